This design comes from an exercise in tuning for small area and a short achievable clock period on the open sky130 flow, not from production work.
RTL that was checked went through simulation tests only; none was proved equivalent to the original.
The runs stand in the order in which they began. Some may have run side by side, so a run need not build on the results above it, and the first need not be the original design.
Some runs may be left out. An edit can pass the tests and still lose a function that they never use.
Function not checked in runs 2 to 10, 12 to 18 and 20 to 23: the RTL went through the layout flow alone.
Power is estimated from default activity; no workload was simulated.

===== flow/config.mk =====
export PLATFORM = sky130hd
export DESIGN_NAME = crc16_tfv
export DESIGN_NICKNAME = crc16_tfv
export VERILOG_FILES = /design/flow/design.v
export SDC_FILE = /design/flow/constraint.sdc
export NUM_CORES = 4
export LEC_CHECK = 0
export CAP_MARGIN = 20
export CORE_MARGIN = 2
export CORE_UTILIZATION = 40
export SLEW_MARGIN = 20

===== flow/design.v =====
module crc16_update (
    input  wire [15:0] acc_in,
    input  wire [7:0]  data,
    output wire [15:0] acc_out
);
    function [15:0] crc_table;
        input [7:0] idx;
        begin
            case (idx)
            8'h00: crc_table = 16'h0000;
            8'h01: crc_table = 16'hC0C1;
            8'h02: crc_table = 16'hC181;
            8'h03: crc_table = 16'h0140;
            8'h04: crc_table = 16'hC301;
            8'h05: crc_table = 16'h03C0;
            8'h06: crc_table = 16'h0280;
            8'h07: crc_table = 16'hC241;
            8'h08: crc_table = 16'hC601;
            8'h09: crc_table = 16'h06C0;
            8'h0A: crc_table = 16'h0780;
            8'h0B: crc_table = 16'hC741;
            8'h0C: crc_table = 16'h0500;
            8'h0D: crc_table = 16'hC5C1;
            8'h0E: crc_table = 16'hC481;
            8'h0F: crc_table = 16'h0440;
            8'h10: crc_table = 16'hCC01;
            8'h11: crc_table = 16'h0CC0;
            8'h12: crc_table = 16'h0D80;
            8'h13: crc_table = 16'hCD41;
            8'h14: crc_table = 16'h0F00;
            8'h15: crc_table = 16'hCFC1;
            8'h16: crc_table = 16'hCE81;
            8'h17: crc_table = 16'h0E40;
            8'h18: crc_table = 16'h0A00;
            8'h19: crc_table = 16'hCAC1;
            8'h1A: crc_table = 16'hCB81;
            8'h1B: crc_table = 16'h0B40;
            8'h1C: crc_table = 16'hC901;
            8'h1D: crc_table = 16'h09C0;
            8'h1E: crc_table = 16'h0880;
            8'h1F: crc_table = 16'hC841;
            8'h20: crc_table = 16'hD801;
            8'h21: crc_table = 16'h18C0;
            8'h22: crc_table = 16'h1980;
            8'h23: crc_table = 16'hD941;
            8'h24: crc_table = 16'h1B00;
            8'h25: crc_table = 16'hDBC1;
            8'h26: crc_table = 16'hDA81;
            8'h27: crc_table = 16'h1A40;
            8'h28: crc_table = 16'h1E00;
            8'h29: crc_table = 16'hDEC1;
            8'h2A: crc_table = 16'hDF81;
            8'h2B: crc_table = 16'h1F40;
            8'h2C: crc_table = 16'hDD01;
            8'h2D: crc_table = 16'h1DC0;
            8'h2E: crc_table = 16'h1C80;
            8'h2F: crc_table = 16'hDC41;
            8'h30: crc_table = 16'h1400;
            8'h31: crc_table = 16'hD4C1;
            8'h32: crc_table = 16'hD581;
            8'h33: crc_table = 16'h1540;
            8'h34: crc_table = 16'hD701;
            8'h35: crc_table = 16'h17C0;
            8'h36: crc_table = 16'h1680;
            8'h37: crc_table = 16'hD641;
            8'h38: crc_table = 16'hD201;
            8'h39: crc_table = 16'h12C0;
            8'h3A: crc_table = 16'h1380;
            8'h3B: crc_table = 16'hD341;
            8'h3C: crc_table = 16'h1100;
            8'h3D: crc_table = 16'hD1C1;
            8'h3E: crc_table = 16'hD081;
            8'h3F: crc_table = 16'h1040;
            8'h40: crc_table = 16'hF001;
            8'h41: crc_table = 16'h30C0;
            8'h42: crc_table = 16'h3180;
            8'h43: crc_table = 16'hF141;
            8'h44: crc_table = 16'h3300;
            8'h45: crc_table = 16'hF3C1;
            8'h46: crc_table = 16'hF281;
            8'h47: crc_table = 16'h3240;
            8'h48: crc_table = 16'h3600;
            8'h49: crc_table = 16'hF6C1;
            8'h4A: crc_table = 16'hF781;
            8'h4B: crc_table = 16'h3740;
            8'h4C: crc_table = 16'hF501;
            8'h4D: crc_table = 16'h35C0;
            8'h4E: crc_table = 16'h3480;
            8'h4F: crc_table = 16'hF441;
            8'h50: crc_table = 16'h3C00;
            8'h51: crc_table = 16'hFCC1;
            8'h52: crc_table = 16'hFD81;
            8'h53: crc_table = 16'h3D40;
            8'h54: crc_table = 16'hFF01;
            8'h55: crc_table = 16'h3FC0;
            8'h56: crc_table = 16'h3E80;
            8'h57: crc_table = 16'hFE41;
            8'h58: crc_table = 16'hFA01;
            8'h59: crc_table = 16'h3AC0;
            8'h5A: crc_table = 16'h3B80;
            8'h5B: crc_table = 16'hFB41;
            8'h5C: crc_table = 16'h3900;
            8'h5D: crc_table = 16'hF9C1;
            8'h5E: crc_table = 16'hF881;
            8'h5F: crc_table = 16'h3840;
            8'h60: crc_table = 16'h2800;
            8'h61: crc_table = 16'hE8C1;
            8'h62: crc_table = 16'hE981;
            8'h63: crc_table = 16'h2940;
            8'h64: crc_table = 16'hEB01;
            8'h65: crc_table = 16'h2BC0;
            8'h66: crc_table = 16'h2A80;
            8'h67: crc_table = 16'hEA41;
            8'h68: crc_table = 16'hEE01;
            8'h69: crc_table = 16'h2EC0;
            8'h6A: crc_table = 16'h2F80;
            8'h6B: crc_table = 16'hEF41;
            8'h6C: crc_table = 16'h2D00;
            8'h6D: crc_table = 16'hEDC1;
            8'h6E: crc_table = 16'hEC81;
            8'h6F: crc_table = 16'h2C40;
            8'h70: crc_table = 16'hE401;
            8'h71: crc_table = 16'h24C0;
            8'h72: crc_table = 16'h2580;
            8'h73: crc_table = 16'hE541;
            8'h74: crc_table = 16'h2700;
            8'h75: crc_table = 16'hE7C1;
            8'h76: crc_table = 16'hE681;
            8'h77: crc_table = 16'h2640;
            8'h78: crc_table = 16'h2200;
            8'h79: crc_table = 16'hE2C1;
            8'h7A: crc_table = 16'hE381;
            8'h7B: crc_table = 16'h2340;
            8'h7C: crc_table = 16'hE101;
            8'h7D: crc_table = 16'h21C0;
            8'h7E: crc_table = 16'h2080;
            8'h7F: crc_table = 16'hE041;
            8'h80: crc_table = 16'hA001;
            8'h81: crc_table = 16'h60C0;
            8'h82: crc_table = 16'h6180;
            8'h83: crc_table = 16'hA141;
            8'h84: crc_table = 16'h6300;
            8'h85: crc_table = 16'hA3C1;
            8'h86: crc_table = 16'hA281;
            8'h87: crc_table = 16'h6240;
            8'h88: crc_table = 16'h6600;
            8'h89: crc_table = 16'hA6C1;
            8'h8A: crc_table = 16'hA781;
            8'h8B: crc_table = 16'h6740;
            8'h8C: crc_table = 16'hA501;
            8'h8D: crc_table = 16'h65C0;
            8'h8E: crc_table = 16'h6480;
            8'h8F: crc_table = 16'hA441;
            8'h90: crc_table = 16'h6C00;
            8'h91: crc_table = 16'hACC1;
            8'h92: crc_table = 16'hAD81;
            8'h93: crc_table = 16'h6D40;
            8'h94: crc_table = 16'hAF01;
            8'h95: crc_table = 16'h6FC0;
            8'h96: crc_table = 16'h6E80;
            8'h97: crc_table = 16'hAE41;
            8'h98: crc_table = 16'hAA01;
            8'h99: crc_table = 16'h6AC0;
            8'h9A: crc_table = 16'h6B80;
            8'h9B: crc_table = 16'hAB41;
            8'h9C: crc_table = 16'h6900;
            8'h9D: crc_table = 16'hA9C1;
            8'h9E: crc_table = 16'hA881;
            8'h9F: crc_table = 16'h6840;
            8'hA0: crc_table = 16'h7800;
            8'hA1: crc_table = 16'hB8C1;
            8'hA2: crc_table = 16'hB981;
            8'hA3: crc_table = 16'h7940;
            8'hA4: crc_table = 16'hBB01;
            8'hA5: crc_table = 16'h7BC0;
            8'hA6: crc_table = 16'h7A80;
            8'hA7: crc_table = 16'hBA41;
            8'hA8: crc_table = 16'hBE01;
            8'hA9: crc_table = 16'h7EC0;
            8'hAA: crc_table = 16'h7F80;
            8'hAB: crc_table = 16'hBF41;
            8'hAC: crc_table = 16'h7D00;
            8'hAD: crc_table = 16'hBDC1;
            8'hAE: crc_table = 16'hBC81;
            8'hAF: crc_table = 16'h7C40;
            8'hB0: crc_table = 16'hB401;
            8'hB1: crc_table = 16'h74C0;
            8'hB2: crc_table = 16'h7580;
            8'hB3: crc_table = 16'hB541;
            8'hB4: crc_table = 16'h7700;
            8'hB5: crc_table = 16'hB7C1;
            8'hB6: crc_table = 16'hB681;
            8'hB7: crc_table = 16'h7640;
            8'hB8: crc_table = 16'h7200;
            8'hB9: crc_table = 16'hB2C1;
            8'hBA: crc_table = 16'hB381;
            8'hBB: crc_table = 16'h7340;
            8'hBC: crc_table = 16'hB101;
            8'hBD: crc_table = 16'h71C0;
            8'hBE: crc_table = 16'h7080;
            8'hBF: crc_table = 16'hB041;
            8'hC0: crc_table = 16'h5000;
            8'hC1: crc_table = 16'h90C1;
            8'hC2: crc_table = 16'h9181;
            8'hC3: crc_table = 16'h5140;
            8'hC4: crc_table = 16'h9301;
            8'hC5: crc_table = 16'h53C0;
            8'hC6: crc_table = 16'h5280;
            8'hC7: crc_table = 16'h9241;
            8'hC8: crc_table = 16'h9601;
            8'hC9: crc_table = 16'h56C0;
            8'hCA: crc_table = 16'h5780;
            8'hCB: crc_table = 16'h9741;
            8'hCC: crc_table = 16'h5500;
            8'hCD: crc_table = 16'h95C1;
            8'hCE: crc_table = 16'h9481;
            8'hCF: crc_table = 16'h5440;
            8'hD0: crc_table = 16'h9C01;
            8'hD1: crc_table = 16'h5CC0;
            8'hD2: crc_table = 16'h5D80;
            8'hD3: crc_table = 16'h9D41;
            8'hD4: crc_table = 16'h5F00;
            8'hD5: crc_table = 16'h9FC1;
            8'hD6: crc_table = 16'h9E81;
            8'hD7: crc_table = 16'h5E40;
            8'hD8: crc_table = 16'h5A00;
            8'hD9: crc_table = 16'h9AC1;
            8'hDA: crc_table = 16'h9B81;
            8'hDB: crc_table = 16'h5B40;
            8'hDC: crc_table = 16'h9901;
            8'hDD: crc_table = 16'h59C0;
            8'hDE: crc_table = 16'h5880;
            8'hDF: crc_table = 16'h9841;
            8'hE0: crc_table = 16'h8801;
            8'hE1: crc_table = 16'h48C0;
            8'hE2: crc_table = 16'h4980;
            8'hE3: crc_table = 16'h8941;
            8'hE4: crc_table = 16'h4B00;
            8'hE5: crc_table = 16'h8BC1;
            8'hE6: crc_table = 16'h8A81;
            8'hE7: crc_table = 16'h4A40;
            8'hE8: crc_table = 16'h4E00;
            8'hE9: crc_table = 16'h8EC1;
            8'hEA: crc_table = 16'h8F81;
            8'hEB: crc_table = 16'h4F40;
            8'hEC: crc_table = 16'h8D01;
            8'hED: crc_table = 16'h4DC0;
            8'hEE: crc_table = 16'h4C80;
            8'hEF: crc_table = 16'h8C41;
            8'hF0: crc_table = 16'h4400;
            8'hF1: crc_table = 16'h84C1;
            8'hF2: crc_table = 16'h8581;
            8'hF3: crc_table = 16'h4540;
            8'hF4: crc_table = 16'h8701;
            8'hF5: crc_table = 16'h47C0;
            8'hF6: crc_table = 16'h4680;
            8'hF7: crc_table = 16'h8641;
            8'hF8: crc_table = 16'h8201;
            8'hF9: crc_table = 16'h42C0;
            8'hFA: crc_table = 16'h4380;
            8'hFB: crc_table = 16'h8341;
            8'hFC: crc_table = 16'h4100;
            8'hFD: crc_table = 16'h81C1;
            8'hFE: crc_table = 16'h8081;
            8'hFF: crc_table = 16'h4040;
                default: crc_table = 16'h0000;
            endcase
        end
    endfunction
    wire [7:0] idx = acc_in[7:0] ^ data;
    assign acc_out = {8'h00, acc_in[15:8]} ^ crc_table(idx);
endmodule
module crc16_tfv (
    input  wire         clk,
    input  wire         rst,           
    input  wire         in_valid,
    input  wire [7:0]   in_byte,
    input  wire         lenient,       
    input  wire         td_reset,      
    input  wire         ce_valid,
    input  wire         ce_op,         
    input  wire [15:0]  ce_data,
    output wire [15:0]  acc,           
    output wire         busy,          
    output wire         fault,         
    output reg          rec_valid,
    output reg  [127:0] rec_id,
    output reg  [4:0]   rec_id_len,
    output reg  [255:0] rec_val,
    output reg  [5:0]   rec_val_len,
    output reg          tel_valid,
    output reg  [1:0]   tel_status,    
    output reg  [5:0]   tel_count
);
    localparam CAP_ID   = 16;
    localparam CAP_VAL  = 32;
    localparam CAP_PEND = 63;
    localparam [2:0] S_WAIT  = 3'd0,
                     S_HDR   = 3'd1,
                     S_CRLF  = 3'd2,
                     S_ID    = 3'd3,
                     S_VAL   = 3'd4,
                     S_VEND  = 3'd5,
                     S_CRC   = 3'd6;
    localparam [1:0] ST_OK       = 2'd0,
                     ST_MISMATCH = 2'd1,
                     ST_CORRUPT  = 2'd2;
    reg [2:0]   st;
    reg [15:0]  acc_q;
    reg         len_eff;
    reg         corr;
    reg         fault_q;
    reg [127:0] idb;
    reg [4:0]   id_len;
    reg [255:0] valb;
    reg [5:0]   val_len;
    reg [31:0]  crcb;        
    reg [2:0]   crc_len;     
    reg [5:0]   pend;        
    assign acc   = acc_q;
    assign busy  = (st != S_WAIT);
    assign fault = fault_q;
    wire [7:0] b = in_byte;
    wire is_ws    = (b == 8'h09) || (b == 8'h0A) || (b == 8'h0B) ||
                    (b == 8'h0C) || (b == 8'h0D) || (b == 8'h20);
    wire is_digit = (b >= 8'h30) && (b <= 8'h39);
    wire is_idch  = is_digit || (b == 8'h3A) || (b == 8'h2D) ||
                    (b == 8'h2E) || (b == 8'h2A);
    wire is_cr    = (b == 8'h0D);
    wire is_slash = (b == 8'h2F);
    wire is_bang  = (b == 8'h21);
    wire is_open  = (b == 8'h28);
    wire is_close = (b == 8'h29);
    wire        ce_cmd   = ce_valid && !td_reset;
    wire [7:0]  upd_byte = ce_cmd ? ce_data[7:0] : in_byte;
    wire [15:0] acc_upd;
    crc16_update u_update (
        .acc_in  (acc_q),
        .data    (upd_byte),
        .acc_out (acc_upd)
    );
    function is_hex;
        input [7:0] c;
        begin
            is_hex = ((c >= 8'h30) && (c <= 8'h39)) || ((c >= 8'h41) && (c <= 8'h46));
        end
    endfunction
    function [3:0] hex_val;
        input [7:0] c;
        begin
            if (c <= 8'h39)
                hex_val = c[3:0];
            else
                hex_val = c[3:0] + 4'd9;
        end
    endfunction
    wire        crc_well_formed = (crc_len == 3'd4) &&
                                  is_hex(crcb[7:0])   && is_hex(crcb[15:8]) &&
                                  is_hex(crcb[23:16]) && is_hex(crcb[31:24]);
    wire [15:0] crc_hexval = {hex_val(crcb[7:0]),   hex_val(crcb[15:8]),
                              hex_val(crcb[23:16]), hex_val(crcb[31:24])};
    reg [1:0] status;
    always @* begin
        if (corr)
            status = ST_CORRUPT;
        else if (crc_len == 3'd0)
            status = ST_OK;
        else if (!crc_well_formed)
            status = ST_MISMATCH;
        else if (crc_hexval != acc_q)
            status = ST_MISMATCH;
        else
            status = ST_OK;
    end
    reg [2:0]   n_st;
    reg [15:0]  n_acc;
    reg         n_len_eff;
    reg         n_corr;
    reg [127:0] n_idb;
    reg [4:0]   n_id_len;
    reg [255:0] n_valb;
    reg [5:0]   n_val_len;
    reg [31:0]  n_crcb;
    reg [2:0]   n_crc_len;
    reg [5:0]   n_pend;
    reg         do_fault;
    reg         do_rec;
    reg         do_tel;
    always @* begin
        n_st      = st;
        n_acc     = acc_q;
        n_len_eff = len_eff;
        n_corr    = corr;
        n_idb     = idb;
        n_id_len  = id_len;
        n_valb    = valb;
        n_val_len = val_len;
        n_crcb    = crcb;
        n_crc_len = crc_len;
        n_pend    = pend;
        do_fault  = 1'b0;
        do_rec    = 1'b0;
        do_tel    = 1'b0;
        if (fault_q) begin
        end else if (td_reset) begin
            n_st = S_WAIT; n_corr = 1'b0; n_pend = 6'd0;
            n_idb = 128'd0; n_id_len = 5'd0;
            n_valb = 256'd0; n_val_len = 6'd0;
            n_crcb = 32'd0; n_crc_len = 3'd0;
        end else if (ce_valid) begin
            if (st == S_WAIT) begin
                if (ce_op)
                    n_acc = acc_upd;
                else
                    n_acc = ce_data;
            end
        end else if (in_valid) begin
            case (st)
            S_WAIT: begin
                if (is_slash) begin
                    n_len_eff = lenient;
                    n_acc     = 16'h0000;
                    n_st      = S_HDR;
                end
            end
            S_HDR: begin
                n_acc = acc_upd;
                if (is_cr)
                    n_st = S_CRLF;
            end
            S_CRLF: begin
                if (is_ws) begin
                    n_acc = acc_upd;
                end else if (is_digit) begin
                    n_st          = S_ID;
                    n_idb[7:0]    = b;
                    n_id_len      = 5'd1;
                    n_acc         = acc_upd;
                end else begin
                    n_st = S_WAIT; n_corr = 1'b0; n_pend = 6'd0;
                    n_idb = 128'd0; n_id_len = 5'd0;
                    n_valb = 256'd0; n_val_len = 6'd0;
                    n_crcb = 32'd0; n_crc_len = 3'd0;
                end
            end
            S_ID: begin
                if (is_ws) begin
                    n_acc = acc_upd;
                end else if (is_idch) begin
                    if (id_len == CAP_ID) begin
                        do_fault = 1'b1;
                    end else begin
                        n_idb[8*id_len +: 8] = b;
                        n_id_len             = id_len + 5'd1;
                        n_acc                = acc_upd;
                    end
                end else if (is_open) begin
                    n_acc = acc_upd;
                    n_st  = S_VAL;
                end else if (len_eff) begin
                    n_corr   = 1'b1;
                    n_idb    = 128'd0;
                    n_id_len = 5'd0;
                    n_acc    = acc_upd;
                    if (is_bang) begin
                        n_valb    = 256'd0;
                        n_val_len = 6'd0;
                        n_st      = S_CRC;
                    end
                end else begin
                    n_st = S_WAIT; n_corr = 1'b0; n_pend = 6'd0;
                    n_idb = 128'd0; n_id_len = 5'd0;
                    n_valb = 256'd0; n_val_len = 6'd0;
                    n_crcb = 32'd0; n_crc_len = 3'd0;
                end
            end
            S_VAL: begin
                if (is_close) begin
                    n_acc = acc_upd;
                    n_st  = S_VEND;
                end else if (val_len == CAP_VAL) begin
                    do_fault = 1'b1;
                end else begin
                    n_valb[8*val_len +: 8] = b;
                    n_val_len              = val_len + 6'd1;
                    n_acc                  = acc_upd;
                end
            end
            S_VEND: begin
                if (is_ws) begin
                    n_acc = acc_upd;
                end else if (is_digit || is_bang) begin
                    if (id_len != 5'd0) begin
                        do_rec = 1'b1;
                        if (pend == CAP_PEND)
                            do_fault = 1'b1;
                        else
                            n_pend = pend + 6'd1;
                    end
                    n_idb     = 128'd0;
                    n_id_len  = 5'd0;
                    n_valb    = 256'd0;
                    n_val_len = 6'd0;
                    n_acc     = acc_upd;
                    if (is_digit) begin
                        n_idb[7:0] = b;
                        n_id_len   = 5'd1;
                        n_st       = S_ID;
                    end else begin
                        n_st = S_CRC;
                    end
                end else if (is_open) begin
                    n_acc = acc_upd;
                    n_st  = S_VAL;
                end else if (len_eff) begin
                    n_corr = 1'b1;
                    n_acc  = acc_upd;
                end else begin
                    n_st = S_WAIT; n_corr = 1'b0; n_pend = 6'd0;
                    n_idb = 128'd0; n_id_len = 5'd0;
                    n_valb = 256'd0; n_val_len = 6'd0;
                    n_crcb = 32'd0; n_crc_len = 3'd0;
                end
            end
            S_CRC: begin
                if (is_cr || is_slash) begin
                    do_tel = 1'b1;
                    n_st = S_WAIT; n_corr = 1'b0; n_pend = 6'd0;
                    n_idb = 128'd0; n_id_len = 5'd0;
                    n_valb = 256'd0; n_val_len = 6'd0;
                    n_crcb = 32'd0; n_crc_len = 3'd0;
                    if (is_slash) begin
                        n_len_eff = lenient;
                        n_acc     = 16'h0000;
                        n_st      = S_HDR;
                    end
                end else if (is_bang) begin
                    n_acc = acc_upd;
                end else begin
                    if (crc_len < 3'd4)
                        n_crcb[8*crc_len +: 8] = b;
                    if (crc_len != 3'd5)
                        n_crc_len = crc_len + 3'd1;
                end
            end
            default: ;
            endcase
        end
    end
    always @(posedge clk) begin
        if (rst) begin
            st          <= S_WAIT;
            acc_q       <= 16'h0000;
            len_eff     <= 1'b0;
            corr        <= 1'b0;
            fault_q     <= 1'b0;
            idb         <= 128'd0;
            id_len      <= 5'd0;
            valb        <= 256'd0;
            val_len     <= 6'd0;
            crcb        <= 32'd0;
            crc_len     <= 3'd0;
            pend        <= 6'd0;
            rec_valid   <= 1'b0;
            rec_id      <= 128'd0;
            rec_id_len  <= 5'd0;
            rec_val     <= 256'd0;
            rec_val_len <= 6'd0;
            tel_valid   <= 1'b0;
            tel_status  <= 2'd0;
            tel_count   <= 6'd0;
        end else begin
            rec_valid <= do_rec;
            tel_valid <= do_tel;
            if (do_rec) begin
                rec_id      <= idb;
                rec_id_len  <= id_len;
                rec_val     <= valb;
                rec_val_len <= val_len;
            end
            if (do_tel) begin
                tel_status <= status;
                tel_count  <= pend;
            end
            if (do_fault) begin
                fault_q <= 1'b1;
            end else begin
                st      <= n_st;
                acc_q   <= n_acc;
                len_eff <= n_len_eff;
                corr    <= n_corr;
                idb     <= n_idb;
                id_len  <= n_id_len;
                valb    <= n_valb;
                val_len <= n_val_len;
                crcb    <= n_crcb;
                crc_len <= n_crc_len;
                pend    <= n_pend;
            end
        end
    end
endmodule

===== flow/constraint.sdc =====
create_clock -name core_clock -period 5.0 [get_ports {clk}]
set_input_delay 1.0000 -clock core_clock [delete_from_list [all_inputs] [get_ports {clk}]]
set_output_delay 1.0000 -clock core_clock [all_outputs]
set_load 0.01 [all_outputs]

===== flow/run.sh =====
#!/bin/bash
# synth_recipe.tcl (not shown) runs the flow's synth.tcl, then flattens the netlist and writes it again
# the make line also repeats each setting of config.mk as NAME=value (left out here)
make -C /OpenROAD-flow-scripts/flow DESIGN_CONFIG=/design/flow/config.mk WORK_HOME=/design/flow/orfs CLKGATE_MAP_FILE= SYNTH_SCRIPT=/design/flow/synth_recipe.tcl finish

==> flow_summary.toml, run 1 <==
[timing]
hold_viol = 0
period_share = 0.819
layout_setup_ws_ps = 907
max_freq_mhz = 244
layout_min_cycle_time_ps = 4090
max_slew_margin = 0.296
hold-worst-slack_ps = 426
setup_viol = 0
drv_slew = 0
tns_ps = 0
rsz0062_at_grt = "no"
tightest_slew_ps = 1050
clock_skew_ps = 38.2

[cells_and_area]
final_util = 0.508
final_nets = 4217
layout_commonest_cell = "nand2_1"
drive_gt1_frac = 0.0685
fillers = 7910
final_cell_mix = "909 x nand2_1, 863 x dfxtp_1, 470 x a21oi_1, 444 x clkdlybuf4s50_1, 344 x nor2_1"
area_delta_synth_final_pct = 26.5

[logic_synthesis]
yosysTopAreaCell = "dfxtp_1"
yosysSeqAreaShare = 0.516
avgSynthCellArea_um2 = 8.83
ys.flop_type = "dfxtp_1"
synth_top_area_frac = 0.516
synth_edf_count = 0
postSynthCellCount = 3792
mappedNetlistArea_mm2 = 0.0335
ys_top_cells_by_area = "dfxtp_1 52%, nand2_1 10%, mux2i_1 8.3%"
ys_seq_elements = 863
ys_async_sr_fraction = 0
yosysWarnings = 2
yosysUniqueCellTypes = 77

[setup_path]
crit_fanout = 13
cp-endpoint = "valb[240]"
critPathKind = "flip-flop to flip-flop"
rr_startpoint = "id_len[0]"
crit_chain = "inv_1 > ha_1 > nor3b_1 > ha_1 > inv_1 > nand4_1 > o32ai_1 > a21oi_2 > nand2_4 > buf_4 > nor4_4 > mux2i_1 > nor2_1"
end_kind = "flip-flop"
startpoint = "id_len[0]"
r2r_cells = 13
r2r_end = "valb[240]"
slowest_stage = "nor4_4"
start_kind = "flip-flop"
critPathMaxStageDelay_ps = 780
crit_required_ps = 5510
rrSetupSlack_ps = 910
cp.arrival_ps = 4610

[clock_tree]
cts_tree = "built"
clk_latency_ps = 660
postCtsSetupBuffers = 0
path_clk_slew_ps = 60
hold_buffers = 0
clockBufferDepth = 3
cts_resized = 0
cts_sinks = 863
cts_made_buffers = 94
htree_levels = 3
cts_root_buf = "clkbuf_16"

[pwr]
p_leak_uw = 0.0139
total_power_uw = 14800
irDropWorstVdd_mv = 0.237
p_per_area_mw_per_mm2 = 350

[min_path]
hp-class = "flip-flop to flip-flop"
holdPathStages = 2

[global_route]
grt_max_degree = 162
grt_overflow = 0
grt_usage = 0.237
grt_pass1_wl_um = 160000
grt_pass1_vias = 26500
grt_antenna_before_repair = 2

[job]
drv_cap = 0

[floorplan]
start_util = 0.402
die_area_mm2 = 0.0860
die_x_um = 293
fp-row-count = 106
core_area_mm2 = 0.0833
fp.dieH_um = 293
pin_count = 454

[route]
vias_per_cell = 5.22
routedWlPerCell_um = 19.8
drcViolationCount = 0
wl_um = 105000
vias = 27700
drtPass1Iterations = 6
first_iter_violations = 2092
antenna_left = 0

[place]
port-buffer-count = 453
place.gp.congestion = 0.893
pre_cts_slack_ps = 501
dp_hpwl_um = 68200

[outcome]
outcome = "complete, no violations"
[logic make-up (layout without fill, tap and decap cells)]
| logic type | count (synthesis) | after routing | share of synthesized area |
|---|---|---|---|
| mux | 287 | 287 | 0.0861 |
| compound gates | 738 | 738 | 0.135 |
| simple gates | 1513 | 1513 | 0.200 |
| xor+xnor | 58 | 58 | 0.0164 |
| fa+ha+maj | 29 | 29 | 0.0108 |
| buf+inv | 304 | 743 | 0.0357 |
| other cells | 0 | 1 | 0 |
| flops | 863 | 863 | 0.516 |
[worst max-delay path, delay by kind of cell (launching register included)]
family                     cells  cell delay [ps]
AOI/OAI and AO/OA              2              510
adders and majority gates      2              660
buffers and inverters          3              550
DFF                            1              440
muxes                          1              270
and+or+nand+nor                5             1520
[synthesized netlist by cell type, drive strengths merged (5+ instances only)]
| master | number |
|---|---|
| and2 | 44 |
| a21oi | 471 |
| nand3 | 46 |
| a211oi | 15 |
| o21ai | 44 |
| dfxtp | 863 |
| and3 | 10 |
| or4 | 6 |
| a22o | 54 |
| inv | 50 |
| a22oi | 9 |
| mux2 | 8 |
| nand2 | 910 |
| nand2b | 13 |
| nor2b | 5 |
| nor2 | 345 |
| o31ai | 5 |
| mux2i | 279 |
| nand3b | 7 |
| o2bb2ai | 30 |
| a311oi | 5 |
| buf | 32 |
| a221oi | 7 |
| o21bai | 5 |
| xor2 | 15 |
| xnor2 | 40 |
| nand4 | 11 |
| or3 | 10 |
| a31oi | 10 |
| nor3b | 14 |
| nor4b | 5 |
| a21o | 5 |
| clkbuf | 221 |
| o32ai | 18 |
| a2bb2o | 30 |
| ha | 29 |
| nor3 | 36 |
| nor4 | 36 |
[metal layers]
metal,part of all wire,GRT usage
met5,0.00019,0
met2,0.46,0.379
met1,0.47,0.331
met4,0.022,0.0637
met3,0.055,0.0392
[metrics by stage]
stage               std cells  instance area, um2
finish                   5312               42300
global placement         5141               39100
CTS                      5311               42300
detailed placement       5141               39100
global route             5312               42300
floorplan                3792               33500
[worst min-delay path by stage]
stage / from / endpoint / slack [ps]
after floorplan: idb[102] / rec_id[102] / 430
after global placement: idb[72] / rec_id[72] / 430
after detailed placement: idb[70] / rec_id[70] / 440
after CTS: valb[217] / rec_val[217] / 430
after global routing: valb[217] / rec_val[217] / 460
final: valb[234] / rec_val[234] / 430
[layout make-up]
cell class,instances,area [um2],area share
sequential,863,17300,0.408
multi-input combinational,2625,15100,0.356
timing repair buffer,522,5180,0.122
clock buffer,134,2750,0.0648
tap,1080,1350,0.0319
clock inverter,36,523,0.0124
inverter,51,191,0.00452
antenna,1,2.50,0.0000591
[sequential cells by signal (all words and copies together) (netlist names)]
signal	count
rec_val	256
crc_len	3
val_len	6
acc_q	16
id_len	5
idb	128
pend	6
tel_status	2
tel_valid	1
valb	256
rec_valid	1
rec_id_len	5
crcb	32
len_eff	1
rec_id	128
fault_q	1
corr	1
rec_val_len	6
st	3
tel_count	6
[power breakdown]
part	switching [uW]	internal (uW)
clock network	2920	4310
registers	31.7	6890
logic	438	225
total	3390	11400
==> inputs of run 2 (changes only) <==
==> flow/design.v (replaced) <==
module crc16_update (
    input  wire [15:0] acc_in,
    input  wire [7:0]  data,
    output wire [15:0] acc_out
);
    wire [7:0] x = acc_in[7:0] ^ data;
    wire       p = ^x;
    assign acc_out = {p,
                      p ^ x[7],
                      x[7] ^ x[6],
                      x[6] ^ x[5],
                      x[5] ^ x[4],
                      x[4] ^ x[3],
                      x[3] ^ x[2],
                      x[2] ^ x[1],
                      acc_in[15] ^ x[1] ^ x[0],
                      acc_in[14] ^ x[0],
                      acc_in[13:9],
                      acc_in[8] ^ p};
endmodule
module crc16_tfv (
    input  wire         clk,
    input  wire         rst,           
    input  wire         in_valid,
    input  wire [7:0]   in_byte,
    input  wire         lenient,       
    input  wire         td_reset,      
    input  wire         ce_valid,
    input  wire         ce_op,         
    input  wire [15:0]  ce_data,
    output wire [15:0]  acc,           
    output wire         busy,          
    output wire         fault,         
    output reg          rec_valid,
    output wire [127:0] rec_id,
    output wire [4:0]   rec_id_len,
    output wire [255:0] rec_val,
    output wire [5:0]   rec_val_len,
    output reg          tel_valid,
    output reg  [1:0]   tel_status,    
    output wire [5:0]   tel_count
);
    reg         busy_q, s_hdr, s_crlf, s_id, s_val, s_vend, s_crc;
    wire        s_wait = ~busy_q;
    reg [15:0]  acc_q;
    reg         len_eff;
    reg         corr;
    reg         fault_q;
    reg [5:0]   idb [0:15];    
    reg [4:0]   id_len;
    reg         id_fresh;      
    reg [5:0]   id_first;      
    reg         id_dirty;      
    reg [7:0]   valb [0:31];
    reg [5:0]   val_len;
    reg         crc_bad;       
    reg [2:0]   crc_len;       
    reg [5:0]   pend;
    assign acc         = acc_q;
    assign busy        = busy_q;
    assign fault       = fault_q;
    assign rec_id_len  = id_len;
    assign rec_val_len = val_len;
    assign tel_count   = pend;
    genvar g;
    generate
        for (g = 0; g < 16; g = g + 1) begin : g_id_out
            assign rec_id[8*g +: 8] = {2'b00, idb[g]};
        end
        for (g = 0; g < 32; g = g + 1) begin : g_val_out
            assign rec_val[8*g +: 8] = valb[g];
        end
    endgenerate
    wire [7:0] b = in_byte;
    wire is_ws    = (b == 8'h09) || (b == 8'h0A) || (b == 8'h0B) ||
                    (b == 8'h0C) || (b == 8'h0D) || (b == 8'h20);
    wire is_digit = (b >= 8'h30) && (b <= 8'h39);
    wire is_idch  = is_digit || (b == 8'h3A) || (b == 8'h2D) ||
                    (b == 8'h2E) || (b == 8'h2A);
    wire is_cr    = (b == 8'h0D);
    wire is_slash = (b == 8'h2F);
    wire is_bang  = (b == 8'h21);
    wire is_open  = (b == 8'h28);
    wire is_close = (b == 8'h29);
    wire is_hex   = is_digit || ((b >= 8'h41) && (b <= 8'h46));
    wire cec = ce_valid & ~td_reset;
    wire byt = in_valid & ~ce_valid & ~td_reset;
    wire [7:0]  upd_byte = ce_valid ? ce_data[7:0] : in_byte;
    wire [15:0] acc_upd;
    crc16_update u_update (
        .acc_in  (acc_q),
        .data    (upd_byte),
        .acc_out (acc_upd)
    );
    wire [4:0] id_cur   = id_fresh ? 5'd1 : id_len;    
    wire       id_full  = id_cur[4];
    wire       id_any   = (id_len != 5'd0);             
    wire       val_full = val_len[5];
    wire open_b  = byt & (s_wait | s_crc) & is_slash;
    wire term_b  = byt & s_crc & (is_cr | is_slash);
    wire id_oth  = ~(is_ws | is_idch | is_open);
    wire vend_oth = ~(is_ws | is_digit | is_bang | is_open);
    wire commit  = byt & s_vend & (is_digit | is_bang);
    wire fold_b = byt & (s_hdr |
                         (s_crlf & (is_ws | is_digit)) |
                         (s_id & (len_eff | ~id_oth)) |
                         s_val |
                         (s_vend & (len_eff | ~vend_oth)) |
                         (s_crc & is_bang));
    wire abandon_b = byt & ((s_crlf & ~(is_ws | is_digit)) |
                            (s_id & ~len_eff & id_oth) |
                            (s_vend & ~len_eff & vend_oth));
    wire go_wait = td_reset | abandon_b | (term_b & is_cr);
    wire go_hdr  = open_b;
    wire go_crlf = byt & s_hdr & is_cr;
    wire go_id   = byt & ((s_crlf & is_digit) | (s_vend & is_digit));
    wire go_val  = byt & (s_id | s_vend) & is_open;
    wire go_vend = byt & s_val & is_close;
    wire go_crc  = byt & ((s_id & len_eff & is_bang) | (s_vend & is_bang));
    wire moves   = go_wait | go_hdr | go_crlf | go_id | go_val | go_vend | go_crc;
    always @(posedge clk) begin
        if (rst) begin
            busy_q <= 1'b0; s_hdr <= 1'b0; s_crlf <= 1'b0; s_id <= 1'b0;
            s_val <= 1'b0; s_vend <= 1'b0; s_crc <= 1'b0;
        end else if (moves) begin
            busy_q <= ~go_wait;
            s_hdr  <= go_hdr;
            s_crlf <= go_crlf;
            s_id   <= go_id;
            s_val  <= go_val;
            s_vend <= go_vend;
            s_crc  <= go_crc;
        end
    end
    always @(posedge clk) begin
        if (rst || open_b)
            acc_q <= 16'h0000;
        else if (cec & s_wait)
            acc_q <= ce_op ? acc_upd : ce_data;
        else if (fold_b)
            acc_q <= acc_upd;
    end
    always @(posedge clk) begin
        if (open_b)
            len_eff <= lenient;
        if (s_wait | s_hdr)
            corr <= 1'b0;
        else if (byt & len_eff & ((s_id & id_oth) | (s_vend & vend_oth)))
            corr <= 1'b1;
        if (rst) begin
            fault_q   <= 1'b0;
            rec_valid <= 1'b0;
            tel_valid <= 1'b0;
        end else begin
            if (byt & ((s_id & is_idch & id_full) |
                       (s_val & ~is_close & val_full) |
                       (commit & id_any & (pend == 6'd63))))
                fault_q <= 1'b1;
            rec_valid <= commit & id_any & ~fault_q;
            tel_valid <= term_b & ~fault_q;
        end
    end
    always @(posedge clk) begin
        if (s_wait | s_hdr)
            pend <= 6'd0;
        else if (commit & id_any)
            pend <= pend + 6'd1;
    end
    wire       id_app   = byt & s_id & is_idch;
    wire       id_clr   = s_wait | s_hdr | s_crlf;
    wire       id_wipe  = id_clr | (s_id & (id_dirty | id_fresh));
    wire [5:0] id_data  = (id_app | s_crc) ? b[5:0] : 6'd0;
    wire [5:0] id_data1 = (id_clr | (s_id & id_dirty)) ? 6'd0 : id_data;
    wire [5:0] id_data2 = id_wipe ? 6'd0 : id_data;
    always @(posedge clk) begin
        if (s_crlf)
            id_len <= 5'd1;
        else if (s_id) begin
            if (id_app)
                id_len <= id_cur + 5'd1;
            else if (byt & len_eff & id_oth)
                id_len <= 5'd0;
            else
                id_len <= id_cur;
        end
        id_fresh <= commit & is_digit;
        id_dirty <= byt & s_id & len_eff & id_oth;
        if (s_vend)
            id_first <= b[5:0];
    end
    integer k;
    always @(posedge clk) begin
        if (id_wipe | (s_id & (id_cur == 5'd0)) | (s_crc & (crc_len == 3'd0)))
            idb[0] <= s_crlf ? b[5:0] : (s_id & id_fresh) ? id_first : id_data;
        if (id_wipe | (s_id & (id_cur == 5'd1)) | (s_crc & (crc_len == 3'd1)))
            idb[1] <= id_data1;
        for (k = 2; k < 16; k = k + 1)
            if (id_wipe | (s_id & (id_cur == k)) | (s_crc & (crc_len == k)))
                idb[k] <= id_data2;
    end
    wire       val_clr  = ~(s_val | s_vend);
    wire       val_app  = byt & s_val & ~is_close;
    wire [7:0] val_data = val_app ? b : 8'h00;
    always @(posedge clk) begin
        if (val_clr)
            val_len <= 6'd0;
        else if (val_app)
            val_len <= val_len + 6'd1;
        for (k = 0; k < 32; k = k + 1)
            if (val_clr | (s_val & (val_len == k)))
                valb[k] <= val_data;
    end
    wire crc_app = byt & s_crc & ~(is_cr | is_slash | is_bang);
    always @(posedge clk) begin
        if (~s_crc) begin
            crc_len <= 3'd0;
            crc_bad <= 1'b0;
        end else if (crc_app) begin
            if (crc_len != 3'd5)
                crc_len <= crc_len + 3'd1;
            if (~crc_len[2] & ~is_hex)
                crc_bad <= 1'b1;
        end
    end
    function [3:0] hex_nib;
        input [5:0] c;
        begin
            hex_nib = c[4] ? c[3:0] : (c[3:0] + 4'd9);
        end
    endfunction
    wire [15:0] crc_hex = {hex_nib(idb[0]), hex_nib(idb[1]), hex_nib(idb[2]), hex_nib(idb[3])};
    wire [1:0] status = corr ? 2'd2 :
                        (crc_len == 3'd0) ? 2'd0 :
                        ((crc_len == 3'd4) && !crc_bad && (crc_hex == acc_q)) ? 2'd0 : 2'd1;
    always @(posedge clk) begin
        if (term_b)
            tel_status <= status;
    end
endmodule
--- a/flow/config.mk
+++ b/flow/config.mk
@@ -8,4 +8,5 @@
 export CAP_MARGIN = 20
 export CORE_MARGIN = 2
 export CORE_UTILIZATION = 40
+export SETUP_SLACK_MARGIN = 3.0
 export SLEW_MARGIN = 20
==> flow_summary.toml, run 2 <==
[outcome]
outcome = "complete, no violations"

[timing]
setup_viol = 0
tightest_slew_ps = 744
layout_min_cycle_time_ps = 2620
tns_ps = 0
max_freq_mhz = 381
clock_skew_ps = 12.6
period_share = 0.524
hold_viol = 0
hold-worst-slack_ps = 511
max_slew_margin = 0.504
rsz0062_at_grt = "yes"
drv_slew = 0

[logic_synthesis]
ys_seq_elements = 411
yosysSeqAreaShare = 0.765
synth_xor_area_frac = 0.0317
ys_async_sr_fraction = 0
yosysMostFrequentCell = "edfxtp_1"
ys.flop_type = "edfxtp_1"
ys_top_cells_by_area = "edfxtp_1 70%, dfxtp_1 6.5%, xnor2_1 2.2%"
yosysUniqueCellTypes = 64
yosysTopAreaCell = "edfxtp_1"
yosys-mux-area-fraction = 0.0189
synth-compound-area-share = 0.0632
synth-simple-area-share = 0.0749
synth_top_area_frac = 0.700
avgSynthCellArea_um2 = 16.0
yosysWarnings = 3
synth_edf_count = 361
postSynthCellCount = 970
synth_adder_area_share = 0.0162
synth_common_cells = "361 x edfxtp_1, 72 x nand2_1, 56 x nor2_1, 52 x o21ai_0, 50 x dfxtp_1"
mappedNetlistArea_mm2 = 0.0155
synth_comb_area_leader = "simple AND/OR/NAND/NOR gates"

[floorplan]
core_area_mm2 = 0.0384
pin_count = 454
die_area_mm2 = 0.0403
die_x_um = 201
fp.dieH_um = 201
start_util = 0.403
fp-row-count = 72

[clock_tree]
hold_buffers = 0
clockBufferDepth = 3
clk_latency_ps = 540
htree_levels = 2
cts_sinks = 411
cts_made_buffers = 42
cts_root_buf = "clkbuf_16"
cts_tree = "built"
path_clk_slew_ps = 60

[global_route]
grt_usage = 0.262
grt_pass1_vias = 10600
grt_max_degree = 32
grt_pass1_wl_um = 76900
grt_overflow = 0
grt_antenna_before_repair = 0

[route]
drcViolationCount = 0
vias = 11200
wl_met3_um = 4370
wl_um = 57000
met2_length_um = 28400
vias_per_cell = 5.23
wl_met1_um = 21500
first_iter_violations = 993
drtPass1Iterations = 5
routedWlPerCell_um = 26.6
highest_layer = "met4"
antenna_left = 0

[pwr]
p_int_uw = 5470
p_sw_uw = 1440
irDropWorstVdd_mv = 0.213
power_frac_comb = 0.046
p_leak_uw = 0.0103
pwr-share-seq = 0.533
pwr-share-clk = 0.421
p_per_area_mw_per_mm2 = 302
swShare = 0.208

[cells_and_area]
final_nets = 1643
area_delta_synth_final_pct = 47.9
regMostFlops = "valb"
layout_commonest_cell = "edfxtp_1"
num_antenna_cells = 0
largest_register_ffs = 256
top_regs = "valb (256), idb (96), acc_q (16)"
final_cell_mix = "361 x edfxtp_1, 312 x buf_2, 116 x buf_4, 112 x buf_6"
drive_gt1_frac = 0.533

[setup_path]
crit_chain = "buf_6 > buf_8 > buf_6 > buf_12 > and3_4 > nand4_1 > o21ai_1 > o41ai_2 > nand3_4 > a2111oi_4 > buf_6 > o2bb2ai_4"
cp.arrival_ps = 3090
crit_required_ps = 5460
start_kind = "primary input"
crit_fanout = 8
critPathMaxStageDelay_ps = 470
critical_path.most_common_cell = "buf_6"
critPathKind = "primary input to flip-flop"
end_kind = "flip-flop"
slowest_stage = "o41ai_2"

[place]
place.gp.congestion = 0.910
dp_hpwl_um = 33700
port-buffer-count = 421

[min_path]
hp-class = "flip-flop to flip-flop"

[job]
drv_cap = 0
-- run 2: cell type report --
| class | instances | area [um2] |
|---|---|---|
| multi-input cells | 540 | 4640 |
| inverters | 18 | 67.6 |
| clock buffers | 54 | 1120 |
| repair buffers | 579 | 4300 |
| fillers | 3068 | 15500 |
| clock inverters | 22 | 148 |
| well taps | 518 | 648 |
| flip-flops and latches | 411 | 12000 |
-- run 2: metrics by stage --
| step | util | power, uW | worst slack [ps] | area (um2) | cells |
|---|---|---|---|---|---|
| after global placement | 0.530 | 3980 | 887 | 20300 | 1883 |
| after floorplan | - | 3930 | 1910 | 15900 | 1001 |
| after global routing | 0.596 | 7110 | 2300 | 22900 | 2142 |
| after CTS | 0.569 | 6910 | 2360 | 21800 | 2073 |
| final | 0.596 | 6900 | 2380 | 22900 | 2142 |
| after detailed placement | 0.530 | 3980 | 816 | 20300 | 1883 |
-- run 2: layer usage --
layer  track usage  up-vias
met5             0        -
met4        0.0966        0
met3        0.0539      136
met2         0.454      652
met1         0.325     5535
li1              -     4884
-- run 2: worst paths after layout --
kind                    from   endpoint  slack, ps  depth (start not counted)
setup / recovery  in_byte[3]      s_crc       2380                         12
hold / removal       crc_bad    crc_bad        510                          1
setup reg to reg       s_crc  acc_q[15]       2850                          9
hold reg to reg      crc_bad    crc_bad        510                          1
-- run 2: kinds of logic (layout without fill, tap and decap cells) --
logic type	Yosys count	in the layout
flip-flops	411	411
AND/OR/NAND/NOR	234	266
AO/OA/AOI/OAI	137	137
buffers and inverters	82	673
XOR/XNOR	56	56
multiplexers	29	29
adder cells (fa/ha/maj)	20	20
other	1	32
-- run 2: worst max-delay path, delay by kind of cell --
| family | cells | cell delay [ps] |
|---|---|---|
| compound gates | 4 | 1000 |
| buf+inv | 5 | 640 |
| simple gates | 3 | 440 |
-- run 2: repair_timing --
item	4_1_cts	5_1_grt
cloned	19	18
pin swaps	56	54
setup endpoints to repair	1149	952
setup buffers	95	51
gates resized for setup	1964	152
-- run 2: power by group through the flow --
stage          Sequential (uW)  Combinational [uW]  Clock, uW
3_5_place_dp              3770                 214          0
3_3_place_gp              3770                 213          0
5_1_grt                   3680                 335       3100
4_1_cts                   3680                 277       2960
6_report                  3680                 318       2910
2_1_floorplan             3760                 164          0
==> inputs of run 3 (changes only) <==
--- a/flow/config.mk
+++ b/flow/config.mk
@@ -8,5 +8,7 @@
 export CAP_MARGIN = 20
 export CORE_MARGIN = 2
 export CORE_UTILIZATION = 40
+export CTS_CLUSTER_DIAMETER = 100
+export CTS_CLUSTER_SIZE = 30
 export SETUP_SLACK_MARGIN = 3.0
 export SLEW_MARGIN = 20
==> flow_summary.toml, run 3 <==
[place]
dp_hpwl_um = 33700
pre_cts_slack_ps = 816
place.gp.congestion = 0.910
port-buffer-count = 421

[route]
wl_um = 55100
first_iter_violations = 959
vias = 10900
antenna_left = 0
drtPass1Iterations = 5
vias_per_cell = 5.25
drcViolationCount = 0
routedWlPerCell_um = 26.6

[setup_path]
critPathMaxStageDelay_ps = 410
critPathKind = "primary input to flip-flop"
crit_chain = "buf_12 > buf_4 > nor3b_4 > buf_4 > and3_4 > a2111oi_2 > nand2b_1 > a311oi_4 > buf_6 > buf_12 > buf_16 > a31o_2"
crit_buf_inv = 6
crit_required_ps = 5440
start_kind = "primary input"
crit_family = "buffers and inverters"
end_kind = "flip-flop"
cp.arrival_ps = 3130
crit_fanout = 8
slowest_stage = "a2111oi_2"

[cells_and_area]
area_delta_synth_final_pct = 41.2
top_regs = "valb (256), idb (96), acc_q (16)"
multi_input_area_mm2 = 0.00449
regMostFlops = "valb"
layout_commonest_cell = "edfxtp_1"
fillers = 3167
ff_latch_area_mm2 = 0.0119
num_antenna_cells = 0
final_nets = 1593
final_cell_mix = "361 x edfxtp_1, 314 x buf_2, 101 x buf_6, 98 x buf_4, 52 x nand2_1"
drive_gt1_frac = 0.503
largest_register_ffs = 256

[floorplan]
fp.dieH_um = 201
die_area_mm2 = 0.0403
start_util = 0.403
pin_count = 454
die_x_um = 201
core_area_mm2 = 0.0384
fp-row-count = 72

[pwr]
p_per_area_mw_per_mm2 = 264
power_frac_comb = 0.051
irDropWorstVdd_mv = 0.285
p_int_uw = 4550
swShare = 0.211
pwr-share-clk = 0.311
p_sw_uw = 1220
pwr-share-seq = 0.637
p_leak_uw = 0.00978

[timing]
hold_viol = 0
clock_skew_ps = 28.0
period_share = 0.539
rsz0062_at_grt = "yes"
layout_min_cycle_time_ps = 2690
max_freq_mhz = 371
tightest_slew_ps = 765
drv_slew = 0
tns_ps = 0
layout_setup_ws_ps = 2310
setup_viol = 0
max_slew_margin = 0.486

[global_route]
grt_max_degree = 33
grt_pass1_wl_um = 77100
grt_pass1_vias = 10500
grt_usage = 0.260
grt_antenna_before_repair = 0
grt_overflow = 0

[logic_synthesis]
ys_async_sr_fraction = 0
ys_top_cells_by_area = "edfxtp_1 70%, dfxtp_1 6.5%, xnor2_1 2.2%"
avgSynthCellArea_um2 = 16.0
yosysSeqAreaShare = 0.765
yosysUniqueCellTypes = 64
ys_seq_elements = 411
yosysWarnings = 3
postSynthCellCount = 970
synth_common_cells = "361 x edfxtp_1, 72 x nand2_1, 56 x nor2_1, 52 x o21ai_0, 50 x dfxtp_1"
mappedNetlistArea_mm2 = 0.0155
synth_edf_count = 361
ys.flop_type = "edfxtp_1"
yosysTopAreaCell = "edfxtp_1"
yosysMostFrequentCell = "edfxtp_1"
synth_top_area_frac = 0.700

[outcome]
outcome = "complete, no violations"

[clock_tree]
clk_latency_ps = 540
clockBufferDepth = 3
path_clk_slew_ps = 120
htree_levels = 1
cts_sinks = 411
hold_buffers = 0
cts_root_buf = "clkbuf_16"
cts_made_buffers = 18
cts_tree = "built"

[job]
drv_cap = 0

[min_path]
hp-class = "flip-flop to flip-flop"
-- run 3: cell counts after synthesis --
Identical to the previous run, type by type.
-- run 3: metal layers --
layer  wire length [um]  GRT usage  up-vias  part of all wire
li1                   -          -     4726                 -
met1              21000      0.322     5477              0.38
met2              28200      0.464      567              0.51
met3               3970     0.0476       98             0.072
met4               1930     0.0807        0             0.035
met5                  0          0        -                 0
-- run 3: path summary, 6_finish.rpt --
kind / from / endpoint / slack [ps] / cells after the start
worst max-delay path: in_byte[5] / acc_q[15] / 2310 / 12
worst min-delay path: crc_bad / crc_bad / 500 / 1
worst min register to register: crc_bad / crc_bad / 500 / 1
worst max register to register: s_crc / acc_q[7] / 2790 / 8
-- run 3: timing repair --
action,CTS,global route
setup buffers,109,20
pin swaps,58,37
cloned,22,6
gates resized for setup,1887,143
setup endpoints to repair,1149,1071
-- run 3: kinds of logic after synthesis --
kind of cell,share of synthesized area
compound gates,0.0632
fa+ha+maj,0.0162
other cells,0.000242
flops,0.765
mux,0.0189
simple gates,0.0749
xor+xnor,0.0317
buf+inv,0.0298
-- run 3: metrics by stage --
step	cell area (um2)	utilization	hold WS (ps)	instances	total power, uW
detailed placement	20300	0.530	476	1883	3980
global placement	20300	0.530	463	1883	3980
global route	21900	0.569	543	2072	5940
CTS	21100	0.549	506	2046	5780
floorplan	15900	-	432	1001	3930
finish	21900	0.569	502	2072	5770
-- run 3: power by group through the flow --
stage               Sequential, uW  Combinational (uW)  Clock, uW
detailed placement            3770                 214          0
CTS                           3680                 269       1840
global route                  3680                 312       1940
global placement              3770                 213          0
floorplan                     3760                 164          0
finish                        3680                 296       1800
-- run 3: area by class of cell --
cell class | count | area share
Clock buffer | 29 | 0.0235
Clock inverter | 3 | 0.00195
Sequential cell | 411 | 0.546
Inverter | 18 | 0.00321
Multi-Input combinational cell | 531 | 0.205
Tap cell | 518 | 0.0297
Timing Repair Buffer | 562 | 0.190
==> inputs of run 4 (changes only) <==
--- a/flow/design.v
+++ b/flow/design.v
@@ -85,60 +85,71 @@
     wire is_hex   = is_digit || ((b >= 8'h41) && (b <= 8'h46));
     wire cec = ce_valid & ~td_reset;
     wire byt = in_valid & ~ce_valid & ~td_reset;
-    wire [7:0]  upd_byte = ce_valid ? ce_data[7:0] : in_byte;
-    wire [15:0] acc_upd;
-    crc16_update u_update (
-        .acc_in  (acc_q),
-        .data    (upd_byte),
-        .acc_out (acc_upd)
-    );
+    wire [15:0] acc_p;
+    wire [15:0] t_in, t_ce;
+    crc16_update u_p  (.acc_in(acc_q),              .data(8'h00),        .acc_out(acc_p));
+    crc16_update u_ti (.acc_in(16'h0000),           .data(in_byte),      .acc_out(t_in));
+    crc16_update u_tc (.acc_in(16'h0000),           .data(ce_data[7:0]), .acc_out(t_ce));
     wire [4:0] id_cur   = id_fresh ? 5'd1 : id_len;    
     wire       id_full  = id_cur[4];
     wire       id_any   = (id_len != 5'd0);             
     wire       val_full = val_len[5];
-    wire open_b  = byt & (s_wait | s_crc) & is_slash;
-    wire term_b  = byt & s_crc & (is_cr | is_slash);
+    wire take    = in_valid & ~ce_valid;                
     wire id_oth  = ~(is_ws | is_idch | is_open);
     wire vend_oth = ~(is_ws | is_digit | is_bang | is_open);
-    wire commit  = byt & s_vend & (is_digit | is_bang);
-    wire fold_b = byt & (s_hdr |
-                         (s_crlf & (is_ws | is_digit)) |
-                         (s_id & (len_eff | ~id_oth)) |
-                         s_val |
-                         (s_vend & (len_eff | ~vend_oth)) |
-                         (s_crc & is_bang));
-    wire abandon_b = byt & ((s_crlf & ~(is_ws | is_digit)) |
-                            (s_id & ~len_eff & id_oth) |
-                            (s_vend & ~len_eff & vend_oth));
-    wire go_wait = td_reset | abandon_b | (term_b & is_cr);
-    wire go_hdr  = open_b;
-    wire go_crlf = byt & s_hdr & is_cr;
-    wire go_id   = byt & ((s_crlf & is_digit) | (s_vend & is_digit));
-    wire go_val  = byt & (s_id | s_vend) & is_open;
-    wire go_vend = byt & s_val & is_close;
-    wire go_crc  = byt & ((s_id & len_eff & is_bang) | (s_vend & is_bang));
-    wire moves   = go_wait | go_hdr | go_crlf | go_id | go_val | go_vend | go_crc;
-    always @(posedge clk) begin
-        if (rst) begin
+    wire open_c  = (s_wait | s_crc) & is_slash;
+    wire term_c  = s_crc & (is_cr | is_slash);
+    wire commit_c = s_vend & (is_digit | is_bang);
+    wire open_b  = byt & open_c;
+    wire term_b  = byt & term_c;
+    wire commit  = byt & commit_c;
+    wire fold_c = s_hdr |
+                  (s_crlf & (is_ws | is_digit)) |
+                  (s_id & (len_eff | ~id_oth)) |
+                  s_val |
+                  (s_vend & (len_eff | ~vend_oth)) |
+                  (s_crc & is_bang);
+    wire wait_c = (s_wait & ~is_slash) |
+                  (s_crlf & ~(is_ws | is_digit)) |
+                  (s_id & ~len_eff & id_oth) |
+                  (s_vend & ~len_eff & vend_oth) |
+                  (s_crc & is_cr);
+    wire hdr_c  = open_c | (s_hdr & ~is_cr);
+    wire crlf_c = (s_hdr & is_cr) | (s_crlf & is_ws);
+    wire id_c   = ((s_crlf | s_vend) & is_digit) |
+                  (s_id & ~is_open & (is_ws | is_idch | (len_eff & ~is_bang)));
+    wire val_c  = ((s_id | s_vend) & is_open) | (s_val & ~is_close);
+    wire vend_c = (s_val & is_close) | (s_vend & (is_ws | (len_eff & vend_oth)));
+    wire crc_c  = (((s_id & len_eff) | s_vend) & is_bang) |
+                  (s_crc & ~(is_cr | is_slash));
+    always @(posedge clk) begin
+        if (rst | td_reset) begin
             busy_q <= 1'b0; s_hdr <= 1'b0; s_crlf <= 1'b0; s_id <= 1'b0;
             s_val <= 1'b0; s_vend <= 1'b0; s_crc <= 1'b0;
-        end else if (moves) begin
-            busy_q <= ~go_wait;
-            s_hdr  <= go_hdr;
-            s_crlf <= go_crlf;
-            s_id   <= go_id;
-            s_val  <= go_val;
-            s_vend <= go_vend;
-            s_crc  <= go_crc;
-        end
-    end
-    always @(posedge clk) begin
-        if (rst || open_b)
+        end else if (take) begin
+            busy_q <= ~wait_c;
+            s_hdr  <= hdr_c;
+            s_crlf <= crlf_c;
+            s_id   <= id_c;
+            s_val  <= val_c;
+            s_vend <= vend_c;
+            s_crc  <= crc_c;
+        end
+    end
+    always @(posedge clk) begin
+        if (rst)
             acc_q <= 16'h0000;
-        else if (cec & s_wait)
-            acc_q <= ce_op ? acc_upd : ce_data;
-        else if (fold_b)
-            acc_q <= acc_upd;
+        else if (td_reset)
+            acc_q <= acc_q;
+        else if (ce_valid) begin
+            if (s_wait)
+                acc_q <= ce_op ? (acc_p ^ t_ce) : ce_data;
+        end else if (in_valid) begin
+            if (open_c)
+                acc_q <= 16'h0000;
+            else if (fold_c)
+                acc_q <= acc_p ^ t_in;
+        end
     end
     always @(posedge clk) begin
         if (open_b)
@@ -169,7 +180,7 @@
     wire       id_app   = byt & s_id & is_idch;
     wire       id_clr   = s_wait | s_hdr | s_crlf;
     wire       id_wipe  = id_clr | (s_id & (id_dirty | id_fresh));
-    wire [5:0] id_data  = (id_app | s_crc) ? b[5:0] : 6'd0;
+    wire [5:0] id_data  = (s_id | s_crc) ? b[5:0] : 6'd0;
     wire [5:0] id_data1 = (id_clr | (s_id & id_dirty)) ? 6'd0 : id_data;
     wire [5:0] id_data2 = id_wipe ? 6'd0 : id_data;
     always @(posedge clk) begin
@@ -190,24 +201,27 @@
     end
     integer k;
     always @(posedge clk) begin
-        if (id_wipe | (s_id & (id_cur == 5'd0)) | (s_crc & (crc_len == 3'd0)))
+        if (id_wipe | (s_id & (id_cur == 5'd0)) | (s_val & (id_len == 5'd0)) |
+            (s_crc & (crc_len == 3'd0)))
             idb[0] <= s_crlf ? b[5:0] : (s_id & id_fresh) ? id_first : id_data;
-        if (id_wipe | (s_id & (id_cur == 5'd1)) | (s_crc & (crc_len == 3'd1)))
+        if (id_wipe | (s_id & (id_cur == 5'd1)) | (s_val & (id_len == 5'd1)) |
+            (s_crc & (crc_len == 3'd1)))
             idb[1] <= id_data1;
         for (k = 2; k < 16; k = k + 1)
-            if (id_wipe | (s_id & (id_cur == k)) | (s_crc & (crc_len == k)))
+            if (id_wipe | (s_id & (id_cur == k)) | (s_val & (id_len == k)) |
+                (s_crc & (crc_len == k)))
                 idb[k] <= id_data2;
     end
     wire       val_clr  = ~(s_val | s_vend);
     wire       val_app  = byt & s_val & ~is_close;
-    wire [7:0] val_data = val_app ? b : 8'h00;
+    wire [7:0] val_data = s_val ? b : 8'h00;
     always @(posedge clk) begin
         if (val_clr)
             val_len <= 6'd0;
         else if (val_app)
             val_len <= val_len + 6'd1;
         for (k = 0; k < 32; k = k + 1)
-            if (val_clr | (s_val & (val_len == k)))
+            if (val_clr | (val_len == k))
                 valb[k] <= val_data;
     end
     wire crc_app = byt & s_crc & ~(is_cr | is_slash | is_bang);
--- a/flow/config.mk
+++ b/flow/config.mk
@@ -8,7 +8,5 @@
 export CAP_MARGIN = 20
 export CORE_MARGIN = 2
 export CORE_UTILIZATION = 40
-export CTS_CLUSTER_DIAMETER = 100
-export CTS_CLUSTER_SIZE = 30
 export SETUP_SLACK_MARGIN = 3.0
 export SLEW_MARGIN = 20
==> flow_summary.toml, run 4 <==
[setup_path]
crit_buf_inv = 2
critPathMaxStageDelay_ps = 640
crit_family = "compound AO/OA/AOI/OAI gates"
critPathKind = "primary input to flip-flop"
start_kind = "primary input"
crit_required_ps = 5480
slowest_stage = "or4_4"
crit_fanout = 8
crit_chain = "buf_12 > inv_6 > ha_4 > a22o_1 > a32o_2 > o311a_4 > or4_4 > o221a_2 > nor3_2"
end_kind = "flip-flop"
cp.arrival_ps = 3160

[timing]
period_share = 0.536
clock_skew_ps = 8.84
setup_viol = 0
max_slew_margin = 0.326
rsz0062_at_grt = "yes"
tightest_slew_ps = 1010
tns_ps = 0
max_freq_mhz = 373
drv_slew = 0
hold_viol = 0
layout_min_cycle_time_ps = 2680

[cells_and_area]
ff_latch_area_mm2 = 0.0120
drive_gt1_frac = 0.481
largest_register_ffs = 256
top_regs = "valb (256), idb (96), acc_q (16)"
area_delta_synth_final_pct = 42.7
final_cell_mix = "361 x edfxtp_1, 339 x buf_2, 140 x buf_4, 75 x buf_6, 71 x nand2_1"
fillers = 3208
num_antenna_cells = 0
layout_commonest_cell = "edfxtp_1"
final_nets = 1710
multi_input_area_mm2 = 0.00443
regMostFlops = "valb"
stdcell_area_mm2 = 0.0228

[pwr]
pwr-share-clk = 0.449
p_per_area_mw_per_mm2 = 331
total_power_uw = 7540
swShare = 0.209
irDropWorstVdd_mv = 0.223
p_leak_uw = 0.0103
power_frac_comb = 0.061
p_int_uw = 5960
pwr-share-seq = 0.490
p_sw_uw = 1580

[clock_tree]
hold_buffers = 0
cts_sinks = 411
htree_levels = 2
cts_root_buf = "clkbuf_16"
clk_latency_ps = 560
cts_made_buffers = 43
clockBufferDepth = 3
path_clk_slew_ps = 60
cts_tree = "built"

[global_route]
grtUsageMet1 = 0.312
grtUsageMet3 = 0.0510
grt_max_degree = 33
grt_pass1_wl_um = 75700
met2_usage = 0.426
grt_antenna_before_repair = 0
busiest_layer = "met2"
grt_usage = 0.249
grt_pass1_vias = 10900
grt_overflow = 0

[floorplan]
die_area_mm2 = 0.0415
core_area_mm2 = 0.0395
fp-row-count = 73
die_x_um = 204
pin_count = 454
fp.dieH_um = 204
start_util = 0.403

[route]
drtPass1Iterations = 7
first_iter_violations = 768
wl_um = 52700
antenna_left = 0
vias_per_cell = 5.07
drcViolationCount = 0
routedWlPerCell_um = 24.0
vias = 11200

[logic_synthesis]
synth_edf_count = 361
postSynthCellCount = 1045
yosysUniqueCellTypes = 62
ys.flop_type = "edfxtp_1"
ys_seq_elements = 411
yosysSeqAreaShare = 0.743
synth_top_area_frac = 0.680
ys_async_sr_fraction = 0
avgSynthCellArea_um2 = 15.3
yosysTopAreaCell = "edfxtp_1"
synth_common_cells = "361 x edfxtp_1, 74 x nand2_1, 58 x nor2_1, 58 x xnor2_1, 50 x dfxtp_1"
yosysMostFrequentCell = "edfxtp_1"
ys_top_cells_by_area = "edfxtp_1 68%, dfxtp_1 6.3%, xnor2_1 3.2%"
mappedNetlistArea_mm2 = 0.0159
yosysWarnings = 3

[place]
place.gp.congestion = 0.883
port-buffer-count = 421
placed_area_mm2 = 0.0209
dp_hpwl_um = 35700

[min_path]
hp-class = "flip-flop to flip-flop"

[job]
drv_cap = 0

[outcome]
outcome = "complete, no violations"
[run 4: through the flow]
step	instances	worst slack, ps	hold slack (ps)	utilization
after floorplan	1076	1810	431	-
after global placement	1980	780	457	0.528
after detailed placement	1981	739	457	0.529
after CTS	2182	2340	489	0.564
after global routing	2199	2280	547	0.575
final	2199	2320	523	0.575
[run 4: path summary, 6_finish.rpt]
kind | startpoint | end | slack, ps | depth (start not counted)
min reg2reg | s_hdr | s_crlf | 520 | 2
min | s_hdr | s_crlf | 520 | 2
max reg2reg | s_crc | acc_q[13] | 2530 | 7
max | in_byte[2] | acc_q[13] | 2320 | 9
[run 4: repair_timing]
item | 4_1_cts | 5_1_grt
cloned | 2 | 0
setup buffers | 120 | 17
setup endpoints to repair | 952 | 748
resized for setup | 1890 | 73
pin swaps | 54 | 30
[run 4: logic make-up (layout without fill, tap and decap cells)]
group,count (synthesis),count (layout),synth area share
XOR/XNOR,79,79,0.0434
flip-flops,411,411,0.743
adder cells (fa/ha/maj),39,39,0.0306
buffers and inverters,98,695,0.0322
other,1,32,0.000235
multiplexers,15,15,0.00965
AO/OA/AOI/OAI,144,144,0.0601
AND/OR/NAND/NOR,258,259,0.0813
[run 4: layout make-up]
type                    count  share of cell area
flip-flops and latches    411               0.527
multi-input cells         568               0.195
repair buffers            586               0.176
clock buffers              52              0.0506
well taps                 525              0.0289
clock inverters            27              0.0155
inverters                  30             0.00731
[run 4: per-layer routing]
metal	vias up	wire (um)
li1	5028	-
met1	5612	21000
met2	421	26200
met3	96	3480
met4	0	1940
met5	-	0
[run 4: worst min-delay path, delay by kind of cell (launching register included)]
family | cells | cell delay, ps
compound gates | 1 | 60
flops | 1 | 330
simple gates | 1 | 80
[run 4: power groups by stage]
stage                     clock [uW]  sequential (uW)  combinational [uW]
after floorplan                    0             3780                 249
after CTS                       3440             3690                 432
after detailed placement           0             3780                 340
final                           3390             3690                 457
after global placement             0             3780                 342
after global routing            3590             3690                 486
==> inputs of run 5 (changes only) <==
--- a/flow/design.v
+++ b/flow/design.v
@@ -72,17 +72,25 @@
         end
     endgenerate
     wire [7:0] b = in_byte;
-    wire is_ws    = (b == 8'h09) || (b == 8'h0A) || (b == 8'h0B) ||
-                    (b == 8'h0C) || (b == 8'h0D) || (b == 8'h20);
-    wire is_digit = (b >= 8'h30) && (b <= 8'h39);
-    wire is_idch  = is_digit || (b == 8'h3A) || (b == 8'h2D) ||
-                    (b == 8'h2E) || (b == 8'h2A);
-    wire is_cr    = (b == 8'h0D);
-    wire is_slash = (b == 8'h2F);
-    wire is_bang  = (b == 8'h21);
-    wire is_open  = (b == 8'h28);
-    wire is_close = (b == 8'h29);
-    wire is_hex   = is_digit || ((b >= 8'h41) && (b <= 8'h46));
+    wire hi0      = (b[7:4] == 4'h0);
+    wire hi2      = (b[7:4] == 4'h2);
+    wire hi3      = (b[7:4] == 4'h3);
+    wire lo_le9   = ~b[3] | (~b[2] & ~b[1]);                   
+    wire is_cr    = hi0 & (b[3:0] == 4'hD);
+    wire is_ws    = (hi0 & (b[3:0] == 4'h9)) |                   
+                    (hi0 & b[3] & ~b[2] & b[1]) |                
+                    (hi0 & b[3] & b[2] & ~b[1]) |                
+                    (hi2 & (b[3:0] == 4'h0));                    
+    wire is_digit = hi3 & lo_le9;
+    wire is_idch  = (hi3 & (lo_le9 | (b[3:0] == 4'hA))) |        
+                    (hi2 & b[3] & ((~b[2] & b[1] & ~b[0]) |
+                                   (b[2] & (b[1] ^ b[0]))));    
+    wire is_slash = hi2 & (b[3:0] == 4'hF);
+    wire is_bang  = hi2 & (b[3:0] == 4'h1);
+    wire is_open  = hi2 & (b[3:0] == 4'h8);
+    wire is_close = hi2 & (b[3:0] == 4'h9);
+    wire is_hex   = is_digit |
+                    ((b[7:3] == 5'b01000) & (b[2:0] != 3'd0) & (b[2:0] != 3'd7));  
     wire cec = ce_valid & ~td_reset;
     wire byt = in_valid & ~ce_valid & ~td_reset;
     wire [15:0] acc_p;
@@ -239,7 +247,16 @@
     function [3:0] hex_nib;
         input [5:0] c;
         begin
-            hex_nib = c[4] ? c[3:0] : (c[3:0] + 4'd9);
+            if (c[4])
+                hex_nib = c[3:0];
+            else case (c[2:0])
+                3'd1: hex_nib = 4'hA;
+                3'd2: hex_nib = 4'hB;
+                3'd3: hex_nib = 4'hC;
+                3'd4: hex_nib = 4'hD;
+                3'd5: hex_nib = 4'hE;
+                default: hex_nib = 4'hF;
+            endcase
         end
     endfunction
     wire [15:0] crc_hex = {hex_nib(idb[0]), hex_nib(idb[1]), hex_nib(idb[2]), hex_nib(idb[3])};
==> flow_summary.toml, run 5 <==
[outcome]
outcome = "complete, no violations"

[cells_and_area]
num_antenna_cells = 0
final_nets = 1698
multi_input_area_mm2 = 0.00457
area_delta_synth_final_pct = 38.7
drive_gt1_frac = 0.473
ff_latch_area_mm2 = 0.0120
final_cell_mix = "361 x edfxtp_1, 330 x buf_2, 125 x buf_4, 75 x buf_6, 50 x nor2_1"
regMostFlops = "valb"
fillers = 3303
top_regs = "valb (256), idb (96), acc_q (16)"
largest_register_ffs = 256
layout_commonest_cell = "edfxtp_1"

[place]
pre_cts_slack_ps = 1160
port-buffer-count = 421
dp_hpwl_um = 33400
place.gp.congestion = 0.903

[timing]
setup_viol = 0
max_freq_mhz = 427
rsz0062_at_grt = "yes"
layout_min_cycle_time_ps = 2340
period_share = 0.468
layout_setup_ws_ps = 2660
tns_ps = 0
clock_skew_ps = 20.5
hold_viol = 0
drv_slew = 0
max_slew_margin = 0.479
tightest_slew_ps = 777

[logic_synthesis]
synth_adder_area_share = 0.0261
synth_comb_area_leader = "compound AO/OA/AOI/OAI gates"
ys_seq_elements = 411
synth_edf_count = 361
postSynthCellCount = 1075
yosysMostFrequentCell = "edfxtp_1"
synth-compound-area-share = 0.0843
mappedNetlistArea_mm2 = 0.0163
synth_xor_area_frac = 0.0404
yosysTopAreaCell = "edfxtp_1"
synth_top_area_frac = 0.666
synth_common_cells = "361 x edfxtp_1, 68 x o21ai_0, 52 x nand2_1, 52 x nor2_1, 50 x dfxtp_1"
yosysSeqAreaShare = 0.728
ys_async_sr_fraction = 0
ys.flop_type = "edfxtp_1"
yosysWarnings = 3
yosys-mux-area-fraction = 0.00830
avgSynthCellArea_um2 = 15.1
yosysUniqueCellTypes = 76
synth-simple-area-share = 0.0732
ys_top_cells_by_area = "edfxtp_1 67%, dfxtp_1 6.2%, ha_1 2.6%"

[pwr]
irDropWorstVdd_mv = 0.282
p_sw_uw = 1600
p_leak_uw = 0.0103
power_frac_comb = 0.065
p_int_uw = 5830
swShare = 0.216
p_per_area_mw_per_mm2 = 329
pwr-share-seq = 0.496
pwr-share-clk = 0.438

[route]
drtPass1Iterations = 5
first_iter_violations = 733
vias = 11200
routedWlPerCell_um = 23.0
antenna_left = 0
wl_um = 50400
drcViolationCount = 0
vias_per_cell = 5.10

[setup_path]
cp-endpoint = "acc_q[0]"
crit_required_ps = 5460
r2r_cells = 8
rrSetupSlack_ps = 2810
end_kind = "flip-flop"
critPathKind = "primary input to flip-flop"
rr_startpoint = "idb[3][1]"
crit_fanout = 8
startpoint = "in_byte[7]"
r2r_end = "tel_status[0]"
cp.arrival_ps = 2800
start_kind = "primary input"

[min_path]
hp-class = "flip-flop to flip-flop"

[floorplan]
fp.dieH_um = 206
core_area_mm2 = 0.0399
pin_count = 454
die_x_um = 206
start_util = 0.408
die_area_mm2 = 0.0423
fp-row-count = 73

[clock_tree]
clockBufferDepth = 3
cts_made_buffers = 43
cts_tree = "built"
cts_root_buf = "clkbuf_16"
path_clk_slew_ps = 60
cts_sinks = 411
htree_levels = 2
hold_buffers = 0
clk_latency_ps = 580

[global_route]
grt_pass1_vias = 10900
grt_antenna_before_repair = 0
grt_max_degree = 33
grt_pass1_wl_um = 71900
grt_overflow = 0
grt_usage = 0.231

[job]
drv_cap = 0
[run 5: power groups by stage]
| stage | logic (uW) | clock network (uW) | registers (uW) |
|---|---|---|---|
| after floorplan | 291 | 0 | 3770 |
| after global placement | 373 | 0 | 3780 |
| after detailed placement | 373 | 0 | 3780 |
| after CTS | 451 | 3320 | 3690 |
| after global routing | 514 | 3460 | 3690 |
| final | 484 | 3260 | 3690 |
[run 5: logic make-up (layout without fill, tap and decap cells)]
group | count (synthesis) | after routing
and+or+nand+nor | 229 | 230
muxes | 13 | 13
adders and majority gates | 34 | 34
other | 1 | 32
xor gates and xnor gates | 66 | 66
buffers and inverters | 121 | 678
AOI/OAI and AO/OA | 200 | 200
DFF | 411 | 411
[run 5: what timing repair did]
item | in CTS | in global routing
pin swaps | 46 | 34
resized for setup | 1841 | 91
cloned | 1 | 0
endpoints found under the setup margin | 853 | 674
setup buffers | 87 | 23
[run 5: cell type report]
cell class                 count  share of cell area
sequential                   411               0.530
multi-input combinational    575               0.203
timing repair buffer         558               0.166
clock buffer                  50              0.0488
tap                          525              0.0291
clock inverter                26              0.0148
inverter                      44             0.00909
[run 5: worst min-delay path by stage]
| stage | cells after the start | end | startpoint | slack (ps) |
|---|---|---|---|---|
| after global routing | 1 | crc_bad | crc_bad | 500 |
| after detailed placement | 1 | crc_bad | crc_bad | 460 |
| after floorplan | 0 | tel_status[1] | corr | 430 |
| after CTS | 1 | crc_bad | crc_bad | 480 |
| final | 1 | crc_bad | crc_bad | 480 |
| after global placement | 1 | crc_bad | crc_bad | 450 |
[run 5: critical path, cell delays in order]
cell     delay [ps]
buf_4           150
inv_12           50
ha_4            190
nand2_4          80
or2_4           260
a41o_1          240
a41o_4          280
and3_4          250
o31a_1          290
[run 5: per-layer routing]
layer	track usage	routed length [um]	vias to the layer above
met3	0.0596	4370	75
met1	0.300	20200	5506
met4	0.0537	1140	0
li1	-	-	5087
met2	0.390	24700	496
met5	0	0	-
[run 5: stage by stage]
stage	hold slack (ps)	cells	utilization	power, uW	instance area (um2)
2_1_floorplan	433	1106	-	4060	16700
3_3_place_gp	452	2002	0.532	4150	21200
3_5_place_dp	463	2002	0.532	4150	21200
4_1_cts	477	2166	0.553	7460	22100
5_1_grt	498	2189	0.566	7660	22600
6_report	475	2189	0.566	7430	22600
==> inputs of run 6 (changes only) <==
--- a/flow/config.mk
+++ b/flow/config.mk
@@ -8,5 +8,5 @@
 export CAP_MARGIN = 20
 export CORE_MARGIN = 2
 export CORE_UTILIZATION = 40
-export SETUP_SLACK_MARGIN = 3.0
+export SETUP_SLACK_MARGIN = 2.5
 export SLEW_MARGIN = 20
==> flow_summary.toml, run 6 <==
[outcome]
outcome = "complete, no violations"

[timing]
rsz0062_at_grt = "no"
period_share = 0.492
drv_slew = 0
max_freq_mhz = 407
max_slew_margin = 0.259
tightest_slew_ps = 1100
clock_skew_ps = 20.3
setup_viol = 0
hold_viol = 0
layout_min_cycle_time_ps = 2460
tns_ps = 0

[setup_path]
end_kind = "output port"
slowest_stage = "clkdlybuf4s50_1"
crit_family = "buffers and inverters"
rrSetupSlack_ps = 2610
cp.arrival_ps = 1460
crit_fanout = 1
critPathKind = "flip-flop to output port"
rr_startpoint = "s_id"
r2r_cells = 5
r2r_end = "idb[11][3]"
start_kind = "flip-flop"
critPathMaxStageDelay_ps = 570
crit_required_ps = 4000
crit_buf_inv = 1
crit_chain = "clkdlybuf4s50_1"

[logic_synthesis]
mappedNetlistArea_mm2 = 0.0163
avgSynthCellArea_um2 = 15.1
yosysWarnings = 3
ys_top_cells_by_area = "edfxtp_1 67%, dfxtp_1 6.2%, ha_1 2.6%"
yosysUniqueCellTypes = 76
synth_top_area_frac = 0.666
synth_common_cells = "361 x edfxtp_1, 68 x o21ai_0, 52 x nand2_1, 52 x nor2_1, 50 x dfxtp_1"
yosysMostFrequentCell = "edfxtp_1"
ys_seq_elements = 411
yosysTopAreaCell = "edfxtp_1"
postSynthCellCount = 1075
synth_edf_count = 361
ys_async_sr_fraction = 0
ys.flop_type = "edfxtp_1"
yosysSeqAreaShare = 0.728

[route]
drcViolationCount = 0
wl_um = 48200
routedWlPerCell_um = 22.9
first_iter_violations = 733
drtPass1Iterations = 6
antenna_left = 0
vias_per_cell = 5.08
vias = 10700

[pwr]
p_sw_uw = 1550
p_per_area_mw_per_mm2 = 321
power_frac_comb = 0.053
pwr-share-seq = 0.501
irDropWorstVdd_mv = 0.305
p_leak_uw = 0.0112
total_power_uw = 7400
pwr-share-clk = 0.446
swShare = 0.209
p_int_uw = 5850

[floorplan]
fp-row-count = 73
die_x_um = 206
core_area_mm2 = 0.0399
fp.dieH_um = 206
pin_count = 454
die_area_mm2 = 0.0423
start_util = 0.408

[cells_and_area]
multi_input_area_mm2 = 0.00422
drive_gt1_frac = 0.145
stdcell_area_mm2 = 0.0231
regMostFlops = "valb"
final_nets = 1612
layout_commonest_cell = "edfxtp_1"
largest_register_ffs = 256
fillers = 3206
area_delta_synth_final_pct = 41.8
final_util = 0.578
top_regs = "valb (256), idb (96), acc_q (16)"
ff_latch_area_mm2 = 0.0119
final_cell_mix = "361 x edfxtp_1, 187 x clkdlybuf4s50_1, 121 x dlygate4sd2_1, 104 x dlymetal6s2s_1, 55 x buf_4"

[global_route]
grt_antenna_before_repair = 1
grt_pass1_vias = 10400
grt_usage = 0.222
grt_max_degree = 33
grt_overflow = 0
grt_pass1_wl_um = 69000

[min_path]
hp-class = "flip-flop to flip-flop"
hold_end = "crc_bad"
holdPathStages = 1
hold_start = "crc_bad"

[place]
dp_hpwl_um = 33300
port-buffer-count = 421
place.gp.congestion = 0.885
placed_area_mm2 = 0.0211

[clock_tree]
htree_levels = 2
hold_buffers = 0
cts_tree = "built"
cts_sinks = 411
path_clk_slew_ps = 60
cts_made_buffers = 42
cts_root_buf = "clkbuf_16"
clockBufferDepth = 3
clk_latency_ps = 580

[job]
drv_cap = 0
==> run 6: cell counts after synthesis <==
Identical to the previous run, type by type.
==> run 6: how the worst max path moves through the flow <==
stage          startpoint     endpoint  slack [ps]  cells past startpoint
6_report       valb[1][3]  rec_val[11]        2540                      1
5_1_grt              s_id   idb[10][3]        2460                      5
4_1_cts              s_id    idb[8][2]        2420                      5
3_5_place_dp   in_byte[1]    acc_q[13]        1090                      9
3_3_place_gp   in_byte[1]    acc_q[15]        1140                      9
2_1_floorplan  in_byte[2]     acc_q[0]        2200                      9
==> run 6: layer usage <==
layer  track usage  routed length [um]
met1         0.282               19400
met5             0                   0
met2         0.375               23700
met3        0.0607                3980
met4        0.0594                1070
==> run 6: cell families after synthesis <==
family	count (synthesis)	synth area share
AOI/OAI and AO/OA	200	0.0843
xor gates and xnor gates	66	0.0404
adders and majority gates	34	0.0261
buffers and inverters	121	0.0397
DFF	411	0.728
muxes	13	0.00830
other	1	0.000230
and+or+nand+nor	229	0.0732
==> run 6: stage by stage <==
stage | hold WS (ps) | setup WS (ps) | std cells
after floorplan | 433 | 2200 | 1106
after global placement | 480 | 1140 | 1996
after detailed placement | 472 | 1090 | 1996
after CTS | 492 | 2420 | 2100
after global routing | 518 | 2460 | 2107
final | 501 | 2540 | 2107
==> run 6: final cells by class <==
| cell class | instances | share of cell area |
|---|---|---|
| sequential | 411 | 0.515 |
| timing repair buffer | 473 | 0.203 |
| multi-input combinational | 575 | 0.183 |
| clock buffer | 47 | 0.0464 |
| tap | 525 | 0.0285 |
| clock inverter | 31 | 0.0170 |
| inverter | 44 | 0.00770 |
| antenna | 1 | 0.000108 |
==> run 6: what timing repair did <==
action	CTS	global route
pin swaps	8	11
setup endpoints to repair	310	272
gates cloned	1	0
setup buffers	25	6
endpoints found under the hold margin	0	0
gates resized for setup	205	138
==> run 6: power groups by stage <==
stage	sequential (uW)	combinational (uW)	clock, uW
after floorplan	3770	290	0
after global placement	3780	363	0
after detailed placement	3780	367	0
final	3710	389	3300
after global routing	3710	417	3500
after CTS	3710	374	3370
==> inputs of run 7 (changes only) <==
--- a/flow/config.mk
+++ b/flow/config.mk
@@ -7,6 +7,8 @@
 export LEC_CHECK = 0
 export CAP_MARGIN = 20
 export CORE_MARGIN = 2
-export CORE_UTILIZATION = 40
-export SETUP_SLACK_MARGIN = 2.5
+export CORE_UTILIZATION = 60
+export CTS_BUF_LIST = sky130_fd_sc_hd__clkbuf_8
+export CTS_CLUSTER_SIZE = 20
+export SETUP_SLACK_MARGIN = 3.0
 export SLEW_MARGIN = 20
==> flow_summary.toml, run 7 <==
[outcome]
outcome = "complete, no violations"

[clock_tree]
htree_levels = 2
clk_latency_ps = 610
path_clk_slew_ps = 70
cts_sinks = 411
clockBufferDepth = 3
cts_made_buffers = 60
cts_root_buf = "clkbuf_8"
hold_buffers = 0
cts_tree = "built"

[setup_path]
crit_required_ps = 4000
rrSetupSlack_ps = 2720
r2r_cells = 7
slowest_stage = "edfxtp_1"
crit_cells = 1
crit_buf_inv = 1
crit_fanout = 2
critPathKind = "flip-flop to output port"
crit_family = "flip-flops"
crit_chain = "buf_2"
critPathMaxStageDelay_ps = 490
start_kind = "flip-flop"
cp.arrival_ps = 1290
end_kind = "output port"

[timing]
layout_min_cycle_time_ps = 2290
period_share = 0.457
drv_slew = 0
hold_viol = 0
setup_viol = 0
max_freq_mhz = 438
rsz0062_at_grt = "yes"
tns_ps = 0
hold-worst-slack_ps = 503
clock_skew_ps = 22.0
tightest_slew_ps = 856
max_slew_margin = 0.430

[route]
antenna_left = 0
drtPass1Iterations = 6
wl_um = 55700
drcViolationCount = 0
first_iter_violations = 1419
routedWlPerCell_um = 27.3
vias_per_cell = 6.10
vias = 12500

[cells_and_area]
largest_register_ffs = 256
stdcell_area_mm2 = 0.0225
top_regs = "valb (256), idb (96), acc_q (16)"
final_util = 0.840
area_delta_synth_final_pct = 38.3
final_nets = 1719
regMostFlops = "valb"
final_cell_mix = "361 x edfxtp_1, 313 x buf_2, 122 x buf_4, 93 x buf_6, 62 x clkbuf_8"
drive_gt1_frac = 0.487
layout_commonest_cell = "edfxtp_1"
num_antenna_cells = 0

[logic_synthesis]
ys_top_cells_by_area = "edfxtp_1 67%, dfxtp_1 6.2%, ha_1 2.6%"
postSynthCellCount = 1075
synth_edf_count = 361
yosysUniqueCellTypes = 76
synth_top_area_frac = 0.666
ys_seq_elements = 411
ys.flop_type = "edfxtp_1"
yosysWarnings = 3
yosysMostFrequentCell = "edfxtp_1"
synth_common_cells = "361 x edfxtp_1, 68 x o21ai_0, 52 x nand2_1, 52 x nor2_1, 50 x dfxtp_1"
avgSynthCellArea_um2 = 15.1
yosysTopAreaCell = "edfxtp_1"
yosysSeqAreaShare = 0.728
mappedNetlistArea_mm2 = 0.0163
ys_async_sr_fraction = 0

[global_route]
grt_pass1_wl_um = 79000
grt_max_degree = 33
grt_antenna_before_repair = 0
grt_usage = 0.375
grt_overflow = 0
grt_pass1_vias = 11800

[floorplan]
die_area_mm2 = 0.0285
start_util = 0.607
fp-row-count = 60
pin_count = 454
fp.dieH_um = 169
die_x_um = 169
core_area_mm2 = 0.0268

[min_path]
holdPathStages = 0
hp-class = "flip-flop to flip-flop"

[pwr]
irDropWorstVdd_mv = 0.262
p_per_area_mw_per_mm2 = 302
pwr-share-seq = 0.542
power_frac_comb = 0.078
p_int_uw = 5260
swShare = 0.227
p_sw_uw = 1550
p_leak_uw = 0.0104
pwr-share-clk = 0.380

[place]
port-buffer-count = 421
place.gp.congestion = 0.939
dp_hpwl_um = 34200
placed_area_mm2 = 0.0209

[job]
drv_cap = 0
==> run 7: cell counts after synthesis <==
Identical to the previous run, type by type.
==> run 7: worst paths after layout <==
path | startpoint | endpoint
worst max-delay path | idb[2][4] | rec_id[20]
worst min-delay path | corr | tel_status[1]
worst max register to register | idb[2][4] | tel_status[0]
worst min register to register | corr | tel_status[1]
==> run 7: cell type report <==
cell class / count / area, um2
clock inverter: 50 / 284
inverter: 44 / 225
fill: 1329 / 4300
tap: 341 / 427
sequential: 411 / 12000
timing repair buffer: 561 / 4000
multi-input combinational: 576 / 4750
clock buffer: 62 / 853
==> run 7: timing repair <==
action	4_1_cts	5_1_grt
gates cloned	3	0
hold endpoints to repair	0	0
setup endpoints to repair	1043	707
setup buffers	104	25
resized for setup	1967	100
pin swaps	44	63
==> run 7: cell families after synthesis <==
family                     synth area share
buffers and inverters                0.0397
other                              0.000230
DFF                                   0.728
and+or+nand+nor                      0.0732
adders and majority gates            0.0261
muxes                               0.00830
AOI/OAI and AO/OA                    0.0843
xor gates and xnor gates             0.0404
==> run 7: per-layer routing <==
metal	wire (um)	share of wire	vias up	global-route usage
met5	0	0	-	0
met4	2860	0.051	0	0.154
met3	5140	0.092	207	0.0790
met2	28800	0.52	920	0.663
met1	18900	0.34	6205	0.452
li1	-	-	5142	-
==> run 7: metrics by stage <==
| step | instances | setup WS (ps) | power (uW) |
|---|---|---|---|
| 2_1_floorplan | 1106 | 2200 | 4060 |
| 3_3_place_gp | 1800 | 1220 | 4150 |
| 3_5_place_dp | 1801 | 1130 | 4150 |
| 4_1_cts | 2020 | 2680 | 6760 |
| 5_1_grt | 2045 | 2660 | 6970 |
| 6_report | 2045 | 2710 | 6800 |
==> run 7: power by group through the flow <==
stage / clock network, uW / registers (uW) / logic, uW
after floorplan: 0 / 3770 / 291
after global placement: 0 / 3780 / 365
after detailed placement: 0 / 3780 / 367
after CTS: 2580 / 3690 / 488
after global routing: 2730 / 3690 / 557
final: 2580 / 3690 / 530
==> inputs of run 8 (changes only) <==
--- a/flow/config.mk
+++ b/flow/config.mk
@@ -8,7 +8,7 @@
 export CAP_MARGIN = 20
 export CORE_MARGIN = 2
 export CORE_UTILIZATION = 60
-export CTS_BUF_LIST = sky130_fd_sc_hd__clkbuf_8
-export CTS_CLUSTER_SIZE = 20
+export CTS_CLUSTER_DIAMETER = 100
+export CTS_CLUSTER_SIZE = 30
 export SETUP_SLACK_MARGIN = 3.0
 export SLEW_MARGIN = 20
==> flow_summary.toml, run 8 <==
[timing]
rsz0062_at_grt = "yes"
clock_skew_ps = 47.6
period_share = 0.474
hold-worst-slack_ps = 518
drv_slew = 0
tightest_slew_ps = 833
layout_min_cycle_time_ps = 2370
max_slew_margin = 0.441
tns_ps = 0
setup_viol = 0
hold_viol = 0
max_freq_mhz = 422

[logic_synthesis]
yosysMostFrequentCell = "edfxtp_1"
yosysUniqueCellTypes = 76
avgSynthCellArea_um2 = 15.1
postSynthCellCount = 1075
yosysWarnings = 3
synth_edf_count = 361
synth_common_cells = "361 x edfxtp_1, 68 x o21ai_0, 52 x nand2_1, 52 x nor2_1, 50 x dfxtp_1"
yosysTopAreaCell = "edfxtp_1"
ys_seq_elements = 411
ys_async_sr_fraction = 0
mappedNetlistArea_mm2 = 0.0163
synth_top_area_frac = 0.666
ys.flop_type = "edfxtp_1"
ys_top_cells_by_area = "edfxtp_1 67%, dfxtp_1 6.2%, ha_1 2.6%"
yosysSeqAreaShare = 0.728

[cells_and_area]
fillers = 1450
ff_latch_area_mm2 = 0.0120
regMostFlops = "valb"
stdcell_count = 1982
final_nets = 1694
area_delta_synth_final_pct = 34.5
num_antenna_cells = 0
layout_commonest_cell = "edfxtp_1"
multi_input_area_mm2 = 0.00467
largest_register_ffs = 256
final_cell_mix = "361 x edfxtp_1, 323 x buf_2, 135 x buf_4, 85 x buf_6, 48 x nor2_1"
drive_gt1_frac = 0.472
top_regs = "valb (256), idb (96), acc_q (16)"

[pwr]
p_sw_uw = 1310
pwr-share-clk = 0.301
p_leak_uw = 0.00999
swShare = 0.218
p_per_area_mw_per_mm2 = 274
power_frac_comb = 0.084
irDropWorstVdd_mv = 0.273
pwr-share-seq = 0.614
p_int_uw = 4690

[place]
dp.cells = 1801
place.gp.congestion = 0.939
port-buffer-count = 421
dp_hpwl_um = 34200

[floorplan]
start_util = 0.607
fp.dieH_um = 169
die_x_um = 169
die_area_mm2 = 0.0285
pin_count = 454
core_area_mm2 = 0.0268
fp-row-count = 60

[clock_tree]
cts_sinks = 411
clockBufferDepth = 3
path_clk_slew_ps = 120
cts_tree = "built"
htree_levels = 1
clk_latency_ps = 540
cts_root_buf = "clkbuf_16"
cts_made_buffers = 18

[global_route]
grt_usage = 0.356
grt_max_degree = 33
grt_overflow = 0
grt_antenna_before_repair = 0
grt_pass1_wl_um = 75100
grt_pass1_vias = 11400

[min_path]
hold_start = "corr"
hold_end = "tel_status[1]"
holdPathStages = 0
hp-class = "flip-flop to flip-flop"

[route]
antenna_left = 0
vias_per_cell = 6.15
drcViolationCount = 0
routedWlPerCell_um = 27.2
vias = 12200
drtPass1Iterations = 7
first_iter_violations = 1536
wl_um = 53900

[setup_path]
start_kind = "primary input"
rrSetupSlack_ps = 2660
critPathKind = "primary input to flip-flop"
cp.arrival_ps = 2810
rr_startpoint = "idb[3][2]"
r2r_end = "tel_status[0]"
startpoint = "in_byte[2]"
crit_fanout = 5
r2r_cells = 8
crit_required_ps = 5440
end_kind = "flip-flop"

[outcome]
outcome = "complete, no violations"

[job]
drv_cap = 0
run 8: power groups by stage:
stage	logic, uW	registers (uW)	clock network [uW]
CTS	471	3680	1800
global placement	365	3780	0
global route	534	3680	1910
floorplan	291	3770	0
detailed placement	367	3780	0
finish	506	3680	1810
run 8: critical path, stage by stage:
cell and delay [ps]:
buf_12 110, buf_4 150, ha_1 200, and4_4 200, a21oi_2 300, a21o_1 240
a22o_1 270, a31oi_2 70, a211oi_2 260
run 8: through the flow:
stage | setup WS, ps | area, um2 | total power, uW | utilization
after floorplan | 2200 | 16700 | 4060 | -
after global placement | 1220 | 20900 | 4150 | 0.778
after detailed placement | 1130 | 20900 | 4150 | 0.779
after CTS | 2730 | 21200 | 5960 | 0.791
after global routing | 2630 | 21900 | 6130 | 0.817
final | 2630 | 21900 | 6000 | 0.817
run 8: cell families after synthesis:
kind of cell,share of synthesized area
AOI/OAI and AO/OA,0.0843
xor gates and xnor gates,0.0404
adders and majority gates,0.0261
buffers and inverters,0.0397
DFF,0.728
muxes,0.00830
other,0.000230
and+or+nand+nor,0.0732
run 8: final cells by class:
| cell class | count | share of cell area |
|---|---|---|
| clock buffers | 28 | 0.0223 |
| clock inverters | 4 | 0.00389 |
| inverters | 44 | 0.00989 |
| multi-input cells | 578 | 0.213 |
| flip-flops and latches | 411 | 0.547 |
| well taps | 341 | 0.0195 |
| repair buffers | 576 | 0.184 |
run 8: how the worst max path moves through the flow:
| stage | cells past startpoint | slack, ps | endpoint |
|---|---|---|---|
| after floorplan | 9 | 2200 | acc_q[0] |
| after global placement | 9 | 1220 | acc_q[0] |
| after detailed placement | 9 | 1130 | acc_q[3] |
| after CTS | 9 | 2730 | acc_q[0] |
| after global routing | 8 | 2630 | tel_status[0] |
| final | 9 | 2630 | acc_q[2] |
run 8: metal layers:
| metal | routed length (um) | global-route usage |
|---|---|---|
| met3 | 4810 | 0.0554 |
| met5 | 0 | 0 |
| met1 | 18700 | 0.448 |
| met4 | 3170 | 0.157 |
| met2 | 27200 | 0.618 |
run 8: timing repair:
action / 4_1_cts / 5_1_grt
gates resized for setup: 1928 / 86
cloned: 2 / 3
setup buffers: 107 / 37
hold buffers: 0 / 0
pin swaps: 48 / 41
endpoints found under the setup margin: 1051 / 631
==> inputs of run 9 (changes only) <==
--- a/flow/design.v
+++ b/flow/design.v
@@ -83,8 +83,9 @@
                     (hi2 & (b[3:0] == 4'h0));                    
     wire is_digit = hi3 & lo_le9;
     wire is_idch  = (hi3 & (lo_le9 | (b[3:0] == 4'hA))) |        
-                    (hi2 & b[3] & ((~b[2] & b[1] & ~b[0]) |
-                                   (b[2] & (b[1] ^ b[0]))));    
+                    (hi2 & (b[3:0] == 4'hA)) |                   
+                    (hi2 & (b[3:0] == 4'hD)) |                   
+                    (hi2 & (b[3:0] == 4'hE));                    
     wire is_slash = hi2 & (b[3:0] == 4'hF);
     wire is_bang  = hi2 & (b[3:0] == 4'h1);
     wire is_open  = hi2 & (b[3:0] == 4'h8);
@@ -94,10 +95,10 @@
     wire cec = ce_valid & ~td_reset;
     wire byt = in_valid & ~ce_valid & ~td_reset;
     wire [15:0] acc_p;
-    wire [15:0] t_in, t_ce;
-    crc16_update u_p  (.acc_in(acc_q),              .data(8'h00),        .acc_out(acc_p));
-    crc16_update u_ti (.acc_in(16'h0000),           .data(in_byte),      .acc_out(t_in));
-    crc16_update u_tc (.acc_in(16'h0000),           .data(ce_data[7:0]), .acc_out(t_ce));
+    wire [15:0] t_d;
+    wire [7:0]  fold_byte = ce_valid ? ce_data[7:0] : in_byte;
+    crc16_update u_p (.acc_in(acc_q),    .data(8'h00),     .acc_out(acc_p));
+    crc16_update u_t (.acc_in(16'h0000), .data(fold_byte), .acc_out(t_d));
     wire [4:0] id_cur   = id_fresh ? 5'd1 : id_len;    
     wire       id_full  = id_cur[4];
     wire       id_any   = (id_len != 5'd0);             
@@ -111,12 +112,15 @@
     wire open_b  = byt & open_c;
     wire term_b  = byt & term_c;
     wire commit  = byt & commit_c;
-    wire fold_c = s_hdr |
-                  (s_crlf & (is_ws | is_digit)) |
-                  (s_id & (len_eff | ~id_oth)) |
-                  s_val |
-                  (s_vend & (len_eff | ~vend_oth)) |
-                  (s_crc & is_bang);
+    wire fold_e  = s_hdr | s_val | ((s_id | s_vend) & len_eff);
+    wire st_ws   = s_crlf | s_id | s_vend;    
+    wire st_open = s_id | s_vend;             
+    wire st_bang = s_vend | s_crc;            
+    wire fold_c = fold_e |
+                  ((is_ws | is_digit) & st_ws) |
+                  (is_idch & s_id) |
+                  (is_open & st_open) |
+                  (is_bang & st_bang);
     wire wait_c = (s_wait & ~is_slash) |
                   (s_crlf & ~(is_ws | is_digit)) |
                   (s_id & ~len_eff & id_oth) |
@@ -144,20 +148,16 @@
             s_crc  <= crc_c;
         end
     end
-    always @(posedge clk) begin
-        if (rst)
-            acc_q <= 16'h0000;
-        else if (td_reset)
-            acc_q <= acc_q;
-        else if (ce_valid) begin
-            if (s_wait)
-                acc_q <= ce_op ? (acc_p ^ t_ce) : ce_data;
-        end else if (in_valid) begin
-            if (open_c)
-                acc_q <= 16'h0000;
-            else if (fold_c)
-                acc_q <= acc_p ^ t_in;
-        end
+    wire tk      = ~rst & ~td_reset;
+    wire sel_cel = tk & ce_valid & s_wait & ~ce_op;
+    wire sel_cef = tk & ce_valid & s_wait & ce_op;
+    wire sel_b   = tk & ~ce_valid & in_valid;
+    wire sel_fold = sel_b & fold_c;
+    wire sel_hold = ~rst & (td_reset | (~(ce_valid & s_wait) & ~(sel_b & (fold_c | open_c))));
+    always @(posedge clk) begin
+        acc_q <= ({16{sel_fold | sel_cef}} & (acc_p ^ t_d)) |
+                 ({16{sel_cel}}  & ce_data) |
+                 ({16{sel_hold}} & acc_q);
     end
     always @(posedge clk) begin
         if (open_b)
--- a/flow/config.mk
+++ b/flow/config.mk
@@ -7,8 +7,6 @@
 export LEC_CHECK = 0
 export CAP_MARGIN = 20
 export CORE_MARGIN = 2
-export CORE_UTILIZATION = 60
-export CTS_CLUSTER_DIAMETER = 100
-export CTS_CLUSTER_SIZE = 30
+export CORE_UTILIZATION = 40
 export SETUP_SLACK_MARGIN = 3.0
 export SLEW_MARGIN = 20
==> flow_summary.toml, run 9 <==
[setup_path]
crit_fanout = 7
crit_required_ps = 5430
end_kind = "flip-flop"
cp-endpoint = "id_len[0]"
r2r_cells = 10
rr_startpoint = "idb[3][1]"
cp.arrival_ps = 2780
startpoint = "in_byte[0]"
r2r_end = "tel_status[0]"
start_kind = "primary input"
critPathKind = "primary input to flip-flop"
rrSetupSlack_ps = 2960

[cells_and_area]
final_cell_mix = "361 x edfxtp_1, 330 x buf_2, 121 x buf_4, 83 x buf_6, 68 x nand2_1"
multi_input_area_mm2 = 0.00424
final_util = 0.576
drive_gt1_frac = 0.476
layout_commonest_cell = "edfxtp_1"
top_regs = "valb (256), idb (96), acc_q (16)"
final_nets = 1643
ff_latch_area_mm2 = 0.0120
largest_register_ffs = 256
num_antenna_cells = 0
regMostFlops = "valb"
area_delta_synth_final_pct = 41.4
fillers = 3144
stdcell_area_mm2 = 0.0223

[timing]
rsz0062_at_grt = "yes"
layout_min_cycle_time_ps = 2350
layout_setup_ws_ps = 2650
drv_slew = 0
hold_viol = 0
max_freq_mhz = 426
clock_skew_ps = 24.1
max_slew_margin = 0.310
tns_ps = 0
tightest_slew_ps = 1040
period_share = 0.470
setup_viol = 0

[route]
drtPass1Iterations = 5
wl_um = 51300
vias = 10900
vias_per_cell = 5.07
antenna_left = 0
first_iter_violations = 731
drcViolationCount = 0
routedWlPerCell_um = 23.9

[place]
pre_cts_slack_ps = 1050
port-buffer-count = 421
placed_area_mm2 = 0.0206
place.gp.congestion = 0.887
dp_hpwl_um = 34300

[pwr]
irDropWorstVdd_mv = 0.253
p_leak_uw = 0.0102
p_sw_uw = 1490
p_int_uw = 5770
swShare = 0.206
p_per_area_mw_per_mm2 = 325
power_frac_comb = 0.048
pwr-share-clk = 0.444
pwr-share-seq = 0.507

[logic_synthesis]
postSynthCellCount = 1017
synth_edf_count = 361
synth_top_area_frac = 0.686
yosysTopAreaCell = "edfxtp_1"
ys_async_sr_fraction = 0
ys_seq_elements = 411
yosysWarnings = 3
mappedNetlistArea_mm2 = 0.0158
synth_common_cells = "361 x edfxtp_1, 74 x nand2_1, 54 x nor2_1, 50 x dfxtp_1, 45 x o21ai_0"
yosysUniqueCellTypes = 66
avgSynthCellArea_um2 = 15.5
yosysSeqAreaShare = 0.749
ys.flop_type = "edfxtp_1"
yosysMostFrequentCell = "edfxtp_1"
ys_top_cells_by_area = "edfxtp_1 69%, dfxtp_1 6.3%, xnor2_1 2.1%"

[clock_tree]
cts_root_buf = "clkbuf_16"
path_clk_slew_ps = 60
cts_tree = "built"
cts_sinks = 411
cts_made_buffers = 43
htree_levels = 2
clk_latency_ps = 560
clockBufferDepth = 3

[global_route]
grt_usage = 0.240
grt_pass1_wl_um = 72700
grt_max_degree = 34
grt_overflow = 0
grt_antenna_before_repair = 0
grt_pass1_vias = 10800

[floorplan]
die_area_mm2 = 0.0411
die_x_um = 203
core_area_mm2 = 0.0388
fp.dieH_um = 203
fp-row-count = 72
pin_count = 454
start_util = 0.407

[min_path]
hold_start = "crc_bad"
hp-class = "flip-flop to flip-flop"

[job]
drv_cap = 0

[outcome]
outcome = "complete, no violations"
run 9: worst min path at each step:
stage                          endpoint  slack [ps]  depth (start not counted)
final                           crc_bad         460                          1
after global routing            crc_bad         470                          1
after CTS                       crc_bad         460                          1
after detailed placement        crc_bad         450                          1
after global placement          crc_bad         440                          1
after floorplan           tel_status[1]         430                          0
run 9: stage by stage:
step / cells / hold WS, ps / total power (uW)
3_3_place_gp: 1932 / 443 / 4040
5_1_grt: 2147 / 472 / 7480
4_1_cts: 2125 / 464 / 7320
6_report: 2147 / 461 / 7270
2_1_floorplan: 1048 / 431 / 3970
3_5_place_dp: 1932 / 451 / 4050
run 9: timing repair:
item / 4_1_cts / 5_1_grt
resized for setup: 1896 / 109
hold buffers: 0 / 0
endpoints found under the setup margin: 1115 / 645
gates cloned: 2 / 1
pin swaps: 48 / 63
setup buffers: 111 / 21
run 9: layout make-up:
class	count	share of cell area
Clock buffer	54	0.0510
Clock inverter	26	0.0128
Inverter	24	0.00476
Multi-Input combinational cell	548	0.190
Sequential cell	411	0.536
Tap cell	518	0.0290
Timing Repair Buffer	566	0.177
run 9: kinds of logic after synthesis:
group           share of synthesized area
buf+inv                            0.0310
other cells                      0.000237
compound gates                     0.0763
fa+ha+maj                          0.0142
xor+xnor                           0.0359
mux                                0.0114
flops                               0.749
simple gates                       0.0817
run 9: metal layers:
metal  global-route usage  up-vias  share of wire
met3               0.0610       94          0.084
met1                0.289     5404           0.38
li1                     -     4903              -
met5                    0        -              0
met4               0.0902        0          0.032
met2                0.415      479           0.51
run 9: worst max-delay path, stage by stage:
cell and delay [ps]:
buf_16 120, clkinvlp_4 270, a21oi_2 140, a22o_4 320
buf_12 130, nor4_4 150, buf_6 170, buf_6 110
o21ai_1 70, a221o_1 290
run 9: power by group through the flow:
stage	logic, uW	registers [uW]	clock network [uW]
global route	368	3690	3430
finish	350	3690	3230
CTS	332	3690	3300
floorplan	189	3780	0
detailed placement	261	3780	0
global placement	260	3780	0
==> inputs of run 10 (changes only) <==
--- a/flow/config.mk
+++ b/flow/config.mk
@@ -10,3 +10,4 @@
 export CORE_UTILIZATION = 40
 export SETUP_SLACK_MARGIN = 3.0
 export SLEW_MARGIN = 20
+export TNS_END_PERCENT = 5
==> flow_summary.toml, run 10 <==
[setup_path]
crit_fanout = 8
critPathKind = "primary input to flip-flop"
rrSetupSlack_ps = 2780
start_kind = "primary input"
end_kind = "flip-flop"
cp.arrival_ps = 2840
crit_required_ps = 5440

[cells_and_area]
layout_commonest_cell = "dlygate4sd2_1"
final_nets = 1597
top_regs = "valb (256), idb (96), acc_q (16)"
area_delta_synth_final_pct = 43.8
fillers = 3229
drive_gt1_frac = 0.190
regMostFlops = "valb"
num_antenna_cells = 0
largest_register_ffs = 256
final_cell_mix = "385 x dlygate4sd2_1, 361 x edfxtp_1, 85 x buf_4, 70 x nand2_1, 44 x nor2_1"

[pwr]
p_leak_uw = 0.0109
p_int_uw = 5800
power_frac_comb = 0.045
pwr-share-clk = 0.447
pwr-share-seq = 0.508
p_sw_uw = 1510
irDropWorstVdd_mv = 0.219
p_per_area_mw_per_mm2 = 322
swShare = 0.206

[global_route]
grt_overflow = 0
grt_pass1_wl_um = 71100
grt_pass1_vias = 10500
grt_max_degree = 33
grt_antenna_before_repair = 0
grt_usage = 0.234

[timing]
layout_min_cycle_time_ps = 2400
hold_viol = 0
layout_setup_ws_ps = 2600
tns_ps = 0
max_freq_mhz = 416
max_slew_margin = 0.409
drv_slew = 0
period_share = 0.480
rsz0062_at_grt = "yes"
setup_viol = 0
clock_skew_ps = 26.7
tightest_slew_ps = 885

[route]
wl_met3_um = 3890
met2_length_um = 24300
vias_per_cell = 5.09
wl_met1_um = 18800
antenna_left = 0
routedWlPerCell_um = 23.2
wl_um = 48700
first_iter_violations = 873
drtPass1Iterations = 5
drcViolationCount = 0
vias = 10700
highest_layer = "met4"

[logic_synthesis]
synth_edf_count = 361
avgSynthCellArea_um2 = 15.5
yosysUniqueCellTypes = 66
yosysWarnings = 3
synth_top_area_frac = 0.686
yosysMostFrequentCell = "edfxtp_1"
postSynthCellCount = 1017
yosysSeqAreaShare = 0.749
ys_async_sr_fraction = 0
ys_top_cells_by_area = "edfxtp_1 69%, dfxtp_1 6.3%, xnor2_1 2.1%"
mappedNetlistArea_mm2 = 0.0158
ys.flop_type = "edfxtp_1"
synth_common_cells = "361 x edfxtp_1, 74 x nand2_1, 54 x nor2_1, 50 x dfxtp_1, 45 x o21ai_0"
ys_seq_elements = 411
yosysTopAreaCell = "edfxtp_1"

[min_path]
hp-class = "flip-flop to flip-flop"

[clock_tree]
path_clk_slew_ps = 60
cts_root_buf = "clkbuf_16"
cts_made_buffers = 43
cts_sinks = 411
clk_latency_ps = 550
clockBufferDepth = 3
cts_tree = "built"
htree_levels = 2

[place]
port-buffer-count = 421
dp_hpwl_um = 34100
pre_cts_slack_ps = 1130
place.gp.congestion = 0.883

[floorplan]
fp-row-count = 72
core_area_mm2 = 0.0388
die_area_mm2 = 0.0411
start_util = 0.407
fp.dieH_um = 203
pin_count = 454
die_x_um = 203

[job]
drv_cap = 0

[outcome]
outcome = "complete, no violations"
[run 10: cell counts after synthesis]
No cell type changed its count.
[run 10: path summary, 6_finish.rpt]
check | startpoint | to | cells after the start
worst max register to register | idb[3][1] | tel_status[0] | 9
worst min-delay path | crc_bad | crc_bad | 1
worst max-delay path | in_byte[3] | acc_q[14] | 9
worst min register to register | crc_bad | crc_bad | 1
[run 10: cells by family (layout without fill, tap and decap cells)]
kind of cell,after synthesis,in the layout,share of synthesized area
multiplexers,18,18,0.0114
other,1,32,0.000237
buffers and inverters,91,624,0.0310
AO/OA/AOI/OAI,169,170,0.0763
AND/OR/NAND/NOR,245,246,0.0817
flip-flops,411,411,0.749
adder cells (fa/ha/maj),18,18,0.0142
XOR/XNOR,64,64,0.0359
[run 10: power groups by stage]
stage                     Clock (uW)  Combinational, uW  Sequential [uW]
after floorplan                    0                182             3780
after global placement             0                251             3790
after detailed placement           0                253             3790
after CTS                       3320                326             3710
after global routing            3460                353             3710
final                           3270                331             3710
[run 10: timing repair]
item,in CTS,in global routing
hold buffers,0,0
pin swaps,50,4
setup buffers,69,2
endpoints found under the setup margin,885,827
resized for setup,633,18
cloned,4,0
[run 10: worst max-delay path, stage by stage]
cell      delay [ps]
buf_6             90
buf_6            120
or4b_4           530
o31ai_4           90
a22o_4           190
o32ai_4          110
nand4_1          170
o311ai_4         180
a221o_1          350
[run 10: per-stage QoR]
| stage | hold WS, ps | instances | utilization | cell area [um2] | total power, uW |
|---|---|---|---|---|---|
| 3_3_place_gp | 452 | 1946 | 0.531 | 20600 | 4040 |
| 4_1_cts | 464 | 2099 | 0.583 | 22600 | 7350 |
| 5_1_grt | 501 | 2101 | 0.585 | 22700 | 7520 |
| 3_5_place_dp | 450 | 1946 | 0.531 | 20600 | 4040 |
| 6_report | 467 | 2101 | 0.585 | 22700 | 7310 |
| 2_1_floorplan | 431 | 1048 | - | 15900 | 3960 |
[run 10: layer usage]
layer | global-route usage | up-vias
met5 | 0 | -
li1 | - | 4823
met3 | 0.0554 | 96
met1 | 0.291 | 5239
met4 | 0.0837 | 0
met2 | 0.399 | 527
[run 10: layout make-up]
type / count / area [um2] / area share
Timing Repair Buffer: 520 / 4610 / 0.203
Sequential cell: 411 / 11900 / 0.523
Clock buffer: 46 / 1090 / 0.0478
Multi-Input combinational cell: 548 / 4020 / 0.177
Inverter: 24 / 93.8 / 0.00413
Tap cell: 518 / 648 / 0.0285
Clock inverter: 34 / 368 / 0.0162
==> inputs of run 11 (changes only) <==
--- a/flow/design.v
+++ b/flow/design.v
@@ -83,9 +83,8 @@
                     (hi2 & (b[3:0] == 4'h0));                    
     wire is_digit = hi3 & lo_le9;
     wire is_idch  = (hi3 & (lo_le9 | (b[3:0] == 4'hA))) |        
-                    (hi2 & (b[3:0] == 4'hA)) |                   
-                    (hi2 & (b[3:0] == 4'hD)) |                   
-                    (hi2 & (b[3:0] == 4'hE));                    
+                    (hi2 & b[3] & ((~b[2] & b[1] & ~b[0]) |
+                                   (b[2] & (b[1] ^ b[0]))));    
     wire is_slash = hi2 & (b[3:0] == 4'hF);
     wire is_bang  = hi2 & (b[3:0] == 4'h1);
     wire is_open  = hi2 & (b[3:0] == 4'h8);
@@ -95,10 +94,10 @@
     wire cec = ce_valid & ~td_reset;
     wire byt = in_valid & ~ce_valid & ~td_reset;
     wire [15:0] acc_p;
-    wire [15:0] t_d;
-    wire [7:0]  fold_byte = ce_valid ? ce_data[7:0] : in_byte;
-    crc16_update u_p (.acc_in(acc_q),    .data(8'h00),     .acc_out(acc_p));
-    crc16_update u_t (.acc_in(16'h0000), .data(fold_byte), .acc_out(t_d));
+    wire [15:0] t_in, t_ce;
+    crc16_update u_p  (.acc_in(acc_q),              .data(8'h00),        .acc_out(acc_p));
+    crc16_update u_ti (.acc_in(16'h0000),           .data(in_byte),      .acc_out(t_in));
+    crc16_update u_tc (.acc_in(16'h0000),           .data(ce_data[7:0]), .acc_out(t_ce));
     wire [4:0] id_cur   = id_fresh ? 5'd1 : id_len;    
     wire       id_full  = id_cur[4];
     wire       id_any   = (id_len != 5'd0);             
@@ -155,7 +154,8 @@
     wire sel_fold = sel_b & fold_c;
     wire sel_hold = ~rst & (td_reset | (~(ce_valid & s_wait) & ~(sel_b & (fold_c | open_c))));
     always @(posedge clk) begin
-        acc_q <= ({16{sel_fold | sel_cef}} & (acc_p ^ t_d)) |
+        acc_q <= ({16{sel_fold}} & (acc_p ^ t_in)) |
+                 ({16{sel_cef}}  & (acc_p ^ t_ce)) |
                  ({16{sel_cel}}  & ce_data) |
                  ({16{sel_hold}} & acc_q);
     end
--- a/flow/config.mk
+++ b/flow/config.mk
@@ -10,4 +10,3 @@
 export CORE_UTILIZATION = 40
 export SETUP_SLACK_MARGIN = 3.0
 export SLEW_MARGIN = 20
-export TNS_END_PERCENT = 5
==> flow_summary.toml, run 11 <==
[outcome]
outcome = "complete, no violations"

[setup_path]
critical_path.most_common_cell = "buf_6"
cp.arrival_ps = 2720
crit_family = "compound AO/OA/AOI/OAI gates"
crit_required_ps = 5430
slowest_stage = "o41ai_4"
end_kind = "flip-flop"
startpoint = "in_byte[7]"
crit_fanout = 8
crit_buf_inv = 4
start_kind = "primary input"
critPathMaxStageDelay_ps = 360
crit_chain = "buf_8 > inv_4 > ha_4 > buf_6 > nand4_1 > o211a_4 > a21oi_4 > o41ai_4 > buf_6 > nand2_4 > a221o_1"
critPathKind = "primary input to flip-flop"
rr_startpoint = "acc_q[2]"

[clock_tree]
cts_tree = "built"
clk_latency_ps = 560
cts_made_buffers = 44
cts_sinks = 411
path_clk_slew_ps = 60
htree_levels = 2
clockBufferDepth = 3
cts_root_buf = "clkbuf_16"

[logic_synthesis]
yosysMostFrequentCell = "edfxtp_1"
ys_async_sr_fraction = 0
synth-compound-area-share = 0.0700
synth_top_area_frac = 0.677
yosysUniqueCellTypes = 64
postSynthCellCount = 1052
mappedNetlistArea_mm2 = 0.0160
synth_common_cells = "361 x edfxtp_1, 85 x nand2_1, 55 x o21ai_0, 50 x dfxtp_1, 44 x nor2_1"
synth-simple-area-share = 0.0824
yosysSeqAreaShare = 0.740
yosysTopAreaCell = "edfxtp_1"
synth_adder_area_share = 0.0266
synth_xor_area_frac = 0.0427
ys_top_cells_by_area = "edfxtp_1 68%, dfxtp_1 6.3%, ha_1 2.7%"
ys_seq_elements = 411
yosys-mux-area-fraction = 0.00586
yosysWarnings = 3
synth_edf_count = 361
synth_comb_area_leader = "simple AND/OR/NAND/NOR gates"
avgSynthCellArea_um2 = 15.2
ys.flop_type = "edfxtp_1"

[floorplan]
core_area_mm2 = 0.0396
fp-row-count = 73
fp.dieH_um = 204
die_area_mm2 = 0.0416
start_util = 0.404
pin_count = 454
die_x_um = 204

[timing]
drv_slew = 0
setup_viol = 0
max_slew_margin = 0.383
clock_skew_ps = 18.4
layout_min_cycle_time_ps = 2280
tightest_slew_ps = 925
tns_ps = 0
max_freq_mhz = 438
period_share = 0.457
rsz0062_at_grt = "yes"
hold_viol = 0

[min_path]
hp-class = "flip-flop to flip-flop"
hold_start = "crc_bad"

[global_route]
grt_antenna_before_repair = 2
grt_pass1_vias = 10400
grt_usage = 0.235
grt_overflow = 0
grt_max_degree = 33
grt_pass1_wl_um = 71600

[route]
drtPass1Iterations = 5
wl_um = 50700
vias_per_cell = 5.03
drcViolationCount = 0
antenna_left = 0
vias = 11000
first_iter_violations = 719
routedWlPerCell_um = 23.2

[place]
port-buffer-count = 421
dp_hpwl_um = 33900
place.gp.congestion = 0.905

[cells_and_area]
regMostFlops = "valb"
final_nets = 1691
layout_commonest_cell = "edfxtp_1"
area_delta_synth_final_pct = 40.9
largest_register_ffs = 256
final_util = 0.569
top_regs = "valb (256), idb (96), acc_q (16)"
fillers = 3284
final_cell_mix = "361 x edfxtp_1, 330 x buf_2, 125 x buf_4, 79 x nand2_1, 75 x buf_6"
drive_gt1_frac = 0.480

[pwr]
irDropWorstVdd_mv = 0.253
p_leak_uw = 0.0103
p_per_area_mw_per_mm2 = 329
total_power_uw = 7430

[job]
drv_cap = 0
[run 11: changes by cell type in the layout (fill, tap and decap cells not counted), moves of 11 or more]
cell           previous run  this run
a21o_1                   18         3
a22o_1                   23        10
buf_2                     1       330
buf_4                    85       125
buf_6                    23        75
dfxtp_1                  24         8
dfxtp_4                  10        28
dlygate4sd2_1           385         8
ha_4                      0        11
o21ai_2                   4        21
[run 11: per-stage QoR]
step | cells | instance area, um2 | hold slack, ps | setup slack, ps
6_report | 2188 | 22600 | 487 | 2720
3_5_place_dp | 1977 | 20800 | 482 | 924
2_1_floorplan | 1083 | 16200 | 433 | 2170
3_3_place_gp | 1977 | 20800 | 475 | 1000
5_1_grt | 2188 | 22600 | 512 | 2700
4_1_cts | 2151 | 21900 | 496 | 2700
[run 11: worst paths after layout]
check	to	slack, ps	cells past startpoint
setup / recovery	acc_q[4]	2720	11
hold / removal	crc_bad	490	1
setup reg to reg	acc_q[15]	2840	7
hold reg to reg	crc_bad	490	1
[run 11: kinds of logic (layout without fill, tap and decap cells)]
logic type / Yosys count / after routing
AO/OA/AOI/OAI: 163 / 163
XOR/XNOR: 74 / 74
adder cells (fa/ha/maj): 34 / 34
buffers and inverters: 98 / 675
flip-flops: 411 / 411
multiplexers: 9 / 9
other: 1 / 34
AND/OR/NAND/NOR: 262 / 263
[run 11: cell type report]
cell class,instances,area (um2),area share
well taps,525,657,0.0291
inverters,32,159,0.00704
repair buffers,562,3800,0.169
diodes,2,5.00,0.000222
flip-flops and latches,411,12000,0.530
multi-input cells,575,4480,0.199
clock inverters,26,315,0.0140
clock buffers,55,1170,0.0520
[run 11: report_power, final]
part	total [uW]	internal [uW]	switching [uW]
Clock	3330	1990	1330
Sequential	3690	3680	13.1
Combinational	411	215	196
Total	7430	5880	1540
[run 11: routing by layer]
metal	part of all wire	global-route usage	up-vias	wire, um
met5	0	0	-	0
met3	0.071	0.0466	78	3600
met4	0.028	0.0774	0	1410
met2	0.51	0.407	436	25900
li1	-	-	5004	-
met1	0.39	0.296	5496	19800
[run 11: timing repair]
| item | 4_1_cts | 5_1_grt |
|---|---|---|
| setup buffers | 92 | 35 |
| pin swaps | 41 | 49 |
| gates resized for setup | 1897 | 111 |
| endpoints found under the setup margin | 1053 | 737 |
| hold endpoints to repair | 0 | 0 |
| hold buffers | 0 | 0 |
| gates cloned | 1 | 0 |
==> inputs of run 12 (changes only) <==
--- a/flow/design.v
+++ b/flow/design.v
@@ -83,8 +83,9 @@
                     (hi2 & (b[3:0] == 4'h0));                    
     wire is_digit = hi3 & lo_le9;
     wire is_idch  = (hi3 & (lo_le9 | (b[3:0] == 4'hA))) |        
-                    (hi2 & b[3] & ((~b[2] & b[1] & ~b[0]) |
-                                   (b[2] & (b[1] ^ b[0]))));    
+                    (hi2 & (b[3:0] == 4'hA)) |                   
+                    (hi2 & (b[3:0] == 4'hD)) |                   
+                    (hi2 & (b[3:0] == 4'hE));                    
     wire is_slash = hi2 & (b[3:0] == 4'hF);
     wire is_bang  = hi2 & (b[3:0] == 4'h1);
     wire is_open  = hi2 & (b[3:0] == 4'h8);
@@ -94,10 +95,10 @@
     wire cec = ce_valid & ~td_reset;
     wire byt = in_valid & ~ce_valid & ~td_reset;
     wire [15:0] acc_p;
-    wire [15:0] t_in, t_ce;
-    crc16_update u_p  (.acc_in(acc_q),              .data(8'h00),        .acc_out(acc_p));
-    crc16_update u_ti (.acc_in(16'h0000),           .data(in_byte),      .acc_out(t_in));
-    crc16_update u_tc (.acc_in(16'h0000),           .data(ce_data[7:0]), .acc_out(t_ce));
+    wire [15:0] t_d;
+    wire [7:0]  fold_byte = ce_valid ? ce_data[7:0] : in_byte;
+    crc16_update u_p (.acc_in(acc_q),    .data(8'h00),     .acc_out(acc_p));
+    crc16_update u_t (.acc_in(16'h0000), .data(fold_byte), .acc_out(t_d));
     wire [4:0] id_cur   = id_fresh ? 5'd1 : id_len;    
     wire       id_full  = id_cur[4];
     wire       id_any   = (id_len != 5'd0);             
@@ -154,8 +155,7 @@
     wire sel_fold = sel_b & fold_c;
     wire sel_hold = ~rst & (td_reset | (~(ce_valid & s_wait) & ~(sel_b & (fold_c | open_c))));
     always @(posedge clk) begin
-        acc_q <= ({16{sel_fold}} & (acc_p ^ t_in)) |
-                 ({16{sel_cef}}  & (acc_p ^ t_ce)) |
+        acc_q <= ({16{sel_fold | sel_cef}} & (acc_p ^ t_d)) |
                  ({16{sel_cel}}  & ce_data) |
                  ({16{sel_hold}} & acc_q);
     end
==> flow/flow/run.sh (new file) <==
#!/bin/bash
# Own layout flow: the standard layout (standard.sh), with extra ORFS
# settings appended to config.mk (see extra.mk). Each tool's output goes to a
# log file of its own in the work folder.
set -euo pipefail
cat flow/extra.mk >> config.mk
bash standard.sh > standard_flow.log 2>&1
==> flow/flow/extra.mk (new file) <==
# port buffers start at the smallest buffer; repair upsizes the ones on
# critical paths
export BUFFER_PORTS_ARGS = -buffer_cell sky130_fd_sc_hd__buf_1
==> flow/standard.sh (new file) <==
#!/bin/bash
# synth_recipe.tcl (not shown) runs the flow's synth.tcl, then flattens the netlist and writes it again
# the make line also repeats each setting of config.mk as NAME=value (left out here)
make -C /OpenROAD-flow-scripts/flow DESIGN_CONFIG=/design/flow/config.mk WORK_HOME=/design/flow/orfs CLKGATE_MAP_FILE= SYNTH_SCRIPT=/design/flow/synth_recipe.tcl "${@:-finish}"
--- a/flow/config.mk
+++ b/flow/config.mk
@@ -10,3 +10,6 @@
 export CORE_UTILIZATION = 40
 export SETUP_SLACK_MARGIN = 3.0
 export SLEW_MARGIN = 20
+# port buffers start at the smallest buffer; repair upsizes the ones on
+# critical paths
+export BUFFER_PORTS_ARGS = -buffer_cell sky130_fd_sc_hd__buf_1
removed: flow/run.sh
==> flow_summary.toml, run 12 <==
[setup_path]
end_kind = "flip-flop"
critPathKind = "primary input to flip-flop"
crit_required_ps = 5440
cp.arrival_ps = 2790
start_kind = "primary input"
crit_fanout = 5

[route]
drcViolationCount = 0
routedWlPerCell_um = 22.4
antenna_left = 0
wl_um = 48200
vias = 11000
first_iter_violations = 745
vias_per_cell = 5.10
drtPass1Iterations = 5

[clock_tree]
cts_tree = "built"
cts_made_buffers = 42
clk_latency_ps = 560
cts_root_buf = "clkbuf_16"
path_clk_slew_ps = 60
cts_sinks = 411
clockBufferDepth = 3
htree_levels = 2
hold_buffers = 0

[global_route]
grt_pass1_vias = 10600
grt_overflow = 0
grt_pass1_wl_um = 67800
grt_usage = 0.221
grt_antenna_before_repair = 1
grt_max_degree = 34

[logic_synthesis]
ys_seq_elements = 411
ys_async_sr_fraction = 0
mappedNetlistArea_mm2 = 0.0158
synth_edf_count = 361
avgSynthCellArea_um2 = 15.5
yosysSeqAreaShare = 0.749
yosysMostFrequentCell = "edfxtp_1"
yosysTopAreaCell = "edfxtp_1"
ys.flop_type = "edfxtp_1"
ys_top_cells_by_area = "edfxtp_1 69%, dfxtp_1 6.3%, xnor2_1 2.1%"
yosysUniqueCellTypes = 66
synth_top_area_frac = 0.686
synth_common_cells = "361 x edfxtp_1, 74 x nand2_1, 54 x nor2_1, 50 x dfxtp_1, 45 x o21ai_0"
yosysWarnings = 3
postSynthCellCount = 1017

[place]
port-buffer-count = 421
dp.cells = 1933
place.gp.congestion = 0.881
dp_hpwl_um = 31700

[cells_and_area]
stdcell_count = 2149
drive_gt1_frac = 0.445
regMostFlops = "valb"
ff_latch_area_mm2 = 0.0120
num_antenna_cells = 0
final_nets = 1648
layout_commonest_cell = "edfxtp_1"
largest_register_ffs = 256
area_delta_synth_final_pct = 39.4
final_cell_mix = "361 x edfxtp_1, 182 x clkbuf_2, 129 x buf_4, 119 x buf_2, 67 x nand2_1"
fillers = 3123
multi_input_area_mm2 = 0.00414
top_regs = "valb (256), idb (96), acc_q (16)"

[timing]
max_slew_margin = 0.330
hold_viol = 0
period_share = 0.470
layout_min_cycle_time_ps = 2350
tightest_slew_ps = 1000
drv_slew = 0
rsz0062_at_grt = "yes"
max_freq_mhz = 426
tns_ps = 0
clock_skew_ps = 17.3
setup_viol = 0

[floorplan]
die_area_mm2 = 0.0411
pin_count = 454
core_area_mm2 = 0.0388
die_x_um = 203
fp-row-count = 72
fp.dieH_um = 203
start_util = 0.407

[pwr]
p_leak_uw = 0.00977
irDropWorstVdd_mv = 0.236
total_power_uw = 7260
p_per_area_mw_per_mm2 = 329

[min_path]
hp-class = "flip-flop to flip-flop"

[job]
drv_cap = 0

[outcome]
outcome = "complete, no violations"
==> run 12: cell types whose count changed in the layout (fill, tap and decap cells not counted), moves of 9 or more <==
cell	previous run	this run
buf_2	330	119
clkbuf_2	2	182
buf_1	0	64
a21o_1	3	18
buf_6	75	60
a22o_1	10	23
mux2i_1	6	18
nand2_1	79	67
xnor2_2	14	2
clkdlybuf4s50_1	10	0
ha_4	11	1
a221o_1	13	4
==> run 12: layout make-up <==
type	count	area share
clock buffers	53	0.0510
flip-flops and latches	411	0.543
repair buffers	571	0.170
clock inverters	23	0.0142
inverters	24	0.00494
multi-input cells	549	0.188
well taps	518	0.0294
==> run 12: kinds of logic (layout without fill, tap and decap cells) <==
kind of cell	after synthesis	after routing	share of synthesized area
other	1	32	0.000237
AO/OA/AOI/OAI	169	169	0.0763
XOR/XNOR	64	64	0.0359
adder cells (fa/ha/maj)	18	18	0.0142
AND/OR/NAND/NOR	245	248	0.0817
flip-flops	411	411	0.749
buffers and inverters	91	671	0.0310
multiplexers	18	18	0.0114
==> run 12: final timing paths <==
check / endpoint / from / cells after the start / slack (ps)
setup / recovery: acc_q[0] / in_byte[4] / 8 / 2650
hold / removal: crc_bad / crc_bad / 1 / 460
setup reg to reg: tel_status[0] / idb[0][1] / 9 / 2750
hold reg to reg: crc_bad / crc_bad / 1 / 460
==> run 12: per-stage QoR <==
| step | utilization | hold WS (ps) | cell area [um2] | worst slack, ps |
|---|---|---|---|---|
| after detailed placement | 0.463 | 454 | 18000 | 1280 |
| after global placement | 0.463 | 442 | 18000 | 1430 |
| final | 0.568 | 464 | 22000 | 2650 |
| after global routing | 0.568 | 481 | 22000 | 2620 |
| after floorplan | - | 431 | 16100 | 2310 |
| after CTS | 0.548 | 467 | 21300 | 2740 |
==> run 12: where the power goes <==
part           switching, uW  internal, uW
clock                   1300          1920
combinational            185           168
sequential              9.34          3680
==> run 12: per-layer routing <==
layer | global-route usage | wire length, um | vias up
met5 | 0 | 0 | -
met3 | 0.0501 | 3690 | 89
li1 | - | - | 4915
met1 | 0.266 | 18400 | 5439
met2 | 0.401 | 24800 | 508
met4 | 0.0550 | 1250 | 0
==> run 12: worst max-delay path, cell delays in order <==
cell	delay [ps]
buf_16	110
or3_4	430
nor3_4	270
and3_4	240
nor3_2	40
nand4_1	170
o311ai_4	170
a221o_1	350
==> run 12: what timing repair did <==
item,4_1_cts,5_1_grt
setup endpoints to repair,1041,733
hold endpoints to repair,0,0
pin swaps,48,34
setup buffers,106,29
cloned,2,3
gates resized for setup,438,238
==> inputs of run 13 (changes only) <==
--- a/flow/design.v
+++ b/flow/design.v
@@ -46,10 +46,10 @@
     reg         len_eff;
     reg         corr;
     reg         fault_q;
-    reg [5:0]   idb [0:15];    
+    reg [4:0]   idb [0:15];    
     reg [4:0]   id_len;
     reg         id_fresh;      
-    reg [5:0]   id_first;      
+    reg [4:0]   id_first;      
     reg         id_dirty;      
     reg [7:0]   valb [0:31];
     reg [5:0]   val_len;
@@ -65,7 +65,7 @@
     genvar g;
     generate
         for (g = 0; g < 16; g = g + 1) begin : g_id_out
-            assign rec_id[8*g +: 8] = {2'b00, idb[g]};
+            assign rec_id[8*g +: 8] = {2'b00, idb[g][4] | idb[g][3], idb[g]};
         end
         for (g = 0; g < 32; g = g + 1) begin : g_val_out
             assign rec_val[8*g +: 8] = valb[g];
@@ -188,9 +188,9 @@
     wire       id_app   = byt & s_id & is_idch;
     wire       id_clr   = s_wait | s_hdr | s_crlf;
     wire       id_wipe  = id_clr | (s_id & (id_dirty | id_fresh));
-    wire [5:0] id_data  = (s_id | s_crc) ? b[5:0] : 6'd0;
-    wire [5:0] id_data1 = (id_clr | (s_id & id_dirty)) ? 6'd0 : id_data;
-    wire [5:0] id_data2 = id_wipe ? 6'd0 : id_data;
+    wire [4:0] id_data  = (s_id | s_crc) ? b[4:0] : 5'd0;
+    wire [4:0] id_data1 = (id_clr | (s_id & id_dirty)) ? 5'd0 : id_data;
+    wire [4:0] id_data2 = id_wipe ? 5'd0 : id_data;
     always @(posedge clk) begin
         if (s_crlf)
             id_len <= 5'd1;
@@ -205,19 +205,18 @@
         id_fresh <= commit & is_digit;
         id_dirty <= byt & s_id & len_eff & id_oth;
         if (s_vend)
-            id_first <= b[5:0];
-    end
+            id_first <= b[4:0];
+    end
+    wire       id_wr  = s_id | s_val | s_crc;
+    wire [4:0] id_pos = s_crc ? {2'b00, crc_len} : id_cur;
     integer k;
     always @(posedge clk) begin
-        if (id_wipe | (s_id & (id_cur == 5'd0)) | (s_val & (id_len == 5'd0)) |
-            (s_crc & (crc_len == 3'd0)))
-            idb[0] <= s_crlf ? b[5:0] : (s_id & id_fresh) ? id_first : id_data;
-        if (id_wipe | (s_id & (id_cur == 5'd1)) | (s_val & (id_len == 5'd1)) |
-            (s_crc & (crc_len == 3'd1)))
+        if (id_wipe | (id_wr & (id_pos == 5'd0)))
+            idb[0] <= s_crlf ? b[4:0] : (s_id & id_fresh) ? id_first : id_data;
+        if (id_wipe | (id_wr & (id_pos == 5'd1)))
             idb[1] <= id_data1;
         for (k = 2; k < 16; k = k + 1)
-            if (id_wipe | (s_id & (id_cur == k)) | (s_val & (id_len == k)) |
-                (s_crc & (crc_len == k)))
+            if (id_wipe | (id_wr & (id_pos == k)))
                 idb[k] <= id_data2;
     end
     wire       val_clr  = ~(s_val | s_vend);
@@ -245,7 +244,7 @@
         end
     end
     function [3:0] hex_nib;
-        input [5:0] c;
+        input [4:0] c;
         begin
             if (c[4])
                 hex_nib = c[3:0];
==> flow/run.sh (new file) <==
#!/bin/bash
# synth_recipe.tcl (not shown) runs the flow's synth.tcl, then flattens the netlist and writes it again
# the make line also repeats each setting of config.mk as NAME=value (left out here)
make -C /OpenROAD-flow-scripts/flow DESIGN_CONFIG=/design/flow/config.mk WORK_HOME=/design/flow/orfs CLKGATE_MAP_FILE= SYNTH_SCRIPT=/design/flow/synth_recipe.tcl finish
--- a/flow/config.mk
+++ b/flow/config.mk
@@ -8,8 +8,7 @@
 export CAP_MARGIN = 20
 export CORE_MARGIN = 2
 export CORE_UTILIZATION = 40
+export CTS_CLUSTER_DIAMETER = 150
+export CTS_CLUSTER_SIZE = 25
 export SETUP_SLACK_MARGIN = 3.0
 export SLEW_MARGIN = 20
-# port buffers start at the smallest buffer; repair upsizes the ones on
-# critical paths
-export BUFFER_PORTS_ARGS = -buffer_cell sky130_fd_sc_hd__buf_1
removed: flow/flow/run.sh
removed: flow/flow/extra.mk
removed: flow/standard.sh
==> flow_summary.toml, run 13 <==
[logic_synthesis]
yosysWarnings = 3
ys_top_cells_by_area = "edfxtp_1 67%, dfxtp_1 6.5%, xnor2_1 2.3%"
synth_common_cells = "344 x edfxtp_1, 65 x o21ai_0, 55 x nand2_1, 50 x dfxtp_1, 40 x xnor2_1"
yosysUniqueCellTypes = 83
avgSynthCellArea_um2 = 15.2
yosysMostFrequentCell = "edfxtp_1"
synth_edf_count = 344
postSynthCellCount = 1015
yosysSeqAreaShare = 0.735
ys_seq_elements = 394
synth_top_area_frac = 0.670
mappedNetlistArea_mm2 = 0.0154
ys.flop_type = "edfxtp_1"
yosysTopAreaCell = "edfxtp_1"
ys_async_sr_fraction = 0

[timing]
max_freq_mhz = 412
hold_viol = 0
clock_skew_ps = 15.5
setup_viol = 0
drv_slew = 0
tightest_slew_ps = 889
layout_setup_ws_ps = 2570
period_share = 0.485
max_slew_margin = 0.407
rsz0062_at_grt = "yes"
layout_min_cycle_time_ps = 2430
tns_ps = 0

[cells_and_area]
largest_register_ffs = 256
drive_gt1_frac = 0.495
fillers = 3129
area_delta_synth_final_pct = 40.6
regMostFlops = "valb"
final_cell_mix = "344 x edfxtp_1, 313 x buf_2, 126 x buf_6, 113 x buf_4, 49 x nand2_1"
final_nets = 1629
final_util = 0.573
num_antenna_cells = 0
layout_commonest_cell = "edfxtp_1"
top_regs = "valb (256), idb (80), acc_q (16)"

[route]
first_iter_violations = 705
drtPass1Iterations = 5
vias = 10800
routedWlPerCell_um = 23.7
drcViolationCount = 0
antenna_left = 0
wl_um = 50000
vias_per_cell = 5.12

[floorplan]
die_area_mm2 = 0.0401
pin_count = 454
fp.dieH_um = 200
start_util = 0.407
die_x_um = 200
fp-row-count = 71
core_area_mm2 = 0.0378

[clock_tree]
cts_sinks = 394
cts_tree = "built"
cts_root_buf = "clkbuf_16"
clockBufferDepth = 3
path_clk_slew_ps = 110
cts_made_buffers = 19
hold_buffers = 0
htree_levels = 1
clk_latency_ps = 530

[setup_path]
cp.arrival_ps = 1430
start_kind = "flip-flop"
critPathKind = "flip-flop to output port"
end_kind = "output port"
crit_fanout = 2
crit_required_ps = 4000

[job]
drv_cap = 0

[place]
place.gp.congestion = 0.897
pre_cts_slack_ps = 1290
dp_hpwl_um = 32600
port-buffer-count = 421

[global_route]
grt_usage = 0.238
grt_max_degree = 33
grt_antenna_before_repair = 1
grt_pass1_vias = 10600
grt_overflow = 0
grt_pass1_wl_um = 72000

[pwr]
p_leak_uw = 0.00977
p_per_area_mw_per_mm2 = 258
total_power_uw = 5590
irDropWorstVdd_mv = 0.213

[outcome]
outcome = "complete, no violations"

[min_path]
hp-class = "flip-flop to flip-flop"
[run 13: what timing repair did]
action                     4_1_cts  5_1_grt
pin swaps                       49       54
cloned                           4        0
setup buffers                  115       29
setup endpoints to repair     1112      551
resized for setup             1919      118
[run 13: worst max-delay path, stage by stage (launching register included)]
cell,delay [ps]
edfxtp_1,420
buf_6,140
or2_4,220
buf_6,120
[run 13: power by group]
part	leakage (uW)	internal, uW	switching (uW)
logic	0.00486	172	177
registers	0.00465	3510	8.76
clock network	0.000258	732	983
[run 13: metrics by stage]
step / area [um2] / instances / hold WS [ps]
after CTS: 21000 / 2083 / 480
after global routing: 21700 / 2112 / 486
after detailed placement: 20300 / 1930 / 454
after global placement: 20300 / 1929 / 446
after floorplan: 15800 / 1046 / 431
final: 21700 / 2112 / 472
[run 13: area by class of cell]
cell class,instances,area [um2],area share
Sequential cell,394,11500,0.528
Clock inverter,2,17.5,0.000808
Inverter,39,153,0.00704
Multi-Input combinational cell,542,4470,0.206
Clock buffer,32,524,0.0242
Tap cell,511,639,0.0295
Timing Repair Buffer,592,4430,0.204
[run 13: logic make-up (layout without fill, tap and decap cells)]
logic type / count (synthesis) / count (layout) / share of synthesized area
muxes: 22 / 22 / 0.0143
other: 1 / 32 / 0.000243
and+or+nand+nor: 245 / 245 / 0.0904
xor gates and xnor gates: 61 / 61 / 0.0364
DFF: 394 / 394 / 0.735
adders and majority gates: 10 / 10 / 0.00812
AOI/OAI and AO/OA: 171 / 172 / 0.0772
buffers and inverters: 111 / 665 / 0.0384
[run 13: layer usage]
metal	vias to the layer above	wire (um)	track usage	part of all wire
met2	463	25400	0.414	0.51
met4	0	1660	0.0720	0.033
met3	88	3680	0.0548	0.074
li1	4874	-	-	-
met1	5398	19200	0.294	0.39
met5	-	0	0	0
[run 13: final timing paths]
check / slack, ps / from / cells past startpoint / endpoint
setup / recovery: 2570 / idb[1][4] / 3 / rec_id[13]
hold / removal: 470 / crc_bad / 1 / crc_bad
setup reg to reg: 2740 / idb[1][1] / 9 / tel_status[0]
hold reg to reg: 470 / crc_bad / 1 / crc_bad
==> inputs of run 14 (changes only) <==
--- a/flow/design.v
+++ b/flow/design.v
@@ -46,10 +46,10 @@
     reg         len_eff;
     reg         corr;
     reg         fault_q;
-    reg [4:0]   idb [0:15];    
+    reg [5:0]   idb [0:15];    
     reg [4:0]   id_len;
     reg         id_fresh;      
-    reg [4:0]   id_first;      
+    reg [5:0]   id_first;      
     reg         id_dirty;      
     reg [7:0]   valb [0:31];
     reg [5:0]   val_len;
@@ -65,7 +65,7 @@
     genvar g;
     generate
         for (g = 0; g < 16; g = g + 1) begin : g_id_out
-            assign rec_id[8*g +: 8] = {2'b00, idb[g][4] | idb[g][3], idb[g]};
+            assign rec_id[8*g +: 8] = {2'b00, idb[g]};
         end
         for (g = 0; g < 32; g = g + 1) begin : g_val_out
             assign rec_val[8*g +: 8] = valb[g];
@@ -188,9 +188,9 @@
     wire       id_app   = byt & s_id & is_idch;
     wire       id_clr   = s_wait | s_hdr | s_crlf;
     wire       id_wipe  = id_clr | (s_id & (id_dirty | id_fresh));
-    wire [4:0] id_data  = (s_id | s_crc) ? b[4:0] : 5'd0;
-    wire [4:0] id_data1 = (id_clr | (s_id & id_dirty)) ? 5'd0 : id_data;
-    wire [4:0] id_data2 = id_wipe ? 5'd0 : id_data;
+    wire [5:0] id_data  = (s_id | s_crc) ? b[5:0] : 6'd0;
+    wire [5:0] id_data1 = (id_clr | (s_id & id_dirty)) ? 6'd0 : id_data;
+    wire [5:0] id_data2 = id_wipe ? 6'd0 : id_data;
     always @(posedge clk) begin
         if (s_crlf)
             id_len <= 5'd1;
@@ -205,14 +205,14 @@
         id_fresh <= commit & is_digit;
         id_dirty <= byt & s_id & len_eff & id_oth;
         if (s_vend)
-            id_first <= b[4:0];
+            id_first <= b[5:0];
     end
     wire       id_wr  = s_id | s_val | s_crc;
     wire [4:0] id_pos = s_crc ? {2'b00, crc_len} : id_cur;
     integer k;
     always @(posedge clk) begin
         if (id_wipe | (id_wr & (id_pos == 5'd0)))
-            idb[0] <= s_crlf ? b[4:0] : (s_id & id_fresh) ? id_first : id_data;
+            idb[0] <= s_crlf ? b[5:0] : (s_id & id_fresh) ? id_first : id_data;
         if (id_wipe | (id_wr & (id_pos == 5'd1)))
             idb[1] <= id_data1;
         for (k = 2; k < 16; k = k + 1)
@@ -244,7 +244,7 @@
         end
     end
     function [3:0] hex_nib;
-        input [4:0] c;
+        input [5:0] c;
         begin
             if (c[4])
                 hex_nib = c[3:0];
==> flow_summary.toml, run 14 <==
[cells_and_area]
final_util = 0.561
drive_gt1_frac = 0.476
area_delta_synth_final_pct = 38.4
largest_register_ffs = 256
num_antenna_cells = 0
layout_commonest_cell = "edfxtp_1"
final_nets = 1600
regMostFlops = "valb"
top_regs = "valb (256), idb (96), acc_q (16)"
final_cell_mix = "361 x edfxtp_1, 337 x buf_2, 125 x buf_4, 71 x buf_6, 46 x nand2_1"
stdcell_area_mm2 = 0.0217
fillers = 3215

[logic_synthesis]
postSynthCellCount = 999
avgSynthCellArea_um2 = 15.7
synth_edf_count = 361
ys_async_sr_fraction = 0
yosysMostFrequentCell = "edfxtp_1"
ys.flop_type = "edfxtp_1"
synth_common_cells = "361 x edfxtp_1, 71 x o21ai_0, 52 x nor2_1, 51 x nand2_1, 50 x dfxtp_1"
mappedNetlistArea_mm2 = 0.0157
yosysWarnings = 3
synth_top_area_frac = 0.693
yosysSeqAreaShare = 0.757
yosysUniqueCellTypes = 74
ys_top_cells_by_area = "edfxtp_1 69%, dfxtp_1 6.4%, o21ai_0 2.3%"
yosysTopAreaCell = "edfxtp_1"
ys_seq_elements = 411

[route]
vias_per_cell = 5.16
wl_met3_um = 4490
highest_layer = "met5"
wl_um = 50200
first_iter_violations = 1042
met2_length_um = 24200
wl_met1_um = 19900
antenna_left = 0
drcViolationCount = 0
routedWlPerCell_um = 24.0
vias = 10800
drtPass1Iterations = 5

[pwr]
pwr-share-clk = 0.318
p_per_area_mw_per_mm2 = 269
power_frac_comb = 0.051
pwr-share-seq = 0.631
p_leak_uw = 0.00974
irDropWorstVdd_mv = 0.285
p_sw_uw = 1200
swShare = 0.207
p_int_uw = 4620

[outcome]
outcome = "complete, no violations"

[global_route]
grt_max_degree = 33
grt_pass1_vias = 10500
grt_antenna_before_repair = 1
grt_overflow = 0
grt_pass1_wl_um = 72100
grt_usage = 0.240

[clock_tree]
cts_root_buf = "clkbuf_16"
cts_tree = "built"
clk_latency_ps = 560
path_clk_slew_ps = 120
clockBufferDepth = 3
htree_levels = 1
cts_made_buffers = 20
cts_sinks = 411
hold_buffers = 0

[setup_path]
r2r_end = "acc_q[3]"
slowest_stage = "or4b_4"
rrSetupSlack_ps = 2870
critPathKind = "primary input to flip-flop"
r2r_cells = 7
start_kind = "primary input"
critPathMaxStageDelay_ps = 580
crit_fanout = 8
critical_path.most_common_cell = "buf_4"
cp.arrival_ps = 3010
crit_chain = "buf_12 > buf_4 > or4b_4 > o32ai_4 > o32ai_2 > a31oi_1 > nor3_2 > buf_4 > a221o_1"
end_kind = "flip-flop"
crit_required_ps = 5430
rr_startpoint = "s_vend"

[floorplan]
fp.dieH_um = 202
die_area_mm2 = 0.0407
fp-row-count = 72
start_util = 0.405
pin_count = 454
die_x_um = 202
core_area_mm2 = 0.0386

[timing]
tightest_slew_ps = 897
drv_slew = 0
rsz0062_at_grt = "yes"
max_slew_margin = 0.402
setup_viol = 0
hold_viol = 0
max_freq_mhz = 387
layout_min_cycle_time_ps = 2580
tns_ps = 0
clock_skew_ps = 37.0
period_share = 0.517

[min_path]
hold_start = "corr"
hp-class = "flip-flop to flip-flop"
holdPathStages = 0
hold_end = "tel_status[1]"

[place]
placed_area_mm2 = 0.0206
port-buffer-count = 421
place.gp.congestion = 0.849
dp_hpwl_um = 32200

[job]
drv_cap = 0
run 14: cell count changes after synthesis, moves of 7 or more:
cell	before	now
a221o_1	0	17
o221ai_1	7	0
inv_1	36	20
o221ai_2	10	0
nor2_1	32	52
xor2_1	19	29
edfxtp_1	344	361
and2_1	16	26
or2_2	19	4
run 14: layer usage:
metal  vias to the layer above  GRT usage
met5                         -          0
met4                         2     0.0693
met3                        96     0.0755
met2                       448      0.393
met1                      5434      0.306
li1                       4819          -
run 14: power by group through the flow:
stage	clock, uW	combinational, uW	sequential (uW)
CTS	1910	283	3680
finish	1850	298	3680
global route	2010	315	3680
detailed placement	0	228	3770
floorplan	0	175	3770
global placement	0	225	3770
run 14: worst max-delay path by stage:
| stage | startpoint | endpoint | slack, ps | depth (start not counted) |
|---|---|---|---|---|
| 2_1_floorplan | in_byte[6] | acc_q[13] | 2160 | 8 |
| 3_3_place_gp | in_byte[4] | tel_status[1] | 1140 | 5 |
| 3_5_place_dp | in_byte[4] | acc_q[3] | 1050 | 7 |
| 4_1_cts | in_byte[4] | acc_q[10] | 2460 | 8 |
| 5_1_grt | in_byte[4] | acc_q[9] | 2360 | 9 |
| 6_report | in_byte[4] | acc_q[9] | 2420 | 9 |
run 14: per-stage QoR:
stage                     setup WS [ps]  cells  power (uW)  hold slack [ps]
after global placement             1140   1923        4000              441
after global routing               2360   2091        6000              501
final                              2420   2091        5820              464
after detailed placement           1050   1924        4000              449
after CTS                          2460   2070        5870              473
after floorplan                    2160   1030        3940              431
run 14: logic make-up (layout without fill, tap and decap cells):
kind of cell,count (synthesis),count (layout),synth area share
compound gates,164,164,0.0704
xor+xnor,65,65,0.0382
fa+ha+maj,10,10,0.00799
buf+inv,95,633,0.0329
flops,411,411,0.757
mux,19,19,0.0131
other cells,1,32,0.000240
simple gates,234,239,0.0805
run 14: worst max-delay path, delay by kind of cell:
kind	cells	cell delay [ps]
simple gates	2	680
buf+inv	3	460
compound gates	4	860
run 14: area by class of cell:
| type | count | area, um2 | share of cell area |
|---|---|---|---|
| clock buffer | 35 | 578 | 0.0267 |
| clock inverter | 1 | 16.3 | 0.000751 |
| inverter | 22 | 110 | 0.00508 |
| multi-input combinational | 529 | 4310 | 0.199 |
| sequential | 411 | 12000 | 0.553 |
| tap | 518 | 648 | 0.0299 |
| timing repair buffer | 575 | 4020 | 0.186 |
run 14: what timing repair did:
action / 4_1_cts / 5_1_grt
pin swaps: 58 / 25
setup endpoints to repair: 1085 / 712
setup buffers: 104 / 21
resized for setup: 1849 / 96
gates cloned: 6 / 0
==> inputs of run 15 (changes only) <==
--- a/flow/design.v
+++ b/flow/design.v
@@ -46,10 +46,10 @@
     reg         len_eff;
     reg         corr;
     reg         fault_q;
-    reg [5:0]   idb [0:15];    
+    reg [4:0]   idb [0:15];    
     reg [4:0]   id_len;
     reg         id_fresh;      
-    reg [5:0]   id_first;      
+    reg [4:0]   id_first;      
     reg         id_dirty;      
     reg [7:0]   valb [0:31];
     reg [5:0]   val_len;
@@ -65,7 +65,7 @@
     genvar g;
     generate
         for (g = 0; g < 16; g = g + 1) begin : g_id_out
-            assign rec_id[8*g +: 8] = {2'b00, idb[g]};
+            assign rec_id[8*g +: 8] = {2'b00, idb[g][4] | idb[g][3], idb[g]};
         end
         for (g = 0; g < 32; g = g + 1) begin : g_val_out
             assign rec_val[8*g +: 8] = valb[g];
@@ -188,9 +188,9 @@
     wire       id_app   = byt & s_id & is_idch;
     wire       id_clr   = s_wait | s_hdr | s_crlf;
     wire       id_wipe  = id_clr | (s_id & (id_dirty | id_fresh));
-    wire [5:0] id_data  = (s_id | s_crc) ? b[5:0] : 6'd0;
-    wire [5:0] id_data1 = (id_clr | (s_id & id_dirty)) ? 6'd0 : id_data;
-    wire [5:0] id_data2 = id_wipe ? 6'd0 : id_data;
+    wire [4:0] id_data  = (s_id | s_crc) ? b[4:0] : 5'd0;
+    wire [4:0] id_data1 = (id_clr | (s_id & id_dirty)) ? 5'd0 : id_data;
+    wire [4:0] id_data2 = id_wipe ? 5'd0 : id_data;
     always @(posedge clk) begin
         if (s_crlf)
             id_len <= 5'd1;
@@ -205,14 +205,14 @@
         id_fresh <= commit & is_digit;
         id_dirty <= byt & s_id & len_eff & id_oth;
         if (s_vend)
-            id_first <= b[5:0];
+            id_first <= b[4:0];
     end
     wire       id_wr  = s_id | s_val | s_crc;
     wire [4:0] id_pos = s_crc ? {2'b00, crc_len} : id_cur;
     integer k;
     always @(posedge clk) begin
         if (id_wipe | (id_wr & (id_pos == 5'd0)))
-            idb[0] <= s_crlf ? b[5:0] : (s_id & id_fresh) ? id_first : id_data;
+            idb[0] <= s_crlf ? b[4:0] : (s_id & id_fresh) ? id_first : id_data;
         if (id_wipe | (id_wr & (id_pos == 5'd1)))
             idb[1] <= id_data1;
         for (k = 2; k < 16; k = k + 1)
@@ -244,7 +244,7 @@
         end
     end
     function [3:0] hex_nib;
-        input [5:0] c;
+        input [4:0] c;
         begin
             if (c[4])
                 hex_nib = c[3:0];
==> flow/flow/run.sh (new file) <==
#!/bin/bash
# Own layout flow: the standard layout (standard.sh), with extra ORFS
# settings appended to config.mk (see extra.mk). Each tool's output goes to a
# log file of its own in the work folder.
set -euo pipefail
cat flow/extra.mk >> config.mk
bash standard.sh > standard_flow.log 2>&1
==> flow/flow/extra.mk (new file) <==
# port buffers start at the smallest buffer; repair upsizes the ones on
# critical paths
export BUFFER_PORTS_ARGS = -buffer_cell sky130_fd_sc_hd__buf_1
# let repair resize a cell to any drive strength, not only to cells of the
# same footprint
export MATCH_CELL_FOOTPRINT = 0
==> flow/standard.sh (new file) <==
#!/bin/bash
# synth_recipe.tcl (not shown) runs the flow's synth.tcl, then flattens the netlist and writes it again
# the make line also repeats each setting of config.mk as NAME=value (left out here)
make -C /OpenROAD-flow-scripts/flow DESIGN_CONFIG=/design/flow/config.mk WORK_HOME=/design/flow/orfs CLKGATE_MAP_FILE= SYNTH_SCRIPT=/design/flow/synth_recipe.tcl "${@:-finish}"
--- a/flow/config.mk
+++ b/flow/config.mk
@@ -12,3 +12,9 @@
 export CTS_CLUSTER_SIZE = 25
 export SETUP_SLACK_MARGIN = 3.0
 export SLEW_MARGIN = 20
+# port buffers start at the smallest buffer; repair upsizes the ones on
+# critical paths
+export BUFFER_PORTS_ARGS = -buffer_cell sky130_fd_sc_hd__buf_1
+# let repair resize a cell to any drive strength, not only to cells of the
+# same footprint
+export MATCH_CELL_FOOTPRINT = 0
removed: flow/run.sh
==> flow_summary.toml, run 15 <==
[setup_path]
r2r_end = "tel_status[0]"
rrSetupSlack_ps = 2700
end_kind = "output port"
startpoint = "idb[1][3]"
critPathKind = "flip-flop to output port"
crit_fanout = 2
crit_required_ps = 4000
rr_startpoint = "idb[1][3]"
start_kind = "flip-flop"
cp.arrival_ps = 1430
r2r_cells = 7

[floorplan]
start_util = 0.407
core_area_mm2 = 0.0378
pin_count = 454
die_area_mm2 = 0.0401
fp.dieH_um = 200
fp-row-count = 71
die_x_um = 200

[min_path]
hp-class = "flip-flop to flip-flop"
hold_start = "crc_bad"
holdPathStages = 1
hold_end = "crc_bad"

[clock_tree]
cts_tree = "built"
htree_levels = 1
cts_sinks = 394
clk_latency_ps = 550
clockBufferDepth = 3
cts_root_buf = "clkbuf_16"
cts_made_buffers = 19
path_clk_slew_ps = 110

[cells_and_area]
area_delta_synth_final_pct = 38.7
drive_gt1_frac = 0.469
final_cell_mix = "344 x edfxtp_1, 186 x clkbuf_2, 123 x buf_4, 110 x buf_6, 96 x buf_2"
num_antenna_cells = 0
top_regs = "valb (256), idb (80), acc_q (16)"
regMostFlops = "valb"
final_util = 0.565
largest_register_ffs = 256
stdcell_count = 2110
layout_commonest_cell = "edfxtp_1"
fillers = 3049
final_nets = 1628

[logic_synthesis]
yosysWarnings = 3
yosysMostFrequentCell = "edfxtp_1"
ys_async_sr_fraction = 0
yosysSeqAreaShare = 0.735
synth_common_cells = "344 x edfxtp_1, 65 x o21ai_0, 55 x nand2_1, 50 x dfxtp_1, 40 x xnor2_1"
ys_seq_elements = 394
synth_edf_count = 344
yosysUniqueCellTypes = 83
synth_top_area_frac = 0.670
mappedNetlistArea_mm2 = 0.0154
avgSynthCellArea_um2 = 15.2
ys_top_cells_by_area = "edfxtp_1 67%, dfxtp_1 6.5%, xnor2_1 2.3%"
yosysTopAreaCell = "edfxtp_1"
postSynthCellCount = 1015
ys.flop_type = "edfxtp_1"

[timing]
hold_viol = 0
tightest_slew_ps = 924
hold-worst-slack_ps = 473
period_share = 0.485
setup_viol = 0
layout_min_cycle_time_ps = 2430
max_freq_mhz = 412
tns_ps = 0
max_slew_margin = 0.384
clock_skew_ps = 29.9
rsz0062_at_grt = "yes"
drv_slew = 0

[global_route]
grt_max_degree = 33
grt_overflow = 0
grt_pass1_wl_um = 64700
grt_pass1_vias = 10100
grt_usage = 0.212
grt_antenna_before_repair = 2

[route]
routedWlPerCell_um = 21.7
wl_um = 45800
vias = 10800
antenna_left = 0
first_iter_violations = 831
vias_per_cell = 5.12
drcViolationCount = 0
drtPass1Iterations = 5

[place]
dp_hpwl_um = 29000
port-buffer-count = 421
dp.cells = 1929
place.gp.congestion = 0.888

[pwr]
irDropWorstVdd_mv = 0.250
p_leak_uw = 0.00930
p_per_area_mw_per_mm2 = 261
total_power_uw = 5580

[job]
drv_cap = 0

[outcome]
outcome = "complete, no violations"
[run 15: area by class of cell]
class,instances,area [um2],share of cell area
inverter,39,150,0.00702
clock inverter,2,17.5,0.000819
sequential,394,11400,0.535
timing repair buffer,591,4210,0.197
tap,511,639,0.0299
clock buffer,31,520,0.0243
multi-input combinational,542,4410,0.206
[run 15: stage by stage]
stage / area, um2 / setup slack, ps
after detailed placement: 17700 / 1260
after floorplan: 15800 / 2310
after global placement: 17700 / 1350
final: 21400 / 2570
after global routing: 21400 / 2550
after CTS: 20400 / 2570
[run 15: how the worst max path moves through the flow]
stage                  to  slack, ps  depth (start not counted)
5_1_grt         rec_id[5]       2550                          2
2_1_floorplan   acc_q[10]       2310                          8
3_5_place_dp    acc_q[15]       1260                          7
6_report       rec_id[13]       2570                          2
4_1_cts        rec_id[13]       2570                          2
3_3_place_gp     acc_q[3]       1350                          7
[run 15: kinds of logic after synthesis]
logic type / share of synthesized area
flip-flops: 0.735
XOR/XNOR: 0.0364
AO/OA/AOI/OAI: 0.0772
adder cells (fa/ha/maj): 0.00812
buffers and inverters: 0.0384
AND/OR/NAND/NOR: 0.0904
multiplexers: 0.0143
other: 0.000243
[run 15: report_power, final]
part	switching (uW)	leakage (uW)	internal, uW
clock network	987	0.000257	729
logic	182	0.00440	160
registers	8.12	0.00465	3520
[run 15: timing repair]
item,in CTS,in global routing
setup buffers,108,37
pin swaps,47,51
setup endpoints to repair,1006,647
hold buffers,0,0
gates resized for setup,477,283
cloned,1,2
[run 15: per-layer routing]
layer | part of all wire | vias to the layer above | routed length [um] | GRT usage
met4 | 0.031 | 4 | 1430 | 0.0582
met3 | 0.070 | 89 | 3210 | 0.0407
met2 | 0.50 | 496 | 23100 | 0.366
met1 | 0.39 | 5358 | 18000 | 0.273
met5 | 0.00066 | - | 30 | 0
li1 | - | 4862 | - | -
[run 15: worst max-delay path, cell delays in order, from the launching register on]
cell      delay (ps)
edfxtp_1         480
or2_4            280
buf_6            120
==> inputs of run 16 (changes only) <==
--- a/flow/design.v
+++ b/flow/design.v
@@ -46,10 +46,10 @@
     reg         len_eff;
     reg         corr;
     reg         fault_q;
-    reg [4:0]   idb [0:15];    
+    reg [5:0]   idb [0:15];    
     reg [4:0]   id_len;
     reg         id_fresh;      
-    reg [4:0]   id_first;      
+    reg [5:0]   id_first;      
     reg         id_dirty;      
     reg [7:0]   valb [0:31];
     reg [5:0]   val_len;
@@ -65,7 +65,7 @@
     genvar g;
     generate
         for (g = 0; g < 16; g = g + 1) begin : g_id_out
-            assign rec_id[8*g +: 8] = {2'b00, idb[g][4] | idb[g][3], idb[g]};
+            assign rec_id[8*g +: 8] = {2'b00, idb[g]};
         end
         for (g = 0; g < 32; g = g + 1) begin : g_val_out
             assign rec_val[8*g +: 8] = valb[g];
@@ -188,9 +188,9 @@
     wire       id_app   = byt & s_id & is_idch;
     wire       id_clr   = s_wait | s_hdr | s_crlf;
     wire       id_wipe  = id_clr | (s_id & (id_dirty | id_fresh));
-    wire [4:0] id_data  = (s_id | s_crc) ? b[4:0] : 5'd0;
-    wire [4:0] id_data1 = (id_clr | (s_id & id_dirty)) ? 5'd0 : id_data;
-    wire [4:0] id_data2 = id_wipe ? 5'd0 : id_data;
+    wire [5:0] id_data  = (s_id | s_crc) ? b[5:0] : 6'd0;
+    wire [5:0] id_data1 = (id_clr | (s_id & id_dirty)) ? 6'd0 : id_data;
+    wire [5:0] id_data2 = id_wipe ? 6'd0 : id_data;
     always @(posedge clk) begin
         if (s_crlf)
             id_len <= 5'd1;
@@ -205,14 +205,14 @@
         id_fresh <= commit & is_digit;
         id_dirty <= byt & s_id & len_eff & id_oth;
         if (s_vend)
-            id_first <= b[4:0];
+            id_first <= b[5:0];
     end
     wire       id_wr  = s_id | s_val | s_crc;
     wire [4:0] id_pos = s_crc ? {2'b00, crc_len} : id_cur;
     integer k;
     always @(posedge clk) begin
         if (id_wipe | (id_wr & (id_pos == 5'd0)))
-            idb[0] <= s_crlf ? b[4:0] : (s_id & id_fresh) ? id_first : id_data;
+            idb[0] <= s_crlf ? b[5:0] : (s_id & id_fresh) ? id_first : id_data;
         if (id_wipe | (id_wr & (id_pos == 5'd1)))
             idb[1] <= id_data1;
         for (k = 2; k < 16; k = k + 1)
@@ -244,7 +244,7 @@
         end
     end
     function [3:0] hex_nib;
-        input [4:0] c;
+        input [5:0] c;
         begin
             if (c[4])
                 hex_nib = c[3:0];
==> flow/flow/run.sh (replaced) <==
#!/bin/bash
# Own layout flow: the standard layout (standard.sh) with a few extra ORFS
# settings: the ones in extra.mk are appended to config.mk, and
# MATCH_CELL_FOOTPRINT, which the platform's config.mk sets, is overridden on
# the make command line so that repair may resize a cell to any drive
# strength. Each tool's output goes to a log file of its own here.
set -euo pipefail
cat flow/extra.mk >> config.mk
bash standard.sh MATCH_CELL_FOOTPRINT=0 finish > standard_flow.log 2>&1
==> flow/flow/extra.mk (replaced) <==
# port buffers start at the smallest buffer; repair upsizes the ones on
# critical paths
export BUFFER_PORTS_ARGS = -buffer_cell sky130_fd_sc_hd__buf_1
--- a/flow/config.mk
+++ b/flow/config.mk
@@ -15,6 +15,3 @@
 # port buffers start at the smallest buffer; repair upsizes the ones on
 # critical paths
 export BUFFER_PORTS_ARGS = -buffer_cell sky130_fd_sc_hd__buf_1
-# let repair resize a cell to any drive strength, not only to cells of the
-# same footprint
-export MATCH_CELL_FOOTPRINT = 0
==> flow_summary.toml, run 16 <==
[timing]
clock_skew_ps = 31.6
max_freq_mhz = 401
hold_viol = 0
tightest_slew_ps = 846
setup_viol = 0
period_share = 0.499
tns_ps = 0
drv_slew = 0
rsz0062_at_grt = "yes"
max_slew_margin = 0.433
layout_min_cycle_time_ps = 2500

[cells_and_area]
final_nets = 1606
drive_gt1_frac = 0.457
stdcell_area_mm2 = 0.0214
final_cell_mix = "361 x edfxtp_1, 270 x clkbuf_2, 129 x buf_4, 63 x buf_6, 62 x buf_1"
fillers = 3187
layout_commonest_cell = "edfxtp_1"
largest_register_ffs = 256
num_antenna_cells = 0
top_regs = "valb (256), idb (96), acc_q (16)"
area_delta_synth_final_pct = 36.7
regMostFlops = "valb"

[place]
place.gp.congestion = 0.880
port-buffer-count = 421
dp_hpwl_um = 30300
placed_area_mm2 = 0.0180

[setup_path]
start_kind = "primary input"
critPathKind = "primary input to flip-flop"
startpoint = "in_byte[5]"
end_kind = "flip-flop"
r2r_end = "acc_q[11]"
r2r_cells = 7
cp.arrival_ps = 2940
rr_startpoint = "s_vend"
rrSetupSlack_ps = 2820
crit_required_ps = 5450
crit_fanout = 8
cp-endpoint = "acc_q[1]"

[logic_synthesis]
synth_edf_count = 361
synth_top_area_frac = 0.693
postSynthCellCount = 999
ys_seq_elements = 411
yosysWarnings = 3
ys_async_sr_fraction = 0
mappedNetlistArea_mm2 = 0.0157
yosysUniqueCellTypes = 74
synth_common_cells = "361 x edfxtp_1, 71 x o21ai_0, 52 x nor2_1, 51 x nand2_1, 50 x dfxtp_1"
yosysSeqAreaShare = 0.757
avgSynthCellArea_um2 = 15.7
ys.flop_type = "edfxtp_1"
ys_top_cells_by_area = "edfxtp_1 69%, dfxtp_1 6.4%, o21ai_0 2.3%"
yosysTopAreaCell = "edfxtp_1"
yosysMostFrequentCell = "edfxtp_1"

[clock_tree]
clockBufferDepth = 3
cts_root_buf = "clkbuf_16"
path_clk_slew_ps = 110
htree_levels = 1
cts_made_buffers = 20
cts_sinks = 411
clk_latency_ps = 560
cts_tree = "built"

[floorplan]
die_area_mm2 = 0.0407
pin_count = 454
die_x_um = 202
start_util = 0.405
fp-row-count = 72
fp.dieH_um = 202
core_area_mm2 = 0.0386

[route]
vias_per_cell = 5.09
vias = 10700
wl_um = 47100
drtPass1Iterations = 5
first_iter_violations = 687
routedWlPerCell_um = 22.4
drcViolationCount = 0
antenna_left = 0

[global_route]
grt_max_degree = 33
grt_overflow = 0
grt_usage = 0.219
grt_pass1_vias = 10100
grt_antenna_before_repair = 1
grt_pass1_wl_um = 66300

[job]
drv_cap = 0

[outcome]
outcome = "complete, no violations"

[pwr]
p_per_area_mw_per_mm2 = 271
irDropWorstVdd_mv = 0.267
p_leak_uw = 0.00923

[min_path]
hp-class = "flip-flop to flip-flop"
-- run 16: changes by cell type in the layout (fill, tap and decap cells not counted), sizes merged, moves of 6 or more --
cell,before,now
xor2,19,29
nor2,33,57
o221ai,17,0
or2,20,4
nand2b,15,9
mux2i,22,16
and2,16,26
clkbuf,219,307
a221o,0,17
inv,39,19
or3,8,1
xnor2,40,34
edfxtp,344,361
buf,403,308
-- run 16: repair_timing --
item,in CTS,in global routing
setup buffers,89,43
gates resized for setup,580,214
cloned,6,2
hold buffers,0,0
setup endpoints to repair,1046,723
pin swaps,50,48
-- run 16: through the flow --
stage / std cells / util / total power, uW / hold WS, ps / worst slack, ps
finish: 2097 / 0.554 / 5810 / 476 / 2500
global route: 2097 / 0.554 / 5970 / 495 / 2450
CTS: 2052 / 0.532 / 5830 / 477 / 2520
detailed placement: 1921 / 0.466 / 3970 / 451 / 1480
global placement: 1921 / 0.466 / 3970 / 446 / 1510
floorplan: 1030 / - / 3940 / 431 / 2160
-- run 16: worst min path at each step --
stage	from	end	slack [ps]	cells past startpoint
final	crc_bad	crc_bad	480	1
after global routing	crc_bad	crc_bad	490	1
after CTS	crc_bad	crc_bad	480	1
after detailed placement	crc_bad	crc_bad	450	1
after global placement	crc_bad	crc_bad	450	1
after floorplan	corr	tel_status[1]	430	0
-- run 16: kinds of logic after synthesis --
| logic type | count (synthesis) | share of synthesized area |
|---|---|---|
| compound gates | 164 | 0.0704 |
| xor+xnor | 65 | 0.0382 |
| fa+ha+maj | 10 | 0.00799 |
| buf+inv | 95 | 0.0329 |
| flops | 411 | 0.757 |
| mux | 19 | 0.0131 |
| other cells | 1 | 0.000240 |
| simple gates | 234 | 0.0805 |
-- run 16: worst max-delay path: stages --
cell,delay [ps]
buf_12,100
or4_4,580
nor4_4,270
o32ai_2,140
a31oi_1,230
nor3_2,90
buf_6,170
a221o_1,360
-- run 16: layer usage --
layer / vias up / track usage / routed length (um)
li1: 4829 / - / -
met1: 5335 / 0.292 / 19500
met2: 435 / 0.358 / 23000
met3: 65 / 0.0547 / 3380
met4: 0 / 0.0601 / 1250
met5: - / 0 / 0
-- run 16: cell type report --
type	instances	area [um2]	share of cell area
Timing Repair Buffer	580	3750	0.175
Clock inverter	1	16.3	0.000760
Sequential cell	411	12000	0.560
Multi-Input combinational cell	529	4310	0.201
Tap cell	518	648	0.0303
Inverter	22	105	0.00491
Clock buffer	35	578	0.0270
Timing Repair inverter	1	7.51	0.000351
-- run 16: power by group --
part	internal [uW]	total, uW	switching (uW)
clock network	805	1840	1040
registers	3660	3680	11.7
logic	141	286	145
total	4610	5810	1200
==> inputs of run 17 (changes only) <==
--- a/flow/config.mk
+++ b/flow/config.mk
@@ -7,7 +7,7 @@
 export LEC_CHECK = 0
 export CAP_MARGIN = 20
 export CORE_MARGIN = 2
-export CORE_UTILIZATION = 40
+export CORE_UTILIZATION = 55
 export CTS_CLUSTER_DIAMETER = 150
 export CTS_CLUSTER_SIZE = 25
 export SETUP_SLACK_MARGIN = 3.0
==> flow_summary.toml, run 17 <==
[cells_and_area]
stdcell_area_mm2 = 0.0209
stdcell_count = 1925
layout_commonest_cell = "edfxtp_1"
area_delta_synth_final_pct = 33.7
top_regs = "valb (256), idb (96), acc_q (16)"
final_nets = 1574
drive_gt1_frac = 0.455
num_antenna_cells = 0
largest_register_ffs = 256
final_cell_mix = "361 x edfxtp_1, 258 x clkbuf_2, 109 x buf_4, 68 x buf_6, 57 x buf_2"
regMostFlops = "valb"

[setup_path]
rr_startpoint = "s_vend"
critPathKind = "primary input to flip-flop"
rrSetupSlack_ps = 2640
cp.arrival_ps = 3000
r2r_cells = 7
critPathMaxStageDelay_ps = 580
slowest_stage = "or4_4"
crit_required_ps = 5410
crit_fanout = 8
crit_chain = "buf_12 > or4_4 > nor4_4 > o32ai_4 > a31oi_4 > nor3_4 > a221o_1"
crit_buf_inv = 1
crit_family = "simple AND/OR/NAND/NOR gates"
r2r_end = "acc_q[14]"
start_kind = "primary input"
end_kind = "flip-flop"

[clock_tree]
cts_root_buf = "clkbuf_16"
cts_sinks = 411
path_clk_slew_ps = 100
cts_made_buffers = 20
clk_latency_ps = 540
htree_levels = 1
clockBufferDepth = 3
cts_tree = "built"

[pwr]
p_int_uw = 4570
pwr-share-clk = 0.312
pwr-share-seq = 0.643
p_sw_uw = 1160
p_leak_uw = 0.00915
p_per_area_mw_per_mm2 = 273
irDropWorstVdd_mv = 0.343
swShare = 0.202
power_frac_comb = 0.045

[global_route]
grt_overflow = 0
grt_usage = 0.288
grt_pass1_wl_um = 64200
grt_pass1_vias = 9815
grt_max_degree = 33
grt_antenna_before_repair = 0

[route]
first_iter_violations = 1004
drcViolationCount = 0
drtPass1Iterations = 5
wl_um = 45800
antenna_left = 0
routedWlPerCell_um = 23.8
vias_per_cell = 5.52
vias = 10600

[logic_synthesis]
yosysTopAreaCell = "edfxtp_1"
yosysUniqueCellTypes = 74
postSynthCellCount = 999
yosysWarnings = 3
yosysMostFrequentCell = "edfxtp_1"
ys_async_sr_fraction = 0
ys_top_cells_by_area = "edfxtp_1 69%, dfxtp_1 6.4%, o21ai_0 2.3%"
ys_seq_elements = 411
synth_edf_count = 361
mappedNetlistArea_mm2 = 0.0157
yosysSeqAreaShare = 0.757
ys.flop_type = "edfxtp_1"
avgSynthCellArea_um2 = 15.7
synth_top_area_frac = 0.693
synth_common_cells = "361 x edfxtp_1, 71 x o21ai_0, 52 x nor2_1, 51 x nand2_1, 50 x dfxtp_1"

[timing]
rsz0062_at_grt = "yes"
drv_slew = 0
tns_ps = 0
setup_viol = 0
clock_skew_ps = 23.4
tightest_slew_ps = 1010
period_share = 0.518
hold_viol = 0
max_freq_mhz = 386
layout_min_cycle_time_ps = 2590
max_slew_margin = 0.327

[place]
dp.cells = 1768
dp_hpwl_um = 30500
placed_area_mm2 = 0.0177
place.gp.congestion = 0.864
port-buffer-count = 421

[floorplan]
start_util = 0.560
fp-row-count = 61
fp.dieH_um = 173
die_area_mm2 = 0.0298
core_area_mm2 = 0.0279
die_x_um = 173
pin_count = 454

[min_path]
hold_start = "corr"
hp-class = "flip-flop to flip-flop"
holdPathStages = 2
hold_end = "corr"

[outcome]
outcome = "complete, no violations"

[job]
drv_cap = 0
==> run 17: cell counts after synthesis <==
No cell type changed its count.
==> run 17: final cells by class <==
cell class / instances / area (um2)
Fill cell: 1808 / 7010
Inverter: 22 / 109
Clock buffer: 34 / 553
Sequential cell: 411 / 12000
Clock inverter: 2 / 32.5
Multi-Input combinational cell: 529 / 4250
Timing Repair Buffer: 549 / 3550
Tap cell: 378 / 473
==> run 17: how the worst max path moves through the flow <==
stage	cells past startpoint	end	start
6_report	7	acc_q[6]	in_byte[5]
5_1_grt	7	acc_q[6]	in_byte[5]
4_1_cts	7	acc_q[13]	in_byte[5]
3_5_place_dp	7	acc_q[2]	in_byte[3]
3_3_place_gp	7	acc_q[13]	ce_valid
2_1_floorplan	8	acc_q[13]	in_byte[6]
==> run 17: stage by stage <==
| stage | util | hold WS (ps) | setup slack (ps) | power (uW) |
|---|---|---|---|---|
| CTS | 0.727 | 513 | 2480 | 5730 |
| finish | 0.749 | 517 | 2410 | 5720 |
| global placement | 0.634 | 480 | 1220 | 3970 |
| floorplan | - | 431 | 2160 | 3940 |
| detailed placement | 0.634 | 489 | 1160 | 3970 |
| global route | 0.749 | 525 | 2400 | 5890 |
==> run 17: metal layers <==
metal  vias to the layer above  global-route usage  part of all wire
met2                       495               0.512              0.52
met3                        78              0.0616             0.076
met5                         -                   0                 0
met1                      5272               0.356              0.37
met4                         0              0.0879             0.031
li1                       4782                   -                 -
==> run 17: power groups by stage <==
| stage | registers [uW] | clock network [uW] | logic [uW] |
|---|---|---|---|
| 3_5_place_dp | 3770 | 0 | 197 |
| 6_report | 3680 | 1780 | 259 |
| 4_1_cts | 3680 | 1800 | 248 |
| 3_3_place_gp | 3770 | 0 | 195 |
| 5_1_grt | 3680 | 1930 | 276 |
| 2_1_floorplan | 3770 | 0 | 175 |
==> run 17: logic make-up (layout without fill, tap and decap cells) <==
kind of cell,count (synthesis),after routing,share of synthesized area
AO/OA/AOI/OAI,164,164,0.0704
other,1,32,0.000240
XOR/XNOR,65,65,0.0382
multiplexers,19,19,0.0131
AND/OR/NAND/NOR,234,239,0.0805
adder cells (fa/ha/maj),10,10,0.00799
flip-flops,411,411,0.757
buffers and inverters,95,607,0.0329
==> run 17: what timing repair did <==
item | in CTS | in global routing
endpoints found under the setup margin | 1044 | 810
pin swaps | 45 | 33
cloned | 3 | 2
setup buffers | 87 | 29
hold buffers | 0 | 0
gates resized for setup | 674 | 171
==> run 17: worst register-to-register path: stages (launching register included) <==
cell     delay, ps
dfxtp_2        440
or2_2          370
a211o_1        340
a31oi_2        270
nand4_1        170
nor3b_4        190
buf_12         150
a221o_1        320
==> inputs of run 18 (changes only) <==
--- a/flow/design.v
+++ b/flow/design.v
@@ -207,16 +207,17 @@
         if (s_vend)
             id_first <= b[5:0];
     end
-    wire       id_wr  = s_id | s_val | s_crc;
-    wire [4:0] id_pos = s_crc ? {2'b00, crc_len} : id_cur;
     integer k;
     always @(posedge clk) begin
-        if (id_wipe | (id_wr & (id_pos == 5'd0)))
+        if (id_wipe | (s_id & (id_cur == 5'd0)) | (s_val & (id_len == 5'd0)) |
+            (s_crc & (crc_len == 3'd0)))
             idb[0] <= s_crlf ? b[5:0] : (s_id & id_fresh) ? id_first : id_data;
-        if (id_wipe | (id_wr & (id_pos == 5'd1)))
+        if (id_wipe | (s_id & (id_cur == 5'd1)) | (s_val & (id_len == 5'd1)) |
+            (s_crc & (crc_len == 3'd1)))
             idb[1] <= id_data1;
         for (k = 2; k < 16; k = k + 1)
-            if (id_wipe | (id_wr & (id_pos == k)))
+            if (id_wipe | (s_id & (id_cur == k)) | (s_val & (id_len == k)) |
+                (s_crc & (crc_len == k)))
                 idb[k] <= id_data2;
     end
     wire       val_clr  = ~(s_val | s_vend);
==> flow/run.sh (new file) <==
#!/bin/bash
# synth_recipe.tcl (not shown) runs the flow's synth.tcl, then flattens the netlist and writes it again
# the make line also repeats each setting of config.mk as NAME=value (left out here)
make -C /OpenROAD-flow-scripts/flow DESIGN_CONFIG=/design/flow/config.mk WORK_HOME=/design/flow/orfs CLKGATE_MAP_FILE= SYNTH_SCRIPT=/design/flow/synth_recipe.tcl finish
==> flow/config.mk (replaced) <==
export PLATFORM = sky130hd
export DESIGN_NAME = crc16_tfv
export DESIGN_NICKNAME = crc16_tfv
export VERILOG_FILES = /design/flow/design.v
export SDC_FILE = /design/flow/constraint.sdc
export NUM_CORES = 4
export LEC_CHECK = 0
export CAP_MARGIN = 20
export CORE_MARGIN = 2
export CORE_UTILIZATION = 40
export CTS_CLUSTER_DIAMETER = 150
export CTS_CLUSTER_SIZE = 25
export SETUP_SLACK_MARGIN = 3.5
export SLEW_MARGIN = 20
removed: flow/flow/run.sh
removed: flow/flow/extra.mk
removed: flow/standard.sh
==> flow_summary.toml, run 18 <==
[outcome]
outcome = "complete, no violations"

[clock_tree]
clockBufferDepth = 3
clk_latency_ps = 560
htree_levels = 1
path_clk_slew_ps = 100
cts_sinks = 411
cts_root_buf = "clkbuf_16"
cts_tree = "built"
cts_made_buffers = 20

[setup_path]
crit_buf_inv = 5
crit_fanout = 6
end_kind = "flip-flop"
crit_required_ps = 5410
critPathMaxStageDelay_ps = 390
slowest_stage = "nor4_4"
crit_chain = "buf_12 > buf_4 > clkinvlp_4 > a21oi_4 > a22o_4 > buf_4 > nor4_4 > buf_4 > nor2_1 > a21oi_2 > a211oi_1"
critical_path.most_common_cell = "buf_4"
crit_family = "buffers and inverters"
cp.arrival_ps = 2740
start_kind = "primary input"
critPathKind = "primary input to flip-flop"

[place]
dp_hpwl_um = 34100
port-buffer-count = 421
place.gp.congestion = 0.849
dp.cells = 1924
placed_area_mm2 = 0.0211

[global_route]
grt_max_degree = 33
grt_antenna_before_repair = 0
grt_pass1_vias = 11100
grt_usage = 0.259
grt_pass1_wl_um = 78200
grt_overflow = 0

[logic_synthesis]
yosysSeqAreaShare = 0.749
ys_top_cells_by_area = "edfxtp_1 69%, dfxtp_1 6.3%, xnor2_1 2.1%"
yosysMostFrequentCell = "edfxtp_1"
yosysWarnings = 3
synth_top_area_frac = 0.686
synth_edf_count = 361
yosysTopAreaCell = "edfxtp_1"
synth_common_cells = "361 x edfxtp_1, 74 x nand2_1, 54 x nor2_1, 50 x dfxtp_1, 45 x o21ai_0"
avgSynthCellArea_um2 = 15.5
yosysUniqueCellTypes = 66
postSynthCellCount = 1017
mappedNetlistArea_mm2 = 0.0158
ys_async_sr_fraction = 0
ys_seq_elements = 411
ys.flop_type = "edfxtp_1"

[route]
routedWlPerCell_um = 25.7
antenna_left = 0
vias = 11600
drcViolationCount = 0
first_iter_violations = 897
vias_per_cell = 5.24
wl_um = 56700
drtPass1Iterations = 6

[cells_and_area]
layout_commonest_cell = "edfxtp_1"
drive_gt1_frac = 0.546
stdcell_area_mm2 = 0.0236
num_antenna_cells = 0
final_cell_mix = "361 x edfxtp_1, 323 x buf_2, 149 x buf_4, 119 x buf_6, 40 x nand2_1"
largest_register_ffs = 256
stdcell_count = 2207
regMostFlops = "valb"
area_delta_synth_final_pct = 49.5
final_nets = 1724
top_regs = "valb (256), idb (96), acc_q (16)"

[timing]
tightest_slew_ps = 605
max_slew_margin = 0.596
setup_viol = 0
clock_skew_ps = 34.7
drv_slew = 0
period_share = 0.466
rsz0062_at_grt = "yes"
tns_ps = 0
hold_viol = 0
layout_min_cycle_time_ps = 2330
max_freq_mhz = 429

[floorplan]
fp-row-count = 72
die_area_mm2 = 0.0411
core_area_mm2 = 0.0388
start_util = 0.407
pin_count = 454
die_x_um = 203
fp.dieH_um = 203

[min_path]
hp-class = "flip-flop to flip-flop"

[pwr]
total_power_uw = 5880
irDropWorstVdd_mv = 0.215
p_per_area_mw_per_mm2 = 249
p_leak_uw = 0.0106

[job]
drv_cap = 0
-- run 18: changes by cell type after synthesis, sizes merged, moves of 5 or more --
cell	before	now
o21ai	71	46
nand2	51	75
a22o	7	24
a21o	3	18
a221o	17	4
clkbuf	30	21
a22oi	2	10
ha	10	18
or4	5	0
xnor2	34	39
-- run 18: path summary, 6_finish.rpt --
path	slack, ps	cells after the start	start	to
setup / recovery	2670	11	in_byte[0]	id_len[3]
hold / removal	480	1	crc_bad	crc_bad
setup reg to reg	2830	8	idb[3][2]	tel_status[0]
hold reg to reg	480	1	crc_bad	crc_bad
-- run 18: routing by layer --
metal / GRT usage / vias up / routed length, um
met5: 0 / - / 0
met4: 0.0524 / 0 / 1740
met3: 0.0414 / 92 / 3870
met2: 0.477 / 512 / 29300
met1: 0.320 / 5882 / 21800
li1: - / 5083 / -
-- run 18: logic make-up (layout without fill, tap and decap cells) --
logic type / count (synthesis) / in the layout / share of synthesized area
DFF: 411 / 411 / 0.749
and+or+nand+nor: 245 / 257 / 0.0817
AOI/OAI and AO/OA: 169 / 169 / 0.0763
buffers and inverters: 91 / 720 / 0.0310
xor gates and xnor gates: 64 / 64 / 0.0359
adders and majority gates: 18 / 18 / 0.0142
muxes: 18 / 18 / 0.0114
other: 1 / 32 / 0.000237
-- run 18: final cells by class --
class                   count  area, um2
clock inverters             2       32.5
multi-input cells         558       5070
clock buffers              34        553
fillers                  2993      15200
well taps                 518        648
inverters                  24        131
flip-flops and latches    411      12000
repair buffers            660       5220
-- run 18: power by group --
| group | switching (uW) | leakage [uW] | total [uW] | internal, uW |
|---|---|---|---|---|
| combinational | 185 | 0.00546 | 366 | 181 |
| clock | 1060 | 0.000277 | 1840 | 777 |
| sequential | 11.7 | 0.00486 | 3680 | 3670 |
| total | 1260 | 0.0106 | 5880 | 4630 |
-- run 18: metrics by stage --
stage | util | setup WS [ps] | hold WS [ps]
detailed placement | 0.543 | 991 | 464
finish | 0.609 | 2670 | 477
floorplan | - | 2320 | 431
CTS | 0.581 | 2740 | 474
global placement | 0.543 | 1060 | 453
global route | 0.609 | 2610 | 498
-- run 18: timing repair --
item,4_1_cts,5_1_grt
gates resized for setup,1970,124
setup buffers,169,59
gates cloned,11,7
setup endpoints to repair,1155,955
hold buffers,0,0
pin swaps,125,100
==> inputs of run 19 (changes only) <==
--- a/flow/design.v
+++ b/flow/design.v
@@ -83,9 +83,8 @@
                     (hi2 & (b[3:0] == 4'h0));                    
     wire is_digit = hi3 & lo_le9;
     wire is_idch  = (hi3 & (lo_le9 | (b[3:0] == 4'hA))) |        
-                    (hi2 & (b[3:0] == 4'hA)) |                   
-                    (hi2 & (b[3:0] == 4'hD)) |                   
-                    (hi2 & (b[3:0] == 4'hE));                    
+                    (hi2 & b[3] & ((~b[2] & b[1] & ~b[0]) |
+                                   (b[2] & (b[1] ^ b[0]))));    
     wire is_slash = hi2 & (b[3:0] == 4'hF);
     wire is_bang  = hi2 & (b[3:0] == 4'h1);
     wire is_open  = hi2 & (b[3:0] == 4'h8);
@@ -95,10 +94,10 @@
     wire cec = ce_valid & ~td_reset;
     wire byt = in_valid & ~ce_valid & ~td_reset;
     wire [15:0] acc_p;
-    wire [15:0] t_d;
-    wire [7:0]  fold_byte = ce_valid ? ce_data[7:0] : in_byte;
-    crc16_update u_p (.acc_in(acc_q),    .data(8'h00),     .acc_out(acc_p));
-    crc16_update u_t (.acc_in(16'h0000), .data(fold_byte), .acc_out(t_d));
+    wire [15:0] t_in, t_ce;
+    crc16_update u_p  (.acc_in(acc_q),              .data(8'h00),        .acc_out(acc_p));
+    crc16_update u_ti (.acc_in(16'h0000),           .data(in_byte),      .acc_out(t_in));
+    crc16_update u_tc (.acc_in(16'h0000),           .data(ce_data[7:0]), .acc_out(t_ce));
     wire [4:0] id_cur   = id_fresh ? 5'd1 : id_len;    
     wire       id_full  = id_cur[4];
     wire       id_any   = (id_len != 5'd0);             
@@ -155,7 +154,8 @@
     wire sel_fold = sel_b & fold_c;
     wire sel_hold = ~rst & (td_reset | (~(ce_valid & s_wait) & ~(sel_b & (fold_c | open_c))));
     always @(posedge clk) begin
-        acc_q <= ({16{sel_fold | sel_cef}} & (acc_p ^ t_d)) |
+        acc_q <= ({16{sel_fold}} & (acc_p ^ t_in)) |
+                 ({16{sel_cef}}  & (acc_p ^ t_ce)) |
                  ({16{sel_cel}}  & ce_data) |
                  ({16{sel_hold}} & acc_q);
     end
==> flow_summary.toml, run 19 <==
[clock_tree]
clk_latency_ps = 560
cts_sinks = 411
htree_levels = 1
path_clk_slew_ps = 100
clockBufferDepth = 3
cts_made_buffers = 20
hold_buffers = 0
cts_root_buf = "clkbuf_16"
cts_tree = "built"

[route]
vias_per_cell = 5.15
antenna_left = 0
drtPass1Iterations = 6
drcViolationCount = 0
vias = 11500
routedWlPerCell_um = 24.8
wl_um = 55300
first_iter_violations = 801

[timing]
max_freq_mhz = 437
hold_viol = 0
tns_ps = 0
tightest_slew_ps = 521
clock_skew_ps = 32.9
rsz0062_at_grt = "yes"
setup_viol = 0
hold-worst-slack_ps = 481
max_slew_margin = 0.653
layout_min_cycle_time_ps = 2290
drv_slew = 0
period_share = 0.457

[job]
drv_cap = 0

[setup_path]
r2r_cells = 7
rrSetupSlack_ps = 2800
crit_fanout = 6
critPathKind = "primary input to flip-flop"
startpoint = "in_byte[7]"
cp-endpoint = "acc_q[4]"
end_kind = "flip-flop"
crit_required_ps = 5440
rr_startpoint = "acc_q[4]"
cp.arrival_ps = 2730
r2r_end = "acc_q[15]"
start_kind = "primary input"

[floorplan]
core_area_mm2 = 0.0396
fp.dieH_um = 204
fp-row-count = 73
pin_count = 454
die_x_um = 204
die_area_mm2 = 0.0416
start_util = 0.404

[global_route]
grt_pass1_vias = 10900
grt_max_degree = 33
grt_antenna_before_repair = 1
grt_overflow = 0
grt_pass1_wl_um = 74900
grt_usage = 0.244

[logic_synthesis]
ys.flop_type = "edfxtp_1"
synth_top_area_frac = 0.677
avgSynthCellArea_um2 = 15.2
ys_top_cells_by_area = "edfxtp_1 68%, dfxtp_1 6.3%, ha_1 2.7%"
ys_async_sr_fraction = 0
yosysUniqueCellTypes = 64
postSynthCellCount = 1052
synth_common_cells = "361 x edfxtp_1, 85 x nand2_1, 55 x o21ai_0, 50 x dfxtp_1, 44 x nor2_1"
synth_edf_count = 361
yosysTopAreaCell = "edfxtp_1"
yosysMostFrequentCell = "edfxtp_1"
ys_seq_elements = 411
yosysSeqAreaShare = 0.740
yosysWarnings = 3
mappedNetlistArea_mm2 = 0.0160

[pwr]
p_per_area_mw_per_mm2 = 249
irDropWorstVdd_mv = 0.203
p_leak_uw = 0.0106
total_power_uw = 5950

[cells_and_area]
final_util = 0.603
final_cell_mix = "361 x edfxtp_1, 325 x buf_2, 128 x buf_4, 123 x buf_6, 38 x buf_12"
largest_register_ffs = 256
num_antenna_cells = 0
layout_commonest_cell = "edfxtp_1"
stdcell_area_mm2 = 0.0239
drive_gt1_frac = 0.543
area_delta_synth_final_pct = 49.2
regMostFlops = "valb"
top_regs = "valb (256), idb (96), acc_q (16)"
final_nets = 1758

[place]
dp_hpwl_um = 34600
placed_area_mm2 = 0.0213
port-buffer-count = 421
place.gp.congestion = 0.876

[min_path]
hp-class = "flip-flop to flip-flop"

[outcome]
outcome = "complete, no violations"
run 19: final cells by class:
class                           instances  area [um2]
Clock buffer                           34         553
Clock inverter                          2        32.5
Fill cell                            3046       15700
Inverter                               32         211
Multi-Input combinational cell        581        5340
Sequential cell                       411       12000
Tap cell                              525         657
Timing Repair Buffer                  647        5130
run 19: timing repair:
action	CTS	global route
gates resized for setup	1958	161
setup buffers	158	66
cloned	5	3
pin swaps	100	103
setup endpoints to repair	1154	926
run 19: how the worst min path moves through the flow:
stage / to / slack, ps / depth (start not counted) / from
2_1_floorplan: tel_status[1] / 430 / 0 / corr
3_3_place_gp: crc_bad / 450 / 1 / crc_bad
3_5_place_dp: crc_bad / 460 / 1 / crc_bad
4_1_cts: crc_bad / 490 / 1 / crc_bad
5_1_grt: crc_bad / 500 / 1 / crc_bad
6_report: crc_bad / 480 / 1 / crc_bad
run 19: stage by stage:
step | worst slack (ps) | instances
global placement | 1030 | 1964
detailed placement | 950 | 1964
CTS | 2720 | 2163
finish | 2710 | 2232
floorplan | 2170 | 1083
global route | 2670 | 2232
run 19: layer usage:
metal | wire length (um) | GRT usage
met1 | 21100 | 0.304
met2 | 28700 | 0.437
met3 | 3480 | 0.0386
met4 | 1930 | 0.0745
met5 | 0 | 0
run 19: where the power goes:
group          switching [uW]  internal [uW]
Sequential               11.7           3670
Combinational             205            225
Clock                    1060            777
run 19: logic make-up (layout without fill, tap and decap cells):
logic type                 count (synthesis)  in the layout  synth area share
AOI/OAI and AO/OA                        163            163            0.0700
xor gates and xnor gates                  74             74            0.0427
adders and majority gates                 34             34            0.0266
buffers and inverters                     98            715            0.0327
DFF                                      411            411             0.740
muxes                                      9              9           0.00586
other                                      1             32          0.000234
and+or+nand+nor                          262            269            0.0824
run 19: critical path, stage by stage:
cell and delay (ps):
buf_8 80, inv_4 30, ha_4 180, buf_6 130, nand4_1 90, o211a_4 200
a21oi_4 60, o41ai_4 360, buf_6 190, nand2_4 70, a221o_1 320
==> inputs of run 20 (changes only) <==
--- a/flow/design.v
+++ b/flow/design.v
@@ -46,10 +46,10 @@
     reg         len_eff;
     reg         corr;
     reg         fault_q;
-    reg [5:0]   idb [0:15];    
+    reg [4:0]   idb [0:15];    
     reg [4:0]   id_len;
     reg         id_fresh;      
-    reg [5:0]   id_first;      
+    reg [4:0]   id_first;      
     reg         id_dirty;      
     reg [7:0]   valb [0:31];
     reg [5:0]   val_len;
@@ -65,7 +65,7 @@
     genvar g;
     generate
         for (g = 0; g < 16; g = g + 1) begin : g_id_out
-            assign rec_id[8*g +: 8] = {2'b00, idb[g]};
+            assign rec_id[8*g +: 8] = {2'b00, idb[g][4] | idb[g][3], idb[g]};
         end
         for (g = 0; g < 32; g = g + 1) begin : g_val_out
             assign rec_val[8*g +: 8] = valb[g];
@@ -83,8 +83,9 @@
                     (hi2 & (b[3:0] == 4'h0));                    
     wire is_digit = hi3 & lo_le9;
     wire is_idch  = (hi3 & (lo_le9 | (b[3:0] == 4'hA))) |        
-                    (hi2 & b[3] & ((~b[2] & b[1] & ~b[0]) |
-                                   (b[2] & (b[1] ^ b[0]))));    
+                    (hi2 & (b[3:0] == 4'hA)) |                   
+                    (hi2 & (b[3:0] == 4'hD)) |                   
+                    (hi2 & (b[3:0] == 4'hE));                    
     wire is_slash = hi2 & (b[3:0] == 4'hF);
     wire is_bang  = hi2 & (b[3:0] == 4'h1);
     wire is_open  = hi2 & (b[3:0] == 4'h8);
@@ -93,11 +94,9 @@
                     ((b[7:3] == 5'b01000) & (b[2:0] != 3'd0) & (b[2:0] != 3'd7));  
     wire cec = ce_valid & ~td_reset;
     wire byt = in_valid & ~ce_valid & ~td_reset;
-    wire [15:0] acc_p;
-    wire [15:0] t_in, t_ce;
-    crc16_update u_p  (.acc_in(acc_q),              .data(8'h00),        .acc_out(acc_p));
-    crc16_update u_ti (.acc_in(16'h0000),           .data(in_byte),      .acc_out(t_in));
-    crc16_update u_tc (.acc_in(16'h0000),           .data(ce_data[7:0]), .acc_out(t_ce));
+    wire [15:0] acc_f;
+    wire [7:0]  fold_byte = ce_valid ? ce_data[7:0] : in_byte;
+    crc16_update u_f (.acc_in(acc_q), .data(fold_byte), .acc_out(acc_f));
     wire [4:0] id_cur   = id_fresh ? 5'd1 : id_len;    
     wire       id_full  = id_cur[4];
     wire       id_any   = (id_len != 5'd0);             
@@ -154,8 +153,7 @@
     wire sel_fold = sel_b & fold_c;
     wire sel_hold = ~rst & (td_reset | (~(ce_valid & s_wait) & ~(sel_b & (fold_c | open_c))));
     always @(posedge clk) begin
-        acc_q <= ({16{sel_fold}} & (acc_p ^ t_in)) |
-                 ({16{sel_cef}}  & (acc_p ^ t_ce)) |
+        acc_q <= ({16{sel_fold | sel_cef}} & acc_f) |
                  ({16{sel_cel}}  & ce_data) |
                  ({16{sel_hold}} & acc_q);
     end
@@ -185,67 +183,8 @@
         else if (commit & id_any)
             pend <= pend + 6'd1;
     end
-    wire       id_app   = byt & s_id & is_idch;
-    wire       id_clr   = s_wait | s_hdr | s_crlf;
-    wire       id_wipe  = id_clr | (s_id & (id_dirty | id_fresh));
-    wire [5:0] id_data  = (s_id | s_crc) ? b[5:0] : 6'd0;
-    wire [5:0] id_data1 = (id_clr | (s_id & id_dirty)) ? 6'd0 : id_data;
-    wire [5:0] id_data2 = id_wipe ? 6'd0 : id_data;
-    always @(posedge clk) begin
-        if (s_crlf)
-            id_len <= 5'd1;
-        else if (s_id) begin
-            if (id_app)
-                id_len <= id_cur + 5'd1;
-            else if (byt & len_eff & id_oth)
-                id_len <= 5'd0;
-            else
-                id_len <= id_cur;
-        end
-        id_fresh <= commit & is_digit;
-        id_dirty <= byt & s_id & len_eff & id_oth;
-        if (s_vend)
-            id_first <= b[5:0];
-    end
-    integer k;
-    always @(posedge clk) begin
-        if (id_wipe | (s_id & (id_cur == 5'd0)) | (s_val & (id_len == 5'd0)) |
-            (s_crc & (crc_len == 3'd0)))
-            idb[0] <= s_crlf ? b[5:0] : (s_id & id_fresh) ? id_first : id_data;
-        if (id_wipe | (s_id & (id_cur == 5'd1)) | (s_val & (id_len == 5'd1)) |
-            (s_crc & (crc_len == 3'd1)))
-            idb[1] <= id_data1;
-        for (k = 2; k < 16; k = k + 1)
-            if (id_wipe | (s_id & (id_cur == k)) | (s_val & (id_len == k)) |
-                (s_crc & (crc_len == k)))
-                idb[k] <= id_data2;
-    end
-    wire       val_clr  = ~(s_val | s_vend);
-    wire       val_app  = byt & s_val & ~is_close;
-    wire [7:0] val_data = s_val ? b : 8'h00;
-    always @(posedge clk) begin
-        if (val_clr)
-            val_len <= 6'd0;
-        else if (val_app)
-            val_len <= val_len + 6'd1;
-        for (k = 0; k < 32; k = k + 1)
-            if (val_clr | (val_len == k))
-                valb[k] <= val_data;
-    end
-    wire crc_app = byt & s_crc & ~(is_cr | is_slash | is_bang);
-    always @(posedge clk) begin
-        if (~s_crc) begin
-            crc_len <= 3'd0;
-            crc_bad <= 1'b0;
-        end else if (crc_app) begin
-            if (crc_len != 3'd5)
-                crc_len <= crc_len + 3'd1;
-            if (~crc_len[2] & ~is_hex)
-                crc_bad <= 1'b1;
-        end
-    end
     function [3:0] hex_nib;
-        input [5:0] c;
+        input [4:0] c;
         begin
             if (c[4])
                 hex_nib = c[3:0];
@@ -259,7 +198,65 @@
             endcase
         end
     endfunction
-    wire [15:0] crc_hex = {hex_nib(idb[0]), hex_nib(idb[1]), hex_nib(idb[2]), hex_nib(idb[3])};
+    wire       id_app   = byt & s_id & is_idch;
+    wire       id_clr   = s_wait | s_hdr | s_crlf;
+    wire       id_wipe  = id_clr | (s_id & (id_dirty | id_fresh));
+    wire [4:0] id_data  = s_id ? b[4:0] : s_crc ? {1'b0, hex_nib(b[4:0])} : 5'd0;
+    wire [4:0] id_data1 = (id_clr | (s_id & id_dirty)) ? 5'd0 : id_data;
+    wire [4:0] id_data2 = id_wipe ? 5'd0 : id_data;
+    always @(posedge clk) begin
+        if (s_crlf)
+            id_len <= 5'd1;
+        else if (s_id) begin
+            if (id_app)
+                id_len <= id_cur + 5'd1;
+            else if (byt & len_eff & id_oth)
+                id_len <= 5'd0;
+            else
+                id_len <= id_cur;
+        end
+        id_fresh <= commit & is_digit;
+        id_dirty <= byt & s_id & len_eff & id_oth;
+        if (s_vend)
+            id_first <= b[4:0];
+    end
+    wire       id_wr  = s_id | s_val | s_crc;
+    wire [4:0] id_pos = s_crc ? {2'b00, crc_len} : id_cur;
+    integer k;
+    always @(posedge clk) begin
+        if (id_wipe | (id_wr & (id_pos == 5'd0)))
+            idb[0] <= s_crlf ? b[4:0] : (s_id & id_fresh) ? id_first : id_data;
+        if (id_wipe | (id_wr & (id_pos == 5'd1)))
+            idb[1] <= id_data1;
+        for (k = 2; k < 16; k = k + 1)
+            if (id_wipe | (id_wr & (id_pos == k)))
+                idb[k] <= id_data2;
+    end
+    wire       val_clr  = ~(s_val | s_vend);
+    wire       val_app  = byt & s_val & ~is_close;
+    wire [7:0] val_data = s_val ? b : 8'h00;
+    always @(posedge clk) begin
+        if (val_clr)
+            val_len <= 6'd0;
+        else if (val_app)
+            val_len <= val_len + 6'd1;
+        for (k = 0; k < 32; k = k + 1)
+            if (val_clr | (val_len == k))
+                valb[k] <= val_data;
+    end
+    wire crc_app = byt & s_crc & ~(is_cr | is_slash | is_bang);
+    always @(posedge clk) begin
+        if (~s_crc) begin
+            crc_len <= 3'd0;
+            crc_bad <= 1'b0;
+        end else if (crc_app) begin
+            if (crc_len != 3'd5)
+                crc_len <= crc_len + 3'd1;
+            if (~crc_len[2] & ~is_hex)
+                crc_bad <= 1'b1;
+        end
+    end
+    wire [15:0] crc_hex = {idb[0][3:0], idb[1][3:0], idb[2][3:0], idb[3][3:0]};
     wire [1:0] status = corr ? 2'd2 :
                         (crc_len == 3'd0) ? 2'd0 :
                         ((crc_len == 3'd4) && !crc_bad && (crc_hex == acc_q)) ? 2'd0 : 2'd1;
--- a/flow/config.mk
+++ b/flow/config.mk
@@ -10,5 +10,5 @@
 export CORE_UTILIZATION = 40
 export CTS_CLUSTER_DIAMETER = 150
 export CTS_CLUSTER_SIZE = 25
-export SETUP_SLACK_MARGIN = 3.5
+export SETUP_SLACK_MARGIN = 3.0
 export SLEW_MARGIN = 20
==> flow_summary.toml, run 20 <==
[route]
routedWlPerCell_um = 24.5
first_iter_violations = 768
vias_per_cell = 5.19
drtPass1Iterations = 5
wl_um = 49100
drcViolationCount = 0
vias = 10400
antenna_left = 0

[logic_synthesis]
ys_async_sr_fraction = 0
synth_adder_area_share = 0.00932
mappedNetlistArea_mm2 = 0.0148
synth_common_cells = "344 x edfxtp_1, 55 x o21ai_0, 52 x nand2_1, 52 x nor2_1, 50 x dfxtp_1"
synth_comb_area_leader = "compound AO/OA/AOI/OAI gates"
postSynthCellCount = 935
synth-compound-area-share = 0.0751
synth_edf_count = 344
yosys-mux-area-fraction = 0.00890
ys.flop_type = "edfxtp_1"
synth_xor_area_frac = 0.0322
ys_seq_elements = 394
synth_top_area_frac = 0.700
synth-simple-area-share = 0.0745
yosysSeqAreaShare = 0.767
avgSynthCellArea_um2 = 15.8
yosysTopAreaCell = "edfxtp_1"
ys_top_cells_by_area = "edfxtp_1 70%, dfxtp_1 6.8%, o21ai_0 1.9%"
yosysWarnings = 3
yosysUniqueCellTypes = 78
yosysMostFrequentCell = "edfxtp_1"

[cells_and_area]
multi_input_area_mm2 = 0.00399
ff_latch_area_mm2 = 0.0115
fillers = 2918
top_regs = "valb (256), idb (80), acc_q (16)"
largest_register_ffs = 256
layout_commonest_cell = "edfxtp_1"
final_cell_mix = "344 x edfxtp_1, 299 x buf_2, 142 x buf_4, 124 x buf_6, 41 x nor2_1"
final_nets = 1565
area_delta_synth_final_pct = 43.5
drive_gt1_frac = 0.540
regMostFlops = "valb"

[global_route]
grt_pass1_vias = 9959
grt_pass1_wl_um = 69000
grtUsageMet3 = 0.0595
grt_antenna_before_repair = 1
grtUsageMet1 = 0.290
grt_max_degree = 33
busiest_layer = "met2"
grt_usage = 0.242
grt_overflow = 0
met2_usage = 0.432

[floorplan]
fp-row-count = 70
fp.dieH_um = 196
core_area_mm2 = 0.0365
die_area_mm2 = 0.0385
start_util = 0.404
pin_count = 454
die_x_um = 196

[place]
dp_hpwl_um = 32600
place.gp.congestion = 0.886
port-buffer-count = 421

[min_path]
hold_end = "s_crlf"
holdPathStages = 2
hp-class = "flip-flop to flip-flop"
hold_start = "s_hdr"

[clock_tree]
cts_root_buf = "clkbuf_16"
clk_latency_ps = 540
cts_made_buffers = 19
cts_tree = "built"
path_clk_slew_ps = 110
clockBufferDepth = 3
htree_levels = 1
cts_sinks = 394

[pwr]
p_leak_uw = 0.00959
p_per_area_mw_per_mm2 = 264
irDropWorstVdd_mv = 0.206
total_power_uw = 5590

[timing]
hold_viol = 0
clock_skew_ps = 26.9
rsz0062_at_grt = "yes"
setup_viol = 0
max_slew_margin = 0.396
tightest_slew_ps = 906
layout_min_cycle_time_ps = 2390
tns_ps = 0
period_share = 0.479
max_freq_mhz = 418
hold-worst-slack_ps = 474
drv_slew = 0

[setup_path]
cp.arrival_ps = 2830
r2r_end = "acc_q[15]"
slowest_stage = "o2111ai_4"
critPathMaxStageDelay_ps = 320
crit_required_ps = 5440
crit_chain = "buf_8 > buf_12 > inv_8 > ha_4 > o2111ai_4 > o211ai_1 > a221oi_2 > buf_4 > buf_12 > a21o_2 > o21ai_1"
crit_fanout = 9
start_kind = "primary input"
critPathKind = "primary input to flip-flop"
rrSetupSlack_ps = 2980
rr_startpoint = "s_id"
end_kind = "flip-flop"
r2r_cells = 8
critical_path.most_common_cell = "buf_12"

[job]
drv_cap = 0

[outcome]
outcome = "complete, no violations"
run 20: logic make-up (layout without fill, tap and decap cells):
| group | after synthesis | count (layout) |
|---|---|---|
| adders and majority gates | 11 | 11 |
| xor gates and xnor gates | 50 | 50 |
| muxes | 13 | 13 |
| and+or+nand+nor | 209 | 209 |
| AOI/OAI and AO/OA | 171 | 172 |
| buffers and inverters | 86 | 655 |
| DFF | 394 | 394 |
| other | 1 | 33 |
run 20: what timing repair did:
item	4_1_cts	5_1_grt
gates cloned	3	1
pin swaps	63	60
hold buffers	0	0
setup buffers	117	46
resized for setup	1943	146
setup endpoints to repair	1073	714
run 20: how the worst max path moves through the flow:
| stage | start | to | slack [ps] | cells past startpoint |
|---|---|---|---|---|
| global placement | in_byte[1] | acc_q[9] | 950 | 9 |
| finish | in_byte[2] | acc_q[15] | 2610 | 11 |
| detailed placement | in_byte[1] | acc_q[0] | 800 | 9 |
| global route | idb[0][3] | rec_id[5] | 2580 | 2 |
| floorplan | in_byte[2] | acc_q[14] | 2310 | 10 |
| CTS | idb[3][3] | rec_id[29] | 2590 | 2 |
run 20: per-stage QoR:
step | instances | util | instance area [um2] | worst slack, ps
floorplan | 966 | - | 15100 | 2310
finish | 2005 | 0.580 | 21200 | 2610
detailed placement | 1803 | 0.536 | 19600 | 802
CTS | 1957 | 0.554 | 20200 | 2590
global route | 2005 | 0.580 | 21200 | 2580
global placement | 1803 | 0.536 | 19600 | 954
run 20: per-layer routing:
| metal | up-vias | wire length, um |
|---|---|---|
| li1 | 4604 | - |
| met1 | 5180 | 18000 |
| met2 | 511 | 25300 |
| met3 | 101 | 3910 |
| met4 | 0 | 1950 |
| met5 | - | 0 |
run 20: layout make-up:
class	count	area share
Sequential cell	394	0.541
Tap cell	468	0.0276
Multi-Input combinational cell	487	0.188
Clock buffer	32	0.0247
Inverter	18	0.00413
Antenna cell	1	0.000118
Timing Repair Buffer	603	0.213
Clock inverter	2	0.000826
run 20: critical path: cells and delay by family:
kind                     cells  cell delay [ps]
AO/OA/AOI/OAI                5             1120
adder cells (fa/ha/maj)      1              150
buffers and inverters        5              560
run 20: report_power, final:
part	switching (uW)	internal, uW
registers	8.17	3510
logic	172	171
clock network	992	732
==> inputs of run 21 (changes only) <==
--- a/flow/config.mk
+++ b/flow/config.mk
@@ -10,5 +10,5 @@
 export CORE_UTILIZATION = 40
 export CTS_CLUSTER_DIAMETER = 150
 export CTS_CLUSTER_SIZE = 25
-export SETUP_SLACK_MARGIN = 3.0
+export SETUP_SLACK_MARGIN = 2.7
 export SLEW_MARGIN = 20
==> flow_summary.toml, run 21 <==
[cells_and_area]
largest_register_ffs = 256
final_cell_mix = "351 x dlygate4sd2_1, 344 x edfxtp_1, 66 x buf_4, 51 x nand2_1, 48 x nor2_1"
top_regs = "valb (256), idb (80), acc_q (16)"
ff_latch_area_mm2 = 0.0114
final_util = 0.565
multi_input_area_mm2 = 0.00356
drive_gt1_frac = 0.205
layout_commonest_cell = "dlygate4sd2_1"
final_nets = 1461
regMostFlops = "valb"
area_delta_synth_final_pct = 39.7
stdcell_area_mm2 = 0.0206
fillers = 3047

[setup_path]
rr_startpoint = "idb[0][3]"
cp-endpoint = "rec_id[5]"
start_kind = "flip-flop"
startpoint = "idb[0][3]"
crit_buf_inv = 1
crit_family = "flip-flops"
end_kind = "output port"
crit_chain = "or2_4 > buf_6"
crit_required_ps = 4000
r2r_cells = 7
cp.arrival_ps = 1410
critPathKind = "flip-flop to output port"
crit_fanout = 2
rrSetupSlack_ps = 2630
r2r_end = "tel_status[0]"
slowest_stage = "edfxtp_1"
critPathMaxStageDelay_ps = 480
crit_cells = 2

[clock_tree]
clockBufferDepth = 3
htree_levels = 1
path_clk_slew_ps = 100
cts_tree = "built"
cts_root_buf = "clkbuf_16"
clk_latency_ps = 540
cts_sinks = 394
cts_made_buffers = 19
hold_buffers = 0

[logic_synthesis]
ys_async_sr_fraction = 0
synth-compound-area-share = 0.0751
yosysUniqueCellTypes = 78
ys_top_cells_by_area = "edfxtp_1 70%, dfxtp_1 6.8%, o21ai_0 1.9%"
ys_seq_elements = 394
synth_top_area_frac = 0.700
ys.flop_type = "edfxtp_1"
yosysMostFrequentCell = "edfxtp_1"
mappedNetlistArea_mm2 = 0.0148
synth_adder_area_share = 0.00932
synth_comb_area_leader = "compound AO/OA/AOI/OAI gates"
yosysTopAreaCell = "edfxtp_1"
synth_edf_count = 344
yosysSeqAreaShare = 0.767
yosys-mux-area-fraction = 0.00890
synth_xor_area_frac = 0.0322
synth_common_cells = "344 x edfxtp_1, 55 x o21ai_0, 52 x nand2_1, 52 x nor2_1, 50 x dfxtp_1"
postSynthCellCount = 935
yosysWarnings = 3
avgSynthCellArea_um2 = 15.8
synth-simple-area-share = 0.0745

[pwr]
p_leak_uw = 0.00976
irDropWorstVdd_mv = 0.221
total_power_uw = 5530
p_per_area_mw_per_mm2 = 268

[job]
drv_cap = 0

[floorplan]
fp-row-count = 70
pin_count = 454
start_util = 0.404
die_area_mm2 = 0.0385
die_x_um = 196
core_area_mm2 = 0.0365
fp.dieH_um = 196

[route]
first_iter_violations = 733
antenna_left = 0
wl_um = 46400
drtPass1Iterations = 5
drcViolationCount = 0
routedWlPerCell_um = 24.4
vias = 9844
vias_per_cell = 5.18

[global_route]
grt_antenna_before_repair = 1
grt_pass1_vias = 9572
grt_overflow = 0
grt_max_degree = 33
grt_pass1_wl_um = 65900
grt_usage = 0.233

[place]
dp_hpwl_um = 32500
pre_cts_slack_ps = 899
placed_area_mm2 = 0.0195
place.gp.congestion = 0.855
port-buffer-count = 421

[min_path]
hp-class = "flip-flop to flip-flop"

[timing]
hold_viol = 0
setup_viol = 0
max_freq_mhz = 416
layout_setup_ws_ps = 2590
tns_ps = 0
rsz0062_at_grt = "yes"
clock_skew_ps = 27.1
tightest_slew_ps = 1010
period_share = 0.481
layout_min_cycle_time_ps = 2410
drv_slew = 0
max_slew_margin = 0.321

[outcome]
outcome = "complete, no violations"
-- run 21: changes by cell type in the layout (fill, tap and decap cells not counted), moves of 8 or more --
cell,before,now
nand2_1,40,51
a21oi_1,19,27
buf_4,142,66
buf_12,11,2
buf_2,299,8
o21ai_2,16,8
buf_6,124,28
dfxtp_4,33,10
dlygate4sd2_1,7,351
dfxtp_2,10,26
clkdlybuf4s15_1,0,9
-- run 21: logic make-up (layout without fill, tap and decap cells) --
kind of cell	Yosys count	after routing
other	1	33
xor gates and xnor gates	50	50
buffers and inverters	86	551
and+or+nand+nor	209	209
DFF	394	394
adders and majority gates	11	11
muxes	13	13
AOI/OAI and AO/OA	171	172
-- run 21: worst min-delay path by stage --
stage,startpoint,to,depth (start not counted)
2_1_floorplan,corr,tel_status[1],0
3_3_place_gp,s_hdr,s_crlf,2
3_5_place_dp,crc_bad,crc_bad,2
4_1_cts,fault_q,tel_valid,1
5_1_grt,fault_q,tel_valid,1
6_report,fault_q,tel_valid,1
-- run 21: worst register-to-register path, delay by kind of cell, from the launching register on --
family | cells | cell delay (ps)
AOI/OAI and AO/OA | 1 | 220
xor gates and xnor gates | 1 | 150
buffers and inverters | 3 | 410
DFF | 1 | 480
and+or+nand+nor | 2 | 820
-- run 21: timing repair --
action                     in CTS  in global routing
setup buffers                  35                 20
setup endpoints to repair     763                143
gates resized for setup       661                 74
cloned                          3                  0
pin swaps                      22                 24
-- run 21: power by group --
group	total (uW)	leakage, uW	switching (uW)	internal, uW
Combinational	279	0.00486	148	131
Clock	1720	0.000258	984	731
Sequential	3540	0.00464	15.5	3520
Total	5530	0.00976	1150	4380
-- run 21: stage by stage --
| stage | instances | hold WS, ps |
|---|---|---|
| after detailed placement | 1806 | 472 |
| after global placement | 1806 | 473 |
| after floorplan | 966 | 431 |
| after CTS | 1878 | 488 |
| final | 1901 | 479 |
| after global routing | 1901 | 509 |
-- run 21: metal layers --
layer / global-route usage / vias to the layer above / share of wire
met1: 0.275 / 4890 / 0.37
met3: 0.0552 / 100 / 0.079
met2: 0.409 / 461 / 0.51
li1: - / 4393 / -
met5: 0 / - / 0
met4: 0.0948 / 0 / 0.042
-- run 21: cell type report --
class                           instances  area share
Tap cell                              468      0.0284
Timing Repair Buffer                  499       0.216
Antenna cell                            1    0.000121
Inverter                               18     0.00382
Multi-Input combinational cell        487       0.173
Sequential cell                       394       0.553
Clock buffer                           32      0.0254
Clock inverter                          2    0.000849
==> inputs of run 22 (changes only) <==
--- a/flow/design.v
+++ b/flow/design.v
@@ -180,7 +180,7 @@
     always @(posedge clk) begin
         if (s_wait | s_hdr)
             pend <= 6'd0;
-        else if (commit & id_any)
+        else if (rec_valid)
             pend <= pend + 6'd1;
     end
     function [3:0] hex_nib;
--- a/flow/config.mk
+++ b/flow/config.mk
@@ -10,5 +10,5 @@
 export CORE_UTILIZATION = 40
 export CTS_CLUSTER_DIAMETER = 150
 export CTS_CLUSTER_SIZE = 25
-export SETUP_SLACK_MARGIN = 2.7
+export SETUP_SLACK_MARGIN = 2.5
 export SLEW_MARGIN = 20
==> flow_summary.toml, run 22 <==
[outcome]
outcome = "complete, no violations"

[setup_path]
end_kind = "flip-flop"
start_kind = "primary input"
critPathKind = "primary input to flip-flop"
r2r_end = "idb[2][3]"
startpoint = "in_byte[0]"
crit_required_ps = 5420
cp-endpoint = "acc_q[7]"
cp.arrival_ps = 3140
r2r_cells = 4
rr_startpoint = "id_fresh"
rrSetupSlack_ps = 2590
crit_fanout = 4

[logic_synthesis]
mappedNetlistArea_mm2 = 0.0146
ys.flop_type = "edfxtp_1"
avgSynthCellArea_um2 = 15.7
yosysTopAreaCell = "edfxtp_1"
yosysWarnings = 3
ys_seq_elements = 394
ys_async_sr_fraction = 0
yosysMostFrequentCell = "edfxtp_1"
ys_top_cells_by_area = "edfxtp_1 71%, dfxtp_1 6.9%, xnor2_1 2.1%"
synth_edf_count = 344
synth_top_area_frac = 0.708
synth_common_cells = "344 x edfxtp_1, 62 x nand2_1, 54 x o21ai_0, 50 x dfxtp_1, 42 x nor2_1"
yosysUniqueCellTypes = 62
yosysSeqAreaShare = 0.776
postSynthCellCount = 930

[cells_and_area]
fillers = 2944
regMostFlops = "valb"
drive_gt1_frac = 0.130
final_cell_mix = "344 x edfxtp_1, 321 x clkdlybuf4s50_1, 62 x nand2_1, 45 x dlygate4sd2_1, 38 x nor2_1"
top_regs = "valb (256), idb (80), acc_q (16)"
largest_register_ffs = 256
area_delta_synth_final_pct = 39.1
layout_commonest_cell = "edfxtp_1"
final_nets = 1418

[floorplan]
fp-row-count = 69
die_x_um = 195
start_util = 0.408
core_area_mm2 = 0.0357
pin_count = 454
die_area_mm2 = 0.0380
fp.dieH_um = 195

[timing]
tightest_slew_ps = 1090
rsz0062_at_grt = "yes"
tns_ps = 0
clock_skew_ps = 20.7
layout_min_cycle_time_ps = 2720
setup_viol = 0
drv_slew = 0
max_freq_mhz = 367
hold_viol = 0
max_slew_margin = 0.268
period_share = 0.545

[global_route]
grt_overflow = 0
grt_usage = 0.226
grt_antenna_before_repair = 2
grt_pass1_wl_um = 63600
grt_max_degree = 33
grt_pass1_vias = 9022

[min_path]
holdPathStages = 1
hp-class = "flip-flop to flip-flop"

[pwr]
irDropWorstVdd_mv = 0.244
p_leak_uw = 0.00841
p_per_area_mw_per_mm2 = 271
total_power_uw = 5500

[clock_tree]
clk_latency_ps = 530
clockBufferDepth = 3
htree_levels = 1
hold_buffers = 0
cts_sinks = 394
cts_made_buffers = 19
cts_tree = "built"
cts_root_buf = "clkbuf_16"
path_clk_slew_ps = 100

[place]
dp_hpwl_um = 31800
place.gp.congestion = 0.895
port-buffer-count = 421

[route]
vias = 9426
wl_um = 44300
first_iter_violations = 747
drcViolationCount = 0
antenna_left = 0
drtPass1Iterations = 5
vias_per_cell = 5.09
routedWlPerCell_um = 23.9

[job]
drv_cap = 0
-- run 22: stage by stage --
stage | utilization | instance area [um2] | hold slack, ps | setup WS, ps | std cells
2_1_floorplan | - | 14900 | 431 | 1890 | 961
3_3_place_gp | 0.540 | 19300 | 486 | 781 | 1787
3_5_place_dp | 0.540 | 19300 | 487 | 685 | 1788
4_1_cts | 0.563 | 20100 | 469 | 2240 | 1846
5_1_grt | 0.568 | 20300 | 485 | 2220 | 1852
6_report | 0.568 | 20300 | 459 | 2280 | 1852
-- run 22: area by class of cell --
| cell class | instances | area (um2) | area share |
|---|---|---|---|
| Clock buffer | 32 | 524 | 0.0258 |
| Clock inverter | 2 | 17.5 | 0.000863 |
| Timing Repair Buffer | 461 | 4500 | 0.222 |
| Multi-Input combinational cell | 477 | 3210 | 0.158 |
| Tap cell | 461 | 577 | 0.0284 |
| Inverter | 23 | 91.3 | 0.00450 |
| Sequential cell | 394 | 11400 | 0.560 |
| Antenna cell | 2 | 5.00 | 0.000246 |
-- run 22: routing by layer --
layer	up-vias	GRT usage	routed length [um]
met1	4669	0.285	17100
met3	54	0.0449	3290
met5	-	0	0
li1	4274	-	-
met4	0	0.0639	1150
met2	429	0.395	22800
-- run 22: kinds of logic after synthesis --
| logic type | Yosys count | share of synthesized area |
|---|---|---|
| compound gates | 139 | 0.0615 |
| flops | 394 | 0.776 |
| buf+inv | 91 | 0.0327 |
| xor+xnor | 51 | 0.0306 |
| mux | 13 | 0.00891 |
| fa+ha+maj | 11 | 0.00943 |
| simple gates | 230 | 0.0805 |
| other cells | 1 | 0.000257 |
-- run 22: what timing repair did --
action,CTS,global route
setup buffers,23,4
gates cloned,1,0
gates resized for setup,192,81
setup endpoints to repair,256,123
pin swaps,10,7
-- run 22: report_power, final --
group	total (uW)	leakage, uW	internal, uW	switching (uW)
logic	241	0.00351	111	130
clock network	1710	0.000258	732	980
registers	3550	0.00464	3530	20.9
total	5500	0.00841	4370	1130
-- run 22: worst max-delay path, stage by stage --
cell     delay [ps]
buf_6            90
buf_6           110
or3_4           350
and4b_1         190
or3b_4          380
a221o_2         390
buf_4           160
buf_4           140
a32oi_4         210
o21ai_0         130
-- run 22: worst min path at each step --
stage,start,end,slack [ps]
2_1_floorplan,corr,tel_status[1],430
3_3_place_gp,s_hdr,s_crlf,490
3_5_place_dp,s_hdr,s_crlf,490
4_1_cts,fault_q,rec_valid,470
5_1_grt,fault_q,rec_valid,490
6_report,fault_q,rec_valid,460
==> inputs of run 23 (changes only) <==
--- a/flow/config.mk
+++ b/flow/config.mk
@@ -10,5 +10,5 @@
 export CORE_UTILIZATION = 40
 export CTS_CLUSTER_DIAMETER = 150
 export CTS_CLUSTER_SIZE = 25
-export SETUP_SLACK_MARGIN = 2.5
+export SETUP_SLACK_MARGIN = 2.7
 export SLEW_MARGIN = 20
==> flow_summary.toml, run 23 <==
[outcome]
outcome = "complete, no violations"

[place]
pre_cts_slack_ps = 669
dp.cells = 1790
placed_area_mm2 = 0.0194
place.gp.congestion = 0.921
dp_hpwl_um = 31800
port-buffer-count = 421

[global_route]
grt_pass1_vias = 9076
grt_antenna_before_repair = 0
grt_overflow = 0
grt_pass1_wl_um = 64200
grt_usage = 0.226
grt_max_degree = 33

[cells_and_area]
multi_input_area_mm2 = 0.00336
layout_commonest_cell = "dlygate4sd2_1"
stdcell_area_mm2 = 0.0204
top_regs = "valb (256), idb (80), acc_q (16)"
largest_register_ffs = 256
final_nets = 1451
area_delta_synth_final_pct = 39.9
fillers = 3036
final_cell_mix = "347 x dlygate4sd2_1, 344 x edfxtp_1, 60 x nand2_1, 52 x buf_4, 38 x buf_6"
ff_latch_area_mm2 = 0.0114
drive_gt1_frac = 0.184
num_antenna_cells = 0
regMostFlops = "valb"
stdcell_count = 1883

[logic_synthesis]
synth_edf_count = 344
synth_common_cells = "344 x edfxtp_1, 62 x nand2_1, 54 x o21ai_0, 50 x dfxtp_1, 42 x nor2_1"
synth_top_area_frac = 0.708
yosysMostFrequentCell = "edfxtp_1"
ys_seq_elements = 394
ys_async_sr_fraction = 0
mappedNetlistArea_mm2 = 0.0146
yosysWarnings = 3
avgSynthCellArea_um2 = 15.7
yosysUniqueCellTypes = 62
ys_top_cells_by_area = "edfxtp_1 71%, dfxtp_1 6.9%, xnor2_1 2.1%"
ys.flop_type = "edfxtp_1"
yosysTopAreaCell = "edfxtp_1"
postSynthCellCount = 930
yosysSeqAreaShare = 0.776

[timing]
max_slew_margin = 0.432
period_share = 0.549
hold_viol = 0
drv_slew = 0
layout_min_cycle_time_ps = 2740
hold-worst-slack_ps = 467
rsz0062_at_grt = "yes"
setup_viol = 0
tightest_slew_ps = 847
clock_skew_ps = 18.5
tns_ps = 0
max_freq_mhz = 364
layout_setup_ws_ps = 2260

[setup_path]
crit_fanout = 6
slowest_stage = "a221o_2"
crit_required_ps = 5420
cp.arrival_ps = 3160
crit_chain = "buf_6 > buf_6 > or3_1 > and4b_1 > or3b_4 > a221o_2 > a32oi_4 > buf_12 > nor2b_1 > a221o_1"
crit_family = "simple AND/OR/NAND/NOR gates"
critPathMaxStageDelay_ps = 390
critical_path.most_common_cell = "buf_6"
end_kind = "flip-flop"
start_kind = "primary input"
critPathKind = "primary input to flip-flop"
crit_buf_inv = 3

[route]
antenna_left = 0
vias = 9608
wl_um = 44500
vias_per_cell = 5.10
drcViolationCount = 0
drtPass1Iterations = 5
routedWlPerCell_um = 23.6
first_iter_violations = 896

[floorplan]
die_area_mm2 = 0.0380
die_x_um = 195
fp-row-count = 69
fp.dieH_um = 195
pin_count = 454
core_area_mm2 = 0.0357
start_util = 0.408

[pwr]
p_leak_uw = 0.00959
irDropWorstVdd_mv = 0.242
p_per_area_mw_per_mm2 = 270

[clock_tree]
cts_tree = "built"
cts_made_buffers = 19
cts_root_buf = "clkbuf_16"
cts_sinks = 394
clockBufferDepth = 3
htree_levels = 1
hold_buffers = 0
path_clk_slew_ps = 100
clk_latency_ps = 520

[min_path]
hp-class = "flip-flop to flip-flop"

[job]
drv_cap = 0
[run 23: cell counts after synthesis]
No cell type changed its count.
[run 23: final timing paths]
kind	startpoint	endpoint	slack, ps	cells past startpoint
worst max-delay path	in_byte[0]	acc_q[10]	2260	10
worst min-delay path	fault_q	rec_valid	470	1
worst max register to register	busy_q	idb[3][3]	2840	6
worst min register to register	fault_q	rec_valid	470	1
[run 23: final cells by class]
type                            count  area share
Sequential cell                   394       0.557
Timing Repair Buffer              495       0.219
Multi-Input combinational cell    476       0.164
Tap cell                          461      0.0282
Clock buffer                       32      0.0257
Inverter                           23     0.00459
Clock inverter                      2    0.000858
[run 23: logic make-up (layout without fill, tap and decap cells)]
family | Yosys count | in the layout | share of synthesized area
muxes | 13 | 13 | 0.00891
adders and majority gates | 11 | 11 | 0.00943
AOI/OAI and AO/OA | 139 | 139 | 0.0615
DFF | 394 | 394 | 0.776
and+or+nand+nor | 230 | 230 | 0.0805
other | 1 | 32 | 0.000257
xor gates and xnor gates | 51 | 51 | 0.0306
buffers and inverters | 91 | 552 | 0.0327
[run 23: metal layers]
metal | GRT usage | vias to the layer above | routed length (um)
li1 | - | 4341 | -
met2 | 0.401 | 445 | 22800
met5 | 0 | - | 0
met3 | 0.0413 | 78 | 3080
met1 | 0.285 | 4744 | 17200
met4 | 0.0639 | 0 | 1420
[run 23: timing repair]
item | in CTS | in global routing
setup buffers | 44 | 14
pin swaps | 27 | 15
setup endpoints to repair | 771 | 205
gates resized for setup | 660 | 46
cloned | 0 | 0
[run 23: report_power, final]
part | switching [uW] | internal (uW) | total, uW | leakage (uW)
clock network | 977 | 732 | 1710 | 0.000258
logic | 135 | 119 | 254 | 0.00469
registers | 21.5 | 3530 | 3550 | 0.00464
total | 1130 | 4380 | 5510 | 0.00959
[run 23: metrics by stage]
stage / util / total power, uW
2_1_floorplan: - / 3790
3_3_place_gp: 0.542 / 3860
3_5_place_dp: 0.542 / 3860
4_1_cts: 0.564 / 5540
5_1_grt: 0.572 / 5700
6_report: 0.572 / 5510
[run 23: worst reg2reg max path, cell delays in order, from the launching register on]
cell and delay, ps:
dfxtp_2 460, nand2b_1 250, a21oi_1 200, nand2_1 230, nand2b_2 370, nor2_4 280
buf_4 230

re-timing with driven ports:
No port has a modelled driver above. Below, the same layouts with a new extraction and two added sets of constraints.
Step 1: set_driving_cell puts a clkbuf_16 on clk and a buf_2 on each other input, an assumption about the parent block.
Step 2 times the ports against the registers' clock, not the clock port: input delays grow and output delays shrink by t, the midpoint of the rising clock arrivals with the driver on.
a / b / c = ideal ports / drivers / drivers and shift; a / b = the first two.
| run | shift t [ns] | setup slack, ns | pins driven straight from the clock port |
|---|---|---|---|
| run 1 | 0.707 | 0.907 / 0.907 / 0.483 | 1 |
| run 2 | 0.589 | 2.378 / 2.387 / 1.798 | 1 |
| run 3 | 0.579 | 2.306 / 2.305 / 1.725 | 1 |
| run 4 | 0.611 | 2.322 / 2.307 / 1.696 | 1 |
| run 5 | 0.617 | 2.659 / 2.664 / 2.047 | 1 |
| run 6 | 0.617 | 2.540 / 2.490 / 1.939 | 1 |
| run 7 | 0.643 | 2.715 / 2.668 / 2.111 | 1 |
| run 8 | 0.566 | 2.632 / 2.626 / 2.060 | 1 |
| run 9 | 0.604 | 2.652 / 2.645 / 2.041 | 1 |
| run 10 | 0.595 | 2.598 / 2.618 / 2.024 | 1 |
| run 11 | 0.606 | 2.715 / 2.707 / 2.101 | 1 |
| run 12 | 0.603 | 2.652 / 2.609 / 2.007 | 1 |
| run 13 | 0.583 | 2.574 / 2.515 / 2.048 | 1 |
| run 14 | 0.593 | 2.416 / 2.422 / 1.828 | 1 |
| run 15 | 0.594 | 2.573 / 2.516 / 2.155 | 1 |
| run 16 | 0.595 | 2.504 / 2.484 / 1.889 | 1 |
| run 17 | 0.577 | 2.409 / 2.396 / 1.819 | 1 |
| run 18 | 0.595 | 2.671 / 2.671 / 2.076 | 1 |
| run 19 | 0.591 | 2.713 / 2.707 / 2.117 | 1 |
| run 20 | 0.589 | 2.606 / 2.558 / 1.979 | 1 |
| run 21 | 0.579 | 2.595 / 2.540 / 2.028 | 1 |
| run 22 | 0.579 | 2.276 / 2.298 / 1.720 | 1 |
| run 23 | 0.568 | 2.255 / 2.276 / 1.708 | 1 |
After both steps every run listed still meets setup and hold. For run 12, which loses most, drivers alone change the setup slack by -0.043 ns; drivers and shift together by -0.645 ns.
